From an optimization exercise on the open Yosys and OpenROAD flow, aimed at small area and few clock cycles; shortcuts taken in it are not production practice.
RTL that was checked went through simulation tests only; none was proved equivalent to the original.
Runs are listed by start time; runs that overlapped did not see each other's results, and the first one shown may already differ from the original design.
Some runs may be left out. An edit can pass the tests and still lose a function that they never use.
Function not checked in runs 10 to 13, 17 and 18: the RTL went through the layout flow alone.
The clock port is modelled as an ideal driver; clocking choices that lean on that would not hold on a real chip.
No activity file was given, so power comes from the tool's default toggle rates.

File: run.sh
#!/bin/bash
# synth_recipe.tcl (not shown) runs the flow's synth.tcl, then flattens the netlist and writes it again
# the make line also repeats each setting of config.mk as NAME=value (left out here)
make -C /OpenROAD-flow-scripts/flow DESIGN_CONFIG=/design/flow/config.mk WORK_HOME=/design/flow/orfs CLKGATE_MAP_FILE= SYNTH_SCRIPT=/design/flow/synth_recipe.tcl finish
File: config.mk
export PLATFORM = sky130hd
export DESIGN_NAME = hdlc_codec
export DESIGN_NICKNAME = hdlc_codec
export VERILOG_FILES = /design/flow/design.v
export SDC_FILE = /design/flow/constraint.sdc
export NUM_CORES = 4
export LEC_CHECK = 0
export CAP_MARGIN = 20
export CORE_MARGIN = 2
export CORE_UTILIZATION = 40
export SLEW_MARGIN = 20
File: constraint.sdc
create_clock -name core_clock -period 4.0 [get_ports {clk}]
set_input_delay 0.8000 -clock core_clock [delete_from_list [all_inputs] [get_ports {clk}]]
set_output_delay 0.8000 -clock core_clock [all_outputs]
set_load 0.01 [all_outputs]
File: design.v
module crc16_x25_byte (
    input  wire [15:0] crc_in,
    input  wire [7:0]  data,
    output reg  [15:0] crc_out
);
    integer i;
    reg [15:0] c;
    always @(*) begin
        c = crc_in ^ {8'h00, data};
        for (i = 0; i < 8; i = i + 1) begin
            if (c[0])
                c = (c >> 1) ^ 16'h8408;
            else
                c = c >> 1;
        end
        crc_out = c;
    end
endmodule
module hdlc_deframer (
    input  wire       clk,
    input  wire       rst,
    input  wire       rx_valid,
    output wire       rx_ready,
    input  wire [7:0] rx_data,
    input  wire       rx_clear,
    output reg        pl_valid,
    input  wire       pl_ready,
    output reg  [7:0] pl_data,
    output reg        pl_end,
    output reg        pl_crc_ok,
    output reg        pl_abort
);
    localparam [7:0] FLAG = 8'h7E;
    localparam [7:0] ESC  = 8'h7D;
    reg        open;        
    reg        nonempty;    
    reg        esc;         
    reg  [1:0] cnt;         
    reg  [7:0] d0;          
    reg  [7:0] d1;          
    reg [15:0] crc;         
    reg        pend_end;    
    wire        out_free = !pl_valid || pl_ready;
    assign rx_ready = out_free && !pend_end;
    wire        take    = rx_valid && rx_ready;
    wire        is_flag = (rx_data == FLAG);
    wire        is_esc  = (rx_data == ESC);
    wire [7:0]  ubyte   = esc ? (rx_data ^ 8'h20) : rx_data;
    wire [15:0] crc_next;
    crc16_x25_byte u_crc (.crc_in(crc), .data(d0), .crc_out(crc_next));
    wire [15:0] rx_crc  = {d1, d0};
    wire        crc_ok  = !esc && (rx_crc == ~crc);
    always @(posedge clk) begin
        if (rst) begin
            open     <= 1'b0;
            nonempty <= 1'b0;
            esc      <= 1'b0;
            cnt      <= 2'd0;
            crc      <= 16'hFFFF;
            pend_end <= 1'b0;
            pl_valid <= 1'b0;
            pl_end   <= 1'b0;
            pl_crc_ok <= 1'b0;
            pl_abort <= 1'b0;
        end else begin
            if (pl_valid && pl_ready)
                pl_valid <= 1'b0;
            if (pend_end && out_free) begin
                pend_end  <= 1'b0;
                pl_valid  <= 1'b1;
                pl_end    <= 1'b1;
                pl_crc_ok <= 1'b0;
                pl_abort  <= 1'b0;
            end else if (take) begin
                if (rx_clear) begin
                    if (open && nonempty) begin
                        pl_valid  <= 1'b1;
                        pl_end    <= 1'b1;
                        pl_crc_ok <= 1'b0;
                        pl_abort  <= 1'b1;
                    end
                    open     <= 1'b0;
                    nonempty <= 1'b0;
                    esc      <= 1'b0;
                    cnt      <= 2'd0;
                    crc      <= 16'hFFFF;
                end else if (is_flag) begin
                    if (open && nonempty) begin
                        case (cnt)
                            2'd0: begin
                                pl_valid  <= 1'b1;
                                pl_end    <= 1'b1;
                                pl_crc_ok <= 1'b0;
                                pl_abort  <= 1'b0;
                            end
                            2'd1: begin
                                pl_valid  <= 1'b1;
                                pl_end    <= 1'b0;
                                pl_data   <= d0;
                                pend_end  <= 1'b1;
                            end
                            default: begin
                                pl_valid  <= 1'b1;
                                pl_end    <= 1'b1;
                                pl_crc_ok <= crc_ok;
                                pl_abort  <= 1'b0;
                            end
                        endcase
                    end
                    open     <= 1'b1;
                    nonempty <= 1'b0;
                    esc      <= 1'b0;
                    cnt      <= 2'd0;
                    crc      <= 16'hFFFF;
                end else if (open) begin
                    nonempty <= 1'b1;
                    if (!esc && is_esc) begin
                        esc <= 1'b1;
                    end else begin
                        esc <= 1'b0;
                        case (cnt)
                            2'd0: begin
                                d0  <= ubyte;
                                cnt <= 2'd1;
                            end
                            2'd1: begin
                                d1  <= ubyte;
                                cnt <= 2'd2;
                            end
                            default: begin
                                pl_valid <= 1'b1;
                                pl_end   <= 1'b0;
                                pl_data  <= d0;
                                crc      <= crc_next;
                                d0       <= d1;
                                d1       <= ubyte;
                            end
                        endcase
                    end
                end
            end
        end
    end
endmodule
module hdlc_framer (
    input  wire       clk,
    input  wire       rst,
    input  wire       tx_valid,
    output wire       tx_ready,
    input  wire [7:0] tx_data,
    input  wire       tx_end,
    output reg        wire_valid,
    input  wire       wire_ready,
    output reg  [7:0] wire_data
);
    localparam [7:0] FLAG = 8'h7E;
    localparam [7:0] ESC  = 8'h7D;
    localparam [1:0] S_IDLE  = 2'd0;   
    localparam [1:0] S_BODY  = 2'd1;   
    localparam [1:0] S_CRCH  = 2'd2;   
    localparam [1:0] S_CLOSE = 2'd3;   
    reg  [1:0] state;
    reg [15:0] crc;
    reg        esc_pend;    
    reg  [7:0] esc_byte;
    wire out_free = !wire_valid || wire_ready;
    assign tx_ready = out_free && (state == S_BODY) && !esc_pend;
    wire [15:0] crc_next;
    crc16_x25_byte u_crc (.crc_in(crc), .data(tx_data), .crc_out(crc_next));
    wire [15:0] fcs = ~crc;
    reg  [7:0] raw;
    always @(*) begin
        case (state)
            S_BODY:  raw = tx_end ? fcs[7:0] : tx_data;
            S_CRCH:  raw = fcs[15:8];
            default: raw = FLAG;
        endcase
    end
    wire raw_special = (raw == FLAG) || (raw == ESC);
    always @(posedge clk) begin
        if (rst) begin
            state      <= S_IDLE;
            esc_pend   <= 1'b0;
            wire_valid <= 1'b0;
        end else begin
            if (wire_valid && wire_ready)
                wire_valid <= 1'b0;
            if (out_free) begin
                if (esc_pend) begin
                    wire_valid <= 1'b1;
                    wire_data  <= esc_byte;
                    esc_pend   <= 1'b0;
                end else begin
                    case (state)
                        S_IDLE: begin
                            if (tx_valid) begin
                                wire_valid <= 1'b1;
                                wire_data  <= FLAG;
                                crc        <= 16'hFFFF;
                                state      <= S_BODY;
                            end
                        end
                        S_BODY, S_CRCH: begin
                            if (state == S_CRCH || tx_valid) begin
                                wire_valid <= 1'b1;
                                if (raw_special) begin
                                    wire_data <= ESC;
                                    esc_byte  <= raw ^ 8'h20;
                                    esc_pend  <= 1'b1;
                                end else begin
                                    wire_data <= raw;
                                end
                                if (state == S_CRCH)
                                    state <= S_CLOSE;
                                else if (tx_end)
                                    state <= S_CRCH;
                                else
                                    crc <= crc_next;
                            end
                        end
                        default: begin
                            wire_valid <= 1'b1;
                            wire_data  <= FLAG;
                            state      <= S_IDLE;
                        end
                    endcase
                end
            end
        end
    end
endmodule
module hdlc_codec (
    input  wire       clk,
    input  wire       rst,
    input  wire       rx_valid,
    output wire       rx_ready,
    input  wire [7:0] rx_data,
    input  wire       rx_clear,
    output wire       pl_valid,
    input  wire       pl_ready,
    output wire [7:0] pl_data,
    output wire       pl_end,
    output wire       pl_crc_ok,
    output wire       pl_abort,
    input  wire       tx_valid,
    output wire       tx_ready,
    input  wire [7:0] tx_data,
    input  wire       tx_end,
    output wire       wire_valid,
    input  wire       wire_ready,
    output wire [7:0] wire_data
);
    hdlc_deframer u_deframer (
        .clk      (clk),
        .rst      (rst),
        .rx_valid (rx_valid),
        .rx_ready (rx_ready),
        .rx_data  (rx_data),
        .rx_clear (rx_clear),
        .pl_valid (pl_valid),
        .pl_ready (pl_ready),
        .pl_data  (pl_data),
        .pl_end   (pl_end),
        .pl_crc_ok(pl_crc_ok),
        .pl_abort (pl_abort)
    );
    hdlc_framer u_framer (
        .clk       (clk),
        .rst       (rst),
        .tx_valid  (tx_valid),
        .tx_ready  (tx_ready),
        .tx_data   (tx_data),
        .tx_end    (tx_end),
        .wire_valid(wire_valid),
        .wire_ready(wire_ready),
        .wire_data (wire_data)
    );
endmodule
==> summary.md, run 1 <==
| Metric | Value |
|---|---|
| Status | timing/DRC/antenna clean |
| Final hold violation count | 0 |
| Fillers | 926 |
| Number of antenna violations at the first check in global routing | 0 |
| Sequential share of power | 45.6% |
| Clock network fraction of design power | 23.8% |
| Antenna violation net count after detailed routing | 0 |
| Clock net sink count | 86 |
| Number of instances in the synthesized netlist | 371 |
| Total leakage power | 1.68 nW |
| Clock-pin slew of the registers on the worst-case setup and hold paths | 0.10 ns |
| Layout overhead on the synthesized area | 19.6% |
| Reported net switching power | 0.817 mW |
| Slew Limit Headroom | 45.1% |
| FP Rows | 37 |
| Number of buffers inserted by post-CTS setup repair | 0 |
| Share of Yosys cell area claimed by the top area cell type | 40.1% |
| Per-cell via count in the routed design | 5.17 |
| Number of antenna diodes | 0 |
| Most frequent standard cell in the layout excluding fill and tap cells | edfxtp_1 |
| Endpoint arrival time on the critical path | 3.08 ns |
| Die width | 106 um |
| Worst-case clock skew | 0.0191 ns |
| Number of global-route vias before repair | 2893 |
| Pin count of the biggest net entering global routing | 29 |
| Power density relative to cell area | 500 nW/um^2 |
| Area leader, netlist | edfxtp_1 |
| Worst setup EP type | flip-flop |
| Top cells by area, synth | edfxtp_1 40%, dfxtp_1 14%, xnor2_1 6.1% |
| Routed length per instance | 15.5 um |
| Wire length of the first global-routing pass | 14.7 mm |
| DR pass1 iterations | 4 |
| Post-synthesis sequential element count | 86 |
| Mean area per synthesized cell | 11.3 um^2 |
| Fraction of registers with async set or reset after synthesis | 0% |
| Final number of max-transition violations | 0 |
| Highest achievable clock rate | 327 MHz |
| Most used cells in the layout excluding fill and tap cells | 56 x edfxtp_1, 46 x clkdlybuf4s50_1, 31 x nand2_1 |
| Share of layout cells above drive strength 1 | 11.3% |
| Count of distinct cell types in the synthesized netlist | 51 |
| Reg2reg path depth | 7 |
| Final RePlAce weighted congestion | 0.864 |
| Post-CTS Resized | 0 |
| Number of warnings reported in the yosys synthesis log | 3 |
| VDD IR-drop max | 0.291 mV |
| Net count after synthesis | 401 |
| TritonCTS clock tree | built |
| Class of the most critical setup path | input port to flip-flop |
| Synthesized-area fraction occupied by xor and xnor cells | 11.7% |
| Cells traversed along the worst timing path | clkdlybuf4s50_1 -> and2_1 -> o311ai_0 -> and4bb_2 -> o2111a_1 |
| Combined area of all synthesized cells | 4190 um^2 |
| CP Buf/Inv Count | 1 |
| Number of enable-type register cells in the synthesized netlist | 56 |
| Startpoint class of the critical path | input port |
| Maximum fanout encountered on the critical timing path | 18 |
| Net total in the final layout | 451 |
| Post-route minimum period | 3.06 ns |
| Sum of net half-perimeters after detailed placement | 6.42 mm |
| Critical register-to-register path startpoint | u_framer.state[0] |
| Effective utilization at floorplan | 41.0% |
| Hold Crit Start | u_deframer.pl_crc_ok |
| CTS Hold Buffers Added | 0 |
| Class of the worst hold path | flip-flop to flip-flop |
| Unrepaired setup endpoints after global routing | false |
| Overall via count from detail_route | 2903 |
| Least-Margin Pin Slew | 0.824 ns |
| Routed wire length | 8.70 mm |
| Top-Level Pins | 47 |
| Final Util | 49.0% |
| Clock buffers created by TritonCTS | 9 |
| Net switching share of the total power | 32.6% |
| Iteration-0 DRC Markers | 125 |
| Final Cycle Share | 76.5% |
| Portion of total power attributed to combinational logic | 30.6% |
| Library cell used as clock root buffer | clkbuf_8 |
| Proportion of synthesized chip area in sequential cells | 54.4% |
| Adder-cell area share of the yosys netlist | 1.79% |
| Setup tns final | 0 ns |
| Master of the slowest instance on the critical path | clkdlybuf4s50_1 |
| DRC violation count after routing | 0 |
| Internal power | 1.69 mW |
| Critical path's largest stage delay | 0.68 ns |
| CTS max path bufs | 2 |
| Source of the critical timing path | tx_end |
| Die height | 106 um |
| Number of cells on the worst hold path | 2 |
| Core area | 10200 um^2 |
| Area enclosed by the die boundary | 11300 um^2 |
| Cell type group with the largest total delay on the critical path | compound AO/OA/AOI/OAI gates |
| Critical Path Stages | 5 |
| Area fraction in compound gates after synthesis | 11.1% |
| Largest family of logic cells by synthesized area | simple AND/OR/NAND/NOR gates |
| GRT Total Usage | 16.5% |
| Number of H-tree branching levels | 3 |
| Remaining global-route overflow | 0 |
| Portion of netlist area occupied by mux cells | 3.94% |
| Number of max-capacitance violations reported | 0 |
| Share of synthesized cell area in and, or, nand and nor gates | 14.7% |
| IO buf count | 46 |
| Most used flip-flop cell after synthesis | edfxtp_1 |
| Final count of negative-setup-slack endpoints | 0 |
| Clock insertion delay at the later pin of the skew report | 0.36 ns |
| CP Data Required Time | 4.02 ns |
==> stage by stage <==
step | instance area [um^2] | setup WS, ns | cells | total power, mW | hold WS, ns
after floorplan | 4190 | 0.618 | 371 | 1.70 | 0.447
after global placement | 4820 | 0.732 | 546 | 1.93 | 0.443
after detailed placement | 4820 | 0.603 | 546 | 1.93 | 0.449
after CTS | 5020 | 0.980 | 562 | 2.52 | 0.462
after global routing | 5020 | 0.851 | 562 | 2.65 | 0.486
final | 5020 | 0.941 | 562 | 2.51 | 0.457
==> worst reg2reg max path, stage by stage, from the launching register on <==
cell and delay (ns):
dfxtp_1 0.41, inv_1 0.11, ha_1 0.84, clkinv_1 0.47
nor2_1 0.19, a21oi_1 0.07, nor4_2 0.14, buf_4 0.28
==> kinds of logic (layout without fill, tap and decap cells) <==
| family | after synthesis | after routing |
|---|---|---|
| compound gates | 61 | 61 |
| xor+xnor | 56 | 56 |
| fa+ha+maj | 6 | 6 |
| buf+inv | 26 | 81 |
| flops | 86 | 86 |
| mux | 15 | 15 |
| simple gates | 121 | 121 |
==> registers in the layout, indices dropped and copies added, names as in the netlist, 2 cells and up <==
name                cells
u_deframer.d1           8
u_deframer.cnt          2
u_framer.state          2
u_deframer.pl_data      8
u_framer.esc_byte       8
u_framer.wire_data      8
u_framer.crc           16
u_deframer.crc         16
u_deframer.d0           8
==> layout make-up <==
class / instances / area, um^2 / share of cell area [%]
Tap cell: 136 / 170 / 3.39
Inverter: 13 / 48.8 / 0.973
Multi-Input combinational cell: 259 / 1820 / 36.2
Clock buffer: 11 / 151 / 3.02
Sequential cell: 86 / 2280 / 45.5
Timing Repair Buffer: 52 / 505 / 10.1
Clock inverter: 5 / 40.0 / 0.798
==> power by group through the flow <==
stage / combinational, mW / clock (mW) / sequential, mW
after floorplan: 0.526 / 0 / 1.17
after global placement: 0.763 / 0 / 1.16
after detailed placement: 0.765 / 0 / 1.17
after CTS: 0.772 / 0.606 / 1.15
after global routing: 0.858 / 0.640 / 1.15
final: 0.767 / 0.596 / 1.14
==> worst paths after layout <==
check	to	slack, ns
max	u_framer.esc_byte[6]	0.94
min	u_deframer.pl_crc_ok	0.46
max reg2reg	u_framer.crc[14]	1.18
min reg2reg	u_deframer.pl_crc_ok	0.46
==> synth_stat cells, types with 4 or more instances <==
cell type and count:
or2_2 8, nor3_1 8, o21ai_0 5, nor4_1 6, and2_1 4, nand3_1 8
dfxtp_1 30, a32oi_1 7, nand4_1 6, nor2_1 25, inv_1 12, a2bb2oi_1 11
nor2b_1 9, edfxtp_1 56, xor2_1 27, a21oi_1 10, mux2_2 12, nand2_1 31
clkbuf_1 11, nand2b_1 5, xnor2_1 29, ha_1 6
==> routing by layer <==
layer  vias up  global-route usage (%)  part of all wire [%]
met5         -                       0                     0
met4         0                    5.08                   1.3
met3        14                    2.88                   3.9
met2        68                    23.7                    42
met1      1378                    25.0                    53
li1       1443                       -                     -
Testbench counts, summed over its fixed seeds: cycles 48,724.
==> inputs of run 2 (changes only) <==
==> design.v (replaced) <==
module crc16_x25_byte (
    input  wire [15:0] crc_in,
    input  wire [7:0]  data,
    output wire [15:0] crc_out
);
    wire [7:0]  x = crc_in[7:0] ^ data;
    wire [7:0]  t = x ^ {x[3:0], 4'b0000};
    assign crc_out = {8'h00, crc_in[15:8]} ^ {t, 8'h00} ^ {5'b00000, t, 3'b000} ^ {12'h000, t[7:4]};
endmodule
module hdlc_deframer (
    input  wire       clk,
    input  wire       rst,
    input  wire       rx_valid,
    output wire       rx_ready,
    input  wire [7:0] rx_data,
    input  wire       rx_clear,
    output wire       pl_valid,
    input  wire       pl_ready,
    output wire [7:0] pl_data,
    output wire       pl_end,
    output wire       pl_crc_ok,
    output wire       pl_abort
);
    localparam [7:0] FLAG = 8'h7E;
    localparam [7:0] ESC  = 8'h7D;
    reg        open;        
    reg        nonempty;    
    reg        esc;         
    reg  [1:0] cnt;         
    reg  [7:0] d0;          
    reg  [7:0] d1;          
    reg [15:0] crc;         
    wire        is_flag = !rx_clear && (rx_data == FLAG);
    wire        is_byte = !rx_clear && !is_flag;
    wire        esc_in  = !esc && (rx_data == ESC);
    wire [7:0]  ubyte   = {rx_data[7:6], rx_data[5] ^ esc, rx_data[4:0]};
    wire        body    = open && nonempty;
    wire        cnt0    = (cnt == 2'd0);
    wire        cnt1    = (cnt == 2'd1);
    wire        cnt2    = (cnt == 2'd2);
    wire        cnt3    = (cnt == 2'd3);
    wire emit = rx_clear ? body :
                is_flag  ? (body && !cnt1) :
                           (open && cnt2 && !esc_in);
    wire hold = is_flag && body && cnt[0];
    assign rx_ready  = !hold && (!emit || pl_ready);
    assign pl_valid  = rx_valid && emit;
    assign pl_data   = d0;
    assign pl_end    = rx_clear || (is_flag && !cnt[0]);
    assign pl_crc_ok = is_flag && cnt2 && !esc && (crc == 16'hF0B8);
    assign pl_abort  = rx_clear;
    wire        take = rx_valid && rx_ready;
    wire [15:0] crc_next;
    crc16_x25_byte u_crc (.crc_in(crc), .data(ubyte), .crc_out(crc_next));
    always @(posedge clk) begin
        if (rst) begin
            open <= 1'b0;
        end else if (take && rx_clear) begin
            open <= 1'b0;
        end else if (take && is_flag) begin
            open <= 1'b1;
        end
    end
    always @(posedge clk) begin
        if (take && is_flag) begin
            nonempty <= 1'b0;
            esc      <= 1'b0;
            cnt      <= 2'd0;
            crc      <= 16'hFFFF;
        end else if (take && is_byte) begin
            nonempty <= 1'b1;
            esc      <= esc_in;
            if (!esc_in) begin
                cnt <= {cnt[1] | cnt[0], !cnt[1] && !cnt[0]};
                crc <= crc_next;
                d0  <= d1;
                d1  <= ubyte;
            end
        end else if (rx_valid && hold) begin
            if (cnt1) begin
                d0  <= d1;
                cnt <= 2'd3;
            end else if (pl_ready) begin
                cnt <= 2'd0;
            end
        end
    end
endmodule
module hdlc_framer (
    input  wire       clk,
    input  wire       rst,
    input  wire       tx_valid,
    output wire       tx_ready,
    input  wire [7:0] tx_data,
    input  wire       tx_end,
    output wire       wire_valid,
    input  wire       wire_ready,
    output wire [7:0] wire_data
);
    localparam [7:0] FLAG = 8'h7E;
    localparam [7:0] ESC  = 8'h7D;
    localparam [1:0] S_IDLE  = 2'b00;   
    localparam [1:0] S_BODY  = 2'b01;   
    localparam [1:0] S_CRCH  = 2'b11;   
    localparam [1:0] S_CLOSE = 2'b10;   
    reg  [1:0] state;
    reg [15:0] crc;
    reg        esc_pend;    
    wire       dat   = (state == S_BODY) && !tx_end;
    wire       flag  = !state[0];
    wire [7:0] x     = dat ? tx_data : crc[7:0];
    wire [7:0] raw   = dat ? tx_data : ~crc[7:0];
    wire       special = (raw == FLAG) || (raw == ESC);
    wire       stuff = !flag && special && !esc_pend;
    assign wire_valid = tx_valid;
    assign wire_data  = flag     ? FLAG :
                        esc_pend ? (raw ^ 8'h20) :
                        special  ? ESC : raw;
    assign tx_ready   = wire_ready && ((dat && !stuff) || state == S_CLOSE);
    wire       step = tx_valid && wire_ready;
    wire [15:0] crc_next;
    crc16_x25_byte u_crc (.crc_in(crc), .data(x), .crc_out(crc_next));
    always @(posedge clk) begin
        if (rst) begin
            state    <= S_IDLE;
            esc_pend <= 1'b0;
        end else if (step) begin
            if (flag) begin
                state <= state[1] ? S_IDLE : S_BODY;
            end else if (stuff) begin
                esc_pend <= 1'b1;
            end else begin
                esc_pend <= 1'b0;
                if (!dat)
                    state <= state[1] ? S_CLOSE : S_CRCH;
            end
        end
    end
    always @(posedge clk) begin
        if (step) begin
            if (state == S_IDLE)
                crc <= 16'hFFFF;
            else if (!flag && !stuff)
                crc <= crc_next;
        end
    end
endmodule
module hdlc_codec (
    input  wire       clk,
    input  wire       rst,
    input  wire       rx_valid,
    output wire       rx_ready,
    input  wire [7:0] rx_data,
    input  wire       rx_clear,
    output wire       pl_valid,
    input  wire       pl_ready,
    output wire [7:0] pl_data,
    output wire       pl_end,
    output wire       pl_crc_ok,
    output wire       pl_abort,
    input  wire       tx_valid,
    output wire       tx_ready,
    input  wire [7:0] tx_data,
    input  wire       tx_end,
    output wire       wire_valid,
    input  wire       wire_ready,
    output wire [7:0] wire_data
);
    hdlc_deframer u_deframer (
        .clk      (clk),
        .rst      (rst),
        .rx_valid (rx_valid),
        .rx_ready (rx_ready),
        .rx_data  (rx_data),
        .rx_clear (rx_clear),
        .pl_valid (pl_valid),
        .pl_ready (pl_ready),
        .pl_data  (pl_data),
        .pl_end   (pl_end),
        .pl_crc_ok(pl_crc_ok),
        .pl_abort (pl_abort)
    );
    hdlc_framer u_framer (
        .clk       (clk),
        .rst       (rst),
        .tx_valid  (tx_valid),
        .tx_ready  (tx_ready),
        .tx_data   (tx_data),
        .tx_end    (tx_end),
        .wire_valid(wire_valid),
        .wire_ready(wire_ready),
        .wire_data (wire_data)
    );
endmodule
==> run 2 against run 1 <==
Still clean. Total power fell by 30%. Sequential share of layout area decreased by 6.8 points. Die area is 26% lower. Clock-buffer cell count decreased by 6. Sequential power down 28%. Worst hold slack worse by 0.024 ns. Design area fell by 26%. Critical path type is now input port to output pin.
==> summary.md, run 2 <==
| Metric | Value |
|---|---|
| Maximum fanout encountered on the critical timing path | 5 (was 18) |
| Clock insertion delay at the later pin of the skew report | 0.31 ns (was 0.36 ns) |
| Number of global-route vias before repair | 2320 (was 2893) |
| CP Data Required Time | 3.20 ns (was 4.02 ns) |
| Most frequent standard cell in the layout excluding fill and tap cells | clkdlybuf4s50_1 (was edfxtp_1) |
| Slew Limit Headroom | 52.6% (was 45.1%) |
| Final number of max-transition violations | 0 (unchanged) |
| Net count after synthesis | 331 (was 401) |
| Number of antenna violations at the first check in global routing | 0 (unchanged) |
| Top cells by area, synth | edfxtp_1 32%, dfxtp_1 16%, xnor2_1 7.5% (was edfxtp_1 40%, dfxtp_1 14%, xnor2_1 6.1%) |
| Class of the most critical setup path | input port to output pin (was input port to flip-flop) |
| Clock net sink count | 56 (was 86) |
| Net total in the final layout | 377 (was 451) |
| Core area | 7330 um^2 (was 10200 um^2) |
| Die width | 91.3 um (was 106 um) |
| Post-synthesis sequential element count | 56 (was 86) |
| Number of buffers inserted by post-CTS setup repair | 0 (unchanged) |
| CTS max path bufs | 2 (unchanged) |
| Number of H-tree branching levels | 2 (was 3) |
| Final hold violation count | 0 (unchanged) |
| Layout overhead on the synthesized area | 22.2% (was 19.6%) |
| Clock-pin slew of the registers on the worst-case setup and hold paths | 0.11 ns (was 0.10 ns) |
| Synth top cells by count | 32 x edfxtp_1, 29 x o21ai_0, 28 x nand2_1, 26 x xnor2_1 (was 56 x edfxtp_1, 31 x nand2_1, 30 x dfxtp_1, 29 x xnor2_1, 27 x xor2_1) |
| GRT Total Usage | 16.6% (was 16.5%) |
| Effective utilization at floorplan | 41.6% (was 41.0%) |
| Per-cell via count in the routed design | 5.29 (was 5.17) |
| VDD IR-drop max | 0.341 mV (was 0.291 mV) |
| Routed wire length | 6.77 mm (was 8.70 mm) |
| Wire length of the first global-routing pass | 11.3 mm (was 14.7 mm) |
| Number of antenna diodes | 0 (unchanged) |
| Final RePlAce weighted congestion | 0.830 (was 0.864) |
| Die height | 91.3 um (was 106 um) |
| Area enclosed by the die boundary | 8340 um^2 (was 11300 um^2) |
| Iteration-0 DRC Markers | 136 (was 125) |
| Class of the worst hold path | flip-flop to flip-flop (unchanged) |
| Top-Level Pins | 47 (unchanged) |
| IO buf count | 46 (unchanged) |
| Routed length per instance | 14.9 um (was 15.5 um) |
| Share of layout cells above drive strength 1 | 7.63% (was 11.3%) |
| Combined area of all synthesized cells | 3050 um^2 (was 4190 um^2) |
| Final Cycle Share | 98.0% (was 76.5%) |
| Most used cells in the layout excluding fill and tap cells | 46 x clkdlybuf4s50_1, 32 x edfxtp_1, 29 x o21ai_0 (was 56 x edfxtp_1, 46 x clkdlybuf4s50_1, 31 x nand2_1) |
| Mean area per synthesized cell | 9.94 um^2 (was 11.3 um^2) |
| Placement-stage cell area | 3630 um^2 (was 4820 um^2) |
| Total leakage power | 1.29 nW (was 1.68 nW) |
| Final count of negative-setup-slack endpoints | 0 (unchanged) |
| Fillers | 652 (was 926) |
| Most frequent cell after synthesis | edfxtp_1 (unchanged) |
| Least-Margin Pin Slew | 0.711 ns (was 0.824 ns) |
| Most used flip-flop cell after synthesis | edfxtp_1 (unchanged) |
| Final Util | 50.9% (was 49.0%) |
| Share of Yosys cell area claimed by the top area cell type | 31.5% (was 40.1%) |
| Power density relative to cell area | 472 nW/um^2 (was 500 nW/um^2) |
| Number of warnings reported in the yosys synthesis log | 2 (was 3) |
| Pin count of the biggest net entering global routing | 21 (was 29) |
| Antenna violation net count after detailed routing | 0 (unchanged) |
| R2R Setup Slk | 1.69 ns (was 1.18 ns) |
| Overall via count from detail_route | 2397 (was 2903) |
| Remaining global-route overflow | 0 (unchanged) |
| Endpoint arrival time on the critical path | 3.12 ns (was 3.08 ns) |
| Post-CTS Resized | 0 (unchanged) |
| Area leader, netlist | edfxtp_1 (unchanged) |
| Fraction of registers with async set or reset after synthesis | 0% (unchanged) |
| Startpoint class of the critical path | input port (unchanged) |
| Count of distinct cell types in the synthesized netlist | 54 (was 51) |
| Number of enable-type register cells in the synthesized netlist | 32 (was 56) |
| Status | timing/DRC/antenna clean (unchanged) |
| Number of instances in the synthesized netlist | 307 (was 371) |
| DRC violation count after routing | 0 (unchanged) |
| TritonCTS clock tree | built (unchanged) |
| Clock buffers created by TritonCTS | 5 (was 9) |
| Post-route minimum period | 3.92 ns (was 3.06 ns) |
| Fin area | 3730 um^2 (was 5020 um^2) |
| Sum of net half-perimeters after detailed placement | 4.90 mm (was 6.42 mm) |
| CTS Hold Buffers Added | 0 (unchanged) |
| FP Rows | 31 (was 37) |
| Highest achievable clock rate | 255 MHz (was 327 MHz) |
| Setup tns final | 0 ns (unchanged) |
| Number of max-capacitance violations reported | 0 (unchanged) |
| Worst setup EP type | output pin (was flip-flop) |
| DR pass1 iterations | 4 (unchanged) |
| Unrepaired setup endpoints after global routing | false (unchanged) |
| Largest regs | u_deframer.crc: 16 flops, u_framer.crc: 16 flops (unchanged) |
| Worst-case clock skew | 0.00339 ns (was 0.0191 ns) |
| Library cell used as clock root buffer | clkbuf_8 (unchanged) |
| Proportion of synthesized chip area in sequential cells | 47.3% (was 54.4%) |
[run 2: power breakdown]
group	switching, mW	internal [mW]
Combinational	0.292	0.316
Clock	0.204	0.133
Sequential	0.0969	0.719
[run 2: layout make-up]
class	count	area (um^2)	share of cell area (%)
multi-input combinational	228	1500	40.3
sequential	56	1440	38.7
inverter	5	18.8	0.503
tap	99	124	3.32
timing repair buffer	57	543	14.6
clock inverter	3	28.8	0.772
clock buffer	5	68.8	1.85
[run 2: logic make-up after synthesis]
logic type | after synthesis | share of synthesized area, %
flops | 56 | 47.3
mux | 1 | 0.328
simple gates | 97 | 17.0
compound gates | 81 | 16.8
buf+inv | 23 | 3.61
xor+xnor | 49 | 15.0
[run 2: worst max-delay path, stage by stage]
cell             delay (ns)
clkdlybuf4s50_1        0.41
or3b_1                 0.39
or4_4                  0.56
a21oi_4                0.20
nor2b_1                0.11
o211ai_1               0.10
clkdlybuf4s50_1        0.56
[run 2: through the flow]
stage | cells | worst slack [ns] | hold WS, ns | total power [mW]
5_1_grt | 453 | 0.000187 | 0.443 | 1.87
3_5_place_dp | 445 | 0.0420 | 0.406 | 1.43
4_1_cts | 453 | 0.0420 | 0.434 | 1.77
2_1_floorplan | 307 | 0.770 | 0.400 | 1.28
3_3_place_gp | 445 | 0.0927 | 0.402 | 1.43
6_report | 453 | 0.0792 | 0.433 | 1.76
[run 2: path summary, 6_finish.rpt]
| path | from | cells past startpoint | to |
|---|---|---|---|
| max | tx_end | 7 | wire_data[4] |
| min | u_deframer.d1[6] | 0 | u_deframer.d0[6] |
| max reg2reg | u_deframer.esc | 6 | u_deframer.cnt[0] |
| min reg2reg | u_deframer.d1[6] | 0 | u_deframer.d0[6] |
[run 2: metal layers]
metal | global-route usage (%) | up-vias | share of wire (%)
met2 | 28.9 | 48 | 51
met3 | 2.90 | 2 | 3.6
li1 | - | 1199 | -
met1 | 21.6 | 1148 | 44
met5 | 0 | - | 0
met4 | 3.91 | 0 | 0.56
Testbench counts for the RTL of run 2, summed over its fixed seeds: cycles 48,770.
==> inputs of run 3 (changes only) <==
==> flow/run.sh (new file) <==
#!/bin/bash
# The standard layout, with the smallest buffer on the ports.
set -euo pipefail
export BUFFER_PORTS_ARGS="-buffer_cell sky130_fd_sc_hd__buf_1"
bash standard.sh > standard.log 2>&1
==> standard.sh (new file) <==
#!/bin/bash
# synth_recipe.tcl (not shown) runs the flow's synth.tcl, then flattens the netlist and writes it again
# the make line also repeats each setting of config.mk as NAME=value (left out here)
make -C /OpenROAD-flow-scripts/flow DESIGN_CONFIG=/design/flow/config.mk WORK_HOME=/design/flow/orfs CLKGATE_MAP_FILE= SYNTH_SCRIPT=/design/flow/synth_recipe.tcl "${@:-finish}"
--- a/config.mk
+++ b/config.mk
@@ -7,2 +7,3 @@
 export LEC_CHECK = 0
+export ABC_AREA = 1
 export CAP_MARGIN = 20
removed: run.sh
==> run 3 against run 2 <==
Clock-buffer cell count unchanged. Via count is 4.3% lower. Worst setup slack better by 0.80 ns. First-iteration DRC count shrank 54%. Global-route usage fell by 1.6 points. Register-to-register slack got worse by 0.04 ns. Core utilization is 4.7 points lower. Total power decreased by 2.8%. Sequential power is 0.9% lower. Design area is 10% lower.
==> summary.md, run 3 <==
| Metric | Value |
|---|---|
| Highest achievable clock rate | 321 MHz (was 255 MHz) |
| Synth top cells by count | 65 x nand2_1, 33 x inv_1, 32 x edfxtp_1, 25 x nor2_1, 24 x dfxtp_1 (was 32 x edfxtp_1, 29 x o21ai_0, 28 x nand2_1, 26 x xnor2_1) |
| Number of antenna diodes | 0 (unchanged) |
| Class of the most critical setup path | input port to output pin (unchanged) |
| Clock insertion delay at the later pin of the skew report | 0.32 ns (was 0.31 ns) |
| Class of the worst hold path | flip-flop to flip-flop (unchanged) |
| Sequential share of power | 47.2% (was 46.3%) |
| Wire length of the first global-routing pass | 9.88 mm (was 11.3 mm) |
| Number of H-tree branching levels | 2 (unchanged) |
| Clock network fraction of design power | 22.4% (was 19.1%) |
| Final count of negative-setup-slack endpoints | 0 (unchanged) |
| Iteration-0 DRC Markers | 62 (was 136) |
| Combined area of all synthesized cells | 2980 um^2 (was 3050 um^2) |
| Clock net sink count | 56 (unchanged) |
| Critical path's largest stage delay | 0.23 ns (was 0.56 ns) |
| Fraction of registers with async set or reset after synthesis | 0% (unchanged) |
| Reg2reg path depth | 11 (was 6) |
| Net count after synthesis | 358 (was 331) |
| Largest regs | u_deframer.crc: 16 flops, u_framer.crc: 16 flops (unchanged) |
| Endpoint arrival time on the critical path | 2.32 ns (was 3.12 ns) |
| Number of global-route vias before repair | 2054 (was 2320) |
| Sum of net half-perimeters after detailed placement | 4.50 mm (was 4.90 mm) |
| Most frequent standard cell in the layout excluding fill and tap cells | nand2_1 (was clkdlybuf4s50_1) |
| Cells traversed along the worst timing path | buf_1 -> nor2_4 -> nand2_4 -> clkinv_2 -> o21ai_1 -> nand2_1 -> a211oi_2 -> nand2_1 -> a21oi_1 -> buf_1 (was clkdlybuf4s50_1 -> or3b_1 -> or4_4 -> a21oi_4 -> nor2b_1 -> o211ai_1 -> clkdlybuf4s50_1) |
| Die width | 90.4 um (was 91.3 um) |
| Worst hold slack | 0.428 ns (was 0.433 ns) |
| Effective utilization at floorplan | 41.1% (was 41.6%) |
| Portion of total power attributed to combinational logic | 30.4% (was 34.5%) |
| Post-synthesis sequential element count | 56 (unchanged) |
| TritonCTS clock tree | built (unchanged) |
| Final RePlAce weighted congestion | 0.814 (was 0.830) |
| Power density relative to cell area | 512 nW/um^2 (was 472 nW/um^2) |
| Reported net switching power | 0.572 mW (was 0.594 mW) |
| Routed wire length | 6.01 mm (was 6.77 mm) |
| Remaining global-route overflow | 0 (unchanged) |
| Number of max-capacitance violations reported | 0 (unchanged) |
| Share of layout cells above drive strength 1 | 10.2% (was 7.63%) |
| CTS Hold Buffers Added | 0 (unchanged) |
| Pin count of the biggest net entering global routing | 29 (was 21) |
| Startpoint class of the critical path | input port (unchanged) |
| Routed length per instance | 12.5 um (was 14.9 um) |
| Number of enable-type register cells in the synthesized netlist | 32 (unchanged) |
| Least-Margin Pin Slew | 0.558 ns (was 0.711 ns) |
| Clock buffers created by TritonCTS | 5 (unchanged) |
| DR pass1 iterations | 4 (unchanged) |
| Most used flip-flop cell after synthesis | edfxtp_1 (unchanged) |
| Worst-case clock skew | 0.0112 ns (was 0.00339 ns) |
| Layout overhead on the synthesized area | 12.2% (was 22.2%) |
| Maximum fanout encountered on the critical timing path | 17 (was 5) |
| Overall via count from detail_route | 2293 (was 2397) |
| Top cells by area, synth | edfxtp_1 32%, dfxtp_1 16%, nand2_1 8.2% (was edfxtp_1 32%, dfxtp_1 16%, xnor2_1 7.5%) |
| Setup tns final | 0 ns (unchanged) |
| Net total in the final layout | 406 (was 377) |
| DRC violation count after routing | 0 (unchanged) |
| Area leader, netlist | edfxtp_1 (unchanged) |
| Top-Level Pins | 47 (unchanged) |
| Final hold violation count | 0 (unchanged) |
| Area enclosed by the die boundary | 8170 um^2 (was 8340 um^2) |
| Net switching share of the total power | 33.4% (was 33.7%) |
| Die height | 90.4 um (was 91.3 um) |
| Number of instances in the synthesized netlist | 334 (was 307) |
| Core area | 7250 um^2 (was 7330 um^2) |
| Master of the slowest instance on the critical path | a211oi_2 (was or4_4) |
| Total leakage power | 1.27 nW (was 1.29 nW) |
| Most frequent cell after synthesis | nand2_1 (was edfxtp_1) |
| Final Cycle Share | 77.9% (was 98.0%) |
| Post-route minimum period | 3.12 ns (was 3.92 ns) |
| Number of antenna violations at the first check in global routing | 0 (unchanged) |
| CTS max path bufs | 2 (unchanged) |
| Mean area per synthesized cell | 8.93 um^2 (was 9.94 um^2) |
| Number of warnings reported in the yosys synthesis log | 2 (unchanged) |
| Per-cell via count in the routed design | 4.76 (was 5.29) |
| Number of cells on the worst hold path | 0 (unchanged) |
| Worst setup EP type | output pin (unchanged) |
| Slew Limit Headroom | 62.4% (was 52.6%) |
| Final number of max-transition violations | 0 (unchanged) |
| CP Data Required Time | 3.20 ns (about the same) |
| FP Rows | 31 (unchanged) |
| Most used cells in the layout excluding fill and tap cells | 65 x nand2_1, 46 x buf_1, 33 x inv_1 (was 46 x clkdlybuf4s50_1, 32 x edfxtp_1, 29 x o21ai_0) |
| Fillers | 742 (was 652) |
| IO buf count | 46 (unchanged) |
| Post-CTS Resized | 0 (unchanged) |
| Number of buffers inserted by post-CTS setup repair | 0 (unchanged) |
| Count of distinct cell types in the synthesized netlist | 38 (was 54) |
| Status | timing/DRC/antenna clean (unchanged) |
| Clock-pin slew of the registers on the worst-case setup and hold paths | 0.10 ns (was 0.11 ns) |
| GRT Total Usage | 15.0% (was 16.6%) |
| Proportion of synthesized chip area in sequential cells | 48.3% (was 47.3%) |
| VDD IR-drop max | 0.313 mV (was 0.341 mV) |
| Unrepaired setup endpoints after global routing | false (unchanged) |
| Library cell used as clock root buffer | clkbuf_8 (unchanged) |
| Antenna violation net count after detailed routing | 0 (unchanged) |
| Internal power | 1.14 mW (was 1.17 mW) |
| Share of Yosys cell area claimed by the top area cell type | 32.2% (was 31.5%) |
==> run 3: cell families (layout without fill, tap and decap cells) <==
family | Yosys count | count (layout) | synth area share (%)
simple gates | 133 | 133 | 21.1
compound gates | 64 | 64 | 12.7
flops | 56 | 56 | 48.3
buf+inv | 44 | 93 | 7.04
xor+xnor | 37 | 37 | 10.9
==> run 3: worst max-delay path: cells and delay by family <==
| family | cells | cell delay, ns |
|---|---|---|
| AND/OR/NAND/NOR | 4 | 0.49 |
| AO/OA/AOI/OAI | 3 | 0.57 |
| buffers and inverters | 3 | 0.45 |
==> run 3: final timing paths <==
| path | from | end | slack [ns] |
|---|---|---|---|
| min reg2reg | u_deframer.d1[2] | u_deframer.d0[2] | 0.43 |
| max | tx_end | wire_data[0] | 0.88 |
| min | u_deframer.d1[2] | u_deframer.d0[2] | 0.43 |
| max reg2reg | u_deframer.cnt[0] | u_deframer.d0[1] | 1.65 |
==> run 3: metal layers <==
metal | share of wire [%] | wire (um) | global-route usage (%)
met5 | 0 | 0 | 0
met4 | 1.5 | 89 | 4.23
met3 | 4.2 | 255 | 3.84
met2 | 47 | 2790 | 23.7
met1 | 48 | 2870 | 20.4
==> run 3: final cells by class <==
cell class / count / area, um^2 / share of cell area [%]
clock buffer: 5 / 68.8 / 2.06
inverter: 36 / 139 / 4.15
clock inverter: 3 / 46.3 / 1.38
sequential: 56 / 1440 / 43.1
multi-input combinational: 234 / 1330 / 39.8
tap: 99 / 124 / 3.70
timing repair buffer: 49 / 195 / 5.83
==> run 3: stage by stage <==
step                total power [mW]  utilization [%]  area (um^2)  worst slack [ns]  std cells
CTS                             1.73             46.1         3350             0.887        482
global placement                1.33             44.6         3230             0.918        474
finish                          1.71             46.1         3350             0.882        482
global route                    1.83             46.1         3350             0.620        482
floorplan                       1.23                -         2980              1.21        334
detailed placement              1.34             44.6         3230             0.882        474
==> run 3: power by group through the flow <==
stage          clock (mW)  sequential (mW)  combinational [mW]
6_report            0.384            0.809               0.520
5_1_grt             0.417            0.823               0.590
4_1_cts             0.397            0.808               0.524
3_5_place_dp            0            0.822               0.520
3_3_place_gp            0            0.818               0.516
2_1_floorplan           0            0.803               0.428
==> inputs of run 4 (changes only) <==
--- a/design.v
+++ b/design.v
@@ -26,3 +26,2 @@
     reg        open;        
-    reg        nonempty;    
     reg        esc;         
@@ -36,7 +35,5 @@
     wire [7:0]  ubyte   = {rx_data[7:6], rx_data[5] ^ esc, rx_data[4:0]};
-    wire        body    = open && nonempty;
-    wire        cnt0    = (cnt == 2'd0);
+    wire        body    = open && (esc || cnt != 2'd0);
     wire        cnt1    = (cnt == 2'd1);
     wire        cnt2    = (cnt == 2'd2);
-    wire        cnt3    = (cnt == 2'd3);
     wire emit = rx_clear ? body :
@@ -65,3 +62,2 @@
         if (take && is_flag) begin
-            nonempty <= 1'b0;
             esc      <= 1'b0;
@@ -70,3 +66,2 @@
         end else if (take && is_byte) begin
-            nonempty <= 1'b1;
             esc      <= esc_in;
@@ -83,3 +78,4 @@
             end else if (pl_ready) begin
-                cnt <= 2'd0;
+                cnt <= 2'd2;
+                esc <= 1'b1;
             end
@@ -99,4 +95,2 @@
 );
-    localparam [7:0] FLAG = 8'h7E;
-    localparam [7:0] ESC  = 8'h7D;
     localparam [1:0] S_IDLE  = 2'b00;   
@@ -112,8 +106,13 @@
     wire [7:0] raw   = dat ? tx_data : ~crc[7:0];
-    wire       special = (raw == FLAG) || (raw == ESC);
+    wire       special = (raw[7:2] == 6'b011111) && (raw[1] ^ raw[0]);
     wire       stuff = !flag && special && !esc_pend;
     assign wire_valid = tx_valid;
-    assign wire_data  = flag     ? FLAG :
-                        esc_pend ? (raw ^ 8'h20) :
-                        special  ? ESC : raw;
+    assign wire_data  = {!flag && raw[7],
+                         flag || raw[6],
+                         flag || (!esc_pend && raw[5]),
+                         flag || raw[4],
+                         flag || raw[3],
+                         flag || raw[2],
+                         flag || (!stuff && raw[1]),
+                         !flag && (stuff || raw[0])};
     assign tx_ready   = wire_ready && ((dat && !stuff) || state == S_CLOSE);
--- a/config.mk
+++ b/config.mk
@@ -7,3 +7,2 @@
 export LEC_CHECK = 0
-export ABC_AREA = 1
 export CAP_MARGIN = 20
@@ -11,2 +10,3 @@
 export CORE_UTILIZATION = 40
+export CTS_BUF_LIST = sky130_fd_sc_hd__clkbuf_16
 export SLEW_MARGIN = 20
==> run 4 against run 3 <==
Synthesized cell count decreased by 16%. Largest cell class unchanged. Sequential power down 2%. Critical endpoint is now tx_ready. Highest routed layer unchanged. Core utilization increased by 1.7 points.
==> summary.md, run 4 <==
| Metric | Value |
|---|---|
| Largest regs | u_deframer.crc: 16 flops, u_framer.crc: 16 flops (unchanged) |
| Antenna violation net count after detailed routing | 0 (unchanged) |
| Number of cells on the worst hold path | 0 (unchanged) |
| Highest achievable clock rate | 303 MHz (was 321 MHz) |
| Maximum fanout encountered on the critical timing path | 16 (was 17) |
| Number of enable-type register cells in the synthesized netlist | 32 (unchanged) |
| CTS max path bufs | 2 (unchanged) |
| Post-synthesis sequential element count | 55 (was 56) |
| CTS Hold Buffers Added | 0 (unchanged) |
| Number of cells in the finished layout apart from fillers | 422 (was 482) |
| Combined area of all synthesized cells | 2820 um^2 (was 2980 um^2) |
| Layout overhead on the synthesized area | 15.7% (was 12.2%) |
| Endpoint arrival time on the critical path | 2.50 ns (was 2.32 ns) |
| Final number of max-transition violations | 0 (unchanged) |
| Post-CTS Resized | 0 (unchanged) |
| Class of the most critical setup path | flip-flop to output pin (was input port to output pin) |
| Clock-pin slew of the registers on the worst-case setup and hold paths | 0.07 ns (was 0.10 ns) |
| Placement-stage cell area | 3100 um^2 (was 3230 um^2) |
| Number of max-capacitance violations reported | 0 (unchanged) |
| Status | timing/DRC/antenna clean (unchanged) |
| Post-route minimum period | 3.30 ns (was 3.12 ns) |
| Share of layout cells above drive strength 1 | 5.52% (was 10.2%) |
| Post-Place Setup Slack | 0.759 ns (was 0.882 ns) |
| IO buf count | 46 (unchanged) |
| Clock buffers created by TritonCTS | 5 (unchanged) |
| Library cell used as clock root buffer | clkbuf_16 (was clkbuf_8) |
| Setup tns final | 0 ns (unchanged) |
| Fraction of registers with async set or reset after synthesis | 0% (unchanged) |
| Clock net sink count | 55 (was 56) |
| Number of buffers inserted by post-CTS setup repair | 0 (unchanged) |
| Clock insertion delay at the later pin of the skew report | 0.29 ns (was 0.32 ns) |
| Final Cycle Share | 82.5% (was 77.9%) |
| Remaining global-route overflow | 0 (unchanged) |
| Number of global-route vias before repair | 1864 (was 2054) |
| Mean area per synthesized cell | 10.0 um^2 (was 8.93 um^2) |
| Most used flip-flop cell after synthesis | edfxtp_1 (unchanged) |
| DRC violation count after routing | 0 (unchanged) |
| Overall via count from detail_route | 2122 (was 2293) |
| Unrepaired setup endpoints after global routing | false (unchanged) |
| Worst-case clock skew | 0.0108 ns (was 0.0112 ns) |
| Effective utilization at floorplan | 41.3% (was 41.1%) |
| Number of warnings reported in the yosys synthesis log | 2 (unchanged) |
| DR pass1 iterations | 4 (unchanged) |
| Least-Margin Pin Slew | 0.711 ns (was 0.558 ns) |
| Class of the worst hold path | flip-flop to flip-flop (unchanged) |
| Wire length of the first global-routing pass | 8.83 mm (was 9.88 mm) |
| CP Data Required Time | 3.20 ns (about the same) |
| Reg2reg path depth | 5 (was 11) |
| Top-Level Pins | 47 (unchanged) |
| FP Rows | 30 (was 31) |
| Post-layout worst setup margin | 0.701 ns (was 0.882 ns) |
| VDD IR-drop max | 0.358 mV (was 0.313 mV) |
| Die height | 88.0 um (was 90.4 um) |
| Startpoint class of the critical path | flip-flop (was input port) |
| Most frequent standard cell in the layout excluding fill and tap cells | nand2_1 (unchanged) |
| Net count after synthesis | 305 (was 358) |
| Most used cells in the layout excluding fill and tap cells | 47 x nand2_1, 46 x buf_1, 32 x edfxtp_1 (was 65 x nand2_1, 46 x buf_1, 33 x inv_1) |
| Number of antenna violations at the first check in global routing | 0 (unchanged) |
| Number of antenna diodes | 0 (unchanged) |
| GRT Total Usage | 14.5% (was 15.0%) |
| Pin count of the biggest net entering global routing | 23 (was 29) |
| Number of H-tree branching levels | 2 (unchanged) |
| Final Util | 47.8% (was 46.1%) |
| Total leakage power | 1.13 nW (was 1.27 nW) |
| Number of instances in the synthesized netlist | 281 (was 334) |
| Routed length per instance | 13.1 um (was 12.5 um) |
| Count of distinct cell types in the synthesized netlist | 45 (was 38) |
| Sum of net half-perimeters after detailed placement | 4.06 mm (was 4.50 mm) |
| Slew Limit Headroom | 52.6% (was 62.4%) |
| Routed wire length | 5.53 mm (was 6.01 mm) |
| Area enclosed by the die boundary | 7750 um^2 (was 8170 um^2) |
| Final RePlAce weighted congestion | 0.793 (was 0.814) |
| Die width | 88.0 um (was 90.4 um) |
| Worst setup EP type | output pin (unchanged) |
| Per-cell via count in the routed design | 5.03 (was 4.76) |
| Synth top cells by count | 47 x nand2_1, 32 x edfxtp_1, 27 x xnor2_1, 23 x dfxtp_1, 19 x xor2_1 (was 65 x nand2_1, 33 x inv_1, 32 x edfxtp_1, 25 x nor2_1, 24 x dfxtp_1) |
| Final count of negative-setup-slack endpoints | 0 (unchanged) |
| Net total in the final layout | 349 (was 406) |
| Fin area | 3270 um^2 (was 3350 um^2) |
| Area leader, netlist | edfxtp_1 (unchanged) |
| Final hold violation count | 0 (unchanged) |
| TritonCTS clock tree | built (unchanged) |
| Proportion of synthesized chip area in sequential cells | 50.3% (was 48.3%) |
| Share of Yosys cell area claimed by the top area cell type | 34.0% (was 32.2%) |
| R2R Setup Slk | 1.62 ns (was 1.65 ns) |
| Power density relative to cell area | 549 nW/um^2 (was 512 nW/um^2) |
| Iteration-0 DRC Markers | 178 (was 62) |
| Core area | 6830 um^2 (was 7250 um^2) |
| Top cells by area, synth | edfxtp_1 34%, dfxtp_1 16%, xnor2_1 8.4% (was edfxtp_1 32%, dfxtp_1 16%, nand2_1 8.2%) |
| Most frequent cell after synthesis | nand2_1 (unchanged) |
| Cells after DPL | 414 (was 474) |
## run 4: changes by cell type in the layout (fill, tap and decap cells not counted), sizes merged, moves of 7 or more
cell and change:
a21oi -10, o211ai +9, or2 -7, o21ai -16, inv -31, xnor2 +8
nand3 -15, nor2 -17, nand2 -22
## run 4: critical path, cell delays in order (launching register included)
cell and delay (ns):
dfxtp_1 0.64, or3b_1 0.42, or4_4 0.53, a21oi_4 0.27
nor2_1 0.07, o21a_1 0.17, buf_1 0.12
## run 4: where the power goes
group	switching, mW	internal, mW	total (mW)	leakage, nW
Sequential	0.0893	0.704	0.793	0.472
Combinational	0.254	0.253	0.507	0.574
Clock	0.196	0.297	0.494	0.0804
Total	0.539	1.25	1.79	1.13
## run 4: final timing paths
| check | start | to |
|---|---|---|
| max | u_framer.state[0] | tx_ready |
| max reg2reg | u_framer.state[0] | u_framer.crc[13] |
| min reg2reg | u_deframer.d1[0] | u_deframer.d0[0] |
| min | u_deframer.d1[0] | u_deframer.d0[0] |
## run 4: stage by stage
| step | hold WS (ns) | power (mW) |
|---|---|---|
| 2_1_floorplan | 0.400 | 1.20 |
| 3_3_place_gp | 0.402 | 1.31 |
| 3_5_place_dp | 0.405 | 1.31 |
| 4_1_cts | 0.421 | 1.81 |
| 5_1_grt | 0.426 | 1.90 |
| 6_report | 0.420 | 1.79 |
## run 4: logic make-up after synthesis
kind of cell              count (synthesis)  synth area share [%]
AOI/OAI and AO/OA                        56                  13.2
buffers and inverters                    18                  2.75
muxes                                     1                 0.354
and+or+nand+nor                         104                  18.3
xor gates and xnor gates                 47                  15.1
DFF                                      55                  50.3
## run 4: layer usage
metal  GRT usage (%)  routed length, um  vias to the layer above
li1                -                  -                     1089
met1            21.1               2740                      982
met2            21.8               2470                       43
met3            3.11                233                        8
met4            4.41                 83                        0
met5               0                  0                        -
## run 4: cell type report
| type | instances | area (um^2) |
|---|---|---|
| fillers | 674 | 3560 |
| flip-flops and latches | 55 | 1420 |
| multi-input cells | 208 | 1330 |
| repair buffers | 51 | 210 |
| clock buffers | 5 | 125 |
| well taps | 96 | 120 |
| clock inverters | 3 | 46.3 |
| inverters | 4 | 15.0 |
Testbench counts for the RTL of run 4, summed over its fixed seeds: cycles 48,770.
==> inputs of run 5 (changes only) <==
--- a/config.mk
+++ b/config.mk
@@ -10,3 +10,2 @@
 export CORE_UTILIZATION = 40
-export CTS_BUF_LIST = sky130_fd_sc_hd__clkbuf_16
 export SLEW_MARGIN = 20
==> run 5 against run 4 <==
Non-clock buffer count unchanged. Core utilization down 0.82 points. Design area down 1.7%. Sequential cell count unchanged. Clock skew up 0.0049 ns. Worst hold slack better by 0.0061 ns. Via count down 0.42%. Clock power down 24%. Combinational power about the same. Sequential share of layout area up 0.76 points. Cell count unchanged. Routed wire length about the same. Critical endpoint unchanged. Largest cell class unchanged.
==> summary.md, run 5 <==
| Metric | Value |
|---|---|
| Layout overhead on the synthesized area | 13.7% (was 15.7%) |
| Remaining global-route overflow | 0 (unchanged) |
| Class of the worst hold path | flip-flop to flip-flop (unchanged) |
| Cells after DPL | 414 (unchanged) |
| GRT Total Usage | 14.6% (was 14.5%) |
| Number of max-capacitance violations reported | 0 (unchanged) |
| Effective utilization at floorplan | 41.3% (unchanged) |
| Critical register-to-register path startpoint | u_framer.state[0] (unchanged) |
| Number of warnings reported in the yosys synthesis log | 2 (unchanged) |
| Antenna violation net count after detailed routing | 0 (unchanged) |
| Top cells by area, synth | edfxtp_1 34%, dfxtp_1 16%, xnor2_1 8.4% (unchanged) |
| Number of instances in the synthesized netlist | 281 (unchanged) |
| Multi-input gate area in the final layout | 1330 um^2 (unchanged) |
| Power density relative to cell area | 521 nW/um^2 (was 549 nW/um^2) |
| Overall via count from detail_route | 2113 (was 2122) |
| Clock insertion delay at the later pin of the skew report | 0.31 ns (was 0.29 ns) |
| Number of global-route vias before repair | 1864 (unchanged) |
| R2R Setup Slk | 1.64 ns (was 1.62 ns) |
| Final RePlAce weighted congestion | 0.793 (unchanged) |
| Detailed route wirelength on metal2 | 2.54 mm (was 2.47 mm) |
| TritonCTS clock tree | built (unchanged) |
| Met1 Routed Length | 2.69 mm (was 2.74 mm) |
| DRC violation count after routing | 0 (unchanged) |
| Final number of max-transition violations | 0 (unchanged) |
| Per-cell via count in the routed design | 5.01 (was 5.03) |
| IO buf count | 46 (unchanged) |
| Net total in the final layout | 349 (unchanged) |
| Largest regs | u_deframer.crc: 16 flops, u_framer.crc: 16 flops (unchanged) |
| Endpoint arrival time on the critical path | 2.50 ns (about the same) |
| Source of the critical timing path | u_framer.state[0] (unchanged) |
| Fraction of registers with async set or reset after synthesis | 0% (unchanged) |
| Number of antenna diodes | 0 (unchanged) |
| DR pass1 iterations | 4 (unchanged) |
| Class of the most critical setup path | flip-flop to output pin (unchanged) |
| Combined area of all synthesized cells | 2820 um^2 (unchanged) |
| Share of Yosys cell area claimed by the top area cell type | 34.0% (unchanged) |
| Net count after synthesis | 305 (unchanged) |
| Least-Margin Pin Slew | 0.707 ns (was 0.711 ns) |
| Pin count of the biggest net entering global routing | 23 (unchanged) |
| FP Rows | 30 (unchanged) |
| Proportion of synthesized chip area in sequential cells | 50.3% (unchanged) |
| Most used flip-flop cell after synthesis | edfxtp_1 (unchanged) |
| Area leader, netlist | edfxtp_1 (unchanged) |
| Share of layout cells above drive strength 1 | 5.52% (unchanged) |
| Worst-case clock skew | 0.0157 ns (was 0.0108 ns) |
| Most frequent standard cell in the layout excluding fill and tap cells | nand2_1 (unchanged) |
| Area used by sequential logic in the layout | 1420 um^2 (unchanged) |
| Core area | 6830 um^2 (unchanged) |
| Area enclosed by the die boundary | 7750 um^2 (unchanged) |
| Status | timing/DRC/antenna clean (unchanged) |
| Slew Limit Headroom | 52.9% (was 52.6%) |
| Wire length of the first global-routing pass | 8.89 mm (was 8.83 mm) |
| Hold EP | u_deframer.d0[5] (was u_deframer.d0[0]) |
| Most frequent cell after synthesis | nand2_1 (unchanged) |
| Top-Level Pins | 47 (unchanged) |
| Routed wire length | 5.53 mm (about the same) |
| Routed length per instance | 13.1 um (about the same) |
| Number of cells on the worst hold path | 0 (unchanged) |
| Number of cells in the finished layout apart from fillers | 422 (unchanged) |
| Reg2reg path depth | 5 (unchanged) |
| Worst flop-to-flop path endpoint | u_framer.crc[13] (unchanged) |
| Post-synthesis sequential element count | 55 (unchanged) |
| Maximum fanout encountered on the critical timing path | 16 (unchanged) |
| Met3 layer wire length in the routed design | 260 um (was 233 um) |
| Number of H-tree branching levels | 2 (unchanged) |
| Total leakage power | 1.10 nW (was 1.13 nW) |
| Most used cells in the layout excluding fill and tap cells | 47 x nand2_1, 46 x buf_1, 32 x edfxtp_1 (unchanged) |
| CTS max path bufs | 2 (unchanged) |
| Highest metal layer used by the detailed router | met4 (unchanged) |
| Clock buffers created by TritonCTS | 5 (unchanged) |
| Post-route minimum period | 3.30 ns (about the same) |
| Final Cycle Share | 82.5% (about the same) |
| Mean area per synthesized cell | 10.0 um^2 (unchanged) |
| Die width | 88.0 um (unchanged) |
| Clock net sink count | 55 (unchanged) |
| Unrepaired setup endpoints after global routing | false (unchanged) |
| Number of enable-type register cells in the synthesized netlist | 32 (unchanged) |
| Count of distinct cell types in the synthesized netlist | 45 (unchanged) |
| Final count of negative-setup-slack endpoints | 0 (unchanged) |
| Clock-pin slew of the registers on the worst-case setup and hold paths | 0.10 ns (was 0.07 ns) |
| Number of buffers inserted by post-CTS setup repair | 0 (unchanged) |
| Startpoint class of the critical path | flip-flop (unchanged) |
| Worst setup EP type | output pin (unchanged) |
| Final hold violation count | 0 (unchanged) |
| CP Data Required Time | 3.20 ns (about the same) |
| Post-CTS Resized | 0 (unchanged) |
| Highest achievable clock rate | 303 MHz (about the same) |
| VDD IR-drop max | 0.355 mV (was 0.358 mV) |
| Synth top cells by count | 47 x nand2_1, 32 x edfxtp_1, 27 x xnor2_1, 23 x dfxtp_1, 19 x xor2_1 (unchanged) |
| Number of antenna violations at the first check in global routing | 0 (unchanged) |
| Library cell used as clock root buffer | clkbuf_8 (was clkbuf_16) |
| Fillers | 680 (was 674) |
| Hold Crit Start | u_deframer.d1[5] (was u_deframer.d1[0]) |
| Sum of net half-perimeters after detailed placement | 4.06 mm (unchanged) |
| Die height | 88.0 um (unchanged) |
| Setup tns final | 0 ns (unchanged) |
| Iteration-0 DRC Markers | 167 (was 178) |
| CTS Hold Buffers Added | 0 (unchanged) |
## run 5: stage by stage
| step | hold WS, ns | setup slack, ns | instance area (um^2) | util [%] | power, mW |
|---|---|---|---|---|---|
| floorplan | 0.400 | 1.02 | 2820 | - | 1.20 |
| global placement | 0.402 | 0.803 | 3100 | 45.3 | 1.31 |
| detailed placement | 0.405 | 0.759 | 3100 | 45.3 | 1.31 |
| CTS | 0.428 | 0.676 | 3210 | 47.0 | 1.69 |
| global route | 0.434 | 0.564 | 3210 | 47.0 | 1.78 |
| finish | 0.426 | 0.698 | 3210 | 47.0 | 1.67 |
## run 5: layer usage
metal	global-route usage [%]	vias up
li1	-	1086
met1	21.1	978
met2	22.6	45
met3	2.73	4
met4	4.13	0
met5	0	-
## run 5: report_power, final
group,internal [mW],switching [mW]
combinational,0.253,0.252
clock,0.189,0.185
sequential,0.703,0.0913
total,1.15,0.528
## run 5: cell families (layout without fill, tap and decap cells)
group	count (synthesis)	in the layout	share of synthesized area, %
and+or+nand+nor	104	104	18.3
xor gates and xnor gates	47	47	15.1
DFF	55	55	50.3
buffers and inverters	18	63	2.75
AOI/OAI and AO/OA	56	56	13.2
muxes	1	1	0.354
## run 5: final cells by class
type | instances | share of cell area [%]
clock buffer | 5 | 2.14
clock inverter | 3 | 1.44
inverter | 4 | 0.467
multi-input combinational | 208 | 41.4
sequential | 55 | 44.3
tap | 96 | 3.74
timing repair buffer | 51 | 6.54
## run 5: worst max-delay path, cell delays in order, from the launching register on
cell and delay, ns:
dfxtp_1 0.63, or3b_1 0.42, or4_4 0.53, a21oi_4 0.27, nor2_1 0.07, o21a_1 0.17, buf_1 0.12
## run 5: worst max-delay path by stage
stage | end | depth (start not counted) | slack, ns
3_3_place_gp | tx_ready | 7 | 0.80
6_report | tx_ready | 6 | 0.70
2_1_floorplan | tx_ready | 5 | 1.02
4_1_cts | tx_ready | 6 | 0.68
3_5_place_dp | tx_ready | 7 | 0.76
5_1_grt | tx_ready | 6 | 0.56
==> inputs of run 6 (changes only) <==
==> flow/run.sh (replaced) <==
#!/bin/bash
# The standard layout, with the smallest buffer on the ports and a one-level clock tree.
set -euo pipefail
export BUFFER_PORTS_ARGS="-buffer_cell sky130_fd_sc_hd__buf_1"
export CTS_ARGS="-sink_clustering_enable -sink_clustering_size 100 -sink_clustering_max_diameter 500 -buf_list sky130_fd_sc_hd__clkbuf_8 -root_buf sky130_fd_sc_hd__clkbuf_8 -repair_clock_nets"
bash standard.sh > standard.log 2>&1
==> run 6 against run 5 <==
Combinational power is essentially flat. Global-route usage is the same. Via count unchanged. Core utilization is the same. Synthesized cell count did not move. Sequential cell count unchanged. Fmax unchanged. Critical path type unchanged. Largest cell class unchanged.
==> summary.md, run 6 <==
| Metric | Value |
|---|---|
| Status | timing/DRC/antenna clean (unchanged) |
| Number of antenna violations at the first check in global routing | 0 (unchanged) |
| Post-layout worst setup margin | 0.698 ns (unchanged) |
| Post-route minimum period | 3.30 ns (unchanged) |
| Most used cells in the layout excluding fill and tap cells | 47 x nand2_1, 46 x buf_1, 32 x edfxtp_1 (unchanged) |
| Share of layout cells above drive strength 1 | 5.52% (unchanged) |
| Remaining global-route overflow | 0 (unchanged) |
| Cells traversed along the worst timing path | or3b_1 -> or4_4 -> a21oi_4 -> nor2_1 -> o21a_1 -> buf_1 (unchanged) |
| Number of warnings reported in the yosys synthesis log | 2 (unchanged) |
| Proportion of synthesized chip area in sequential cells | 50.3% (unchanged) |
| Final Cycle Share | 82.5% (unchanged) |
| FP Rows | 30 (unchanged) |
| Number of max-capacitance violations reported | 0 (unchanged) |
| GRT Total Usage | 14.6% (unchanged) |
| Per-cell via count in the routed design | 5.01 (unchanged) |
| Wire length of the first global-routing pass | 8.89 mm (unchanged) |
| Net count after synthesis | 305 (unchanged) |
| Combined area of all synthesized cells | 2820 um^2 (unchanged) |
| Number of H-tree branching levels | 2 (unchanged) |
| Overall via count from detail_route | 2113 (unchanged) |
| Final number of max-transition violations | 0 (unchanged) |
| Worst-case clock skew | 0.0157 ns (unchanged) |
| Final count of negative-setup-slack endpoints | 0 (unchanged) |
| Most frequent standard cell in the layout excluding fill and tap cells | nand2_1 (unchanged) |
| Post-Place Setup Slack | 0.759 ns (unchanged) |
| Total leakage power | 1.10 nW (unchanged) |
| Clock buffers created by TritonCTS | 5 (unchanged) |
| Top cells by area, synth | edfxtp_1 34%, dfxtp_1 16%, xnor2_1 8.4% (unchanged) |
| Number of global-route vias before repair | 1864 (unchanged) |
| Largest regs | u_deframer.crc: 16 flops, u_framer.crc: 16 flops (unchanged) |
| CTS Hold Buffers Added | 0 (unchanged) |
| Post-synthesis sequential element count | 55 (unchanged) |
| Top-Level Pins | 47 (unchanged) |
| Most used flip-flop cell after synthesis | edfxtp_1 (unchanged) |
| CTS max path bufs | 2 (unchanged) |
| Effective utilization at floorplan | 41.3% (unchanged) |
| Pin count of the biggest net entering global routing | 23 (unchanged) |
| IO buf count | 46 (unchanged) |
| Area leader, netlist | edfxtp_1 (unchanged) |
| Class of the worst hold path | flip-flop to flip-flop (unchanged) |
| Clock net sink count | 55 (unchanged) |
| Most frequent cell after synthesis | nand2_1 (unchanged) |
| Final RePlAce weighted congestion | 0.793 (unchanged) |
| Synth top cells by count | 47 x nand2_1, 32 x edfxtp_1, 27 x xnor2_1, 23 x dfxtp_1, 19 x xor2_1 (unchanged) |
| Die width | 88.0 um (unchanged) |
| Routed wire length | 5.53 mm (unchanged) |
| Layout overhead on the synthesized area | 13.7% (unchanged) |
| VDD IR-drop max | 0.355 mV (unchanged) |
| CP Buf/Inv Count | 1 (unchanged) |
| Iteration-0 DRC Markers | 167 (unchanged) |
| Least-Margin Pin Slew | 0.707 ns (unchanged) |
| DRC violation count after routing | 0 (unchanged) |
| Net total in the final layout | 349 (unchanged) |
| Share of Yosys cell area claimed by the top area cell type | 34.0% (unchanged) |
| Final hold violation count | 0 (unchanged) |
| Fillers | 680 (unchanged) |
| Number of instances in the synthesized netlist | 281 (unchanged) |
| CP Data Required Time | 3.20 ns (about the same) |
| Antenna violation net count after detailed routing | 0 (unchanged) |
| Critical path's largest stage delay | 0.63 ns (about the same) |
| Power density relative to cell area | 521 nW/um^2 (unchanged) |
| Fraction of registers with async set or reset after synthesis | 0% (unchanged) |
| Mean area per synthesized cell | 10.0 um^2 (unchanged) |
| Unrepaired setup endpoints after global routing | false (unchanged) |
| Die height | 88.0 um (unchanged) |
| Master of the slowest instance on the critical path | dfxtp_1 (unchanged) |
| Sum of internal, switching and leakage power | 1.67 mW (unchanged) |
| DR pass1 iterations | 4 (unchanged) |
| Startpoint class of the critical path | flip-flop (unchanged) |
| Core area | 6830 um^2 (unchanged) |
| Number of antenna diodes | 0 (unchanged) |
| Maximum fanout encountered on the critical timing path | 16 (unchanged) |
| Slew Limit Headroom | 52.9% (unchanged) |
| Worst setup EP type | output pin (unchanged) |
| Count of distinct cell types in the synthesized netlist | 45 (unchanged) |
| Setup tns final | 0 ns (unchanged) |
| Number of enable-type register cells in the synthesized netlist | 32 (unchanged) |
| Endpoint arrival time on the critical path | 2.50 ns (about the same) |
| Library cell used as clock root buffer | clkbuf_8 (unchanged) |
| Post-CTS Resized | 0 (unchanged) |
| Cells after DPL | 414 (unchanged) |
| Number of cells in the finished layout apart from fillers | 422 (unchanged) |
| Class of the most critical setup path | flip-flop to output pin (unchanged) |
| Cell type group with the largest total delay on the critical path | simple AND/OR/NAND/NOR gates (unchanged) |
| Clock-pin slew of the registers on the worst-case setup and hold paths | 0.10 ns (about the same) |
| Number of buffers inserted by post-CTS setup repair | 0 (unchanged) |
| Sum of net half-perimeters after detailed placement | 4.06 mm (unchanged) |
| TritonCTS clock tree | built (unchanged) |
| Area enclosed by the die boundary | 7750 um^2 (unchanged) |
| Highest achievable clock rate | 303 MHz (unchanged) |
| Routed length per instance | 13.1 um (unchanged) |
| Clock insertion delay at the later pin of the skew report | 0.31 ns (about the same) |
run 6: cell counts in the layout (fill, tap and decap cells not counted):
Identical to the previous run, type by type.
run 6: stage by stage:
stage / hold slack [ns] / instance area (um^2) / util, %
after global placement: 0.402 / 3100 / 45.3
after floorplan: 0.400 / 2820 / -
after detailed placement: 0.405 / 3100 / 45.3
after CTS: 0.428 / 3210 / 47.0
final: 0.426 / 3210 / 47.0
after global routing: 0.434 / 3210 / 47.0
run 6: per-layer routing:
layer  part of all wire (%)  GRT usage (%)  vias up
met4                   0.92           4.13        0
met5                      0              0        -
met2                     46           22.6       45
met3                    4.7           2.73        4
met1                     49           21.1      978
li1                       -              -     1086
run 6: cell families after synthesis:
group	count (synthesis)	share of synthesized area, %
DFF	55	50.3
AOI/OAI and AO/OA	56	13.2
muxes	1	0.354
and+or+nand+nor	104	18.3
buffers and inverters	18	2.75
xor gates and xnor gates	47	15.1
run 6: power breakdown:
part / internal, mW / total, mW / switching, mW
registers: 0.703 / 0.795 / 0.0913
clock network: 0.189 / 0.373 / 0.185
logic: 0.253 / 0.505 / 0.252
run 6: layout make-up:
cell class	count	area [um^2]	share of cell area, %
multi-input cells	208	1330	41.4
clock inverters	3	46.3	1.44
inverters	4	15.0	0.467
repair buffers	51	210	6.54
well taps	96	120	3.74
flip-flops and latches	55	1420	44.3
clock buffers	5	68.8	2.14
run 6: final timing paths:
path	start	endpoint	slack (ns)	cells after the start
setup / recovery	u_framer.state[0]	tx_ready	0.70	6
hold / removal	u_deframer.d1[5]	u_deframer.d0[5]	0.43	0
setup reg to reg	u_framer.state[0]	u_framer.crc[13]	1.64	5
hold reg to reg	u_deframer.d1[5]	u_deframer.d0[5]	0.43	0
run 6: worst reg2reg max path, stage by stage, from the launching register on:
cell and delay, ns:
dfxtp_1 0.63, or3b_1 0.42, or4_4 0.53, a21oi_4 0.27, nor3_2 0.06, buf_4 0.20
==> inputs of run 7 (changes only) <==
==> flow/run.sh (replaced) <==
#!/bin/bash
# The standard layout, with the smallest buffer on the ports.
set -euo pipefail
export BUFFER_PORTS_ARGS="-buffer_cell sky130_fd_sc_hd__buf_1"
bash standard.sh > standard.log 2>&1
--- a/config.mk
+++ b/config.mk
@@ -10,2 +10,4 @@
 export CORE_UTILIZATION = 40
+export CTS_CLUSTER_DIAMETER = 500
+export CTS_CLUSTER_SIZE = 100
 export SLEW_MARGIN = 20
==> run 7 against run 6 <==
Largest cell class unchanged. Total power stayed put. Critical endpoint unchanged. Worst hold slack stayed put. Core utilization stayed put. Clock power hardly changed. Sequential power hardly changed. Worst setup slack stayed put. Die area stayed put. Highest routed layer unchanged. Clock-buffer cell count stayed put. Via count stayed put. Non-clock buffer count stayed put.
==> summary.md, run 7 <==
| Metric | Value |
|---|---|
| Final Cycle Share | 82.5% (unchanged) |
| Status | timing/DRC/antenna clean (unchanged) |
| Highest achievable clock rate | 303 MHz (unchanged) |
| Number of global-route vias before repair | 1864 (unchanged) |
| Least-Margin Pin Slew | 0.707 ns (unchanged) |
| Number of warnings reported in the yosys synthesis log | 2 (unchanged) |
| Fin area | 3210 um^2 (unchanged) |
| Most frequent standard cell in the layout excluding fill and tap cells | nand2_1 (unchanged) |
| Maximum fanout encountered on the critical timing path | 16 (unchanged) |
| Power density relative to cell area | 521 nW/um^2 (unchanged) |
| Routed wire length | 5.53 mm (unchanged) |
| Multi-input gate area in the final layout | 1330 um^2 (unchanged) |
| Total leakage power | 1.10 nW (unchanged) |
| Overall via count from detail_route | 2113 (unchanged) |
| Cells after DPL | 414 (unchanged) |
| DR pass1 iterations | 4 (unchanged) |
| Clock net sink count | 55 (unchanged) |
| Per-cell via count in the routed design | 5.01 (unchanged) |
| Number of antenna violations at the first check in global routing | 0 (unchanged) |
| Mean area per synthesized cell | 10.0 um^2 (unchanged) |
| Proportion of synthesized chip area in sequential cells | 50.3% (unchanged) |
| Number of cells in the finished layout apart from fillers | 422 (unchanged) |
| Top-Level Pins | 47 (unchanged) |
| Effective utilization at floorplan | 41.3% (unchanged) |
| TritonCTS clock tree | built (unchanged) |
| Worst-case clock skew | 0.0157 ns (unchanged) |
| Unrepaired setup endpoints after global routing | false (unchanged) |
| Net count after synthesis | 305 (unchanged) |
| CTS Hold Buffers Added | 0 (unchanged) |
| Sum of net half-perimeters after detailed placement | 4.06 mm (unchanged) |
| DRC violation count after routing | 0 (unchanged) |
| Number of buffers inserted by post-CTS setup repair | 0 (unchanged) |
| Remaining global-route overflow | 0 (unchanged) |
| Count of distinct cell types in the synthesized netlist | 45 (unchanged) |
| Die width | 88.0 um (unchanged) |
| Clock buffers created by TritonCTS | 5 (unchanged) |
| Startpoint class of the critical path | flip-flop (unchanged) |
| Number of enable-type register cells in the synthesized netlist | 32 (unchanged) |
| Setup tns final | 0 ns (unchanged) |
| Final hold violation count | 0 (unchanged) |
| Most used flip-flop cell after synthesis | edfxtp_1 (unchanged) |
| Number of H-tree branching levels | 2 (unchanged) |
| Class of the most critical setup path | flip-flop to output pin (unchanged) |
| Final count of negative-setup-slack endpoints | 0 (unchanged) |
| Clock-pin slew of the registers on the worst-case setup and hold paths | 0.10 ns (about the same) |
| Most used cells in the layout excluding fill and tap cells | 47 x nand2_1, 46 x buf_1, 32 x edfxtp_1 (unchanged) |
| Post-layout worst setup margin | 0.698 ns (unchanged) |
| GRT Total Usage | 14.6% (unchanged) |
| Area used by sequential logic in the layout | 1420 um^2 (unchanged) |
| Combined area of all synthesized cells | 2820 um^2 (unchanged) |
| Number of instances in the synthesized netlist | 281 (unchanged) |
| Top cells by area, synth | edfxtp_1 34%, dfxtp_1 16%, xnor2_1 8.4% (unchanged) |
| Clock insertion delay at the later pin of the skew report | 0.31 ns (about the same) |
| Post-Place Setup Slack | 0.759 ns (unchanged) |
| Fraction of registers with async set or reset after synthesis | 0% (unchanged) |
| VDD IR-drop max | 0.355 mV (unchanged) |
| Worst setup EP type | output pin (unchanged) |
| Number of max-capacitance violations reported | 0 (unchanged) |
| Wire length of the first global-routing pass | 8.89 mm (unchanged) |
| Final number of max-transition violations | 0 (unchanged) |
| Die height | 88.0 um (unchanged) |
| Post-route minimum period | 3.30 ns (unchanged) |
| Antenna violation net count after detailed routing | 0 (unchanged) |
| Library cell used as clock root buffer | clkbuf_8 (unchanged) |
| Most frequent cell after synthesis | nand2_1 (unchanged) |
| CTS max path bufs | 2 (unchanged) |
| Pin count of the biggest net entering global routing | 23 (unchanged) |
| Final RePlAce weighted congestion | 0.793 (unchanged) |
| Slew Limit Headroom | 52.9% (unchanged) |
| Fillers | 680 (unchanged) |
| Class of the worst hold path | flip-flop to flip-flop (unchanged) |
| Synth top cells by count | 47 x nand2_1, 32 x edfxtp_1, 27 x xnor2_1, 23 x dfxtp_1, 19 x xor2_1 (unchanged) |
| Share of Yosys cell area claimed by the top area cell type | 34.0% (unchanged) |
| Area enclosed by the die boundary | 7750 um^2 (unchanged) |
| Iteration-0 DRC Markers | 167 (unchanged) |
| FP Rows | 30 (unchanged) |
| CP Data Required Time | 3.20 ns (about the same) |
| Endpoint arrival time on the critical path | 2.50 ns (about the same) |
| Placement-stage cell area | 3100 um^2 (unchanged) |
| Core area | 6830 um^2 (unchanged) |
| Routed length per instance | 13.1 um (unchanged) |
| Post-CTS Resized | 0 (unchanged) |
| R2R Setup Slk | 1.64 ns (about the same) |
| Share of layout cells above drive strength 1 | 5.52% (unchanged) |
| Number of antenna diodes | 0 (unchanged) |
| Layout overhead on the synthesized area | 13.7% (unchanged) |
| Post-synthesis sequential element count | 55 (unchanged) |
| IO buf count | 46 (unchanged) |
| Area leader, netlist | edfxtp_1 (unchanged) |
| Largest regs | u_deframer.crc: 16 flops, u_framer.crc: 16 flops (unchanged) |
| Net total in the final layout | 349 (unchanged) |
[run 7: cell counts after synthesis]
Identical to the previous run, type by type.
[run 7: worst paths after layout]
check	to	from	depth (start not counted)
hold / removal	u_deframer.d0[5]	u_deframer.d1[5]	0
setup reg to reg	u_framer.crc[13]	u_framer.state[0]	5
hold reg to reg	u_deframer.d0[5]	u_deframer.d1[5]	0
setup / recovery	tx_ready	u_framer.state[0]	6
[run 7: worst max-delay path: stages (launching register included)]
cell,delay (ns)
dfxtp_1,0.63
or3b_1,0.42
or4_4,0.53
a21oi_4,0.27
nor2_1,0.07
o21a_1,0.17
buf_1,0.12
[run 7: per-stage QoR]
step / total power [mW] / utilization, % / hold slack, ns
2_1_floorplan: 1.20 / - / 0.400
3_3_place_gp: 1.31 / 45.3 / 0.402
3_5_place_dp: 1.31 / 45.3 / 0.405
4_1_cts: 1.69 / 47.0 / 0.428
5_1_grt: 1.78 / 47.0 / 0.434
6_report: 1.67 / 47.0 / 0.426
[run 7: area by class of cell]
class                   count  share of cell area [%]
clock buffers               5                    2.14
clock inverters             3                    1.44
inverters                   4                   0.467
multi-input cells         208                    41.4
flip-flops and latches     55                    44.3
well taps                  96                    3.74
repair buffers             51                    6.54
[run 7: report_power, final]
group | total (mW) | internal [mW] | switching (mW)
Sequential | 0.795 | 0.703 | 0.0913
Combinational | 0.505 | 0.253 | 0.252
Clock | 0.373 | 0.189 | 0.185
[run 7: per-layer routing]
layer  track usage [%]  up-vias  routed length, um
li1                  -     1086                  -
met1              21.1      978               2690
met2              22.6       45               2540
met3              2.73        4                260
met4              4.13        0                 51
met5                 0        -                  0
[run 7: cells by family after synthesis]
logic type      Yosys count  synth area share [%]
simple gates            104                  18.3
flops                    55                  50.3
mux                       1                 0.354
buf+inv                  18                  2.75
compound gates           56                  13.2
xor+xnor                 47                  15.1
==> inputs of run 8 (changes only) <==
==> flow/run.sh (replaced) <==
#!/bin/bash
# The standard layout, with the smallest buffer on the ports, synthesis
# buffers removed and cells downsized before placement, and the clock
# sinks driven by a single clock buffer.
set -euo pipefail
here=$(pwd)
export BUFFER_PORTS_ARGS="-buffer_cell sky130_fd_sc_hd__buf_1"
export PRE_GLOBAL_PLACE_TCL="$here/flow/shrink.tcl"
export PRE_CTS_TCL="$here/flow/clock.tcl"
export ONE_CLKBUF=sky130_fd_sc_hd__clkbuf_16
export CTS_ARGS="-sink_clustering_enable -repair_clock_nets -dont_use_dummy_load"
bash standard.sh > standard.log 2>&1
==> flow/clock.tcl (new file) <==
# Before CTS: drive every clock sink from one clock buffer placed at the
# sinks' centre; the clock port then feeds only that buffer.
set block [ord::get_db_block]
set db [ord::get_db]
set clknet [$block findNet clk]
set master [$db findMaster $::env(ONE_CLKBUF)]
set sinks [$clknet getITerms]
set sx 0; set sy 0; set n 0
foreach it $sinks {
  set inst [$it getInst]
  set loc [$inst getLocation]
  set sx [expr {$sx + [lindex $loc 0]}]
  set sy [expr {$sy + [lindex $loc 1]}]
  incr n
}
set newnet [odb::dbNet_create $block clk_root]
$newnet setSigType CLOCK
foreach it $sinks {
  $it disconnect
  $it connect $newnet
}
set buf [odb::dbInst_create $block $master clkroot_buf]
[$buf findITerm A] connect $clknet
[$buf findITerm X] connect $newnet
$buf setLocation [expr {$sx / $n}] [expr {$sy / $n}]
$buf setPlacementStatus PLACED
puts "clock.tcl: $n sinks on one [$master getName]"
==> flow/shrink.tcl (new file) <==
# Before global placement: take out synthesis buffers and give every
# combinational cell its smallest drive strength. The later repair steps
# size up again wherever slew, capacitance or timing need it.
remove_buffers
set block [ord::get_db_block]
set db [ord::get_db]
set nswap 0
foreach inst [$block getInsts] {
  set m [$inst getMaster]
  set n [$m getName]
  if {![regexp {^(sky130_fd_sc_hd__[a-z0-9]+)_([0-9]+)$} $n -> base sz]} { continue }
  if {[regexp {df|dl|sdf|edf|conb|tap|fill|decap|clkbuf|clkinv|clkdly|dlygate} $base]} { continue }
  set best $m
  set best_area [expr {[$m getWidth] * [$m getHeight]}]
  foreach s {0 1 2 3 4 6 8 12 16} {
    set c [$db findMaster "${base}_$s"]
    if {$c eq "NULL" || $c eq ""} { continue }
    set a [expr {[$c getWidth] * [$c getHeight]}]
    if {$a < $best_area} { set best $c; set best_area $a }
  }
  if {$best ne $m} {
    $inst swapMaster $best
    incr nswap
  }
}
puts "shrink.tcl: downsized $nswap instances"
--- a/config.mk
+++ b/config.mk
@@ -10,4 +10,3 @@
 export CORE_UTILIZATION = 40
-export CTS_CLUSTER_DIAMETER = 500
-export CTS_CLUSTER_SIZE = 100
+export GPL_TIMING_DRIVEN = 0
 export SLEW_MARGIN = 20
==> run 8 against run 7 <==
Core utilization is 0.75 points lower. Clock power is 13% lower. Register-to-register slack worse by 0.41 ns. Still clean on timing, DRC and antenna.
==> summary.md, run 8 <==
| Metric | Value |
|---|---|
| Number of instances in the synthesized netlist | 281 (unchanged) |
| Final count of negative-setup-slack endpoints | 0 (unchanged) |
| Pin count of the biggest net entering global routing | 32 (was 23) |
| Synth top cells by count | 47 x nand2_1, 32 x edfxtp_1, 27 x xnor2_1, 23 x dfxtp_1, 19 x xor2_1 (unchanged) |
| Least-Margin Pin Slew | 0.952 ns (was 0.707 ns) |
| Remaining global-route overflow | 0 (unchanged) |
| Number of antenna violations at the first check in global routing | 0 (unchanged) |
| Die width | 88.0 um (unchanged) |
| Proportion of synthesized chip area in sequential cells | 50.3% (unchanged) |
| VDD IR-drop max | 0.299 mV (was 0.355 mV) |
| Endpoint arrival time on the critical path | 2.91 ns (was 2.50 ns) |
| Iteration-0 DRC Markers | 79 (was 167) |
| Area leader, netlist | edfxtp_1 (unchanged) |
| Number of antenna diodes | 0 (unchanged) |
| Class of the worst hold path | flip-flop to flip-flop (unchanged) |
| Number of enable-type register cells in the synthesized netlist | 32 (unchanged) |
| Class of the most critical setup path | input port to output pin (was flip-flop to output pin) |
| Effective utilization at floorplan | 41.3% (unchanged) |
| Share of Yosys cell area claimed by the top area cell type | 34.0% (unchanged) |
| Sum of internal, switching and leakage power | 1.62 mW (was 1.67 mW) |
| Number of max-capacitance violations reported | 0 (unchanged) |
| GRT Total Usage | 14.6% (about the same) |
| Final number of max-transition violations | 0 (unchanged) |
| Core area | 6830 um^2 (unchanged) |
| Maximum fanout encountered on the critical timing path | 21 (was 16) |
| Final Cycle Share | 92.7% (was 82.5%) |
| FP Rows | 30 (unchanged) |
| CP Data Required Time | 3.20 ns (about the same) |
| IO buf count | 46 (unchanged) |
| Setup tns final | 0 ns (unchanged) |
| Number of warnings reported in the yosys synthesis log | 2 (unchanged) |
| Worst setup EP type | output pin (unchanged) |
| Antenna violation net count after detailed routing | 0 (unchanged) |
| Power density relative to cell area | 511 nW/um^2 (was 521 nW/um^2) |
| DR pass1 iterations | 4 (unchanged) |
| Number of buffers inserted by post-CTS setup repair | 0 (unchanged) |
| Final RePlAce weighted congestion | 0.788 (was 0.793) |
| CTS Hold Buffers Added | 0 (unchanged) |
| Clock insertion delay at the later pin of the skew report | 0.42 ns (was 0.31 ns) |
| Top-Level Pins | 47 (unchanged) |
| Highest achievable clock rate | 270 MHz (was 303 MHz) |
| Combined area of all synthesized cells | 2820 um^2 (unchanged) |
| Clock net sink count | 55 (unchanged) |
| Area enclosed by the die boundary | 7750 um^2 (unchanged) |
| Clock buffers created by TritonCTS | 5 (unchanged) |
| Most frequent standard cell in the layout excluding fill and tap cells | nand2_1 (unchanged) |
| TritonCTS clock tree | built (unchanged) |
| Overall via count from detail_route | 2101 (was 2113) |
| Most used cells in the layout excluding fill and tap cells | 47 x nand2_1, 46 x buf_1, 32 x edfxtp_1 (unchanged) |
| Largest regs | u_deframer.crc: 16 flops, u_framer.crc: 16 flops (unchanged) |
| Layout overhead on the synthesized area | 11.9% (was 13.7%) |
| Post-route minimum period | 3.71 ns (was 3.30 ns) |
| Slew Limit Headroom | 36.6% (was 52.9%) |
| Final hold violation count | 0 (unchanged) |
| Status | timing/DRC/antenna clean (unchanged) |
| Post-synthesis sequential element count | 55 (unchanged) |
| Routed wire length | 5.59 mm (was 5.53 mm) |
| Clock-pin slew of the registers on the worst-case setup and hold paths | 0.09 ns (was 0.10 ns) |
| Number of global-route vias before repair | 1955 (was 1864) |
| Share of layout cells above drive strength 1 | 4.69% (was 5.52%) |
| Top cells by area, synth | edfxtp_1 34%, dfxtp_1 16%, xnor2_1 8.4% (unchanged) |
| Per-cell via count in the routed design | 5.05 (was 5.01) |
| Mean area per synthesized cell | 10.0 um^2 (unchanged) |
| Startpoint class of the critical path | input port (was flip-flop) |
| Fraction of registers with async set or reset after synthesis | 0% (unchanged) |
| Wire length of the first global-routing pass | 9.07 mm (was 8.89 mm) |
| Total leakage power | 1.08 nW (was 1.10 nW) |
| Count of distinct cell types in the synthesized netlist | 45 (unchanged) |
| Most used flip-flop cell after synthesis | edfxtp_1 (unchanged) |
| Net count after synthesis | 305 (unchanged) |
| Worst-case clock skew | 0.0278 ns (was 0.0157 ns) |
| Most frequent cell after synthesis | nand2_1 (unchanged) |
| Net total in the final layout | 346 (was 349) |
| Die height | 88.0 um (unchanged) |
| Unrepaired setup endpoints after global routing | false (unchanged) |
| Sum of net half-perimeters after detailed placement | 4.17 mm (was 4.06 mm) |
| DRC violation count after routing | 0 (unchanged) |
| Routed length per instance | 13.4 um (was 13.1 um) |
[run 8: per-stage QoR]
| stage | utilization [%] | cell area (um^2) | instances | setup slack [ns] | hold WS, ns |
|---|---|---|---|---|---|
| floorplan | - | 2820 | 281 | 1.02 | 0.400 |
| global placement | 44.5 | 3040 | 409 | -0.0983 | 0.402 |
| detailed placement | 44.8 | 3060 | 410 | 0.0918 | 0.405 |
| CTS | 46.2 | 3160 | 416 | 0.107 | 0.426 |
| global route | 46.3 | 3160 | 416 | 0.123 | 0.432 |
| finish | 46.3 | 3160 | 416 | 0.293 | 0.423 |
[run 8: final timing paths]
check,startpoint,endpoint,slack [ns],cells past startpoint
max,tx_end,tx_ready,0.29,7
min,u_deframer.d1[1],u_deframer.d0[1],0.42,0
max reg2reg,u_framer.state[0],u_framer.crc[11],1.23,5
min reg2reg,u_deframer.d1[1],u_deframer.d0[1],0.42,0
[run 8: cell type report, without the clock buffers]
class	count	area, um^2
Timing Repair Buffer	47	180
Multi-Input combinational cell	208	1330
Fill cell	659	3670
Tap cell	96	120
Buffer	1	25.0
Inverter	4	15.0
Sequential cell	55	1420
[run 8: cells by family after synthesis]
group | count (synthesis) | share of synthesized area [%]
mux | 1 | 0.354
compound gates | 56 | 13.2
buf+inv | 18 | 2.75
xor+xnor | 47 | 15.1
simple gates | 104 | 18.3
flops | 55 | 50.3
[run 8: per-layer routing]
metal  track usage [%]  wire length [um]  up-vias
met4              3.58                63        0
met3              2.36               266        7
met1              21.6              2720      969
met2              22.5              2540       48
li1                  -                 -     1077
met5                 0                 0        -
[run 8: where the power goes]
part           switching [mW]  internal [mW]
Clock                   0.168          0.156
Sequential             0.0885          0.704
Combinational           0.250          0.251
Total                   0.506           1.11
[run 8: timing repair]
action                                  in CTS  in global routing
pin swaps                                    0                  0
endpoints found under the setup margin       2                  2
gates resized for setup                      1                  2
[run 8: worst max-delay path, stage by stage]
cell	delay [ns]
buf_1	0.11
or3b_2	0.66
or4_1	0.59
a21oi_2	0.37
nor2_1	0.08
o21a_1	0.17
buf_1	0.12
==> inputs of run 9 (changes only) <==
==> flow/run.sh (replaced) <==
#!/bin/bash
# The standard layout, with the smallest buffer on the ports, synthesis
# buffers removed and cells downsized before placement, and no dummy clock
# loads.
set -euo pipefail
here=$(pwd)
export BUFFER_PORTS_ARGS="-buffer_cell sky130_fd_sc_hd__buf_1"
export PRE_GLOBAL_PLACE_TCL="$here/flow/shrink.tcl"
export CTS_ARGS="-sink_clustering_enable -repair_clock_nets -dont_use_dummy_load"
bash standard.sh > standard.log 2>&1
removed: flow/clock.tcl
==> run 9 against run 8 <==
First-iteration DRC count increased by 80%. Via count decreased by 0.19%. Sequential cell count unchanged. Design area decreased by 0.83%. Register-to-register slack got worse by 0.19 ns. Global-route usage increased by 0.14 points. Sequential power about the same. Clock power decreased by 15%. Clock skew increased by 0.0046 ns. Area after synthesis unchanged. Largest cell class unchanged. Highest routed layer unchanged.
==> summary.md, run 9 <==
| Metric | Value |
|---|---|
| Met3 Usage GRT | 2.73% (was 2.36%) |
| Post-Place Setup Slack | 0.0918 ns (unchanged) |
| Top cells by area, synth | edfxtp_1 34%, dfxtp_1 16%, xnor2_1 8.4% (unchanged) |
| Number of antenna violations at the first check in global routing | 0 (unchanged) |
| Sum of net half-perimeters after detailed placement | 4.17 mm (unchanged) |
| Endpoint arrival time on the critical path | 3.00 ns (was 2.91 ns) |
| Remaining global-route overflow | 0 (unchanged) |
| Final number of max-transition violations | 0 (unchanged) |
| Post-route minimum period | 3.80 ns (was 3.71 ns) |
| Slew Limit Headroom | 36.3% (was 36.6%) |
| CTS max path bufs | 2 |
| Final hold violation count | 0 (unchanged) |
| Class of the most critical setup path | flip-flop to output pin (was input port to output pin) |
| Number of instances in the synthesized netlist | 281 (unchanged) |
| Number of global-route vias before repair | 1936 (was 1955) |
| Unrepaired setup endpoints after global routing | false (unchanged) |
| Top-Level Pins | 47 (unchanged) |
| Antenna violation net count after detailed routing | 0 (unchanged) |
| Die height | 88.0 um (unchanged) |
| Routed wire length | 5.59 mm (about the same) |
| GRT Total Usage | 14.8% (was 14.6%) |
| Share of layout cells above drive strength 1 | 3.76% (was 4.69%) |
| Maximum fanout encountered on the critical timing path | 21 (unchanged) |
| TritonCTS clock tree | built (unchanged) |
| Fraction of registers with async set or reset after synthesis | 0% (unchanged) |
| Status | timing/DRC/antenna clean (unchanged) |
| IO buf count | 46 (unchanged) |
| Largest regs | u_deframer.crc: 16 flops, u_framer.crc: 16 flops (unchanged) |
| Critical path's largest stage delay | 0.70 ns (was 0.66 ns) |
| Net count after synthesis | 305 (unchanged) |
| Mean area per synthesized cell | 10.0 um^2 (unchanged) |
| CP Data Required Time | 3.20 ns (about the same) |
| Fillers | 666 (was 659) |
| DRC violation count after routing | 0 (unchanged) |
| Proportion of synthesized chip area in sequential cells | 50.3% (unchanged) |
| Routed length per instance | 13.5 um (was 13.4 um) |
| Area enclosed by the die boundary | 7750 um^2 (unchanged) |
| DR pass1 iterations | 4 (unchanged) |
| Least-Margin Pin Slew | 0.955 ns (was 0.952 ns) |
| Die width | 88.0 um (unchanged) |
| Count of distinct cell types in the synthesized netlist | 45 (unchanged) |
| Share of Yosys cell area claimed by the top area cell type | 34.0% (unchanged) |
| Highest achievable clock rate | 263 MHz (was 270 MHz) |
| Clock-pin slew of the registers on the worst-case setup and hold paths | 0.08 ns (was 0.09 ns) |
| Final RePlAce weighted congestion | 0.788 (unchanged) |
| Number of warnings reported in the yosys synthesis log | 2 (unchanged) |
| Most frequent standard cell in the layout excluding fill and tap cells | nand2_1 (unchanged) |
| VDD IR-drop max | 0.300 mV (was 0.299 mV) |
| Most frequent cell after synthesis | nand2_1 (unchanged) |
| Per-cell via count in the routed design | 5.05 (about the same) |
| Number of H-tree branching levels | 2 |
| Pin count of the biggest net entering global routing | 32 (unchanged) |
| Class of the worst hold path | flip-flop to flip-flop (unchanged) |
| Clock buffers created by TritonCTS | 5 (unchanged) |
| Sum of internal, switching and leakage power | 1.57 mW (was 1.62 mW) |
| Library cell used as clock root buffer | clkbuf_8 |
| Effective utilization at floorplan | 41.3% (unchanged) |
| Core area | 6830 um^2 (unchanged) |
| Total leakage power | 1.07 nW (was 1.08 nW) |
| Iteration-0 DRC Markers | 142 (was 79) |
| Post-layout worst setup margin | 0.197 ns (was 0.293 ns) |
| Clock insertion delay at the later pin of the skew report | 0.31 ns (was 0.42 ns) |
| Startpoint class of the critical path | flip-flop (was input port) |
| Number of max-capacitance violations reported | 0 (unchanged) |
| Most used flip-flop cell after synthesis | edfxtp_1 (unchanged) |
| Number of antenna diodes | 0 (unchanged) |
| Master of the slowest instance on the critical path | or3b_1 (was or3b_2) |
| Layout overhead on the synthesized area | 11.0% (was 11.9%) |
| Routing usage on met1 | 21.9% (was 21.6%) |
| Wire length of the first global-routing pass | 9.03 mm (was 9.07 mm) |
| Busiest metal layer after global routing | met2 (unchanged) |
| Net total in the final layout | 345 (was 346) |
| Number of enable-type register cells in the synthesized netlist | 32 (unchanged) |
| Worst-case clock skew | 0.0324 ns (was 0.0278 ns) |
| Combined area of all synthesized cells | 2820 um^2 (unchanged) |
| Power density relative to cell area | 500 nW/um^2 (was 511 nW/um^2) |
| FP Rows | 30 (unchanged) |
| Clock net sink count | 55 (unchanged) |
| Area leader, netlist | edfxtp_1 (unchanged) |
| Cells traversed along the worst timing path | or3b_1 -> or4_1 -> a21oi_2 -> nor2_1 -> o21a_1 -> buf_1 (was buf_1 -> or3b_2 -> or4_1 -> a21oi_2 -> nor2_1 -> o21a_1 -> buf_1) |
| Final Cycle Share | 95.1% (was 92.7%) |
| Final Util | 45.9% (was 46.3%) |
| Most used cells in the layout excluding fill and tap cells | 47 x nand2_1, 46 x buf_1, 32 x edfxtp_1 (unchanged) |
| Worst setup EP type | output pin (unchanged) |
| Synth top cells by count | 47 x nand2_1, 32 x edfxtp_1, 27 x xnor2_1, 23 x dfxtp_1, 19 x xor2_1 (unchanged) |
| Met2 track utilization from global routing | 22.0% (was 22.5%) |
| Post-synthesis sequential element count | 55 (unchanged) |
| Final count of negative-setup-slack endpoints | 0 (unchanged) |
| Overall via count from detail_route | 2097 (was 2101) |
run 9: layer usage:
metal  up-vias  part of all wire, %  wire, um
met5         -                    0         0
met3         9                  5.0       281
met1       950                   49      2730
met4         0                  1.7        93
li1       1079                    -         -
met2        59                   44      2480
run 9: cell families (layout without fill, tap and decap cells):
kind of cell | after synthesis | count (layout) | synth area share, %
simple gates | 104 | 104 | 18.3
compound gates | 56 | 56 | 13.2
flops | 55 | 55 | 50.3
xor+xnor | 47 | 47 | 15.1
buf+inv | 18 | 56 | 2.75
mux | 1 | 1 | 0.354
run 9: layout make-up:
class	count	area, um^2	share of cell area (%)
timing repair buffer	47	180	5.75
tap	96	120	3.83
inverter	4	15.0	0.479
multi-input combinational	208	1330	42.4
clock buffer	5	68.8	2.20
sequential	55	1420	45.3
run 9: critical path, delay by kind of cell (launching register included):
| kind | cells | cell delay, ns |
|---|---|---|
| compound gates | 2 | 0.56 |
| buf+inv | 1 | 0.12 |
| flops | 1 | 0.63 |
| simple gates | 3 | 1.41 |
run 9: path summary, 6_finish.rpt:
path	start	to	slack, ns	depth (start not counted)
worst min-delay path	u_deframer.d1[1]	u_deframer.d0[1]	0.42	0
worst max register to register	u_framer.state[0]	u_framer.crc[11]	1.04	5
worst max-delay path	u_framer.state[0]	tx_ready	0.20	6
worst min register to register	u_deframer.d1[1]	u_deframer.d0[1]	0.42	0
run 9: what timing repair did:
item                                    in CTS  in global routing
setup buffers                                0                  0
hold buffers                                 0                  0
endpoints found under the setup margin       0                  3
resized for setup                            0                  1
run 9: report_power, final:
group | internal [mW] | leakage [nW] | switching (mW)
clock | 0.113 | 0.0359 | 0.163
sequential | 0.703 | 0.472 | 0.0889
combinational | 0.251 | 0.557 | 0.249
total | 1.07 | 1.07 | 0.500
run 9: per-stage QoR:
step	cell area, um^2	std cells	setup TNS, ns	hold slack, ns
floorplan	2820	281	0	0.400
global placement	3040	409	-1.56	0.402
detailed placement	3060	410	0	0.405
CTS	3130	415	0	0.425
global route	3130	415	0	0.431
finish	3130	415	0	0.422
==> inputs of run 10 (changes only) <==
--- a/design.v
+++ b/design.v
@@ -60,23 +60,19 @@
     end
+    wire shift = rx_valid && !rx_clear && !esc_in && (is_flag ? (body && cnt1) : rx_ready);
     always @(posedge clk) begin
         if (take && is_flag) begin
-            esc      <= 1'b0;
-            cnt      <= 2'd0;
-            crc      <= 16'hFFFF;
+            esc <= 1'b0;
+            cnt <= 2'd0;
+            crc <= 16'hFFFF;
+        end else if (shift) begin
+            cnt <= is_flag ? 2'd3 : {cnt[1] | cnt[0], !cnt[1] && !cnt[0]};
+            crc <= crc_next;
+            d0  <= d1;
+            d1  <= ubyte;
+            esc <= 1'b0;
         end else if (take && is_byte) begin
-            esc      <= esc_in;
-            if (!esc_in) begin
-                cnt <= {cnt[1] | cnt[0], !cnt[1] && !cnt[0]};
-                crc <= crc_next;
-                d0  <= d1;
-                d1  <= ubyte;
-            end
-        end else if (rx_valid && hold) begin
-            if (cnt1) begin
-                d0  <= d1;
-                cnt <= 2'd3;
-            end else if (pl_ready) begin
-                cnt <= 2'd2;
-                esc <= 1'b1;
-            end
+            esc <= 1'b1;
+        end else if (rx_valid && hold && pl_ready) begin
+            cnt <= 2'd2;
+            esc <= 1'b1;
         end
==> run 10 against run 9 <==
Design area increased by 3.1%. Clock power about the same. Sequential power increased by 4.8%. Routed wire length decreased by 1.0%. First-iteration DRC count decreased by 11%. Clock skew decreased by 0.023 ns. Register-to-register slack got worse by 0.21 ns. Worst hold slack improved by 0.0048 ns. Synthesized cell count decreased by 0.71%. Sequential share of layout area decreased by 1.4 points. Die area increased by 2.7%.
==> summary.md, run 10 <==
| Metric | Value |
|---|---|
| GRT Total Usage | 14.3% (was 14.8%) |
| Die width | 89.2 um (was 88.0 um) |
| Net total in the final layout | 352 (was 345) |
| Count of distinct cell types in the synthesized netlist | 47 (was 45) |
| VDD IR-drop max | 0.227 mV (was 0.300 mV) |
| Least-Margin Pin Slew | 0.854 ns (was 0.955 ns) |
| Net count after synthesis | 303 (was 305) |
| Area used by sequential logic in the layout | 1420 um^2 (unchanged) |
| Final Cycle Share | 91.1% (was 95.1%) |
| Area enclosed by the die boundary | 7960 um^2 (was 7750 um^2) |
| Share of Yosys cell area claimed by the top area cell type | 33.1% (was 34.0%) |
| Post-synthesis sequential element count | 55 (unchanged) |
| CTS max path bufs | 2 (unchanged) |
| Number of H-tree branching levels | 2 (unchanged) |
| Number of antenna diodes | 0 (unchanged) |
| Unrepaired setup endpoints after global routing | false (unchanged) |
| Proportion of synthesized chip area in sequential cells | 48.9% (was 50.3%) |
| Final RePlAce weighted congestion | 0.885 (was 0.788) |
| Area leader, netlist | edfxtp_1 (unchanged) |
| Highest achievable clock rate | 274 MHz (was 263 MHz) |
| Clock insertion delay at the later pin of the skew report | 0.30 ns (was 0.31 ns) |
| Combined area of all synthesized cells | 2900 um^2 (was 2820 um^2) |
| Share of layout cells above drive strength 1 | 7.36% (was 3.76%) |
| Number of global-route vias before repair | 1885 (was 1936) |
| Source of the critical timing path | u_framer.state[0] (unchanged) |
| Core area | 7140 um^2 (was 6830 um^2) |
| Sum of internal, switching and leakage power | 1.68 mW (was 1.57 mW) |
| Number of antenna violations at the first check in global routing | 0 (unchanged) |
| Worst-case clock skew | 0.00947 ns (was 0.0324 ns) |
| Wire length of the first global-routing pass | 8.96 mm (was 9.03 mm) |
| Clock buffers created by TritonCTS | 5 (unchanged) |
| Most frequent standard cell in the layout excluding fill and tap cells | buf_1 (was nand2_1) |
| DRC violation count after routing | 0 (unchanged) |
| Die height | 89.2 um (was 88.0 um) |
| Mean area per synthesized cell | 10.4 um^2 (was 10.0 um^2) |
| Class of the worst hold path | flip-flop to flip-flop (unchanged) |
| Final number of max-transition violations | 0 (unchanged) |
| IO buf count | 46 (unchanged) |
| Antenna violation net count after detailed routing | 0 (unchanged) |
| Top-Level Pins | 47 (unchanged) |
| Number of cells in the finished layout apart from fillers | 425 (was 415) |
| Final count of negative-setup-slack endpoints | 0 (unchanged) |
| Multi-input gate area in the final layout | 1390 um^2 (was 1330 um^2) |
| Routed length per instance | 13.0 um (was 13.5 um) |
| FP Rows | 31 (was 30) |
| Clock net sink count | 55 (unchanged) |
| Most frequent cell after synthesis | nand2_1 (unchanged) |
| Most used cells in the layout excluding fill and tap cells | 46 x buf_1, 35 x nand2_1, 32 x edfxtp_1 (was 47 x nand2_1, 46 x buf_1, 32 x edfxtp_1) |
| Worst hold slack | 0.427 ns (was 0.422 ns) |
| Effective utilization at floorplan | 40.7% (was 41.3%) |
| Clock-pin slew of the registers on the worst-case setup and hold paths | 0.09 ns (was 0.08 ns) |
| Post-route minimum period | 3.64 ns (was 3.80 ns) |
| Remaining global-route overflow | 0 (unchanged) |
| Number of buffers inserted by post-CTS setup repair | 0 (unchanged) |
| Overall via count from detail_route | 2093 (was 2097) |
| Iteration-0 DRC Markers | 126 (was 142) |
| Startpoint class of the critical path | flip-flop (unchanged) |
| Layout overhead on the synthesized area | 11.2% (was 11.0%) |
| Routed wire length | 5.54 mm (was 5.59 mm) |
| Hold Crit Start | u_deframer.d1[7] (was u_deframer.d1[1]) |
| Top cells by area, synth | edfxtp_1 33%, dfxtp_1 16%, xnor2_1 8.7% (was edfxtp_1 34%, dfxtp_1 16%, xnor2_1 8.4%) |
| Class of the most critical setup path | flip-flop to output pin (unchanged) |
| TritonCTS clock tree | built (unchanged) |
| Power density relative to cell area | 521 nW/um^2 (was 500 nW/um^2) |
| Slew Limit Headroom | 43.0% (was 36.3%) |
| Pin count of the biggest net entering global routing | 21 (was 32) |
| Most used flip-flop cell after synthesis | edfxtp_1 (unchanged) |
| Fraction of registers with async set or reset after synthesis | 0% (unchanged) |
| Number of max-capacitance violations reported | 0 (unchanged) |
| Status | timing/DRC/antenna clean (unchanged) |
| Synth top cells by count | 35 x nand2_1, 32 x edfxtp_1, 30 x nor2_1, 29 x xnor2_1, 23 x dfxtp_1 (was 47 x nand2_1, 32 x edfxtp_1, 27 x xnor2_1, 23 x dfxtp_1, 19 x xor2_1) |
| Worst setup EP type | output pin (unchanged) |
| Fillers | 730 (was 666) |
| CP Data Required Time | 3.20 ns (about the same) |
| Total leakage power | 1.07 nW (about the same) |
| Number of warnings reported in the yosys synthesis log | 2 (unchanged) |
| Largest regs | u_deframer.crc: 16 flops, u_framer.crc: 16 flops (unchanged) |
| Cells after DPL | 420 (was 410) |
| Number of instances in the synthesized netlist | 279 (was 281) |
| Maximum fanout encountered on the critical timing path | 20 (was 21) |
| Final hold violation count | 0 (unchanged) |
| Per-cell via count in the routed design | 4.92 (was 5.05) |
| Critical register-to-register path startpoint | u_deframer.esc (was u_framer.state[0]) |
| DR pass1 iterations | 4 (unchanged) |
| Sum of net half-perimeters after detailed placement | 4.15 mm (was 4.17 mm) |
| Library cell used as clock root buffer | clkbuf_8 (unchanged) |
| Number of enable-type register cells in the synthesized netlist | 32 (unchanged) |
| Endpoint arrival time on the critical path | 2.84 ns (was 3.00 ns) |
## run 10: cells by family after synthesis
family / share of synthesized area, %
and+or+nand+nor: 18.4
DFF: 48.9
xor gates and xnor gates: 15.1
AOI/OAI and AO/OA: 8.36
muxes: 6.33
buffers and inverters: 2.93
## run 10: path summary, 6_finish.rpt
path | slack [ns] | cells past startpoint | to
worst max-delay path | 0.36 | 6 | tx_ready
worst min-delay path | 0.43 | 0 | u_deframer.d0[7]
worst max register to register | 0.83 | 7 | u_deframer.crc[11]
worst min register to register | 0.43 | 0 | u_deframer.d0[7]
## run 10: per-layer routing
metal | vias to the layer above | share of wire, % | global-route usage, %
met1 | 974 | 51 | 21.0
met4 | 0 | 0.83 | 2.85
met2 | 41 | 44 | 22.0
met3 | 5 | 4.1 | 3.05
met5 | - | 0 | 0
li1 | 1073 | - | -
## run 10: area by class of cell
type / count / share of cell area (%)
inverters: 2 / 0.232
multi-input cells: 210 / 42.9
repair buffers: 54 / 6.89
flip-flops and latches: 55 / 44.0
well taps: 99 / 3.83
clock buffers: 5 / 2.13
## run 10: stage by stage
step	area, um^2	setup TNS, ns	util (%)	setup WS (ns)
2_1_floorplan	2900	0	-	0.807
3_3_place_gp	3090	-243.91	43.3	-7.53
3_5_place_dp	3150	0	44.2	0.242
4_1_cts	3220	0	45.1	0.235
5_1_grt	3230	0	45.3	0.138
6_report	3230	0	45.3	0.355
## run 10: what timing repair did
action	4_1_cts	5_1_grt
gates resized for setup	0	1
setup endpoints to repair	0	1
hold buffers	0	0
## run 10: where the power goes
group          internal [mW]  switching [mW]
clock network          0.113           0.159
registers              0.723           0.107
logic                  0.301           0.280
total                   1.14           0.547
## run 10: worst max-delay path, cell delays in order, from the launching register on
cell and delay, ns:
dfxtp_1 0.62, or3b_1 0.67, or4_1 0.51, a21oi_2 0.37, nor2_1 0.08, o21a_1 0.18, buf_1 0.12
==> inputs of run 11 (changes only) <==
--- a/design.v
+++ b/design.v
@@ -30,3 +30,3 @@
     reg  [7:0] d1;          
-    reg [15:0] crc;         
+    reg [15:0] crc_n;       
     wire        is_flag = !rx_clear && (rx_data == FLAG);
@@ -46,3 +46,3 @@
     assign pl_end    = rx_clear || (is_flag && !cnt[0]);
-    assign pl_crc_ok = is_flag && cnt2 && !esc && (crc == 16'hF0B8);
+    assign pl_crc_ok = is_flag && cnt2 && !esc && (crc_n == 16'h0F47);
     assign pl_abort  = rx_clear;
@@ -50,3 +50,3 @@
     wire [15:0] crc_next;
-    crc16_x25_byte u_crc (.crc_in(crc), .data(ubyte), .crc_out(crc_next));
+    crc16_x25_byte u_crc (.crc_in(~crc_n), .data(ubyte), .crc_out(crc_next));
     always @(posedge clk) begin
@@ -60,20 +60,28 @@
     end
-    wire shift = rx_valid && !rx_clear && !esc_in && (is_flag ? (body && cnt1) : rx_ready);
     always @(posedge clk) begin
         if (take && is_flag) begin
-            esc <= 1'b0;
-            cnt <= 2'd0;
-            crc <= 16'hFFFF;
-        end else if (shift) begin
-            cnt <= is_flag ? 2'd3 : {cnt[1] | cnt[0], !cnt[1] && !cnt[0]};
-            crc <= crc_next;
-            d0  <= d1;
-            d1  <= ubyte;
-            esc <= 1'b0;
+            esc      <= 1'b0;
+            cnt      <= 2'd0;
         end else if (take && is_byte) begin
-            esc <= 1'b1;
-        end else if (rx_valid && hold && pl_ready) begin
-            cnt <= 2'd2;
-            esc <= 1'b1;
+            esc      <= esc_in;
+            if (!esc_in) begin
+                cnt <= {cnt[1] | cnt[0], !cnt[1] && !cnt[0]};
+                d0  <= d1;
+                d1  <= ubyte;
+            end
+        end else if (rx_valid && hold) begin
+            if (cnt1) begin
+                d0  <= d1;
+                cnt <= 2'd3;
+            end else if (pl_ready) begin
+                cnt <= 2'd2;
+                esc <= 1'b1;
+            end
         end
+    end
+    wire crc_set = take && is_flag;
+    wire crc_en  = crc_set || (take && is_byte && !esc_in);
+    always @(posedge clk) begin
+        if (crc_en)
+            crc_n <= ~crc_next & {16{!crc_set}};
     end
@@ -96,3 +104,3 @@
     reg  [1:0] state;
-    reg [15:0] crc;
+    reg [15:0] crc_n;       
     reg        esc_pend;    
@@ -100,4 +108,4 @@
     wire       flag  = !state[0];
-    wire [7:0] x     = dat ? tx_data : crc[7:0];
-    wire [7:0] raw   = dat ? tx_data : ~crc[7:0];
+    wire [7:0] x     = dat ? tx_data : ~crc_n[7:0];
+    wire [7:0] raw   = dat ? tx_data : crc_n[7:0];
     wire       special = (raw[7:2] == 6'b011111) && (raw[1] ^ raw[0]);
@@ -116,3 +124,3 @@
     wire [15:0] crc_next;
-    crc16_x25_byte u_crc (.crc_in(crc), .data(x), .crc_out(crc_next));
+    crc16_x25_byte u_crc (.crc_in(~crc_n), .data(x), .crc_out(crc_next));
     always @(posedge clk) begin
@@ -133,9 +141,7 @@
     end
+    wire crc_set = step && (state == S_IDLE);
+    wire crc_en  = crc_set || (step && !flag && !stuff);
     always @(posedge clk) begin
-        if (step) begin
-            if (state == S_IDLE)
-                crc <= 16'hFFFF;
-            else if (!flag && !stuff)
-                crc <= crc_next;
-        end
+        if (crc_en)
+            crc_n <= ~crc_next & {16{!crc_set}};
     end
==> run 11 against run 10 <==
Still clean. Worst setup slack gained 0.10 ns. Synthesized cell count is 2.2% lower. Combinational power down 48%. Sequential power fell by 11%. Sequential cell count unchanged. Design area is 0.50% higher. Cell count decreased by 2.8%. Highest routed layer unchanged.
==> summary.md, run 11 <==
| Metric | Value |
|---|---|
| Number of max-capacitance violations reported | 0 (unchanged) |
| Die width | 88.9 um (was 89.2 um) |
| Most frequent standard cell in the layout excluding fill and tap cells | edfxtp_1 (was buf_1) |
| Routed wire length | 5.72 mm (was 5.54 mm) |
| Final RePlAce weighted congestion | 0.929 (was 0.885) |
| Status | timing/DRC/antenna clean (unchanged) |
| Clock-pin slew of the registers on the worst-case setup and hold paths | 0.10 ns (was 0.09 ns) |
| Number of buffers inserted by post-CTS setup repair | 0 (unchanged) |
| Combined area of all synthesized cells | 2880 um^2 (was 2900 um^2) |
| Class of the most critical setup path | input port to output pin (was flip-flop to output pin) |
| Post-CTS Resized | 0 (unchanged) |
| Placement-stage cell area | 3180 um^2 (was 3150 um^2) |
| CP Data Required Time | 3.20 ns (about the same) |
| Sum of net half-perimeters after detailed placement | 4.37 mm (was 4.15 mm) |
| GRT Total Usage | 15.2% (was 14.3%) |
| Die height | 88.9 um (was 89.2 um) |
| Worst setup EP type | output pin (unchanged) |
| Most used cells in the layout excluding fill and tap cells | 48 x edfxtp_1, 46 x buf_1, 38 x nor2_1 (was 46 x buf_1, 35 x nand2_1, 32 x edfxtp_1) |
| Post-route minimum period | 3.54 ns (was 3.64 ns) |
| Worst-case clock skew | 0.0232 ns (was 0.00947 ns) |
| Total leakage power | 1.05 nW (was 1.07 nW) |
| Layout overhead on the synthesized area | 12.6% (was 11.2%) |
| Most common cell on crit path | buf_1 |
| Iteration-0 DRC Markers | 162 (was 126) |
| Slew Limit Headroom | 47.8% (was 43.0%) |
| Fin area | 3250 um^2 (was 3230 um^2) |
| Largest regs | u_deframer.crc_n: 16 flops, u_framer.crc_n: 16 flops (was u_deframer.crc: 16 flops, u_framer.crc: 16 flops) |
| Final count of negative-setup-slack endpoints | 0 (unchanged) |
| TritonCTS clock tree | built (unchanged) |
| CP Buf/Inv Count | 4 (was 1) |
| DRC violation count after routing | 0 (unchanged) |
| Endpoint arrival time on the critical path | 2.74 ns (was 2.84 ns) |
| Least-Margin Pin Slew | 0.783 ns (was 0.854 ns) |
| Top cells by area, synth | edfxtp_1 50%, xnor2_1 9.7%, xor2_1 5.8% (was edfxtp_1 33%, dfxtp_1 16%, xnor2_1 8.7%) |
| Fillers | 680 (was 730) |
| Per-cell via count in the routed design | 5.07 (was 4.92) |
| Area leader, netlist | edfxtp_1 (unchanged) |
| CTS Hold Buffers Added | 0 (unchanged) |
| Cells traversed along the worst timing path | buf_1 -> nor3b_2 -> buf_4 -> buf_6 -> or4_1 -> a2111o_1 -> a21oi_1 -> nor2b_1 -> buf_1 (was or3b_1 -> or4_1 -> a21oi_2 -> nor2_1 -> o21a_1 -> buf_1) |
| Area enclosed by the die boundary | 7900 um^2 (was 7960 um^2) |
| Net count after synthesis | 297 (was 303) |
| Highest achievable clock rate | 282 MHz (was 274 MHz) |
| Final hold violation count | 0 (unchanged) |
| Master of the slowest instance on the critical path | or4_1 (was or3b_1) |
| Clock buffers created by TritonCTS | 5 (unchanged) |
| Library cell used as clock root buffer | clkbuf_8 (unchanged) |
| Antenna violation net count after detailed routing | 0 (unchanged) |
| Net total in the final layout | 343 (was 352) |
| Number of instances in the synthesized netlist | 273 (was 279) |
| Mean area per synthesized cell | 10.6 um^2 (was 10.4 um^2) |
| Unrepaired setup endpoints after global routing | false (unchanged) |
| Clock insertion delay at the later pin of the skew report | 0.30 ns (about the same) |
| Number of global-route vias before repair | 1832 (was 1885) |
| Number of antenna diodes | 0 (unchanged) |
| Startpoint class of the critical path | input port (was flip-flop) |
| Wire length of the first global-routing pass | 9.09 mm (was 8.96 mm) |
| Final number of max-transition violations | 0 (unchanged) |
| Number of H-tree branching levels | 2 (unchanged) |
| Post-synthesis sequential element count | 55 (unchanged) |
| Critical path's largest stage delay | 0.51 ns (was 0.67 ns) |
| Overall via count from detail_route | 2093 (unchanged) |
| Maximum fanout encountered on the critical timing path | 12 (was 20) |
| VDD IR-drop max | 0.151 mV (was 0.227 mV) |
| Share of layout cells above drive strength 1 | 5.05% (was 7.36%) |
| IO buf count | 46 (unchanged) |
| Number of cells in the finished layout apart from fillers | 413 (was 425) |
| Effective utilization at floorplan | 42.0% (was 40.7%) |
| Share of Yosys cell area claimed by the top area cell type | 50.0% (was 33.1%) |
| Final Cycle Share | 88.5% (was 91.1%) |
| Sum of internal, switching and leakage power | 1.31 mW (was 1.68 mW) |
| Clock net sink count | 55 (unchanged) |
| Number of warnings reported in the yosys synthesis log | 2 (unchanged) |
| Proportion of synthesized chip area in sequential cells | 54.8% (was 48.9%) |
| Cell type group with the largest total delay on the critical path | compound AO/OA/AOI/OAI gates (was simple AND/OR/NAND/NOR gates) |
| Class of the worst hold path | flip-flop to flip-flop (unchanged) |
| CTS max path bufs | 2 (unchanged) |
| Cells after DPL | 408 (was 420) |
| Pin count of the biggest net entering global routing | 19 (was 21) |
| Number of enable-type register cells in the synthesized netlist | 48 (was 32) |
| Fraction of registers with async set or reset after synthesis | 0% (unchanged) |
| Core area | 6870 um^2 (was 7140 um^2) |
| Power density relative to cell area | 404 nW/um^2 (was 521 nW/um^2) |
| DR pass1 iterations | 5 (was 4) |
| Most frequent cell after synthesis | edfxtp_1 (was nand2_1) |
| Top-Level Pins | 47 (unchanged) |
| FP Rows | 30 (was 31) |
| Routed length per instance | 13.8 um (was 13.0 um) |
| Remaining global-route overflow | 0 (unchanged) |
| Synth top cells by count | 48 x edfxtp_1, 38 x nor2_1, 34 x nand2_1, 32 x xnor2_1, 19 x xor2_1 (was 35 x nand2_1, 32 x edfxtp_1, 30 x nor2_1, 29 x xnor2_1, 23 x dfxtp_1) |
| Most used flip-flop cell after synthesis | edfxtp_1 (unchanged) |
| Count of distinct cell types in the synthesized netlist | 41 (was 47) |
| Number of antenna violations at the first check in global routing | 0 (unchanged) |
==> run 11: changes by cell type in the layout (fill, tap and decap cells not counted), moves of 5 or more <==
cell      previous run  this run
or3_1                7         0
edfxtp_1            32        48
nor2_1              30        38
o21ai_0             10         5
dfxtp_1             23         7
mux2i_1             15         2
a21oi_1              6        16
==> run 11: worst paths after layout <==
kind                                   startpoint  slack, ns  cells after the start                 to
worst min-delay path             u_deframer.d1[7]       0.43                      0   u_deframer.d0[7]
worst max-delay path                       tx_end       0.46                      9           tx_ready
worst max register to register  u_framer.state[0]       1.04                      7  u_framer.crc_n[8]
worst min register to register   u_deframer.d1[7]       0.43                      0   u_deframer.d0[7]
==> run 11: metrics by stage <==
| stage | hold WS [ns] | setup slack (ns) | util, % | TNS [ns] |
|---|---|---|---|---|
| floorplan | 0.400 | 0.727 | - | 0 |
| global placement | 0.402 | -1.80 | 45.4 | -35.01 |
| detailed placement | 0.405 | 0.326 | 46.3 | 0 |
| CTS | 0.429 | 0.466 | 47.3 | 0 |
| global route | 0.438 | 0.353 | 47.3 | 0 |
| finish | 0.426 | 0.459 | 47.3 | 0 |
==> run 11: cell families (layout without fill, tap and decap cells) <==
family / after synthesis / count (layout) / synth area share [%]
flops: 55 / 55 / 54.8
simple gates: 110 / 110 / 17.6
compound gates: 40 / 40 / 9.02
mux: 2 / 2 / 0.694
xor+xnor: 51 / 51 / 15.5
buf+inv: 15 / 59 / 2.34
==> run 11: final cells by class <==
cell class | count | area (um^2) | area share, %
clock buffer | 5 | 68.8 | 2.12
inverter | 4 | 15.0 | 0.462
multi-input combinational | 203 | 1250 | 38.7
sequential | 55 | 1580 | 48.7
tap | 96 | 120 | 3.70
timing repair buffer | 50 | 206 | 6.36
==> run 11: layer usage <==
metal / wire length (um) / GRT usage [%] / vias up
met5: 0 / 0 / -
met4: 16 / 3.72 / 0
met3: 292 / 3.51 / 2
met2: 2540 / 21.5 / 60
met1: 2870 / 23.4 / 986
li1: - / - / 1045
==> run 11: power by group <==
part	total (mW)	switching (mW)	internal (mW)	leakage, nW
clock network	0.273	0.159	0.113	0.0359
registers	0.739	0.0341	0.705	0.503
logic	0.300	0.170	0.130	0.514
total	1.31	0.363	0.949	1.05
==> run 11: worst register-to-register path: cells and delay by family, from the launching register on <==
kind	cells	cell delay (ns)
buffers and inverters	3	0.71
and+or+nand+nor	3	1.13
AOI/OAI and AO/OA	1	0.26
DFF	1	0.59
==> inputs of run 12 (changes only) <==
--- a/design.v
+++ b/design.v
@@ -30,3 +30,3 @@
     reg  [7:0] d1;          
-    reg [15:0] crc_n;       
+    reg [15:0] crc;         
     wire        is_flag = !rx_clear && (rx_data == FLAG);
@@ -46,3 +46,3 @@
     assign pl_end    = rx_clear || (is_flag && !cnt[0]);
-    assign pl_crc_ok = is_flag && cnt2 && !esc && (crc_n == 16'h0F47);
+    assign pl_crc_ok = is_flag && cnt2 && !esc && (crc == 16'hF0B8);
     assign pl_abort  = rx_clear;
@@ -50,3 +50,3 @@
     wire [15:0] crc_next;
-    crc16_x25_byte u_crc (.crc_in(~crc_n), .data(ubyte), .crc_out(crc_next));
+    crc16_x25_byte u_crc (.crc_in(crc), .data(ubyte), .crc_out(crc_next));
     always @(posedge clk) begin
@@ -64,2 +64,3 @@
             cnt      <= 2'd0;
+            crc      <= 16'hFFFF;
         end else if (take && is_byte) begin
@@ -68,2 +69,3 @@
                 cnt <= {cnt[1] | cnt[0], !cnt[1] && !cnt[0]};
+                crc <= crc_next;
                 d0  <= d1;
@@ -80,8 +82,2 @@
         end
-    end
-    wire crc_set = take && is_flag;
-    wire crc_en  = crc_set || (take && is_byte && !esc_in);
-    always @(posedge clk) begin
-        if (crc_en)
-            crc_n <= ~crc_next & {16{!crc_set}};
     end
@@ -104,3 +100,3 @@
     reg  [1:0] state;
-    reg [15:0] crc_n;       
+    reg [15:0] crc;
     reg        esc_pend;    
@@ -108,4 +104,4 @@
     wire       flag  = !state[0];
-    wire [7:0] x     = dat ? tx_data : ~crc_n[7:0];
-    wire [7:0] raw   = dat ? tx_data : crc_n[7:0];
+    wire [7:0] x     = dat ? tx_data : crc[7:0];
+    wire [7:0] raw   = dat ? tx_data : ~crc[7:0];
     wire       special = (raw[7:2] == 6'b011111) && (raw[1] ^ raw[0]);
@@ -124,3 +120,3 @@
     wire [15:0] crc_next;
-    crc16_x25_byte u_crc (.crc_in(~crc_n), .data(x), .crc_out(crc_next));
+    crc16_x25_byte u_crc (.crc_in(crc), .data(x), .crc_out(crc_next));
     always @(posedge clk) begin
@@ -141,7 +137,7 @@
     end
-    wire crc_set = step && (state == S_IDLE);
-    wire crc_en  = crc_set || (step && !flag && !stuff);
     always @(posedge clk) begin
-        if (crc_en)
-            crc_n <= ~crc_next & {16{!crc_set}};
+        if (step && state == S_IDLE)
+            crc <= 16'hFFFF;
+        else if (step && !flag && !stuff)
+            crc <= crc_next;
     end
==> run 12 against run 11 <==
Highest routed layer unchanged. Sequential cell count did not move. Core utilization down 1.3 points. Critical path type is now flip-flop to output pin. Critical endpoint is now wire_data[0]. Via count increased by 9.6%.
==> summary.md, run 12 <==
| Metric | Value |
|---|---|
| Status | timing/DRC/antenna clean (unchanged) |
| CP Buf/Inv Count | 2 (was 4) |
| Number of global-route vias before repair | 2063 (was 1832) |
| Routed length per instance | 14.4 um (was 13.8 um) |
| Maximum fanout encountered on the critical timing path | 17 (was 12) |
| Worst hold slack | 0.429 ns (was 0.426 ns) |
| Placement-stage cell area | 3070 um^2 (was 3180 um^2) |
| Most used cells in the layout excluding fill and tap cells | 46 x buf_1, 39 x dfxtp_1, 31 x nor2_1 (was 48 x edfxtp_1, 46 x buf_1, 38 x nor2_1) |
| Slew Limit Headroom | 24.2% (was 47.8%) |
| Post-synthesis sequential element count | 55 (unchanged) |
| Iteration-0 DRC Markers | 152 (was 162) |
| Wire length of the first global-routing pass | 10.2 mm (was 9.09 mm) |
| Fraction of registers with async set or reset after synthesis | 0% (unchanged) |
| Number of warnings reported in the yosys synthesis log | 2 (unchanged) |
| Number of max-capacitance violations reported | 0 (unchanged) |
| Clock insertion delay at the later pin of the skew report | 0.31 ns (was 0.30 ns) |
| Largest family of logic cells by synthesized area | simple AND/OR/NAND/NOR gates (unchanged) |
| Number of cells in the finished layout apart from fillers | 438 (was 413) |
| Most used flip-flop cell after synthesis | dfxtp_1 (was edfxtp_1) |
| Top-Level Pins | 47 (unchanged) |
| Most frequent cell after synthesis | dfxtp_1 (was edfxtp_1) |
| Cells traversed along the worst timing path | or3b_1 -> a211o_1 -> a211oi_2 -> buf_4 -> a211oi_1 -> nor2b_1 -> buf_1 (was buf_1 -> nor3b_2 -> buf_4 -> buf_6 -> or4_1 -> a2111o_1 -> a21oi_1 -> nor2b_1 -> buf_1) |
| Worst setup EP type | output pin (unchanged) |
| CP Data Required Time | 3.20 ns (about the same) |
| CTS Hold Buffers Added | 0 (unchanged) |
| Antenna violation net count after detailed routing | 0 (unchanged) |
| Clock net sink count | 55 (unchanged) |
| GRT Total Usage | 16.7% (was 15.2%) |
| Fin area | 3140 um^2 (was 3250 um^2) |
| Most frequent standard cell in the layout excluding fill and tap cells | buf_1 (was edfxtp_1) |
| Post-CTS Resized | 0 (unchanged) |
| Net total in the final layout | 368 (was 343) |
| Class of the worst hold path | flip-flop to flip-flop (unchanged) |
| Adder-cell area share of the yosys netlist | 0% (unchanged) |
| Net count after synthesis | 325 (was 297) |
| VDD IR-drop max | 0.321 mV (was 0.151 mV) |
| Number of enable-type register cells in the synthesized netlist | 16 (was 48) |
| Unrepaired setup endpoints after global routing | false (unchanged) |
| Cells after DPL | 433 (was 408) |
| Endpoint arrival time on the critical path | 2.91 ns (was 2.74 ns) |
| Worst-case clock skew | 0.0286 ns (was 0.0232 ns) |
| Library cell used as clock root buffer | clkbuf_8 (unchanged) |
| Final hold violation count | 0 (unchanged) |
| Mean area per synthesized cell | 9.41 um^2 (was 10.6 um^2) |
| Final count of negative-setup-slack endpoints | 0 (unchanged) |
| Area enclosed by the die boundary | 7770 um^2 (was 7900 um^2) |
| Post-Place Setup Slack | 0.285 ns (was 0.326 ns) |
| Synthesized-area fraction occupied by xor and xnor cells | 15.6% (was 15.5%) |
| FP Rows | 30 (unchanged) |
| Overall via count from detail_route | 2294 (was 2093) |
| Die height | 88.1 um (was 88.9 um) |
| Final number of max-transition violations | 0 (unchanged) |
| Top cells by area, synth | dfxtp_1 28%, edfxtp_1 17%, xnor2_1 8.4% (was edfxtp_1 50%, xnor2_1 9.7%, xor2_1 5.8%) |
| CTS max path bufs | 2 (unchanged) |
| Number of cells on the worst hold path | 0 (unchanged) |
| Proportion of synthesized chip area in sequential cells | 44.5% (was 54.8%) |
| Reg2reg path depth | 6 (was 7) |
| Number of H-tree branching levels | 2 (unchanged) |
| Post-route minimum period | 3.71 ns (was 3.54 ns) |
| TritonCTS clock tree | built (unchanged) |
| Number of antenna violations at the first check in global routing | 0 (unchanged) |
| Area leader, netlist | dfxtp_1 (was edfxtp_1) |
| Number of buffers inserted by post-CTS setup repair | 0 (unchanged) |
| Remaining global-route overflow | 0 (unchanged) |
| Least-Margin Pin Slew | 1.13 ns (was 0.783 ns) |
| Layout overhead on the synthesized area | 10.9% (was 12.6%) |
| Routed wire length | 6.32 mm (was 5.72 mm) |
| Number of instances in the synthesized netlist | 301 (was 273) |
| Share of layout cells above drive strength 1 | 3.22% (was 5.05%) |
| Class of the most critical setup path | flip-flop to output pin (was input port to output pin) |
| Combined area of all synthesized cells | 2830 um^2 (was 2880 um^2) |
| Post-layout worst setup margin | 0.290 ns (was 0.459 ns) |
| Clock buffers created by TritonCTS | 5 (unchanged) |
| DRC violation count after routing | 0 (unchanged) |
| Highest achievable clock rate | 270 MHz (was 282 MHz) |
| Number of antenna diodes | 0 (unchanged) |
| Effective utilization at floorplan | 41.4% (was 42.0%) |
| Core area | 6830 um^2 (was 6870 um^2) |
| Synth top cells by count | 39 x dfxtp_1, 30 x nor2_1, 28 x nand2_1, 27 x xnor2_1, 21 x xor2_1 (was 48 x edfxtp_1, 38 x nor2_1, 34 x nand2_1, 32 x xnor2_1, 19 x xor2_1) |
| Total leakage power | 1.06 nW (was 1.05 nW) |
| Area fraction in compound gates after synthesis | 17.5% (was 9.02%) |
| Pin count of the biggest net entering global routing | 29 (was 19) |
| Per-cell via count in the routed design | 5.24 (was 5.07) |
| Sum of net half-perimeters after detailed placement | 4.66 mm (was 4.37 mm) |
| Startpoint class of the critical path | flip-flop (was input port) |
| DR pass1 iterations | 4 (was 5) |
| Master of the slowest instance on the critical path | dfxtp_1 (was or4_1) |
| Count of distinct cell types in the synthesized netlist | 50 (was 41) |
| Critical Path Stages | 7 (was 9) |
| Final Cycle Share | 92.8% (was 88.5%) |
| Share of synthesized cell area in and, or, nand and nor gates | 18.5% (was 17.6%) |
| IO buf count | 46 (unchanged) |
| Share of Yosys cell area claimed by the top area cell type | 27.6% (was 50.0%) |
| Final Util | 46.0% (was 47.3%) |
| Cell type group with the largest total delay on the critical path | compound AO/OA/AOI/OAI gates (unchanged) |
| Critical path's largest stage delay | 0.65 ns (was 0.51 ns) |
| Clock-pin slew of the registers on the worst-case setup and hold paths | 0.10 ns (about the same) |
| Largest regs | u_deframer.crc: 16 flops, u_framer.crc: 16 flops (was u_deframer.crc_n: 16 flops, u_framer.crc_n: 16 flops) |
| Power density relative to cell area | 517 nW/um^2 (was 404 nW/um^2) |
| Die width | 88.1 um (was 88.9 um) |
| Portion of netlist area occupied by mux cells | 0.707% (was 0.694%) |
| Final RePlAce weighted congestion | 0.859 (was 0.929) |
-- run 12: where the power goes --
part / internal [mW] / total [mW] / leakage (nW) / switching [mW]
sequential: 0.690 / 0.796 / 0.474 / 0.106
clock: 0.114 / 0.276 / 0.0359 / 0.162
combinational: 0.273 / 0.550 / 0.548 / 0.278
total: 1.08 / 1.62 / 1.06 / 0.546
-- run 12: cell families (layout without fill, tap and decap cells) --
logic type	count (synthesis)	in the layout
mux	2	2
xor+xnor	49	49
simple gates	105	105
compound gates	71	71
flops	55	55
buf+inv	19	60
-- run 12: worst register-to-register path, cell delays in order (launching register included) --
cell,delay (ns)
dfxtp_1,0.65
or3b_1,0.55
a211o_1,0.40
a211oi_2,0.42
buf_4,0.26
nor2_1,0.17
a2bb2oi_1,0.22
-- run 12: path summary, 6_finish.rpt --
| kind | to | startpoint | slack [ns] |
|---|---|---|---|
| worst min register to register | u_deframer.d0[2] | u_deframer.d1[2] | 0.43 |
| worst max register to register | u_framer.crc[7] | u_framer.state[0] | 1.26 |
| worst min-delay path | u_deframer.d0[2] | u_deframer.d1[2] | 0.43 |
| worst max-delay path | wire_data[0] | u_framer.state[0] | 0.29 |
-- run 12: cell type report --
| type | instances | area [um^2] |
|---|---|---|
| Timing Repair Buffer | 49 | 195 |
| Clock buffer | 5 | 68.8 |
| Multi-Input combinational cell | 227 | 1470 |
| Tap cell | 96 | 120 |
| Sequential cell | 55 | 1260 |
| Fill cell | 697 | 3690 |
| Inverter | 6 | 22.5 |
-- run 12: stage by stage --
stage                     setup TNS [ns]  total power [mW]
after CTS                              0              1.63
after global routing                   0              1.72
after floorplan                        0              1.24
after detailed placement               0              1.35
final                                  0              1.62
after global placement            -19.33              1.34
-- run 12: routing by layer --
layer / wire length (um) / global-route usage, %
met1: 3090 / 23.8
met3: 260 / 2.83
met4: 33 / 3.72
met5: 0 / 0
met2: 2930 / 26.7
==> inputs of run 13 (changes only) <==
--- a/design.v
+++ b/design.v
@@ -104,4 +104,4 @@
     wire       flag  = !state[0];
-    wire [7:0] x     = dat ? tx_data : crc[7:0];
-    wire [7:0] raw   = dat ? tx_data : ~crc[7:0];
+    wire       crch  = state[1];
+    wire [7:0] raw   = dat ? tx_data : (~crc[7:0] ^ {1'b0, {4{crch}}, 3'b000});
     wire       special = (raw[7:2] == 6'b011111) && (raw[1] ^ raw[0]);
@@ -120,3 +120,3 @@
     wire [15:0] crc_next;
-    crc16_x25_byte u_crc (.crc_in(crc), .data(x), .crc_out(crc_next));
+    crc16_x25_byte u_crc (.crc_in(crc), .data(raw), .crc_out(crc_next));
     always @(posedge clk) begin
@@ -138,6 +138,8 @@
     always @(posedge clk) begin
-        if (step && state == S_IDLE)
-            crc <= 16'hFFFF;
-        else if (step && !flag && !stuff)
-            crc <= crc_next;
+        if (step) begin
+            if (state == S_IDLE)
+                crc <= 16'hFFFF;
+            else if (!flag && !stuff)
+                crc <= crc_next;
+        end
     end
==> run 13 against run 12 <==
Clock-buffer cell count is the same. Clock skew decreased by 0.014 ns. Global-route usage is 1.4 points lower. Combinational power down 3%. Largest cell class unchanged. Largest power group unchanged.
==> summary.md, run 13 <==
| Metric | Value |
|---|---|
| Final count of negative-setup-slack endpoints | 0 (unchanged) |
| VDD IR-drop max | 0.369 mV (was 0.321 mV) |
| Share of Yosys cell area claimed by the top area cell type | 32.3% (was 27.6%) |
| IO buf count | 46 (unchanged) |
| Critical path's largest stage delay | 0.35 ns (was 0.65 ns) |
| Number of instances in the synthesized netlist | 295 (was 301) |
| CP Capture Point | wire_data[0] (unchanged) |
| Clock-pin slew of the registers on the worst-case setup and hold paths | 0.09 ns (was 0.10 ns) |
| Routed wire length | 6.04 mm (was 6.32 mm) |
| Top cells by area, synth | edfxtp_1 32%, dfxtp_1 15%, xnor2_1 9.7% (was dfxtp_1 28%, edfxtp_1 17%, xnor2_1 8.4%) |
| Internal power | 1.10 mW (was 1.08 mW) |
| TritonCTS clock tree | built (unchanged) |
| Sum of net half-perimeters after detailed placement | 4.47 mm (was 4.66 mm) |
| Wire length of the first global-routing pass | 10.1 mm (was 10.2 mm) |
| Die height | 90.3 um (was 88.1 um) |
| GRT Total Usage | 15.3% (was 16.7%) |
| Clock network fraction of design power | 16.9% (was 17.0%) |
| Final hold violation count | 0 (unchanged) |
| Class of the worst hold path | flip-flop to flip-flop (unchanged) |
| Worst hold slack | 0.427 ns (was 0.429 ns) |
| Pin count of the biggest net entering global routing | 33 (was 29) |
| Worst flop-to-flop path endpoint | u_framer.crc[13] (was u_framer.crc[7]) |
| Remaining global-route overflow | 0 (unchanged) |
| Total leakage power | 1.12 nW (was 1.06 nW) |
| Library cell used as clock root buffer | clkbuf_8 (unchanged) |
| Highest achievable clock rate | 288 MHz (was 270 MHz) |
| Number of max-capacitance violations reported | 0 (unchanged) |
| DR pass1 iterations | 4 (unchanged) |
| Cells traversed along the worst timing path | buf_1 -> nand2b_1 -> a211o_1 -> a221o_1 -> nor2_1 -> o21a_1 -> buf_1 (was or3b_1 -> a211o_1 -> a211oi_2 -> buf_4 -> a211oi_1 -> nor2b_1 -> buf_1) |
| Post-synthesis sequential element count | 55 (unchanged) |
| Routed length per instance | 14.0 um (was 14.4 um) |
| Mean area per synthesized cell | 10.1 um^2 (was 9.41 um^2) |
| Sequential share of power | 50.7% (was 49.1%) |
| Per-cell via count in the routed design | 5.12 (was 5.24) |
| Number of global-route vias before repair | 2007 (was 2063) |
| Slew Limit Headroom | 49.2% (was 24.2%) |
| Die width | 90.3 um (was 88.1 um) |
| Status | timing/DRC/antenna clean (unchanged) |
| Antenna violation net count after detailed routing | 0 (unchanged) |
| Startpoint class of the critical path | input port (was flip-flop) |
| Worst setup EP type | output pin (unchanged) |
| Number of buffers inserted by post-CTS setup repair | 0 (unchanged) |
| Most frequent cell after synthesis | nand2_1 (was dfxtp_1) |
| Count of distinct cell types in the synthesized netlist | 56 (was 50) |
| Number of antenna violations at the first check in global routing | 0 (unchanged) |
| Effective utilization at floorplan | 41.3% (was 41.4%) |
| Master of the slowest instance on the critical path | a221o_1 (was dfxtp_1) |
| Endpoint arrival time on the critical path | 2.68 ns (was 2.91 ns) |
| Post-route minimum period | 3.48 ns (was 3.71 ns) |
| Unrepaired setup endpoints after global routing | false (unchanged) |
| Fraction of registers with async set or reset after synthesis | 0% (unchanged) |
| Final number of max-transition violations | 0 (unchanged) |
| Share of layout cells above drive strength 1 | 4.22% (was 3.22%) |
| Number of warnings reported in the yosys synthesis log | 2 (unchanged) |
| Reg2reg path depth | 6 (unchanged) |
| Post-layout worst setup margin | 0.524 ns (was 0.290 ns) |
| CTS Hold Buffers Added | 0 (unchanged) |
| Critical register-to-register path startpoint | u_framer.state[0] (unchanged) |
| CTS max path bufs | 2 (unchanged) |
| FP Rows | 31 (was 30) |
| Most common cell on crit path | buf_1 |
| R2R Setup Slk | 0.96 ns (was 1.26 ns) |
| Most used cells in the layout excluding fill and tap cells | 46 x buf_1, 44 x nand2_1, 33 x xnor2_1 (was 46 x buf_1, 39 x dfxtp_1, 31 x nor2_1) |
| Number of enable-type register cells in the synthesized netlist | 32 (was 16) |
| Reported net switching power | 0.545 mW (was 0.546 mW) |
| DRC violation count after routing | 0 (unchanged) |
| Iteration-0 DRC Markers | 134 (was 152) |
| Most frequent standard cell in the layout excluding fill and tap cells | buf_1 (unchanged) |
| CP Data Required Time | 3.20 ns (about the same) |
| Most used flip-flop cell after synthesis | edfxtp_1 (was dfxtp_1) |
| Net count after synthesis | 319 (was 325) |
| Net switching share of the total power | 33.1% (was 33.6%) |
| Final RePlAce weighted congestion | 0.779 (was 0.859) |
| Power density relative to cell area | 502 nW/um^2 (was 517 nW/um^2) |
| Area enclosed by the die boundary | 8150 um^2 (was 7770 um^2) |
| Post-Place Setup Slack | 0.460 ns (was 0.285 ns) |
| Top-Level Pins | 47 (unchanged) |
| Least-Margin Pin Slew | 0.761 ns (was 1.13 ns) |
| Class of the most critical setup path | input port to output pin (was flip-flop to output pin) |
| Maximum fanout encountered on the critical timing path | 13 (was 17) |
| Number of antenna diodes | 0 (unchanged) |
| Proportion of synthesized chip area in sequential cells | 47.7% (was 44.5%) |
| Largest regs | u_deframer.crc: 16 flops, u_framer.crc: 16 flops (unchanged) |
| Synth top cells by count | 44 x nand2_1, 33 x xnor2_1, 32 x edfxtp_1, 23 x dfxtp_1 (was 39 x dfxtp_1, 30 x nor2_1, 28 x nand2_1, 27 x xnor2_1, 21 x xor2_1) |
| Number of cells on the worst hold path | 0 (unchanged) |
| Post-CTS Resized | 0 (unchanged) |
| Area leader, netlist | edfxtp_1 (was dfxtp_1) |
| Final Cycle Share | 86.9% (was 92.8%) |
| Overall via count from detail_route | 2207 (was 2294) |
| Clock buffers created by TritonCTS | 5 (unchanged) |
| Clock insertion delay at the later pin of the skew report | 0.30 ns (was 0.31 ns) |
| Clock net sink count | 55 (unchanged) |
| Source of the critical timing path | tx_end (was u_framer.state[0]) |
| Net total in the final layout | 358 (was 368) |
| Layout overhead on the synthesized area | 10.1% (was 10.9%) |
| Portion of total power attributed to combinational logic | 32.5% (was 33.9%) |
| Number of H-tree branching levels | 2 (unchanged) |
| Core area | 7210 um^2 (was 6830 um^2) |
| Worst-case clock skew | 0.0148 ns (was 0.0286 ns) |
| Combined area of all synthesized cells | 2980 um^2 (was 2830 um^2) |
[run 13: how the worst min path moves through the flow]
stage,from,to,slack (ns)
finish,u_deframer.d1[5],u_deframer.d0[5],0.43
global route,u_deframer.d1[5],u_deframer.d0[5],0.43
CTS,u_deframer.d1[5],u_deframer.d0[5],0.43
detailed placement,u_deframer.d1[5],u_deframer.d0[5],0.41
global placement,u_deframer.d1[6],u_deframer.d0[6],0.40
floorplan,u_deframer.d1[0],u_deframer.d0[0],0.40
[run 13: power by group through the flow]
| stage | registers, mW | clock network [mW] | logic [mW] |
|---|---|---|---|
| after floorplan | 0.795 | 0 | 0.473 |
| after global placement | 0.841 | 0 | 0.525 |
| after detailed placement | 0.845 | 0 | 0.532 |
| after CTS | 0.832 | 0.284 | 0.537 |
| after global routing | 0.849 | 0.308 | 0.602 |
| final | 0.833 | 0.277 | 0.534 |
[run 13: layout make-up]
cell class	count	area, um^2
clock buffer	5	68.8
tap	99	124
inverter	7	26.3
timing repair buffer	49	203
sequential	55	1420
multi-input combinational	216	1440
fill	748	3940
[run 13: cells by family after synthesis]
logic type / synth area share [%]
AO/OA/AOI/OAI: 14.5
XOR/XNOR: 15.2
buffers and inverters: 4.24
flip-flops: 47.7
multiplexers: 1.34
AND/OR/NAND/NOR: 17.1
[run 13: per-layer routing]
| metal | up-vias | wire (um) | GRT usage [%] |
|---|---|---|---|
| met5 | - | 0 | 0 |
| met4 | 0 | 88 | 4.62 |
| met3 | 7 | 194 | 2.84 |
| met2 | 30 | 2820 | 23.2 |
| met1 | 1048 | 2930 | 22.3 |
| li1 | 1122 | - | - |
[run 13: worst max-delay path: cells and delay by family]
family                 cells  cell delay (ns)
buffers and inverters      2             0.36
AOI/OAI and AO/OA          3             0.88
and+or+nand+nor            2             0.63
[run 13: stage by stage]
| step | cells | TNS, ns | cell area (um^2) | utilization (%) | power [mW] |
|---|---|---|---|---|---|
| 2_1_floorplan | 295 | 0 | 2980 | - | 1.27 |
| 3_3_place_gp | 423 | -4.69 | 3170 | 43.9 | 1.37 |
| 3_5_place_dp | 425 | 0 | 3200 | 44.3 | 1.38 |
| 4_1_cts | 430 | 0 | 3260 | 45.2 | 1.65 |
| 5_1_grt | 431 | 0 | 3280 | 45.5 | 1.76 |
| 6_report | 431 | 0 | 3280 | 45.5 | 1.64 |
==> inputs of run 14 (changes only) <==
--- a/design.v
+++ b/design.v
@@ -104,4 +104,4 @@
     wire       flag  = !state[0];
-    wire       crch  = state[1];
-    wire [7:0] raw   = dat ? tx_data : (~crc[7:0] ^ {1'b0, {4{crch}}, 3'b000});
+    wire [7:0] x     = dat ? tx_data : crc[7:0];
+    wire [7:0] raw   = dat ? tx_data : ~crc[7:0];
     wire       special = (raw[7:2] == 6'b011111) && (raw[1] ^ raw[0]);
@@ -120,3 +120,3 @@
     wire [15:0] crc_next;
-    crc16_x25_byte u_crc (.crc_in(crc), .data(raw), .crc_out(crc_next));
+    crc16_x25_byte u_crc (.crc_in(crc), .data(x), .crc_out(crc_next));
     always @(posedge clk) begin
--- a/config.mk
+++ b/config.mk
@@ -7,2 +7,3 @@
 export LEC_CHECK = 0
+export ABC_AREA = 1
 export CAP_MARGIN = 20
==> run 14 against run 13 <==
Still clean on timing, DRC and antenna. First-iteration DRC count is 30% lower. Area after synthesis fell by 2.6%. Clock skew up 0.014 ns. Combinational power decreased by 8.2%. Fmax grew 0.51%. Sequential cell count is the same. Register-to-register slack improved by 0.16 ns. Sequential share of layout area grew 1.1 points.
==> summary.md, run 14 <==
| Metric | Value |
|---|---|
| Number of cells on the worst hold path | 0 (unchanged) |
| Met3 Usage GRT | 3.32% (was 2.84%) |
| Iteration-0 DRC Markers | 94 (was 134) |
| Critical path's largest stage delay | 0.47 ns (was 0.35 ns) |
| Clock net sink count | 55 (unchanged) |
| R2R Setup Slk | 1.12 ns (was 0.96 ns) |
| Cells traversed along the worst timing path | inv_2 -> nor3_2 -> buf_6 -> inv_2 -> o21ai_0 -> nor2_1 -> nand2_1 -> nor2_1 -> nand2_1 -> nand2_1 -> a21boi_0 -> buf_1 (was buf_1 -> nand2b_1 -> a211o_1 -> a221o_1 -> nor2_1 -> o21a_1 -> buf_1) |
| Clock-pin slew of the registers on the worst-case setup and hold paths | 0.11 ns (was 0.09 ns) |
| Remaining global-route overflow | 0 (unchanged) |
| Most common cell on crit path | nand2_1 (was buf_1) |
| Hold EP | u_deframer.d0[2] (was u_deframer.d0[5]) |
| Number of max-capacitance violations reported | 0 (unchanged) |
| Placement-stage cell area | 3130 um^2 (was 3200 um^2) |
| CTS max path bufs | 2 (unchanged) |
| Combined area of all synthesized cells | 2900 um^2 (was 2980 um^2) |
| Area fraction in compound gates after synthesis | 8.58% (was 14.5%) |
| Most frequent standard cell in the layout excluding fill and tap cells | nand2_1 (was buf_1) |
| CP Buf/Inv Count | 4 (was 2) |
| Synth top cells by count | 79 x nand2_1, 34 x inv_1, 32 x edfxtp_1, 29 x nor2_1, 24 x xor2_1 (was 44 x nand2_1, 33 x xnor2_1, 32 x edfxtp_1, 23 x dfxtp_1) |
| Highest achievable clock rate | 289 MHz (was 288 MHz) |
| Fin area | 3200 um^2 (was 3280 um^2) |
| Area enclosed by the die boundary | 7950 um^2 (was 8150 um^2) |
| Slew Limit Headroom | 47.7% (was 49.2%) |
| Least-Margin Pin Slew | 0.783 ns (was 0.761 ns) |
| Post-synthesis sequential element count | 55 (unchanged) |
| FP Rows | 31 (unchanged) |
| Master of the slowest instance on the critical path | dfxtp_1 (was a221o_1) |
| Unrepaired setup endpoints after global routing | false (unchanged) |
| Post-Place Setup Slack | -0.122 ns (was 0.460 ns) |
| CP Data Required Time | 3.20 ns (about the same) |
| DR pass1 iterations | 4 (unchanged) |
| Synthesized-area fraction occupied by xor and xnor cells | 12.4% (was 15.2%) |
| Worst flop-to-flop path endpoint | u_deframer.d0[3] (was u_framer.crc[13]) |
| Critical register-to-register path startpoint | u_deframer.esc (was u_framer.state[0]) |
| VDD IR-drop max | 0.289 mV (was 0.369 mV) |
| Total leakage power | 1.25 nW (was 1.12 nW) |
| Share of synthesized cell area in and, or, nand and nor gates | 22.8% (was 17.1%) |
| Hold Crit Start | u_deframer.d1[2] (was u_deframer.d1[5]) |
| Top-Level Pins | 47 (unchanged) |
| Pin count of the biggest net entering global routing | 24 (was 33) |
| Worst hold slack | 0.418 ns (was 0.427 ns) |
| Proportion of synthesized chip area in sequential cells | 49.0% (was 47.7%) |
| Layout overhead on the synthesized area | 10.3% (was 10.1%) |
| Die width | 89.2 um (was 90.3 um) |
| Number of H-tree branching levels | 2 (unchanged) |
| Number of global-route vias before repair | 1999 (was 2007) |
| Net count after synthesis | 358 (was 319) |
| Final Util | 44.8% (was 45.5%) |
| GRT Total Usage | 15.2% (was 15.3%) |
| Share of layout cells above drive strength 1 | 5.31% (was 4.22%) |
| Area leader, netlist | edfxtp_1 (unchanged) |
| Share of Yosys cell area claimed by the top area cell type | 33.1% (was 32.3%) |
| Final RePlAce weighted congestion | 0.844 (was 0.779) |
| Busiest metal layer after global routing | met2 (unchanged) |
| Number of antenna violations at the first check in global routing | 0 (unchanged) |
| Met2 track utilization from global routing | 26.4% (was 23.2%) |
| Fraction of registers with async set or reset after synthesis | 0% (unchanged) |
| Endpoint arrival time on the critical path | 2.66 ns (was 2.68 ns) |
| Startpoint class of the critical path | flip-flop (was input port) |
| Class of the worst hold path | flip-flop to flip-flop (unchanged) |
| Class of the most critical setup path | flip-flop to output pin (was input port to output pin) |
| Final count of negative-setup-slack endpoints | 0 (unchanged) |
| Effective utilization at floorplan | 40.7% (was 41.3%) |
| Number of instances in the synthesized netlist | 334 (was 295) |
| Final hold violation count | 0 (unchanged) |
| Post-layout worst setup margin | 0.541 ns (was 0.524 ns) |
| DRC violation count after routing | 0 (unchanged) |
| IO buf count | 46 (unchanged) |
| Top cells by area, synth | edfxtp_1 33%, dfxtp_1 16%, nand2_1 10% (was edfxtp_1 32%, dfxtp_1 15%, xnor2_1 9.7%) |
| Adder-cell area share of the yosys netlist | 0% (unchanged) |
| Portion of netlist area occupied by mux cells | 0% (was 1.34%) |
| Most used flip-flop cell after synthesis | edfxtp_1 (unchanged) |
| Clock insertion delay at the later pin of the skew report | 0.31 ns (was 0.30 ns) |
| Die height | 89.2 um (was 90.3 um) |
| Number of antenna diodes | 0 (unchanged) |
| Most frequent cell after synthesis | nand2_1 (unchanged) |
| Library cell used as clock root buffer | clkbuf_8 (unchanged) |
| Multi-input gate area in the final layout | 1250 um^2 (was 1440 um^2) |
| Per-cell via count in the routed design | 4.71 (was 5.12) |
| Cell type group with the largest total delay on the critical path | simple AND/OR/NAND/NOR gates (was compound AO/OA/AOI/OAI gates) |
| Worst-case clock skew | 0.0287 ns (was 0.0148 ns) |
| Routed length per instance | 12.4 um (was 14.0 um) |
| Reg2reg path depth | 8 (was 6) |
| Antenna violation net count after detailed routing | 0 (unchanged) |
| Post-route minimum period | 3.46 ns (was 3.48 ns) |
| Sum of net half-perimeters after detailed placement | 4.43 mm (was 4.47 mm) |
| Most used cells in the layout excluding fill and tap cells | 83 x nand2_1, 46 x buf_1, 34 x inv_1 (was 46 x buf_1, 44 x nand2_1, 33 x xnor2_1) |
| Area used by sequential logic in the layout | 1420 um^2 (unchanged) |
| Routing usage on met1 | 18.2% (was 22.3%) |
| Wire length of the first global-routing pass | 9.18 mm (was 10.1 mm) |
| Maximum fanout encountered on the critical timing path | 12 (was 13) |
| Largest family of logic cells by synthesized area | simple AND/OR/NAND/NOR gates (unchanged) |
| Overall via count from detail_route | 2241 (was 2207) |
| Core area | 7140 um^2 (was 7210 um^2) |
| Largest regs | u_deframer.crc: 16 flops, u_framer.crc: 16 flops (unchanged) |
| Number of warnings reported in the yosys synthesis log | 2 (unchanged) |
| Fillers | 740 (was 748) |
| Final Cycle Share | 86.5% (was 86.9%) |
| Net total in the final layout | 403 (was 358) |
| Mean area per synthesized cell | 8.69 um^2 (was 10.1 um^2) |
| Count of distinct cell types in the synthesized netlist | 31 (was 56) |
| Worst setup EP type | output pin (unchanged) |
| TritonCTS clock tree | built (unchanged) |
| Number of enable-type register cells in the synthesized netlist | 32 (unchanged) |
| Status | timing/DRC/antenna clean (unchanged) |
| Clock buffers created by TritonCTS | 5 (unchanged) |
| Final number of max-transition violations | 0 (unchanged) |
| Power density relative to cell area | 485 nW/um^2 (was 502 nW/um^2) |
| Routed wire length | 5.91 mm (was 6.04 mm) |
## run 14: changes by cell type after synthesis, moves of 8 or more
cell	delta
xnor2_1	-16
inv_1	+27
nand3_1	+16
nor2_1	+13
xor2_1	+8
nand2_1	+35
## run 14: layout make-up
cell class | instances | area share, %
Clock buffer | 5 | 2.15
Inverter | 38 | 4.46
Multi-Input combinational cell | 231 | 39.0
Sequential cell | 55 | 44.4
Tap cell | 99 | 3.87
Timing Repair Buffer | 48 | 6.10
## run 14: how the worst max path moves through the flow
stage                            from               end  depth (start not counted)
detailed placement         rx_data[4]  u_deframer.d0[3]                         11
global route        u_framer.state[0]          tx_ready                         12
floorplan                      tx_end   u_framer.crc[0]                         10
global placement               tx_end   u_framer.crc[0]                         10
CTS                        rx_data[4]  u_deframer.d0[4]                         11
finish              u_framer.state[0]          tx_ready                         12
## run 14: kinds of logic after synthesis
group           Yosys count
simple gates            150
compound gates           40
flops                    55
buf+inv                  48
xor+xnor                 41
## run 14: power by group
| group | switching, mW | total [mW] | internal, mW |
|---|---|---|---|
| logic | 0.276 | 0.490 | 0.214 |
| registers | 0.0773 | 0.781 | 0.704 |
| clock network | 0.167 | 0.281 | 0.114 |
## run 14: what timing repair did
action	CTS	global route
hold endpoints to repair	0	0
hold buffers	0	0
setup buffers	0	0
resized for setup	0	1
setup endpoints to repair	0	8
## run 14: per-layer routing
metal	up-vias	routed length [um]
li1	1175	-
met1	1031	2690
met2	26	2920
met3	9	175
met4	0	119
met5	-	0
## run 14: through the flow
stage | setup TNS [ns] | std cells | total power [mW]
4_1_cts | 0 | 476 | 1.57
2_1_floorplan | 0 | 334 | 1.18
6_report | 0 | 476 | 1.55
3_3_place_gp | -21.90 | 469 | 1.27
5_1_grt | 0 | 476 | 1.65
3_5_place_dp | -0.973 | 471 | 1.28
Testbench counts for the RTL of run 14, summed over its fixed seeds: cycles 48,770.
==> inputs of run 15 (changes only) <==
==> flow/run.sh (replaced) <==
#!/bin/bash
# The standard layout, with the smallest buffer on the ports, synthesis
# buffers removed and cells downsized before placement, and the clock
# sinks split among a few clock buffers that the clock port drives.
set -euo pipefail
here=$(pwd)
export BUFFER_PORTS_ARGS="-buffer_cell sky130_fd_sc_hd__buf_1"
export PRE_GLOBAL_PLACE_TCL="$here/flow/shrink.tcl"
export PRE_CTS_TCL="$here/flow/clock.tcl"
export CLK_LEAF_BUF=sky130_fd_sc_hd__clkbuf_8
export CLK_LEAVES=4
export CLK_ROOT_BUF=sky130_fd_sc_hd__clkbuf_1
export CTS_ARGS="-clk_nets clk -sink_clustering_enable -repair_clock_nets -dont_use_dummy_load"
bash standard.sh > standard.log 2>&1
==> flow/clock.tcl (new file) <==
# Before CTS: split the clock sinks into a few groups by position and drive
# each group from its own clock buffer at the group's centre, all fed by one
# root buffer on the clock port. CTS then finds the clock port driving a
# single sink and leaves the tree as it is.
set block [ord::get_db_block]
set db [ord::get_db]
set clknet [$block findNet clk]
set master [$db findMaster $::env(CLK_LEAF_BUF)]
set k $::env(CLK_LEAVES)
set sinks [$clknet getITerms]
set pts {}
foreach it $sinks {
  set loc [[$it getInst] getLocation]
  lappend pts [list $it [lindex $loc 0] [lindex $loc 1]]
}
# Balanced groups: cut the sinks, sorted by x, into k strips of equal count,
# and put each strip's buffer at the strip's centre.
set sorted [lsort -integer -index 1 $pts]
set n [llength $sorted]
set pts {}; set assign {}; set cx {}; set cy {}
for {set c 0} {$c < $k} {incr c} {
  set lo [expr {$c * $n / $k}]
  set hi [expr {($c + 1) * $n / $k}]
  set sx 0; set sy 0
  for {set i $lo} {$i < $hi} {incr i} {
    set p [lindex $sorted $i]
    lappend pts $p; lappend assign $c
    set sx [expr {$sx + [lindex $p 1]}]; set sy [expr {$sy + [lindex $p 2]}]
  }
  lappend cx [expr {$sx / ($hi - $lo)}]; lappend cy [expr {$sy / ($hi - $lo)}]
}
# One small root buffer between the clock port and the group buffers.
set rootnet [odb::dbNet_create $block clk_root]
$rootnet setSigType CLOCK
set root [odb::dbInst_create $block [$db findMaster $::env(CLK_ROOT_BUF)] clk_root_buf]
[$root findITerm A] connect $clknet
[$root findITerm X] connect $rootnet
set sx 0; set sy 0
foreach x $cx y $cy { set sx [expr {$sx + $x}]; set sy [expr {$sy + $y}] }
$root setLocation [expr {$sx / $k}] [expr {$sy / $k}]
$root setPlacementStatus PLACED
for {set c 0} {$c < $k} {incr c} {
  set net [odb::dbNet_create $block clk_leaf_$c]
  $net setSigType CLOCK
  set buf [odb::dbInst_create $block $master clk_leaf_buf_$c]
  [$buf findITerm A] connect $rootnet
  [$buf findITerm X] connect $net
  $buf setLocation [lindex $cx $c] [lindex $cy $c]
  $buf setPlacementStatus PLACED
  set m 0
  foreach p $pts a $assign {
    if {$a == $c} { set it [lindex $p 0]; $it disconnect; $it connect $net; incr m }
  }
  puts "clock.tcl: leaf $c has $m sinks"
}
--- a/config.mk
+++ b/config.mk
@@ -7,3 +7,2 @@
 export LEC_CHECK = 0
-export ABC_AREA = 1
 export CAP_MARGIN = 20
==> run 15 against run 14 <==
Fmax shrank 8.7%. Largest cell class unchanged. Core utilization grew 1.0 points. Largest power group unchanged. Sequential share of layout area grew 0.98 points. Via count shrank 6.2%. First-iteration DRC count shrank 8.5%. Global-route usage shrank 0.69 points. Design area shrank 2.1%. Total power is essentially flat. Sequential power grew 2%. Critical path depth shrank 6. Highest routed layer unchanged.
==> summary.md, run 15 <==
| Metric | Value |
|---|---|
| Number of global-route vias before repair | 1962 (was 1999) |
| Reg2reg path depth | 5 (was 8) |
| Source of the critical timing path | u_framer.state[0] (unchanged) |
| Number of warnings reported in the yosys synthesis log | 2 (unchanged) |
| Post-route minimum period | 3.79 ns (was 3.46 ns) |
| Class of the most critical setup path | flip-flop to output pin (unchanged) |
| Critical register-to-register path startpoint | u_framer.state[0] (was u_deframer.esc) |
| Fraction of registers with async set or reset after synthesis | 0% (unchanged) |
| DR pass1 iterations | 4 (unchanged) |
| Area enclosed by the die boundary | 7750 um^2 (was 7950 um^2) |
| Wire length of the first global-routing pass | 9.26 mm (was 9.18 mm) |
| Unrepaired setup endpoints after global routing | false (unchanged) |
| Worst-case clock skew | 0.00479 ns (was 0.0287 ns) |
| Most used flip-flop cell after synthesis | edfxtp_1 (unchanged) |
| Synth top cells by count | 47 x nand2_1, 32 x edfxtp_1, 27 x xnor2_1, 23 x dfxtp_1, 19 x xor2_1 (was 79 x nand2_1, 34 x inv_1, 32 x edfxtp_1, 29 x nor2_1, 24 x xor2_1) |
| Total leakage power | 1.06 nW (was 1.25 nW) |
| Layout overhead on the synthesized area | 10.9% (was 10.3%) |
| Most frequent standard cell in the layout excluding fill and tap cells | nand2_1 (unchanged) |
| Fillers | 661 (was 740) |
| Power density relative to cell area | 495 nW/um^2 (was 485 nW/um^2) |
| Iteration-0 DRC Markers | 86 (was 94) |
| Number of max-capacitance violations reported | 0 (unchanged) |
| Top-Level Pins | 47 (unchanged) |
| Proportion of synthesized chip area in sequential cells | 50.3% (was 49.0%) |
| Setup tns final | 0 ns (unchanged) |
| Master of the slowest instance on the critical path | or3b_2 (was dfxtp_1) |
| Remaining global-route overflow | 0 (unchanged) |
| Worst flop-to-flop path endpoint | u_framer.crc[15] (was u_deframer.d0[3]) |
| CP Data Required Time | 3.20 ns (about the same) |
| Mean area per synthesized cell | 10.0 um^2 (was 8.69 um^2) |
| Startpoint class of the critical path | flip-flop (unchanged) |
| Routed wire length | 5.67 mm (was 5.91 mm) |
| Clock insertion delay at the later pin of the skew report | 0.52 ns (was 0.31 ns) |
| Most used cells in the layout excluding fill and tap cells | 47 x nand2_1, 46 x buf_1, 32 x edfxtp_1 (was 83 x nand2_1, 46 x buf_1, 34 x inv_1) |
| Final count of negative-setup-slack endpoints | 0 (unchanged) |
| Share of layout cells above drive strength 1 | 4.08% (was 5.31%) |
| DRC violation count after routing | 0 (unchanged) |
| Clock-pin slew of the registers on the worst-case setup and hold paths | 0.09 ns (was 0.11 ns) |
| Number of antenna violations at the first check in global routing | 0 (unchanged) |
| Class of the worst hold path | flip-flop to flip-flop (unchanged) |
| Fin area | 3130 um^2 (was 3200 um^2) |
| Number of enable-type register cells in the synthesized netlist | 32 (unchanged) |
| Final hold violation count | 0 (unchanged) |
| Worst setup EP type | output pin (unchanged) |
| Highest achievable clock rate | 264 MHz (was 289 MHz) |
| R2R Setup Slk | 1.29 ns (was 1.12 ns) |
| Number of instances in the synthesized netlist | 281 (was 334) |
| Core area | 6830 um^2 (was 7140 um^2) |
| Die width | 88.0 um (was 89.2 um) |
| FP Rows | 30 (was 31) |
| Slew Limit Headroom | 35.9% (was 47.7%) |
| IO buf count | 46 (unchanged) |
| Number of antenna diodes | 0 (unchanged) |
| Share of Yosys cell area claimed by the top area cell type | 34.0% (was 33.1%) |
| Most frequent cell after synthesis | nand2_1 (unchanged) |
| Final RePlAce weighted congestion | 0.788 (was 0.844) |
| Final number of max-transition violations | 0 (unchanged) |
| Net total in the final layout | 345 (was 403) |
| Pin count of the biggest net entering global routing | 32 (was 24) |
| Per-cell via count in the routed design | 5.07 (was 4.71) |
| CP Capture Point | tx_ready (unchanged) |
| Cells traversed along the worst timing path | or3b_2 -> or4_1 -> a21oi_4 -> nor2_1 -> o21a_1 -> buf_1 (was inv_2 -> nor3_2 -> buf_6 -> inv_2 -> o21ai_0 -> nor2_1 -> nand2_1 -> nor2_1 -> nand2_1 -> nand2_1 -> a21boi_0 -> buf_1) |
| Sum of net half-perimeters after detailed placement | 4.17 mm (was 4.43 mm) |
| Largest regs | u_deframer.crc: 16 flops, u_framer.crc: 16 flops (unchanged) |
| Final Cycle Share | 94.7% (was 86.5%) |
| Post-Place Setup Slack | 0.0918 ns (was -0.122 ns) |
| Combined area of all synthesized cells | 2820 um^2 (was 2900 um^2) |
| Endpoint arrival time on the critical path | 2.99 ns (was 2.66 ns) |
| Antenna violation net count after detailed routing | 0 (unchanged) |
| Least-Margin Pin Slew | 0.961 ns (was 0.783 ns) |
| Top cells by area, synth | edfxtp_1 34%, dfxtp_1 16%, xnor2_1 8.4% (was edfxtp_1 33%, dfxtp_1 16%, nand2_1 10%) |
| Overall via count from detail_route | 2102 (was 2241) |
| Maximum fanout encountered on the critical timing path | 21 (was 12) |
| Count of distinct cell types in the synthesized netlist | 45 (was 31) |
| Status | timing/DRC/antenna clean (unchanged) |
| Sum of internal, switching and leakage power | 1.55 mW (about the same) |
| Critical path's largest stage delay | 0.69 ns (was 0.47 ns) |
| Placement-stage cell area | 3060 um^2 (was 3130 um^2) |
| VDD IR-drop max | 0.299 mV (was 0.289 mV) |
| Die height | 88.0 um (was 89.2 um) |
| CTS Hold Buffers Added | 0 (unchanged) |
| Effective utilization at floorplan | 41.3% (was 40.7%) |
| Routed length per instance | 13.7 um (was 12.4 um) |
| Net count after synthesis | 305 (was 358) |
| Post-synthesis sequential element count | 55 (unchanged) |
| Area leader, netlist | edfxtp_1 (unchanged) |
| Post-layout worst setup margin | 0.212 ns (was 0.541 ns) |
| GRT Total Usage | 14.5% (was 15.2%) |
## run 15: power by group
group | total, mW | internal [mW] | switching [mW] | leakage [nW]
sequential | 0.793 | 0.704 | 0.0888 | 0.473
combinational | 0.500 | 0.251 | 0.249 | 0.557
clock | 0.258 | 0.0924 | 0.166 | 0.0299
total | 1.55 | 1.05 | 0.504 | 1.06
## run 15: metrics by stage
| stage | hold WS (ns) | util, % | std cells |
|---|---|---|---|
| finish | 0.421 | 45.9 | 415 |
| global route | 0.431 | 45.9 | 415 |
| CTS | 0.405 | 45.7 | 415 |
| detailed placement | 0.405 | 44.8 | 410 |
| global placement | 0.402 | 44.5 | 409 |
| floorplan | 0.400 | - | 281 |
## run 15: worst min-delay path by stage
stage	depth (start not counted)	startpoint	end	slack [ns]
6_report	0	u_deframer.d1[1]	u_deframer.d0[1]	0.42
5_1_grt	0	u_deframer.d1[7]	u_deframer.d0[7]	0.43
4_1_cts	0	u_deframer.d1[0]	u_deframer.d0[0]	0.40
3_5_place_dp	0	u_deframer.d1[0]	u_deframer.d0[0]	0.40
3_3_place_gp	0	u_deframer.d1[2]	u_deframer.d0[2]	0.40
2_1_floorplan	0	u_deframer.d1[0]	u_deframer.d0[0]	0.40
## run 15: worst max-delay path: cells and delay by family (launching register included)
kind | cells | cell delay, ns
and+or+nand+nor | 3 | 1.38
DFF | 1 | 0.49
buffers and inverters | 1 | 0.12
AOI/OAI and AO/OA | 2 | 0.47
## run 15: metal layers
layer,vias to the layer above,routed length [um],part of all wire [%],track usage (%)
li1,1077,-,-,-
met1,976,2720,48,21.4
met2,41,2620,46,23.5
met3,8,236,4.2,1.41
met4,0,94,1.7,2.34
met5,-,0,0,0
## run 15: cells by family after synthesis
family / synth area share [%]
compound gates: 13.2
flops: 50.3
buf+inv: 2.75
simple gates: 18.3
mux: 0.354
xor+xnor: 15.1
## run 15: final cells by class
type	instances	area, um^2	share of cell area [%]
Tap cell	96	120	3.83
Timing Repair Buffer	47	180	5.75
Inverter	4	15.0	0.479
Sequential cell	55	1420	45.4
Buffer	5	58.8	1.88
Multi-Input combinational cell	208	1340	42.7
## run 15: timing repair
action | in CTS | in global routing
endpoints found under the setup margin | 0 | 3
resized for setup | 0 | 4
setup buffers | 0 | 0
endpoints found under the hold margin | 0 | 0
==> inputs of run 16 (changes only) <==
--- a/flow/run.sh
+++ b/flow/run.sh
@@ -10,3 +10,3 @@
 export CLK_LEAF_BUF=sky130_fd_sc_hd__clkbuf_8
-export CLK_LEAVES=4
+export CLK_LEAVES=3
 export CLK_ROOT_BUF=sky130_fd_sc_hd__clkbuf_1
==> run 16 against run 15 <==
Largest cell class unchanged. Clock power fell by 12%. Sequential share of layout area rose by 0.20 points. Design area fell by 0.44%. Highest routed layer unchanged. Cell count shrank 0.24%. Die area unchanged. Clock skew up 0.0020 ns. Critical path type unchanged. Worst hold slack better by 0.0033 ns.
==> summary.md, run 16 <==
| Metric | Value |
|---|---|
| Status | timing/DRC/antenna clean (unchanged) |
| Largest regs | u_deframer.crc: 16 flops, u_framer.crc: 16 flops (unchanged) |
| Slew Limit Headroom | 36.7% (was 35.9%) |
| Class of the worst hold path | flip-flop to flip-flop (unchanged) |
| IO buf count | 46 (unchanged) |
| Sum of net half-perimeters after detailed placement | 4.17 mm (unchanged) |
| Area leader, netlist | edfxtp_1 (unchanged) |
| Antenna violation net count after detailed routing | 0 (unchanged) |
| Hold EP | u_deframer.d0[3] (was u_deframer.d0[1]) |
| Core area | 6830 um^2 (unchanged) |
| Number of warnings reported in the yosys synthesis log | 2 (unchanged) |
| Most used flip-flop cell after synthesis | edfxtp_1 (unchanged) |
| Final Util | 45.7% (was 45.9%) |
| Number of enable-type register cells in the synthesized netlist | 32 (unchanged) |
| Most used cells in the layout excluding fill and tap cells | 47 x nand2_1, 46 x buf_1, 32 x edfxtp_1 (unchanged) |
| Share of layout cells above drive strength 1 | 3.77% (was 4.08%) |
| Overall via count from detail_route | 2108 (was 2102) |
| Number of instances in the synthesized netlist | 281 (unchanged) |
| Final count of negative-setup-slack endpoints | 0 (unchanged) |
| Met3 layer wire length in the routed design | 250 um (was 236 um) |
| Most frequent cell after synthesis | nand2_1 (unchanged) |
| Iteration-0 DRC Markers | 100 (was 86) |
| Post-route minimum period | 3.71 ns (was 3.79 ns) |
| DR pass1 iterations | 4 (unchanged) |
| Endpoint arrival time on the critical path | 2.91 ns (was 2.99 ns) |
| Total leakage power | 1.05 nW (was 1.06 nW) |
| Wire length of the first global-routing pass | 9.09 mm (was 9.26 mm) |
| Clock insertion delay at the later pin of the skew report | 0.44 ns (was 0.52 ns) |
| Final Cycle Share | 92.9% (was 94.7%) |
| Met1 Routed Length | 2.67 mm (was 2.72 mm) |
| Post-layout worst setup margin | 0.286 ns (was 0.212 ns) |
| Placement-stage cell area | 3060 um^2 (unchanged) |
| Clock-pin slew of the registers on the worst-case setup and hold paths | 0.11 ns (was 0.09 ns) |
| DRC violation count after routing | 0 (unchanged) |
| Count of distinct cell types in the synthesized netlist | 45 (unchanged) |
| Combined area of all synthesized cells | 2820 um^2 (unchanged) |
| Die height | 88.0 um (unchanged) |
| Fraction of registers with async set or reset after synthesis | 0% (unchanged) |
| Number of cells on the worst hold path | 0 (unchanged) |
| Reg2reg path depth | 5 (unchanged) |
| Proportion of synthesized chip area in sequential cells | 50.3% (unchanged) |
| Number of antenna diodes | 0 (unchanged) |
| Number of max-capacitance violations reported | 0 (unchanged) |
| Startpoint class of the critical path | flip-flop (unchanged) |
| Critical register-to-register path startpoint | u_framer.state[0] (unchanged) |
| Hold Crit Start | u_deframer.d1[3] (was u_deframer.d1[1]) |
| Maximum fanout encountered on the critical timing path | 21 (unchanged) |
| Net total in the final layout | 344 (was 345) |
| Unrepaired setup endpoints after global routing | false (unchanged) |
| Area enclosed by the die boundary | 7750 um^2 (unchanged) |
| CTS Hold Buffers Added | 0 (unchanged) |
| Fin area | 3120 um^2 (was 3130 um^2) |
| Most frequent standard cell in the layout excluding fill and tap cells | nand2_1 (unchanged) |
| FP Rows | 30 (unchanged) |
| CP Data Required Time | 3.20 ns (about the same) |
| GRT Total Usage | 14.2% (was 14.5%) |
| Top cells by area, synth | edfxtp_1 34%, dfxtp_1 16%, xnor2_1 8.4% (unchanged) |
| Worst flop-to-flop path endpoint | u_framer.crc[8] (was u_framer.crc[15]) |
| Post-synthesis sequential element count | 55 (unchanged) |
| Pin count of the biggest net entering global routing | 32 (unchanged) |
| Number of buffers inserted by post-CTS setup repair | 0 (unchanged) |
| Layout overhead on the synthesized area | 10.5% (was 10.9%) |
| Die width | 88.0 um (unchanged) |
| VDD IR-drop max | 0.298 mV (was 0.299 mV) |
| Mean area per synthesized cell | 10.0 um^2 (unchanged) |
| Highest achievable clock rate | 269 MHz (was 264 MHz) |
| Worst hold slack | 0.424 ns (was 0.421 ns) |
| Routed wire length | 5.60 mm (was 5.67 mm) |
| Class of the most critical setup path | flip-flop to output pin (unchanged) |
| R2R Setup Slk | 1.28 ns (was 1.29 ns) |
| Remaining global-route overflow | 0 (unchanged) |
| Highest metal layer used by the detailed router | met4 (unchanged) |
| Least-Margin Pin Slew | 0.949 ns (was 0.961 ns) |
| Power density relative to cell area | 486 nW/um^2 (was 495 nW/um^2) |
| Cells after DPL | 410 (unchanged) |
| Number of global-route vias before repair | 1937 (was 1962) |
| Synth top cells by count | 47 x nand2_1, 32 x edfxtp_1, 27 x xnor2_1, 23 x dfxtp_1, 19 x xor2_1 (unchanged) |
| Number of cells in the finished layout apart from fillers | 414 (was 415) |
| Final hold violation count | 0 (unchanged) |
| Final number of max-transition violations | 0 (unchanged) |
| Per-cell via count in the routed design | 5.09 (was 5.07) |
| Share of Yosys cell area claimed by the top area cell type | 34.0% (unchanged) |
| Detailed route wirelength on metal2 | 2.59 mm (was 2.62 mm) |
| Net count after synthesis | 305 (unchanged) |
| Post-Place Setup Slack | 0.0918 ns (unchanged) |
| Worst-case clock skew | 0.00675 ns (was 0.00479 ns) |
| Number of antenna violations at the first check in global routing | 0 (unchanged) |
| Worst setup EP type | output pin (unchanged) |
| Top-Level Pins | 47 (unchanged) |
| Effective utilization at floorplan | 41.3% (unchanged) |
| Final RePlAce weighted congestion | 0.788 (unchanged) |
| Routed length per instance | 13.5 um (was 13.7 um) |
[run 16: worst max-delay path, stage by stage, from the launching register on]
cell and delay [ns]:
dfxtp_2 0.50, or3b_2 0.68, or4_1 0.62, a21oi_4 0.30, nor2_1 0.07, o21a_1 0.17, buf_1 0.12
[run 16: layer usage]
layer / track usage [%] / vias to the layer above
met3: 1.41 / 6
met5: 0 / -
li1: - / 1075
met4: 1.93 / 0
met1: 21.3 / 981
met2: 23.1 / 46
[run 16: per-stage QoR]
step                total power, mW  TNS [ns]
finish                         1.52         0
global route                   1.61         0
CTS                            1.47         0
detailed placement             1.30         0
floorplan                      1.20         0
global placement               1.30     -1.56
[run 16: area by class of cell]
type                    instances  area (um^2)
flip-flops and latches         55         1420
fillers                       660         3710
well taps                      96          120
plain buffers                   4         45.0
repair buffers                 47          180
inverters                       4         15.0
multi-input cells             208         1340
[run 16: how the worst max path moves through the flow]
stage / startpoint / to / slack, ns
after floorplan: tx_end / tx_ready / 1.02
after global placement: tx_end / u_framer.crc[2] / -0.1
after detailed placement: tx_end / tx_ready / 0.09
after CTS: tx_end / tx_ready / 0.08
after global routing: u_framer.state[0] / tx_ready / 0.05
final: u_framer.state[0] / tx_ready / 0.29
[run 16: report_power, final]
group	total, mW	switching (mW)	leakage, nW	internal (mW)
Sequential	0.792	0.0884	0.473	0.703
Clock	0.227	0.155	0.0228	0.0716
Combinational	0.499	0.248	0.557	0.251
Total	1.52	0.491	1.05	1.03
[run 16: kinds of logic after synthesis]
| kind of cell | Yosys count | synth area share [%] |
|---|---|---|
| mux | 1 | 0.354 |
| buf+inv | 18 | 2.75 |
| simple gates | 104 | 18.3 |
| flops | 55 | 50.3 |
| compound gates | 56 | 13.2 |
| xor+xnor | 47 | 15.1 |
[run 16: repair_timing]
| item | CTS | global route |
|---|---|---|
| resized for setup | 0 | 4 |
| hold endpoints to repair | 0 | 0 |
| setup endpoints to repair | 0 | 3 |
==> inputs of run 17 (changes only) <==
--- a/design.v
+++ b/design.v
@@ -104,4 +104,3 @@
     wire       flag  = !state[0];
-    wire [7:0] x     = dat ? tx_data : crc[7:0];
-    wire [7:0] raw   = dat ? tx_data : ~crc[7:0];
+    wire [7:0] raw   = dat ? tx_data : ~(state[1] ? crc[15:8] : crc[7:0]);
     wire       special = (raw[7:2] == 6'b011111) && (raw[1] ^ raw[0]);
@@ -120,3 +119,3 @@
     wire [15:0] crc_next;
-    crc16_x25_byte u_crc (.crc_in(crc), .data(x), .crc_out(crc_next));
+    crc16_x25_byte u_crc (.crc_in(crc), .data(tx_data), .crc_out(crc_next));
     always @(posedge clk) begin
@@ -141,3 +140,3 @@
                 crc <= 16'hFFFF;
-            else if (!flag && !stuff)
+            else if (dat && !stuff)
                 crc <= crc_next;
==> run 17 against run 16 <==
Cell count rose by 0.48%. Critical path type is now input port to output pin. Clock power barely moved. Via count barely moved. Fmax fell by 2.6%. Still clean on timing, DRC and antenna. Global-route usage rose by 0.93 points. Area after synthesis rose by 3.9%. Highest routed layer unchanged. Clock skew rose by 0.0059 ns. Die area rose by 3.7%. Sequential power rose by 3.9%. Routed wire length rose by 9.4%.
==> summary.md, run 17 <==
| Metric | Value |
|---|---|
| Area used by sequential logic in the layout | 1420 um^2 (unchanged) |
| Synth top cells by count | 42 x nand2_1, 35 x xnor2_1, 32 x edfxtp_1, 23 x dfxtp_1, 15 x o211ai_1 (was 47 x nand2_1, 32 x edfxtp_1, 27 x xnor2_1, 23 x dfxtp_1, 19 x xor2_1) |
| Top cells by area, synth | edfxtp_1 33%, dfxtp_1 16%, xnor2_1 10% (was edfxtp_1 34%, dfxtp_1 16%, xnor2_1 8.4%) |
| Count of distinct cell types in the synthesized netlist | 54 (was 45) |
| Die width | 89.6 um (was 88.0 um) |
| Total leakage power | 1.05 nW (about the same) |
| Routed length per instance | 14.7 um (was 13.5 um) |
| Maximum fanout encountered on the critical timing path | 13 (was 21) |
| DR pass1 iterations | 4 (unchanged) |
| Final hold violation count | 0 (unchanged) |
| CTS Hold Buffers Added | 0 (unchanged) |
| Clock-pin slew of the registers on the worst-case setup and hold paths | 0.12 ns (was 0.11 ns) |
| Post-layout worst setup margin | 0.188 ns (was 0.286 ns) |
| Setup tns final | 0 ns (unchanged) |
| Worst setup EP type | output pin (unchanged) |
| Number of warnings reported in the yosys synthesis log | 2 (unchanged) |
| Sum of net half-perimeters after detailed placement | 4.53 mm (was 4.17 mm) |
| Post-synthesis sequential element count | 55 (unchanged) |
| Cells traversed along the worst timing path | buf_1 -> nand2b_2 -> a211o_1 -> a2111oi_1 -> nand3_1 -> o31a_1 -> buf_1 (was or3b_2 -> or4_1 -> a21oi_4 -> nor2_1 -> o21a_1 -> buf_1) |
| Status | timing/DRC/antenna clean (unchanged) |
| Fraction of registers with async set or reset after synthesis | 0% (unchanged) |
| Share of layout cells above drive strength 1 | 2.84% (was 3.77%) |
| VDD IR-drop max | 0.348 mV (was 0.298 mV) |
| Post-route minimum period | 3.81 ns (was 3.71 ns) |
| Wire length of the first global-routing pass | 9.89 mm (was 9.09 mm) |
| Class of the worst hold path | flip-flop to flip-flop (unchanged) |
| Startpoint class of the critical path | input port (was flip-flop) |
| Post-Place Setup Slack | 0.0237 ns (was 0.0918 ns) |
| Critical path's largest stage delay | 0.54 ns (was 0.68 ns) |
| FP Rows | 31 (was 30) |
| Fillers | 712 (was 660) |
| Power density relative to cell area | 508 nW/um^2 (was 486 nW/um^2) |
| Final Cycle Share | 95.3% (was 92.9%) |
| Highest achievable clock rate | 262 MHz (was 269 MHz) |
| Number of instances in the synthesized netlist | 280 (was 281) |
| Routed wire length | 6.12 mm (was 5.60 mm) |
| Most used cells in the layout excluding fill and tap cells | 46 x buf_1, 42 x nand2_1, 35 x xnor2_1 (was 47 x nand2_1, 46 x buf_1, 32 x edfxtp_1) |
| Effective utilization at floorplan | 40.9% (was 41.3%) |
| Iteration-0 DRC Markers | 124 (was 100) |
| Layout overhead on the synthesized area | 8.66% (was 10.5%) |
| Number of antenna violations at the first check in global routing | 0 (unchanged) |
| Number of buffers inserted by post-CTS setup repair | 0 (unchanged) |
| Unrepaired setup endpoints after global routing | false (unchanged) |
| Share of Yosys cell area claimed by the top area cell type | 32.8% (was 34.0%) |
| Final count of negative-setup-slack endpoints | 0 (unchanged) |
| Number of enable-type register cells in the synthesized netlist | 32 (unchanged) |
| Most common cell on crit path | buf_1 |
| Mean area per synthesized cell | 10.5 um^2 (was 10.0 um^2) |
| Most frequent cell after synthesis | nand2_1 (unchanged) |
| Number of global-route vias before repair | 2024 (was 1937) |
| Master of the slowest instance on the critical path | a2111oi_1 (was or3b_2) |
| IO buf count | 46 (unchanged) |
| GRT Total Usage | 15.2% (was 14.2%) |
| Most used flip-flop cell after synthesis | edfxtp_1 (unchanged) |
| Core area | 7180 um^2 (was 6830 um^2) |
| CP Data Required Time | 3.20 ns (about the same) |
| Remaining global-route overflow | 0 (unchanged) |
| Most frequent standard cell in the layout excluding fill and tap cells | buf_1 (was nand2_1) |
| Number of max-capacitance violations reported | 0 (unchanged) |
| Worst-case clock skew | 0.0127 ns (was 0.00675 ns) |
| Endpoint arrival time on the critical path | 3.01 ns (was 2.91 ns) |
| Least-Margin Pin Slew | 0.967 ns (was 0.949 ns) |
| Number of cells on the worst hold path | 0 (unchanged) |
| Overall via count from detail_route | 2110 (was 2108) |
| Class of the most critical setup path | input port to output pin (was flip-flop to output pin) |
| Net count after synthesis | 304 (was 305) |
| Area enclosed by the die boundary | 8040 um^2 (was 7750 um^2) |
| Net total in the final layout | 343 (was 344) |
| Combined area of all synthesized cells | 2930 um^2 (was 2820 um^2) |
| Multi-input gate area in the final layout | 1400 um^2 (was 1340 um^2) |
| Area leader, netlist | edfxtp_1 (unchanged) |
| Final number of max-transition violations | 0 (unchanged) |
| Top-Level Pins | 47 (unchanged) |
| Die height | 89.6 um (was 88.0 um) |
| Slew Limit Headroom | 35.3% (was 36.7%) |
| Clock insertion delay at the later pin of the skew report | 0.51 ns (was 0.44 ns) |
| Proportion of synthesized chip area in sequential cells | 48.4% (was 50.3%) |
| Final RePlAce weighted congestion | 0.802 (was 0.788) |
| Reg2reg path depth | 5 (unchanged) |
| Largest regs | u_deframer.crc: 16 flops, u_framer.crc: 16 flops (unchanged) |
| Pin count of the biggest net entering global routing | 28 (was 32) |
| DRC violation count after routing | 0 (unchanged) |
| Per-cell via count in the routed design | 5.07 (was 5.09) |
| Number of antenna diodes | 0 (unchanged) |
| Antenna violation net count after detailed routing | 0 (unchanged) |
==> run 17: worst max-delay path, delay by kind of cell <==
kind	cells	cell delay, ns
compound gates	3	1.18
simple gates	2	0.67
buf+inv	2	0.36
==> run 17: path summary, 6_finish.rpt <==
check	end	slack [ns]	startpoint
max	tx_ready	0.19	tx_end
min	u_deframer.d0[3]	0.41	u_deframer.d1[3]
max reg2reg	u_framer.crc[9]	1.16	u_framer.state[0]
min reg2reg	u_deframer.d0[3]	0.41	u_deframer.d1[3]
==> run 17: power by group <==
group	total (mW)	switching (mW)	internal, mW
clock	0.230	0.159	0.0710
sequential	0.823	0.107	0.715
combinational	0.568	0.282	0.286
total	1.62	0.548	1.07
==> run 17: layer usage <==
layer  up-vias  share of wire (%)  global-route usage, %
li1       1081                  -                      -
met5         -                  0                      0
met1       992                 47                   20.7
met4         0               0.54                   1.09
met3         5                3.4                   1.28
met2        32                 49                   27.4
==> run 17: kinds of logic (layout without fill, tap and decap cells) <==
kind of cell | Yosys count | after routing | share of synthesized area, %
XOR/XNOR | 49 | 49 | 15.1
AND/OR/NAND/NOR | 91 | 91 | 15.7
buffers and inverters | 19 | 56 | 3.03
AO/OA/AOI/OAI | 59 | 59 | 15.4
flip-flops | 55 | 55 | 48.4
multiplexers | 7 | 7 | 2.43
==> run 17: cell type report <==
type / instances / area share, %
buffer: 4 / 1.41
inverter: 6 / 0.706
multi-input combinational: 206 / 44.0
sequential: 55 / 44.6
tap: 99 / 3.89
timing repair buffer: 46 / 5.42
==> run 17: metrics by stage <==
stage | power (mW) | hold WS (ns) | util [%] | instance area, um^2 | cells
finish | 1.62 | 0.415 | 44.4 | 3190 | 416
global route | 1.74 | 0.434 | 44.4 | 3190 | 416
CTS | 1.58 | 0.405 | 44.4 | 3180 | 416
detailed placement | 1.41 | 0.405 | 43.7 | 3140 | 412
global placement | 1.39 | 0.403 | 43.7 | 3130 | 412
floorplan | 1.29 | 0.400 | - | 2930 | 280
==> run 17: repair_timing <==
| item | 4_1_cts | 5_1_grt |
|---|---|---|
| endpoints found under the setup margin | 0 | 3 |
| endpoints found under the hold margin | 0 | 0 |
| resized for setup | 0 | 3 |
==> inputs of run 18 (changes only) <==
--- a/design.v
+++ b/design.v
@@ -25,5 +25,4 @@
     localparam [7:0] ESC  = 8'h7D;
-    reg        open;        
-    reg        esc;         
-    reg  [1:0] cnt;         
+    reg        esc;
+    reg  [1:0] cnt;
     reg  [7:0] d0;          
@@ -35,3 +34,4 @@
     wire [7:0]  ubyte   = {rx_data[7:6], rx_data[5] ^ esc, rx_data[4:0]};
-    wire        body    = open && (esc || cnt != 2'd0);
+    wire        open    = esc || !(cnt[1] && cnt[0]);
+    wire        body    = esc || (cnt[1] ^ cnt[0]);
     wire        cnt1    = (cnt == 2'd1);
@@ -40,3 +40,3 @@
                 is_flag  ? (body && !cnt1) :
-                           (open && cnt2 && !esc_in);
+                           (cnt2 && !esc_in);
     wire hold = is_flag && body && cnt[0];
@@ -46,3 +46,3 @@
     assign pl_end    = rx_clear || (is_flag && !cnt[0]);
-    assign pl_crc_ok = is_flag && cnt2 && !esc && (crc == 16'hF0B8);
+    assign pl_crc_ok = !rx_clear && cnt2 && !esc && (crc == 16'hF0B8);
     assign pl_abort  = rx_clear;
@@ -52,8 +52,19 @@
     always @(posedge clk) begin
-        if (rst) begin
-            open <= 1'b0;
-        end else if (take && rx_clear) begin
-            open <= 1'b0;
+        if (rst || (take && rx_clear)) begin
+            esc <= 1'b0;
+            cnt <= 2'd3;
         end else if (take && is_flag) begin
-            open <= 1'b1;
+            esc <= 1'b0;
+            cnt <= 2'd0;
+        end else if (take && open) begin
+            esc <= esc_in;
+            if (!esc_in)
+                cnt <= {cnt[1] | cnt[0], !cnt[1] && !cnt[0]};
+        end else if (rx_valid && hold) begin
+            if (cnt1) begin
+                cnt <= 2'd3;
+                esc <= 1'b1;
+            end else if (pl_ready) begin
+                cnt <= 2'd2;
+            end
         end
@@ -62,21 +73,9 @@
         if (take && is_flag) begin
-            esc      <= 1'b0;
-            cnt      <= 2'd0;
-            crc      <= 16'hFFFF;
-        end else if (take && is_byte) begin
-            esc      <= esc_in;
-            if (!esc_in) begin
-                cnt <= {cnt[1] | cnt[0], !cnt[1] && !cnt[0]};
-                crc <= crc_next;
-                d0  <= d1;
-                d1  <= ubyte;
-            end
-        end else if (rx_valid && hold) begin
-            if (cnt1) begin
-                d0  <= d1;
-                cnt <= 2'd3;
-            end else if (pl_ready) begin
-                cnt <= 2'd2;
-                esc <= 1'b1;
-            end
+            crc <= 16'hFFFF;
+        end else if (take && is_byte && !esc_in) begin
+            crc <= crc_next;
+            d0  <= d1;
+            d1  <= ubyte;
+        end else if (rx_valid && hold && cnt1) begin
+            d0  <= d1;
         end
@@ -104,3 +103,4 @@
     wire       flag  = !state[0];
-    wire [7:0] raw   = dat ? tx_data : ~(state[1] ? crc[15:8] : crc[7:0]);
+    wire [7:0] x     = dat ? tx_data : crc[7:0];
+    wire [7:0] raw   = dat ? tx_data : ~crc[7:0];
     wire       special = (raw[7:2] == 6'b011111) && (raw[1] ^ raw[0]);
@@ -119,3 +119,3 @@
     wire [15:0] crc_next;
-    crc16_x25_byte u_crc (.crc_in(crc), .data(tx_data), .crc_out(crc_next));
+    crc16_x25_byte u_crc (.crc_in(crc), .data(x), .crc_out(crc_next));
     always @(posedge clk) begin
@@ -140,3 +140,3 @@
                 crc <= 16'hFFFF;
-            else if (dat && !stuff)
+            else if (!flag && !stuff)
                 crc <= crc_next;
==> run 18 against run 17 <==
Die area is 0.57% higher. Fmax is 4.7% higher. Global-route usage is 1.1 points lower. Core utilization is 0.52 points higher. Sequential share of layout area is 1.4 points lower. Sequential cell count is 1 lower. Design area is 1.7% higher. Clock skew is 0.0063 ns lower. Combinational power is 6.9% lower. Routed wire length is 5.0% lower. Worst setup slack better by 0.17 ns. Total power is 5.4% lower. Critical endpoint unchanged. Largest cell class is now multi-input combinational cells.
==> summary.md, run 18 <==
| Metric | Value |
|---|---|
| Number of enable-type register cells in the synthesized netlist | 32 (unchanged) |
| Post-layout worst setup margin | 0.361 ns (was 0.188 ns) |
| Final RePlAce weighted congestion | 0.805 (was 0.802) |
| Number of antenna diodes | 0 (unchanged) |
| GRT Total Usage | 14.1% (was 15.2%) |
| Area leader, netlist | edfxtp_1 (unchanged) |
| Final count of negative-setup-slack endpoints | 0 (unchanged) |
| Number of instances in the synthesized netlist | 306 (was 280) |
| Number of max-capacitance violations reported | 0 (unchanged) |
| FP Rows | 31 (unchanged) |
| Endpoint arrival time on the critical path | 2.84 ns (was 3.01 ns) |
| Final Cycle Share | 91.0% (was 95.3%) |
| VDD IR-drop max | 0.273 mV (was 0.348 mV) |
| Routed wire length | 5.82 mm (was 6.12 mm) |
| Die width | 89.9 um (was 89.6 um) |
| Synth top cells by count | 59 x nand2_1, 32 x edfxtp_1, 26 x xnor2_1, 22 x dfxtp_1, 22 x xor2_1 (was 42 x nand2_1, 35 x xnor2_1, 32 x edfxtp_1, 23 x dfxtp_1, 15 x o211ai_1) |
| Post-route minimum period | 3.64 ns (was 3.81 ns) |
| Fraction of registers with async set or reset after synthesis | 0% (unchanged) |
| Count of distinct cell types in the synthesized netlist | 51 (was 54) |
| Post-Place Setup Slack | 0.272 ns (was 0.0237 ns) |
| Cells after DPL | 438 (was 412) |
| Number of cells on the worst hold path | 0 (unchanged) |
| Most used cells in the layout excluding fill and tap cells | 59 x nand2_1, 46 x buf_1, 32 x edfxtp_1 (was 46 x buf_1, 42 x nand2_1, 35 x xnor2_1) |
| Maximum fanout encountered on the critical timing path | 24 (was 13) |
| Share of layout cells above drive strength 1 | 3.79% (was 2.84%) |
| Number of warnings reported in the yosys synthesis log | 2 (unchanged) |
| Net total in the final layout | 373 (was 343) |
| Net count after synthesis | 334 (was 304) |
| Number of antenna violations at the first check in global routing | 0 (unchanged) |
| Per-cell via count in the routed design | 5.06 (was 5.07) |
| Share of Yosys cell area claimed by the top area cell type | 32.6% (was 32.8%) |
| Post-synthesis sequential element count | 54 (was 55) |
| Pin count of the biggest net entering global routing | 25 (was 28) |
| Iteration-0 DRC Markers | 118 (was 124) |
| Wire length of the first global-routing pass | 10.0 mm (was 9.89 mm) |
| IO buf count | 46 (unchanged) |
| Remaining global-route overflow | 0 (unchanged) |
| Layout overhead on the synthesized area | 9.88% (was 8.66%) |
| Area enclosed by the die boundary | 8080 um^2 (was 8040 um^2) |
| Combined area of all synthesized cells | 2950 um^2 (was 2930 um^2) |
| Area used by sequential logic in the layout | 1400 um^2 (was 1420 um^2) |
| Worst-case clock skew | 0.00633 ns (was 0.0127 ns) |
| Placement-stage cell area | 3190 um^2 (was 3140 um^2) |
| Proportion of synthesized chip area in sequential cells | 47.5% (was 48.4%) |
| Highest achievable clock rate | 275 MHz (was 262 MHz) |
| Least-Margin Pin Slew | 0.814 ns (was 0.967 ns) |
| Total leakage power | 1.14 nW (was 1.05 nW) |
| Worst setup EP type | output pin (unchanged) |
| Number of global-route vias before repair | 2113 (was 2024) |
| Reg2reg path depth | 5 (unchanged) |
| Die height | 89.9 um (was 89.6 um) |
| CP Data Required Time | 3.20 ns (about the same) |
| Overall via count from detail_route | 2236 (was 2110) |
| Unrepaired setup endpoints after global routing | false (unchanged) |
| DRC violation count after routing | 0 (unchanged) |
| Most frequent standard cell in the layout excluding fill and tap cells | nand2_1 (was buf_1) |
| Fin area | 3240 um^2 (was 3190 um^2) |
| Largest regs | u_deframer.crc: 16 flops, u_framer.crc: 16 flops (unchanged) |
| Effective utilization at floorplan | 40.9% (about the same) |
| Routed length per instance | 13.2 um (was 14.7 um) |
| Clock insertion delay at the later pin of the skew report | 0.46 ns (was 0.51 ns) |
| Clock-pin slew of the registers on the worst-case setup and hold paths | 0.11 ns (was 0.12 ns) |
| Top-Level Pins | 47 (unchanged) |
| Core area | 7210 um^2 (was 7180 um^2) |
| Antenna violation net count after detailed routing | 0 (unchanged) |
| Most used flip-flop cell after synthesis | edfxtp_1 (unchanged) |
| Class of the most critical setup path | flip-flop to output pin (was input port to output pin) |
| Power density relative to cell area | 473 nW/um^2 (was 508 nW/um^2) |
| Slew Limit Headroom | 45.6% (was 35.3%) |
| Top cells by area, synth | edfxtp_1 33%, dfxtp_1 15%, xnor2_1 7.7% (was edfxtp_1 33%, dfxtp_1 16%, xnor2_1 10%) |
| Number of cells in the finished layout apart from fillers | 442 (was 416) |
| Sum of net half-perimeters after detailed placement | 4.38 mm (was 4.53 mm) |
| Most frequent cell after synthesis | nand2_1 (unchanged) |
| Fillers | 734 (was 712) |
| Final number of max-transition violations | 0 (unchanged) |
| Status | timing/DRC/antenna clean (unchanged) |
| Startpoint class of the critical path | flip-flop (was input port) |
| Final hold violation count | 0 (unchanged) |
| Mean area per synthesized cell | 9.65 um^2 (was 10.5 um^2) |
| DR pass1 iterations | 4 (unchanged) |
| Multi-input gate area in the final layout | 1450 um^2 (was 1400 um^2) |
| Class of the worst hold path | flip-flop to flip-flop (unchanged) |
==> run 18: path summary, 6_finish.rpt <==
kind                      endpoint  slack (ns)         startpoint
hold reg to reg   u_deframer.d0[4]        0.43   u_deframer.d1[4]
setup / recovery          tx_ready        0.36  u_framer.state[0]
setup reg to reg  u_framer.crc[10]        0.82  u_framer.state[0]
hold / removal    u_deframer.d0[4]        0.43   u_deframer.d1[4]
==> run 18: cells by family (layout without fill, tap and decap cells) <==
group	after synthesis	after routing	synth area share (%)
AOI/OAI and AO/OA	60	60	12.1
adders and majority gates	4	4	1.70
buffers and inverters	22	59	3.43
and+or+nand+nor	113	113	18.9
muxes	4	4	1.40
xor gates and xnor gates	49	49	15.0
DFF	54	54	47.5
==> run 18: stage by stage <==
| stage | total power [mW] | TNS [ns] | util [%] | hold WS (ns) |
|---|---|---|---|---|
| detailed placement | 1.32 | 0 | 44.3 | 0.407 |
| finish | 1.53 | 0 | 45.0 | 0.430 |
| global placement | 1.31 | -75.21 | 43.7 | 0.401 |
| CTS | 1.49 | 0 | 44.9 | 0.407 |
| global route | 1.64 | 0 | 45.0 | 0.439 |
| floorplan | 1.21 | 0 | - | 0.400 |
==> run 18: cell type report <==
cell class / instances / area share (%)
sequential: 54 / 43.2
timing repair buffer: 48 / 6.13
multi-input combinational: 230 / 44.6
inverter: 7 / 0.810
tap: 99 / 3.82
buffer: 4 / 1.39
==> run 18: per-layer routing <==
metal	up-vias	routed length, um	track usage [%]
met2	52	2610	23.2
met3	4	296	1.42
met1	1044	2860	20.9
li1	1136	-	-
met4	0	54	1.28
met5	-	0	0
==> run 18: report_power, final <==
part	total [mW]	internal (mW)	switching, mW	leakage, nW
sequential	0.781	0.692	0.0892	0.464
clock	0.224	0.0713	0.152	0.0228
combinational	0.529	0.263	0.265	0.655
total	1.53	1.03	0.507	1.14
==> run 18: critical path, stage by stage, from the launching register on <==
cell	delay (ns)
dfxtp_1	0.62
or3b_2	0.70
and4_1	0.29
o21ai_1	0.37
a21oi_1	0.13
nor2b_1	0.13
buf_1	0.15
==> run 18: timing repair <==
item / in CTS / in global routing
endpoints found under the setup margin: 0 / 3
resized for setup: 0 / 2
hold buffers: 0 / 0
setup buffers: 0 / 0
==> inputs of run 19 (changes only) <==
==> design.v: back to that of run 4 <==
==> flow/run.sh (replaced) <==
#!/bin/bash
# The standard layout, with:
#  - the standard synthesis, then its combinational logic remapped for area
#    (flip-flops untouched, see reopt.tcl),
#  - the smallest buffer on the ports,
#  - synthesis buffers removed and cells downsized before placement,
#  - the clock sinks split among a few clock buffers fed by one root buffer.
set -euo pipefail
here=$(pwd)
export BUFFER_PORTS_ARGS="-buffer_cell sky130_fd_sc_hd__buf_1"
export PRE_GLOBAL_PLACE_TCL="$here/flow/shrink.tcl"
export PRE_CTS_TCL="$here/flow/clock.tcl"
export CLK_LEAF_BUF=sky130_fd_sc_hd__clkbuf_8
export CLK_LEAVES=3
export CLK_ROOT_BUF=sky130_fd_sc_hd__clkbuf_1
export CTS_ARGS="-clk_nets clk -sink_clustering_enable -repair_clock_nets -dont_use_dummy_load"

bash standard.sh synth > standard_synth.log 2>&1

res="$here/orfs/results/$FLOW_PLATFORM/hdlc_codec/base"
cp "$res/1_2_yosys.v" "$here/standard_synth.v"
export REOPT_LIB="$FLOW_HOME/platforms/$FLOW_PLATFORM/lib/sky130_fd_sc_hd__tt_025C_1v80.lib"
export REOPT_DIR="$here/flow"
export REOPT_IN="$here/standard_synth.v"
export REOPT_OUT="$here/reopt.v"
yosys -c "$here/flow/reopt.tcl" > reopt.log 2>&1
cp "$here/reopt.v" "$res/1_2_yosys.v"
rm -f "$res/1_synth.odb" "$res/1_synth.sdc"

bash standard.sh > standard.log 2>&1
==> flow/ffstub.v (new file) <==
(* blackbox *)
module sky130_fd_sc_hd__dfxtp_1(input CLK, input D, output Q); endmodule
(* blackbox *)
module sky130_fd_sc_hd__edfxtp_1(input CLK, input D, input DE, output Q); endmodule
==> flow/reopt.abc (new file) <==
strash
&get -n
&st
&deepsyn -T 10
&dch -f
&nf -a -R 1000
&put
==> flow/reopt.tcl (new file) <==
# Re-map the combinational logic of the standard synthesis netlist for area.
# The flip-flops are kept exactly as synthesis made them (same instances,
# names and cell types); only the gates between them are remapped by ABC.
set lib $::env(REOPT_LIB)
yosys read_liberty -wb -ignore_miss_dir -ignore_miss_func $lib
yosys delete sky130_fd_sc_hd__dfxtp_1 sky130_fd_sc_hd__edfxtp_1
yosys read_verilog -lib $::env(REOPT_DIR)/ffstub.v
yosys read_verilog $::env(REOPT_IN)
yosys hierarchy -top $::env(FLOW_TOP)
yosys flatten -wb
yosys opt_clean
yosys tee -o $::env(REOPT_DIR)/../reopt_before.txt stat -liberty $lib
yosys abc -liberty $lib -dont_use sky130_fd_sc_hd__lpflow_* -dont_use sky130_fd_sc_hd__probe* -script $::env(REOPT_DIR)/reopt.abc
yosys opt_clean
yosys hilomap -singleton -hicell sky130_fd_sc_hd__conb_1 HI -locell sky130_fd_sc_hd__conb_1 LO
yosys splitnets
yosys opt_clean -purge
yosys insbuf -buf sky130_fd_sc_hd__buf_1 A X
yosys check
yosys tee -o $::env(REOPT_DIR)/../reopt_after.txt stat -liberty $lib
yosys write_verilog -noexpr -nohex -nodec -noattr $::env(REOPT_OUT)
==> run 19 against run 18 <==
Still clean on timing, DRC and antenna. Global-route usage rose by 0.91 points. Fmax rose by 2.4%. Core utilization grew 1.4 points. Die area down 11%. Cell count down 14%. First-iteration DRC count increased by 31%. Clock power grew 2%. Largest power group unchanged. Highest routed layer unchanged.
==> summary.md, run 19 <==
| Metric | Value |
|---|---|
| Core area | 6310 um^2 (was 7210 um^2) |
| FP Rows | 29 (was 31) |
| Pin count of the biggest net entering global routing | 20 (was 25) |
| Most used cells in the layout excluding fill and tap cells | 46 x buf_1, 45 x nor2_1, 32 x edfxtp_1 (was 59 x nand2_1, 46 x buf_1, 32 x edfxtp_1) |
| Class of the most critical setup path | input port to output pin (was flip-flop to output pin) |
| Post-route minimum period | 3.55 ns (was 3.64 ns) |
| Class of the worst hold path | flip-flop to flip-flop (unchanged) |
| Share of layout cells above drive strength 1 | 2.98% (was 3.79%) |
| Mean area per synthesized cell | 10.3 um^2 (was 9.65 um^2) |
| Post-layout worst setup margin | 0.447 ns (was 0.361 ns) |
| Internal power | 0.986 mW (was 1.03 mW) |
| Clock-pin slew of the registers on the worst-case setup and hold paths | 0.11 ns (about the same) |
| Net total in the final layout | 328 (was 373) |
| Number of instances in the synthesized netlist | 253 (was 306) |
| Startpoint class of the critical path | input port (was flip-flop) |
| Worst setup EP type | output pin (unchanged) |
| Final hold violation count | 0 (unchanged) |
| Overall via count from detail_route | 2013 (was 2236) |
| CTS Hold Buffers Added | 0 (unchanged) |
| Met3 Usage GRT | 1.38% (was 1.42%) |
| Sum of internal, switching and leakage power | 1.45 mW (was 1.53 mW) |
| Remaining global-route overflow | 0 (unchanged) |
| Number of antenna diodes | 0 (unchanged) |
| Most frequent standard cell in the layout excluding fill and tap cells | buf_1 (was nand2_1) |
| Highest achievable clock rate | 281 MHz (was 275 MHz) |
| Portion of total power attributed to combinational logic | 28.4% (was 34.5%) |
| Final count of negative-setup-slack endpoints | 0 (unchanged) |
| Effective utilization at floorplan | 41.2% (was 40.9%) |
| VDD IR-drop max | 0.222 mV (was 0.273 mV) |
| Die width | 84.6 um (was 89.9 um) |
| Per-cell via count in the routed design | 5.31 (was 5.06) |
| Clock insertion delay at the later pin of the skew report | 0.48 ns (was 0.46 ns) |
| Iteration-0 DRC Markers | 155 (was 118) |
| Area enclosed by the die boundary | 7160 um^2 (was 8080 um^2) |
| Worst-case clock skew | 0.0120 ns (was 0.00633 ns) |
| Sum of net half-perimeters after detailed placement | 4.18 mm (was 4.38 mm) |
| Layout overhead on the synthesized area | 12.6% (was 9.88%) |
| IO buf count | 46 (unchanged) |
| CP Data Required Time | 3.20 ns (about the same) |
| Reported net switching power | 0.463 mW (was 0.507 mW) |
| R2R Setup Slk | 1.16 ns (was 0.82 ns) |
| Number of global-route vias before repair | 1802 (was 2113) |
| Antenna violation net count after detailed routing | 0 (unchanged) |
| Final Cycle Share | 88.8% (was 91.0%) |
| Net count after synthesis | 277 (was 334) |
| Slew Limit Headroom | 58.5% (was 45.6%) |
| Least-Margin Pin Slew | 0.620 ns (was 0.814 ns) |
| Busiest metal layer after global routing | met1 (was met2) |
| Routed wire length | 5.52 mm (was 5.82 mm) |
| Final RePlAce weighted congestion | 0.844 (was 0.805) |
| Number of warnings reported in the yosys synthesis log | 2 (unchanged) |
| Status | timing/DRC/antenna clean (unchanged) |
| Final number of max-transition violations | 0 (unchanged) |
| Die height | 84.6 um (was 89.9 um) |
| Wire length of the first global-routing pass | 8.89 mm (was 10.0 mm) |
| Fillers | 647 (was 734) |
| Power density relative to cell area | 495 nW/um^2 (was 473 nW/um^2) |
| Routed length per instance | 14.6 um (was 13.2 um) |
| Number of buffers inserted by post-CTS setup repair | 0 (unchanged) |
| Number of max-capacitance violations reported | 0 (unchanged) |
| Maximum fanout encountered on the critical timing path | 12 (was 24) |
| DR pass1 iterations | 4 (unchanged) |
| Met2 track utilization from global routing | 22.9% (was 23.2%) |
| DRC violation count after routing | 0 (unchanged) |
| Total leakage power | 0.971 nW (was 1.14 nW) |
| Largest regs | u_deframer.crc: 16 flops, u_framer.crc: 16 flops (unchanged) |
| Unrepaired setup endpoints after global routing | false (unchanged) |
| Post-Place Setup Slack | -0.645 ns (was 0.272 ns) |
| Combined area of all synthesized cells | 2600 um^2 (was 2950 um^2) |
| Number of antenna violations at the first check in global routing | 0 (unchanged) |
| Top-Level Pins | 47 (unchanged) |
| Post-CTS Resized | 4 (was 0) |
| Endpoint arrival time on the critical path | 2.75 ns (was 2.84 ns) |
| Clock network fraction of design power | 15.7% (was 14.6%) |
| Sequential share of power | 55.8% (was 50.9%) |
| GRT Total Usage | 15.0% (was 14.1%) |
| Routing usage on met1 | 24.1% (was 20.9%) |
| Net switching share of the total power | 31.9% (was 33.1%) |
run 19: worst paths after layout:
check | startpoint | end | cells after the start
worst max-delay path | tx_end | tx_ready | 9
worst min register to register | u_deframer.d1[4] | u_deframer.d0[4] | 0
worst min-delay path | u_deframer.d1[4] | u_deframer.d0[4] | 0
worst max register to register | u_deframer.esc | u_deframer.crc[0] | 10
run 19: per-stage QoR:
stage	cell area (um^2)	cells	util (%)	setup TNS (ns)	hold slack (ns)
2_1_floorplan	2600	253	-	0	0.400
3_3_place_gp	2860	374	45.3	-12.28	0.401
3_5_place_dp	2870	375	45.5	-10.44	0.406
4_1_cts	2920	379	46.3	0	0.406
5_1_grt	2930	379	46.4	0	0.445
6_report	2930	379	46.4	0	0.436
run 19: worst max-delay path: stages:
cell and delay (ns):
buf_1 0.11, nor2_2 0.35, nand2_1 0.38, nor4_1 0.36, nor2_1 0.09, nor3_2 0.29
nor2_1 0.08, o21a_1 0.18, buf_1 0.12
run 19: power groups by stage:
| stage | registers [mW] | clock network [mW] | logic [mW] |
|---|---|---|---|
| 2_1_floorplan | 0.799 | 0 | 0.331 |
| 3_3_place_gp | 0.822 | 0 | 0.404 |
| 3_5_place_dp | 0.822 | 0 | 0.410 |
| 4_1_cts | 0.822 | 0.166 | 0.415 |
| 5_1_grt | 0.826 | 0.261 | 0.459 |
| 6_report | 0.808 | 0.228 | 0.412 |
run 19: per-layer routing:
metal / part of all wire [%] / up-vias
met1: 50 / 951
li1: - / 1005
met4: 0.53 / 0
met5: 0 / -
met3: 5.5 / 2
met2: 44 / 55
run 19: final cells by class:
type	count	area (um^2)	area share (%)
tap	77	96.3	3.29
buffer	4	45.0	1.54
inverter	4	16.3	0.556
multi-input combinational	192	1170	39.9
sequential	55	1420	48.5
timing repair buffer	47	180	6.15
Testbench counts for the RTL of run 19, summed over its fixed seeds: cycles 48,770.
==> inputs of run 20 (changes only) <==
--- a/design.v
+++ b/design.v
@@ -25,5 +25,4 @@
     localparam [7:0] ESC  = 8'h7D;
-    reg        open;        
-    reg        esc;         
-    reg  [1:0] cnt;         
+    reg        esc;
+    reg  [1:0] cnt;
     reg  [7:0] d0;          
@@ -35,3 +34,4 @@
     wire [7:0]  ubyte   = {rx_data[7:6], rx_data[5] ^ esc, rx_data[4:0]};
-    wire        body    = open && (esc || cnt != 2'd0);
+    wire        open    = esc || !(cnt[1] && cnt[0]);
+    wire        body    = esc || (cnt[1] ^ cnt[0]);
     wire        cnt1    = (cnt == 2'd1);
@@ -40,3 +40,3 @@
                 is_flag  ? (body && !cnt1) :
-                           (open && cnt2 && !esc_in);
+                           (cnt2 && !esc_in);
     wire hold = is_flag && body && cnt[0];
@@ -46,3 +46,3 @@
     assign pl_end    = rx_clear || (is_flag && !cnt[0]);
-    assign pl_crc_ok = is_flag && cnt2 && !esc && (crc == 16'hF0B8);
+    assign pl_crc_ok = !rx_clear && cnt2 && !esc && (crc == 16'hF0B8);
     assign pl_abort  = rx_clear;
@@ -52,8 +52,19 @@
     always @(posedge clk) begin
-        if (rst) begin
-            open <= 1'b0;
-        end else if (take && rx_clear) begin
-            open <= 1'b0;
+        if (rst || (take && rx_clear)) begin
+            esc <= 1'b0;
+            cnt <= 2'd3;
         end else if (take && is_flag) begin
-            open <= 1'b1;
+            esc <= 1'b0;
+            cnt <= 2'd0;
+        end else if (take && open) begin
+            esc <= esc_in;
+            if (!esc_in)
+                cnt <= {cnt[1] | cnt[0], !cnt[1] && !cnt[0]};
+        end else if (rx_valid && hold) begin
+            if (cnt1) begin
+                cnt <= 2'd3;
+                esc <= 1'b1;
+            end else if (pl_ready) begin
+                cnt <= 2'd2;
+            end
         end
@@ -62,21 +73,9 @@
         if (take && is_flag) begin
-            esc      <= 1'b0;
-            cnt      <= 2'd0;
-            crc      <= 16'hFFFF;
-        end else if (take && is_byte) begin
-            esc      <= esc_in;
-            if (!esc_in) begin
-                cnt <= {cnt[1] | cnt[0], !cnt[1] && !cnt[0]};
-                crc <= crc_next;
-                d0  <= d1;
-                d1  <= ubyte;
-            end
-        end else if (rx_valid && hold) begin
-            if (cnt1) begin
-                d0  <= d1;
-                cnt <= 2'd3;
-            end else if (pl_ready) begin
-                cnt <= 2'd2;
-                esc <= 1'b1;
-            end
+            crc <= 16'hFFFF;
+        end else if (take && is_byte && !esc_in) begin
+            crc <= crc_next;
+            d0  <= d1;
+            d1  <= ubyte;
+        end else if (rx_valid && hold && cnt1) begin
+            d0  <= d1;
         end
@@ -138,8 +137,6 @@
     always @(posedge clk) begin
-        if (step) begin
-            if (state == S_IDLE)
-                crc <= 16'hFFFF;
-            else if (!flag && !stuff)
-                crc <= crc_next;
-        end
+        if (step && state == S_IDLE)
+            crc <= 16'hFFFF;
+        else if (step && !flag && !stuff)
+            crc <= crc_next;
     end
==> run 20 against run 19 <==
Core utilization is 0.71 points higher. Register-to-register slack got worse by 0.37 ns. Worst setup slack worse by 0.048 ns. Design area fell by 4.2%. Routed wire length shrank 0.85%. Still clean. Sequential share of layout area down 4.3 points. Synthesized cell count increased by 4.0%. Sequential cell count decreased by 1. Total power rose by 0.35%. Clock power is essentially flat. Via count up 0.20%. Sequential power shrank 2.8%.
==> summary.md, run 20 <==
| Metric | Value |
|---|---|
| Status | timing/DRC/antenna clean (unchanged) |
| Share of layout cells above drive strength 1 | 1.93% (was 2.98%) |
| Number of max-capacitance violations reported | 0 (unchanged) |
| Net total in the final layout | 337 (was 328) |
| Remaining global-route overflow | 0 (unchanged) |
| Endpoint arrival time on the critical path | 2.80 ns (was 2.75 ns) |
| Power density relative to cell area | 518 nW/um^2 (was 495 nW/um^2) |
| GRT Total Usage | 15.8% (was 15.0%) |
| Met3 layer wire length in the routed design | 214 um (was 302 um) |
| Routed length per instance | 14.2 um (was 14.6 um) |
| Final number of max-transition violations | 0 (unchanged) |
| VDD IR-drop max | 0.276 mV (was 0.222 mV) |
| Least-Margin Pin Slew | 0.778 ns (was 0.620 ns) |
| Final RePlAce weighted congestion | 0.830 (was 0.844) |
| Unrepaired setup endpoints after global routing | false (unchanged) |
| DR pass1 iterations | 4 (unchanged) |
| Layout overhead on the synthesized area | 13.4% (was 12.6%) |
| IO buf count | 46 (unchanged) |
| Most frequent standard cell in the layout excluding fill and tap cells | buf_1 (unchanged) |
| Die width | 82.6 um (was 84.6 um) |
| Die height | 82.6 um (was 84.6 um) |
| CTS Hold Buffers Added | 0 (unchanged) |
| Setup tns final | 0 ns (unchanged) |
| Sum of internal, switching and leakage power | 1.45 mW (about the same) |
| Highest metal layer used by the detailed router | met4 (unchanged) |
| Class of the worst hold path | flip-flop to flip-flop (unchanged) |
| Iteration-0 DRC Markers | 85 (was 155) |
| Slew Limit Headroom | 47.8% (was 58.5%) |
| Number of warnings reported in the yosys synthesis log | 2 (unchanged) |
| Clock insertion delay at the later pin of the skew report | 0.46 ns (was 0.48 ns) |
| Per-cell via count in the routed design | 5.23 (was 5.31) |
| Post-route minimum period | 3.60 ns (was 3.55 ns) |
| Mean area per synthesized cell | 9.40 um^2 (was 10.3 um^2) |
| Class of the most critical setup path | flip-flop to output pin (was input port to output pin) |
| Worst setup EP type | output pin (unchanged) |
| Fillers | 605 (was 647) |
| Number of antenna diodes | 0 (unchanged) |
| Startpoint class of the critical path | flip-flop (was input port) |
| Number of global-route vias before repair | 1809 (was 1802) |
| Number of antenna violations at the first check in global routing | 0 (unchanged) |
| Core area | 5960 um^2 (was 6310 um^2) |
| Routed wire length | 5.47 mm (was 5.52 mm) |
| Total leakage power | 0.942 nW (was 0.971 nW) |
| Highest achievable clock rate | 278 MHz (was 281 MHz) |
| Final hold violation count | 0 (unchanged) |
| Maximum fanout encountered on the critical timing path | 16 (was 12) |
| Number of instances in the synthesized netlist | 263 (was 253) |
| Sum of net half-perimeters after detailed placement | 4.07 mm (was 4.18 mm) |
| Wire length of the first global-routing pass | 8.57 mm (was 8.89 mm) |
| Antenna violation net count after detailed routing | 0 (unchanged) |
| Most used cells in the layout excluding fill and tap cells | 46 x buf_1, 41 x nor2_1, 38 x dfxtp_1 (was 46 x buf_1, 45 x nor2_1, 32 x edfxtp_1) |
| Area enclosed by the die boundary | 6830 um^2 (was 7160 um^2) |
| Combined area of all synthesized cells | 2470 um^2 (was 2600 um^2) |
| Met1 Routed Length | 2.66 mm (was 2.78 mm) |
| Final Cycle Share | 90.0% (was 88.8%) |
| Effective utilization at floorplan | 41.5% (was 41.2%) |
| Clock-pin slew of the registers on the worst-case setup and hold paths | 0.12 ns (was 0.11 ns) |
| Top-Level Pins | 47 (unchanged) |
| CP Data Required Time | 3.20 ns (about the same) |
| DRC violation count after routing | 0 (unchanged) |
| Largest regs | u_deframer.crc: 16 flops, u_framer.crc: 16 flops (unchanged) |
| Pin count of the biggest net entering global routing | 19 (was 20) |
| Detailed route wirelength on metal2 | 2.56 mm (was 2.40 mm) |
| Net count after synthesis | 287 (was 277) |
| Overall via count from detail_route | 2017 (was 2013) |
| Worst-case clock skew | 0.0128 ns (was 0.0120 ns) |
| FP Rows | 28 (was 29) |
| Final count of negative-setup-slack endpoints | 0 (unchanged) |
-- run 20: power breakdown --
group          internal [mW]  switching (mW)
Combinational          0.215           0.227
Sequential             0.680           0.106
Clock                 0.0713           0.154
-- run 20: repair_timing --
item,in CTS,in global routing
setup endpoints to repair,20,3
endpoints found under the hold margin,0,0
resized for setup,1,2
setup buffers,0,0
-- run 20: cell type report --
cell class | instances | area (um^2) | share of cell area [%]
inverters | 6 | 22.5 | 0.803
repair buffers | 46 | 173 | 6.16
flip-flops and latches | 54 | 1240 | 44.3
multi-input cells | 201 | 1230 | 43.8
plain buffers | 4 | 45.0 | 1.61
well taps | 75 | 93.8 | 3.35
-- run 20: through the flow --
stage / utilization, % / hold slack, ns / setup WS, ns / cell area, um^2 / instances
floorplan: - / 0.400 / 0.538 / 2470 / 263
global placement: 45.9 / 0.403 / -0.360 / 2730 / 382
detailed placement: 46.1 / 0.406 / -0.269 / 2750 / 382
CTS: 46.9 / 0.406 / 0.0221 / 2790 / 386
global route: 47.1 / 0.436 / 0.182 / 2800 / 386
finish: 47.1 / 0.427 / 0.399 / 2800 / 386
-- run 20: critical path, cell delays in order, from the launching register on --
cell and delay [ns]:
dfxtp_1 0.45, nor2_4 0.37, nor2b_1 0.21, a21oi_1 0.24, nand3_1 0.12, nor4_2 0.57, a311o_1 0.22, buf_1 0.16
-- run 20: final timing paths --
check                          from  slack [ns]  depth (start not counted)               end
setup / recovery  u_framer.state[1]        0.40                          7      wire_data[0]
hold / removal     u_deframer.d1[4]        0.43                          0  u_deframer.d0[4]
setup reg to reg  u_framer.state[1]        0.79                         10   u_framer.crc[7]
hold reg to reg    u_deframer.d1[4]        0.43                          0  u_deframer.d0[4]
-- run 20: layer usage --
layer	up-vias	GRT usage, %
met4	0	1.15
met5	-	0
met1	937	22.6
li1	1034	-
met2	44	27.3
met3	2	1.20
Testbench counts for the RTL of run 20, summed over its fixed seeds: cycles 48,770.
==> inputs of run 21 (changes only) <==
--- a/flow/run.sh
+++ b/flow/run.sh
@@ -3,3 +3,4 @@
 #  - the standard synthesis, then its combinational logic remapped for area
-#    (flip-flops untouched, see reopt.tcl),
+#    by ABC (flip-flops untouched, see reopt.tcl): a few ABC seeds over two
+#    rounds, keeping the smallest netlist,
 #  - the smallest buffer on the ports,
@@ -22,7 +23,40 @@
 export REOPT_LIB="$FLOW_HOME/platforms/$FLOW_PLATFORM/lib/sky130_fd_sc_hd__tt_025C_1v80.lib"
-export REOPT_DIR="$here/flow"
-export REOPT_IN="$here/standard_synth.v"
-export REOPT_OUT="$here/reopt.v"
-yosys -c "$here/flow/reopt.tcl" > reopt.log 2>&1
-cp "$here/reopt.v" "$res/1_2_yosys.v"
+export REOPT_FF="$here/flow/ffstub.v"
+
+# reopt IN OUT SEED: one ABC run; prints the netlist's area (or nothing)
+reopt() {
+  local dir="$here/reopt/$(basename "$2" .v)"
+  mkdir -p "$dir"
+  printf 'strash\n&get -n\n&st\n&deepsyn -J 100 -S %s\n&dch -f\n&nf -a -R 1000\n&put\n' "$3" > "$dir/reopt.abc"
+  REOPT_ABC="$dir/reopt.abc" REOPT_IN="$1" REOPT_OUT="$2" REOPT_STAT="$dir/stat.txt" \
+    timeout 600 yosys -c "$here/flow/reopt.tcl" > "$dir/yosys.log" 2>&1 || true
+}
+area_of() {
+  local s="$here/reopt/$(basename "$1" .v)/stat.txt"
+  if [[ -s "$1" && -f "$s" ]]; then
+    awk '/Chip area/ {print $NF}' "$s" | tail -1
+  fi
+}
+
+best="$here/standard_synth.v"
+best_area=1000000000
+mkdir -p "$here/reopt"
+for round in 1 2; do
+  src="$best"
+  for seed in 0 1 2 3 4 5 6 7; do
+    reopt "$src" "$here/reopt/r${round}_s${seed}.v" "$seed" &
+    if (( seed % 4 == 3 )); then wait; fi
+  done
+  wait
+  for seed in 0 1 2 3 4 5 6 7; do
+    f="$here/reopt/r${round}_s${seed}.v"
+    a=$(area_of "$f")
+    echo "round $round seed $seed area ${a:-failed}" >> reopt.log
+    if [[ -n "$a" ]] && awk -v a="$a" -v b="$best_area" 'BEGIN{exit !(a < b)}'; then
+      best="$f"; best_area="$a"
+    fi
+  done
+done
+echo "kept $best ($best_area)" >> reopt.log
+cp "$best" "$res/1_2_yosys.v"
 rm -f "$res/1_synth.odb" "$res/1_synth.sdc"
==> flow/reopt.tcl (replaced) <==
# Re-map the combinational logic of a synthesised netlist for area.
# The flip-flops are kept exactly as synthesis made them (same instances,
# names and cell types); only the gates between them are remapped by ABC.
set lib $::env(REOPT_LIB)
yosys read_liberty -wb -ignore_miss_dir -ignore_miss_func $lib
yosys read_verilog -lib $::env(REOPT_FF)
yosys read_verilog $::env(REOPT_IN)
yosys hierarchy -top $::env(FLOW_TOP)
yosys flatten -wb
yosys opt_clean
yosys abc -liberty $lib -dont_use sky130_fd_sc_hd__lpflow_* -dont_use sky130_fd_sc_hd__probe* -script $::env(REOPT_ABC)
yosys opt_clean
yosys hilomap -singleton -hicell sky130_fd_sc_hd__conb_1 HI -locell sky130_fd_sc_hd__conb_1 LO
yosys splitnets
yosys opt_clean -purge
yosys insbuf -buf sky130_fd_sc_hd__buf_1 A X
yosys tee -o $::env(REOPT_STAT) stat -liberty $lib
yosys write_verilog -noexpr -nohex -nodec -noattr $::env(REOPT_OUT)
removed: flow/reopt.abc
==> run 21 against run 20 <==
Still clean on timing, DRC and antenna. Fmax down 2.0%. Via count is 0.30% lower. First-iteration DRC count fell by 22%. Sequential cell count is the same. Synthesized cell count fell by 0.76%. Combinational power is 4% lower. Die area fell by 1.4%. Design area down 2.2%. Critical path depth increased by 2. Global-route usage decreased by 0.34 points. Clock skew down 0.0046 ns. Critical endpoint unchanged.
==> summary.md, run 21 <==
| Metric | Value |
|---|---|
| Clock-pin slew of the registers on the worst-case setup and hold paths | 0.11 ns (was 0.12 ns) |
| Class of the worst hold path | flip-flop to flip-flop (unchanged) |
| Critical register-to-register path startpoint | u_deframer.esc (was u_framer.state[1]) |
| Worst hold slack | 0.425 ns (was 0.427 ns) |
| DRC violation count after routing | 0 (unchanged) |
| Hold Crit Start | u_deframer.d1[2] (was u_deframer.d1[4]) |
| DR pass1 iterations | 4 (unchanged) |
| Per-cell via count in the routed design | 5.24 (was 5.23) |
| Startpoint class of the critical path | input port (was flip-flop) |
| FP Rows | 28 (unchanged) |
| Routed length per instance | 13.6 um (was 14.2 um) |
| VDD IR-drop max | 0.372 mV (was 0.276 mV) |
| Power density relative to cell area | 520 nW/um^2 (was 518 nW/um^2) |
| Top-Level Pins | 47 (unchanged) |
| Status | timing/DRC/antenna clean (unchanged) |
| Number of instances in the synthesized netlist | 261 (was 263) |
| Highest achievable clock rate | 272 MHz (was 278 MHz) |
| Final hold violation count | 0 (unchanged) |
| Hold EP | u_deframer.d0[2] (was u_deframer.d0[4]) |
| Die width | 82.0 um (was 82.6 um) |
| Endpoint arrival time on the critical path | 2.87 ns (was 2.80 ns) |
| Number of buffers inserted by post-CTS setup repair | 0 (unchanged) |
| Largest regs | u_deframer.crc: 16 flops, u_framer.crc: 16 flops (unchanged) |
| CTS Hold Buffers Added | 0 (unchanged) |
| Slew Limit Headroom | 35.9% (was 47.8%) |
| GRT Total Usage | 15.4% (was 15.8%) |
| Mean area per synthesized cell | 9.33 um^2 (was 9.40 um^2) |
| Setup tns final | 0 ns (unchanged) |
| Number of antenna violations at the first check in global routing | 0 (unchanged) |
| Number of global-route vias before repair | 1780 (was 1809) |
| IO buf count | 46 (unchanged) |
| Number of cells on the worst hold path | 0 (unchanged) |
| Most used cells in the layout excluding fill and tap cells | 46 x buf_1, 39 x nor2_1, 38 x dfxtp_1 (was 46 x buf_1, 41 x nor2_1, 38 x dfxtp_1) |
| Final Cycle Share | 91.8% (was 90.0%) |
| Least-Margin Pin Slew | 0.959 ns (was 0.778 ns) |
| Worst-case clock skew | 0.00816 ns (was 0.0128 ns) |
| Clock insertion delay at the later pin of the skew report | 0.46 ns (about the same) |
| Remaining global-route overflow | 0 (unchanged) |
| Worst setup EP type | output pin (unchanged) |
| Fillers | 586 (was 605) |
| Final number of max-transition violations | 0 (unchanged) |
| R2R Setup Slk | 1.02 ns (was 0.79 ns) |
| Post-route minimum period | 3.67 ns (was 3.60 ns) |
| Area enclosed by the die boundary | 6730 um^2 (was 6830 um^2) |
| Number of antenna diodes | 0 (unchanged) |
| Reg2reg path depth | 12 (was 10) |
| Combined area of all synthesized cells | 2430 um^2 (was 2470 um^2) |
| Number of max-capacitance violations reported | 0 (unchanged) |
| Post-layout worst setup margin | 0.327 ns (was 0.399 ns) |
| Unrepaired setup endpoints after global routing | false (unchanged) |
| Final count of negative-setup-slack endpoints | 0 (unchanged) |
| Most frequent standard cell in the layout excluding fill and tap cells | buf_1 (unchanged) |
| Net total in the final layout | 335 (was 337) |
| Effective utilization at floorplan | 41.4% (was 41.5%) |
| Die height | 82.0 um (was 82.6 um) |
| Post-CTS Resized | 0 (was 1) |
| Final Util | 46.6% (was 47.1%) |
| Pin count of the biggest net entering global routing | 21 (was 19) |
| Share of layout cells above drive strength 1 | 1.29% (was 1.93%) |
| Maximum fanout encountered on the critical timing path | 15 (was 16) |
| Total leakage power | 0.896 nW (was 0.942 nW) |
| CP Data Required Time | 3.20 ns (about the same) |
| Antenna violation net count after detailed routing | 0 (unchanged) |
| Final RePlAce weighted congestion | 0.785 (was 0.830) |
| Routed wire length | 5.21 mm (was 5.47 mm) |
| Iteration-0 DRC Markers | 66 (was 85) |
| Sum of net half-perimeters after detailed placement | 3.93 mm (was 4.07 mm) |
| Post-Place Setup Slack | 0.00155 ns (was -0.269 ns) |
| Wire length of the first global-routing pass | 8.40 mm (was 8.57 mm) |
| Worst flop-to-flop path endpoint | u_deframer.crc[0] (was u_framer.crc[7]) |
| Layout overhead on the synthesized area | 12.6% (was 13.4%) |
| Placement-stage cell area | 2690 um^2 (was 2750 um^2) |
| Overall via count from detail_route | 2011 (was 2017) |
| Net count after synthesis | 285 (was 287) |
| Core area | 5890 um^2 (was 5960 um^2) |
| Fin area | 2740 um^2 (was 2800 um^2) |
| Number of warnings reported in the yosys synthesis log | 2 (unchanged) |
| Class of the most critical setup path | input port to output pin (was flip-flop to output pin) |
==> run 21: cell types whose count changed in the layout (fill, tap and decap cells not counted), sizes merged, moves of 2 or more <==
cell / before / now
a31oi: 3 / 11
a21oi: 23 / 29
o22ai: 7 / 12
and2: 4 / 0
a211oi: 4 / 1
and3: 3 / 0
mux2i: 3 / 0
nor2: 42 / 39
nor2b: 2 / 0
o21a: 7 / 5
o32ai: 0 / 2
or2: 1 / 3
==> run 21: through the flow <==
step                      power, mW  std cells
after global routing           1.52        384
after detailed placement       1.21        380
after floorplan                1.10        261
after global placement         1.20        380
after CTS                      1.38        384
final                          1.43        384
==> run 21: layout make-up <==
type | count | area, um^2 | share of cell area, %
Sequential cell | 54 | 1240 | 45.3
Timing Repair Buffer | 46 | 173 | 6.30
Buffer | 4 | 45.0 | 1.64
Tap cell | 75 | 93.8 | 3.42
Multi-Input combinational cell | 199 | 1170 | 42.6
Inverter | 6 | 22.5 | 0.821
==> run 21: critical path, stage by stage <==
cell	delay, ns
buf_1	0.10
nor2_1	0.68
nand3_1	0.16
nor2_1	0.12
a31oi_1	0.06
nor4_1	0.60
a31oi_1	0.07
o21ai_0	0.11
buf_1	0.16
==> run 21: how the worst max path moves through the flow <==
stage	startpoint	to	slack, ns	cells after the start
6_report	tx_end	wire_data[0]	0.33	9
5_1_grt	u_framer.state[1]	wire_data[0]	0.07	8
4_1_cts	rx_data[7]	u_deframer.crc[0]	0.008	15
3_5_place_dp	rx_data[7]	u_deframer.crc[0]	0.002	15
3_3_place_gp	rx_data[4]	u_deframer.crc[7]	0.03	15
2_1_floorplan	rx_data[7]	u_deframer.crc[0]	0.84	14
==> run 21: per-layer routing <==
layer | vias to the layer above | track usage [%] | share of wire, %
met4 | 0 | 1.00 | 0.52
met2 | 38 | 26.3 | 46
li1 | 1037 | - | -
met5 | - | 0 | 0
met3 | 2 | 1.43 | 4.1
met1 | 934 | 22.3 | 50
==> run 21: report_power, final <==
| part | internal (mW) | leakage [nW] | total, mW | switching (mW) |
|---|---|---|---|---|
| combinational | 0.194 | 0.408 | 0.426 | 0.231 |
| clock | 0.0714 | 0.0228 | 0.227 | 0.155 |
| sequential | 0.674 | 0.465 | 0.774 | 0.100 |
| total | 0.940 | 0.896 | 1.43 | 0.487 |
==> inputs of run 22 (changes only) <==
--- a/flow/run.sh
+++ b/flow/run.sh
@@ -3,3 +3,3 @@
 #  - the standard synthesis, then its combinational logic remapped for area
-#    by ABC (flip-flops untouched, see reopt.tcl): a few ABC seeds over two
+#    by ABC (flip-flops untouched, see reopt.tcl): a few ABC seeds over four
 #    rounds, keeping the smallest netlist,
@@ -29,3 +29,3 @@
   mkdir -p "$dir"
-  printf 'strash\n&get -n\n&st\n&deepsyn -J 100 -S %s\n&dch -f\n&nf -a -R 1000\n&put\n' "$3" > "$dir/reopt.abc"
+  printf 'strash\n&get -n\n&st\n&deepsyn -J 200 -S %s\n&dch -f\n&nf -a -R 1000\n&put\n' "$3" > "$dir/reopt.abc"
   REOPT_ABC="$dir/reopt.abc" REOPT_IN="$1" REOPT_OUT="$2" REOPT_STAT="$dir/stat.txt" \
@@ -43,3 +43,3 @@
 mkdir -p "$here/reopt"
-for round in 1 2; do
+for round in 1 2 3 4; do
   src="$best"
==> run 22 against run 21 <==
Critical path depth stayed put. Largest power group unchanged. Synthesized cell count fell by 0.38%. Clock skew is 0.0069 ns higher. Sequential power barely moved. Sequential share of layout area hardly changed. Still clean. Area after synthesis fell by 0.21%. Critical endpoint unchanged.
==> summary.md, run 22 <==
| Metric | Value |
|---|---|
| Clock-pin slew of the registers on the worst-case setup and hold paths | 0.10 ns (was 0.11 ns) |
| Sum of net half-perimeters after detailed placement | 3.98 mm (was 3.93 mm) |
| Hold EP | u_deframer.d0[2] (unchanged) |
| Class of the most critical setup path | input port to output pin (unchanged) |
| Die height | 81.9 um (was 82.0 um) |
| Class of the worst hold path | flip-flop to flip-flop (unchanged) |
| Sum of internal, switching and leakage power | 1.43 mW (about the same) |
| Critical register-to-register path startpoint | u_framer.state[1] (was u_deframer.esc) |
| Die width | 81.9 um (was 82.0 um) |
| Core area | 5890 um^2 (unchanged) |
| Routed length per instance | 13.8 um (was 13.6 um) |
| Total leakage power | 0.900 nW (was 0.896 nW) |
| Largest regs | u_deframer.crc: 16 flops, u_framer.crc: 16 flops (unchanged) |
| Most used cells in the layout excluding fill and tap cells | 46 x buf_1, 38 x nor2_1, 38 x dfxtp_1 (was 46 x buf_1, 39 x nor2_1, 38 x dfxtp_1) |
| Highest achievable clock rate | 278 MHz (was 272 MHz) |
| FP Rows | 28 (unchanged) |
| DR pass1 iterations | 6 (was 4) |
| Worst flop-to-flop path endpoint | u_framer.crc[7] (was u_deframer.crc[0]) |
| Final Util | 46.6% (about the same) |
| Per-cell via count in the routed design | 5.33 (was 5.24) |
| Antenna violation net count after detailed routing | 0 (unchanged) |
| Top-Level Pins | 47 (unchanged) |
| Status | timing/DRC/antenna clean (unchanged) |
| Startpoint class of the critical path | input port (unchanged) |
| Net count after synthesis | 284 (was 285) |
| Unrepaired setup endpoints after global routing | false (unchanged) |
| Most frequent standard cell in the layout excluding fill and tap cells | buf_1 (unchanged) |
| R2R Setup Slk | 1.17 ns (was 1.02 ns) |
| Sequential share of power | 54.4% (was 54.3%) |
| Number of max-capacitance violations reported | 0 (unchanged) |
| Internal power | 0.941 mW (was 0.940 mW) |
| Clock network fraction of design power | 15.5% (was 15.9%) |
| CTS Hold Buffers Added | 0 (unchanged) |
| Number of global-route vias before repair | 1826 (was 1780) |
| Cells after DPL | 379 (was 380) |
| Slew Limit Headroom | 37.6% (was 35.9%) |
| Clock insertion delay at the later pin of the skew report | 0.46 ns (about the same) |
| Pin count of the biggest net entering global routing | 22 (was 21) |
| Number of cells in the finished layout apart from fillers | 383 (was 384) |
| Routed wire length | 5.29 mm (was 5.21 mm) |
| GRT Total Usage | 15.8% (was 15.4%) |
| Number of instances in the synthesized netlist | 260 (was 261) |
| Worst-case clock skew | 0.0150 ns (was 0.00816 ns) |
| Net total in the final layout | 334 (was 335) |
| Wire length of the first global-routing pass | 8.55 mm (was 8.40 mm) |
| Final count of negative-setup-slack endpoints | 0 (unchanged) |
| Post-layout worst setup margin | 0.400 ns (was 0.327 ns) |
| Final hold violation count | 0 (unchanged) |
| Setup tns final | 0 ns (unchanged) |
| Layout overhead on the synthesized area | 12.8% (was 12.6%) |
| Post-Place Setup Slack | 0.0143 ns (was 0.00155 ns) |
| Share of layout cells above drive strength 1 | 1.95% (was 1.29%) |
| Combined area of all synthesized cells | 2430 um^2 (about the same) |
| Number of antenna diodes | 0 (unchanged) |
| Maximum fanout encountered on the critical timing path | 15 (unchanged) |
| Overall via count from detail_route | 2042 (was 2011) |
| Hold Crit Start | u_deframer.d1[2] (unchanged) |
| Reported net switching power | 0.486 mW (was 0.487 mW) |
| Final RePlAce weighted congestion | 0.820 (was 0.785) |
| VDD IR-drop max | 0.350 mV (was 0.372 mV) |
| Portion of total power attributed to combinational logic | 30.1% (was 29.8%) |
| Final number of max-transition violations | 0 (unchanged) |
| Remaining global-route overflow | 0 (unchanged) |
| Number of cells on the worst hold path | 0 (unchanged) |
| Effective utilization at floorplan | 41.3% (was 41.4%) |
| IO buf count | 46 (unchanged) |
| Least-Margin Pin Slew | 0.933 ns (was 0.959 ns) |
| CP Data Required Time | 3.20 ns (about the same) |
| Iteration-0 DRC Markers | 99 (was 66) |
| Number of warnings reported in the yosys synthesis log | 2 (unchanged) |
| Worst setup EP type | output pin (unchanged) |
| Number of antenna violations at the first check in global routing | 0 (unchanged) |
| Power density relative to cell area | 520 nW/um^2 (about the same) |
| DRC violation count after routing | 0 (unchanged) |
| Endpoint arrival time on the critical path | 2.80 ns (was 2.87 ns) |
| Area enclosed by the die boundary | 6710 um^2 (was 6730 um^2) |
| Reg2reg path depth | 9 (was 12) |
| Final Cycle Share | 90.0% (was 91.8%) |
| Post-route minimum period | 3.60 ns (was 3.67 ns) |
| Mean area per synthesized cell | 9.35 um^2 (was 9.33 um^2) |
| Net switching share of the total power | 34.0% (was 34.1%) |
-- run 22: worst max-delay path, stage by stage --
cell     delay, ns
buf_1         0.10
nor2_2        0.47
nand4_1       0.18
nor2_1        0.14
a31oi_1       0.06
nor4_1        0.68
a31oi_1       0.08
o21ai_0       0.12
buf_1         0.17
-- run 22: final cells by class --
type | instances | area (um^2)
sequential | 54 | 1240
buffer | 4 | 45.0
multi-input combinational | 199 | 1170
tap | 75 | 93.8
timing repair buffer | 46 | 173
inverter | 5 | 20.0
fill | 588 | 3140
-- run 22: worst max-delay path by stage --
stage                     depth (start not counted)              start  slack (ns)           endpoint
after floorplan                                  14         rx_data[7]        0.79  u_deframer.crc[0]
after global placement                           15         rx_data[4]       0.006  u_deframer.crc[7]
after detailed placement                         15         rx_data[7]        0.01  u_deframer.crc[0]
after CTS                                         9             tx_end        0.18       wire_data[0]
after global routing                              8  u_framer.state[1]        0.18       wire_data[0]
final                                             9             tx_end        0.40       wire_data[0]
-- run 22: metrics by stage --
stage / hold slack, ns / instance area (um^2)
global placement: 0.401 / 2690
finish: 0.424 / 2740
detailed placement: 0.406 / 2690
global route: 0.443 / 2740
floorplan: 0.400 / 2430
CTS: 0.406 / 2740
-- run 22: power by group through the flow --
| stage | Sequential (mW) | Clock, mW | Combinational, mW |
|---|---|---|---|
| 4_1_cts | 0.787 | 0.165 | 0.429 |
| 5_1_grt | 0.794 | 0.252 | 0.479 |
| 3_3_place_gp | 0.787 | 0 | 0.418 |
| 6_report | 0.776 | 0.221 | 0.430 |
| 2_1_floorplan | 0.762 | 0 | 0.344 |
| 3_5_place_dp | 0.786 | 0 | 0.425 |
-- run 22: what timing repair did --
item	in CTS	in global routing
cloned	0	0
resized for setup	1	1
setup buffers	0	0
setup endpoints to repair	2	2
-- run 22: metal layers --
| metal | track usage [%] | part of all wire (%) | up-vias |
|---|---|---|---|
| li1 | - | - | 1039 |
| met1 | 23.6 | 48 | 967 |
| met2 | 25.7 | 47 | 34 |
| met3 | 1.43 | 3.7 | 2 |
| met4 | 1.17 | 0.51 | 0 |
| met5 | 0 | 0 | - |

==> port drivers added, routing unchanged <==
The results above use ideal ports. As a check the final layouts listed here were re-extracted and re-timed, cells and wires unchanged.
Step 1: set_driving_cell puts a clkbuf_16 on clk and a buf_2 on each other input, an assumption about the parent block.
Step 2, shift: input delay + t, output delay - t, t = (earliest + latest rising clock arrival at the registers) / 2. This alone moves slack from input paths to output paths.
Three values: ideal ports, drivers, drivers and shift; two values: the first two.
run | shift t [ns] | setup WS [ns] | hold slack, ns | latest minus earliest clock arrival (ns)
run 1 | 0.382 | 0.941 / 0.947 / 0.565 | 0.457 / 0.457 / 0.457 | 0.020 / 0.020
run 2 | 0.339 | 0.079 / 0.058 / 0.058 | 0.433 / 0.433 / 0.433 | 0.004 / 0.004
run 3 | 0.341 | 0.882 / 0.855 / 0.855 | 0.428 / 0.428 / 0.428 | 0.011 / 0.012
run 4 | 0.318 | 0.701 / 0.668 / 0.756 | 0.420 / 0.420 / 0.420 | 0.011 / 0.012
run 5 | 0.329 | 0.698 / 0.671 / 0.755 | 0.426 / 0.426 / 0.426 | 0.016 / 0.015
run 6 | 0.329 | 0.698 / 0.671 / 0.755 | 0.426 / 0.426 / 0.426 | 0.016 / 0.015
run 7 | 0.329 | 0.698 / 0.671 / 0.755 | 0.426 / 0.426 / 0.426 | 0.016 / 0.015
run 8 | 0.433 | 0.293 / 0.265 / 0.272 | 0.423 / 0.423 / 0.423 | 0.028 / 0.028
run 9 | 0.325 | 0.197 / 0.170 / 0.223 | 0.422 / 0.422 / 0.422 | 0.033 / 0.032
run 10 | 0.322 | 0.355 / 0.327 / 0.200 | 0.427 / 0.427 / 0.427 | 0.010 / 0.009
run 11 | 0.320 | 0.459 / 0.434 / 0.342 | 0.426 / 0.426 / 0.426 | 0.023 / 0.023
run 12 | 0.320 | 0.290 / 0.262 / 0.269 | 0.429 / 0.429 / 0.429 | 0.029 / 0.029
run 13 | 0.325 | 0.524 / 0.499 / 0.499 | 0.427 / 0.427 / 0.427 | 0.015 / 0.015
run 14 | 0.331 | 0.541 / 0.509 / 0.297 | 0.418 / 0.418 / 0.418 | 0.028 / 0.029
run 15 | 0.547 | 0.212 / 0.186 / 0.324 | 0.421 / 0.421 / 0.421 | 0.005 / 0.004
run 16 | 0.463 | 0.286 / 0.261 / 0.325 | 0.424 / 0.424 / 0.424 | 0.007 / 0.007
run 17 | 0.528 | 0.188 / 0.169 / 0.169 | 0.415 / 0.415 / 0.415 | 0.013 / 0.013
run 18 | 0.479 | 0.361 / 0.333 / 0.542 | 0.430 / 0.430 / 0.430 | 0.007 / 0.007
run 19 | 0.496 | 0.447 / 0.423 / 0.022 | 0.436 / 0.436 / 0.436 | 0.012 / 0.012
run 20 | 0.483 | 0.399 / 0.374 / 0.036 | 0.427 / 0.427 / 0.427 | 0.013 / 0.013
run 21 | 0.479 | 0.327 / 0.308 / 0.048 | 0.425 / 0.425 / 0.425 | 0.008 / 0.008
run 22 | 0.477 | 0.400 / 0.380 / 0.320 | 0.424 / 0.424 / 0.424 | 0.015 / 0.016
After both steps every run listed still meets setup and hold. The setup slack of run 19, which loses most, moves by -0.024 ns with the drivers and by -0.425 ns with both steps.
